From an optimization exercise on the open Yosys and OpenROAD flow, aimed at small area, a short achievable clock period and few clock cycles per item; shortcuts taken in it are not production practice.
At most, simulation tests tie the RTL to the original design; equivalence was not proved.
Runs are listed by start time; runs that overlapped did not see each other's results, and the first one shown may already differ from the original design.
Not every run is shown, and edits may drop behaviour that the tests do not exercise.
For runs 2 to 6, 9, 10 and 17, only the layout was checked, not whether the RTL still works.
No activity file was given, so power comes from the tool's default toggle rates.

==> flow/constraint.sdc <==
create_clock -name core_clock -period 10.0 [get_ports {clk}]
set_input_delay 2.0000 -clock core_clock [delete_from_list [all_inputs] [get_ports {clk}]]
set_output_delay 2.0000 -clock core_clock [all_outputs]
set_load 0.01 [all_outputs]
==> flow/run.sh <==
#!/bin/bash
# synth_recipe.tcl (not shown) runs the flow's synth.tcl, then flattens the netlist and writes it again
# the make line also repeats each setting of config.mk as NAME=value (left out here)
make -C /OpenROAD-flow-scripts/flow DESIGN_CONFIG=/design/flow/config.mk WORK_HOME=/design/flow/orfs CLKGATE_MAP_FILE= SYNTH_SCRIPT=/design/flow/synth_recipe.tcl finish
==> flow/config.mk <==
export PLATFORM = sky130hd
export DESIGN_NAME = clkrate_engine
export DESIGN_NICKNAME = clkrate_engine
export VERILOG_FILES = /design/flow/design.v
export SDC_FILE = /design/flow/constraint.sdc
export NUM_CORES = 4
export LEC_CHECK = 0
export CAP_MARGIN = 20
export CORE_MARGIN = 2
export CORE_UTILIZATION = 40
export SLEW_MARGIN = 20
==> flow/design.v <==
module clkrate_engine (
    input  wire        clk,
    input  wire        rst,
    input  wire        start,
    input  wire [31:0] tag,
    input  wire [1:0]  core,
    output wire        ready,
    output reg         done,
    output reg  [63:0] rate,
    output reg  [1:0]  err,
    input  wire [63:0] osc_hz,
    input  wire [63:0] intosc_hz,
    input  wire [63:0] fpga_hz,
    input  wire [31:0] m_pllglob,
    input  wire [31:0] m_pllm,
    input  wire [31:0] m_pllc1,
    input  wire [31:0] m_pllc2,
    input  wire [31:0] m_pllc3,
    input  wire [31:0] p_pllglob,
    input  wire [31:0] p_pllm,
    input  wire [31:0] p_pllc1,
    input  wire [31:0] p_pllc2,
    input  wire [31:0] p_pllc3,
    input  wire [31:0] m_nocclk,
    input  wire [31:0] m_nocdiv,
    input  wire [31:0] ctrl,
    input  wire [31:0] core01ctr,
    input  wire [31:0] core23ctr,
    input  wire [31:0] core2ctr,
    input  wire [31:0] core3ctr,
    input  wire [31:0] p_emacctl,
    input  wire [31:0] emacactr,
    input  wire [31:0] emacbctr,
    input  wire [31:0] emacptpctr
);
    localparam [1:0] ERR_OK          = 2'd0;
    localparam [1:0] ERR_UNSUPPORTED = 2'd1;
    localparam [1:0] ERR_DIVZERO     = 2'd2;
    localparam [3:0] T_MPU      = 4'd0;
    localparam [3:0] T_L4_MAIN  = 4'd1;
    localparam [3:0] T_L4_MP    = 4'd2;
    localparam [3:0] T_L4_SP    = 4'd3;
    localparam [3:0] T_SYSFREE  = 4'd4;
    localparam [3:0] T_SDMMC    = 4'd5;
    localparam [3:0] T_EMAC0    = 4'd6;
    localparam [3:0] T_EMAC1    = 4'd7;
    localparam [3:0] T_EMAC2    = 4'd8;
    localparam [3:0] T_EMACPTP  = 4'd9;
    localparam [3:0] T_USB      = 4'd10;
    localparam [3:0] T_NAND     = 4'd11;
    localparam [3:0] T_NANDX    = 4'd12;
    localparam [2:0] SEL_MAIN   = 3'd0;
    localparam [2:0] SEL_PERI   = 3'd1;
    localparam [2:0] SEL_EOSC   = 3'd2;
    localparam [2:0] SEL_INTOSC = 3'd3;
    localparam [2:0] SEL_FPGA   = 3'd4;
    localparam [1:0] PSRC_EOSC   = 2'd0;
    localparam [1:0] PSRC_INTOSC = 2'd1;
    localparam [1:0] PSRC_FPGA   = 2'd2;
    localparam [3:0] S_IDLE     = 4'd0;
    localparam [3:0] S_SRC      = 4'd1;
    localparam [3:0] S_DIV_AREF = 4'd2;     
    localparam [3:0] S_MUL      = 4'd3;
    localparam [3:0] S_DIV_PLLC = 4'd4;
    localparam [3:0] S_DIV_GATE = 4'd5;
    localparam [3:0] S_DIV_CORE = 4'd6;
    localparam [3:0] S_SHIFT    = 4'd7;
    localparam [3:0] S_VCO      = 4'd8;
    reg  [3:0]  state;
    reg  [31:0] tag_q;
    reg  [1:0]  core_q;
    reg         peri_q;      
    reg  [63:0] x;           
    reg  [11:0] rem;         
    reg  [5:0]  iter;        
    assign ready = (state == S_IDLE);
    wire [3:0] t = tag_q[3:0];
    wire supported = (tag_q <= 32'd12);
    wire is_mpu   = (t == T_MPU);
    wire is_emac  = (t == T_EMAC0) || (t == T_EMAC1) || (t == T_EMAC2);
    wire is_ptp   = (t == T_EMACPTP);
    wire is_gate  = is_mpu || is_emac || is_ptp;    
    wire core_div = is_mpu && core_q[1];            
    reg emac_sel;
    always @(*) begin
        case (t)
            T_EMAC0: emac_sel = p_emacctl[26];
            T_EMAC1: emac_sel = p_emacctl[27];
            default: emac_sel = p_emacctl[28];
        endcase
    end
    reg [31:0] gsel;
    reg [1:0]  slice;
    always @(*) begin
        if (is_mpu) begin
            gsel  = core_q[1] ? core23ctr : core01ctr;
            slice = 2'd1;
        end else if (is_emac) begin
            gsel  = emac_sel ? emacbctr : emacactr;
            slice = 2'd2;
        end else if (is_ptp) begin
            gsel  = emacptpctr;
            slice = 2'd2;
        end else begin
            gsel  = m_nocclk;
            slice = 2'd3;
        end
    end
    wire [2:0] src = gsel[18:16];
    wire       pll_src = (src == SEL_MAIN) || (src == SEL_PERI);
    wire [31:0] pllglob = peri_q ? p_pllglob : m_pllglob;
    wire [31:0] pllm    = peri_q ? p_pllm    : m_pllm;
    wire [1:0]  psrc    = pllglob[17:16];
    wire [3:0]  aref    = pllglob[11:8];
    wire [9:0]  mdiv    = pllm[9:0];
    reg  [31:0] pllc;
    always @(*) begin
        case (slice)
            2'd1:    pllc = peri_q ? p_pllc1 : m_pllc1;
            2'd2:    pllc = peri_q ? p_pllc2 : m_pllc2;
            default: pllc = peri_q ? p_pllc3 : m_pllc3;
        endcase
    end
    reg [63:0] ref_hz;
    always @(*) begin
        case (psrc)
            PSRC_EOSC:   ref_hz = osc_hz;
            PSRC_INTOSC: ref_hz = intosc_hz;
            default:     ref_hz = fpga_hz;
        endcase
    end
    wire psrc_ok = (psrc != 2'd3);
    reg [63:0] osc_sel;
    always @(*) begin
        case (src)
            SEL_EOSC:   osc_sel = osc_hz;
            SEL_INTOSC: osc_sel = intosc_hz;
            SEL_FPGA:   osc_sel = fpga_hz;
            default:    osc_sel = 64'd0;
        endcase
    end
    wire [1:0] l4mp = m_nocdiv[17:16];
    wire [1:0] l4sp = m_nocdiv[19:18];
    reg  [2:0] shamt;
    always @(*) begin
        case (t)
            T_L4_MP, T_USB, T_NANDX: shamt = {1'b0, l4mp};
            T_L4_SP:                 shamt = {1'b0, l4sp};
            T_SYSFREE:               shamt = ctrl[0] ? 3'd1 : 3'd2;
            T_SDMMC, T_NAND:         shamt = {1'b0, l4mp} + 3'd2;
            default:                 shamt = 3'd0;
        endcase
    end
    wire [11:0] gcnt1 = {1'b0, gsel[10:0]} + 12'd1;
    wire [31:0] corex = core_q[0] ? core3ctr : core2ctr;
    reg  [11:0] divisor;
    always @(*) begin
        case (state)
            S_DIV_AREF: divisor = {8'd0, aref};
            S_DIV_PLLC: divisor = {1'b0, pllc[10:0]} + 12'd1;
            S_DIV_GATE: divisor = gcnt1;
            default:    divisor = {1'b0, corex[10:0]} + 12'd1;
        endcase
    end
    wire [12:0] trial  = {rem, x[63]};
    wire        qbit   = (trial >= {1'b0, divisor});
    wire [12:0] diff   = trial - {1'b0, divisor};
    wire [11:0] rem_nx = qbit ? diff[11:0] : trial[11:0];
    wire        last   = (iter == 6'd63);
    wire [3:0] after_pll  = is_gate  ? S_DIV_GATE : S_SHIFT;
    wire [3:0] after_gate = core_div ? S_DIV_CORE : S_SHIFT;
    always @(posedge clk) begin
        if (rst) begin
            state  <= S_IDLE;
            done   <= 1'b0;
            rate   <= 64'd0;
            err    <= ERR_OK;
            tag_q  <= 32'd0;
            core_q <= 2'd0;
            peri_q <= 1'b0;
            x      <= 64'd0;
            rem    <= 12'd0;
            iter   <= 6'd0;
        end else begin
            done <= 1'b0;
            case (state)
                S_IDLE: begin
                    if (start) begin
                        tag_q  <= tag;
                        core_q <= core;
                        state  <= S_SRC;
                    end
                end
                S_SRC: begin
                    rem  <= 12'd0;
                    iter <= 6'd0;
                    if (!supported) begin
                        done  <= 1'b1;
                        rate  <= 64'd0;
                        err   <= ERR_UNSUPPORTED;
                        state <= S_IDLE;
                    end else if (pll_src) begin
                        peri_q <= (src == SEL_PERI);
                        state  <= S_VCO;
                    end else begin
                        x     <= osc_sel;
                        state <= after_pll;
                    end
                end
                S_VCO: begin
                    if (!psrc_ok) begin
                        x     <= 64'd0;
                        state <= after_pll;
                    end else if (aref == 4'd0) begin
                        done  <= 1'b1;
                        rate  <= 64'd0;
                        err   <= ERR_DIVZERO;
                        state <= S_IDLE;
                    end else begin
                        x     <= ref_hz;
                        state <= S_DIV_AREF;
                    end
                end
                S_MUL: begin
                    x     <= x * {54'd0, mdiv};
                    rem   <= 12'd0;
                    iter  <= 6'd0;
                    state <= S_DIV_PLLC;
                end
                S_DIV_AREF, S_DIV_PLLC, S_DIV_GATE, S_DIV_CORE: begin
                    x    <= {x[62:0], qbit};
                    rem  <= rem_nx;
                    iter <= iter + 6'd1;
                    if (last) begin
                        rem  <= 12'd0;
                        if (state == S_DIV_AREF)
                            state <= S_MUL;
                        else if (state == S_DIV_PLLC)
                            state <= after_pll;
                        else if (state == S_DIV_GATE)
                            state <= after_gate;
                        else
                            state <= S_SHIFT;
                    end
                end
                S_SHIFT: begin
                    done  <= 1'b1;
                    rate  <= x >> shamt;
                    err   <= ERR_OK;
                    state <= S_IDLE;
                end
                default: state <= S_IDLE;
            endcase
        end
    end
endmodule
==> metrics.cfg, run 1 <==
[run_status]
status = finished clean

[global_routing]
grt_overflow = 0
global_route_wire_length_before_repair_um = 217000
grt_pass1_vias = 33317
total_routing_resource_utilization_after_global_routing_pct = 33.96
grt_max_degree = 71
antenna_found_initial = 35

[sta]
fin_setup_tns_ns = 0
post-route-min-period_ns = 8.693
timing.final.max_slew_violations = 0
final_min_period_over_clock_period_pct = 86.93
final.setup.worst_slack_ns = 1.307
unrepaired_setup_endpoints_after_global_routing = false
timing_worst_slew_pin_value_ns = 1.092
final.setup_skew_ns = 0.02259
worst_slew_margin_rel_pct = 26.93
setup_viol = 0
timing.final.hold_violations = 0
timing.fmax_mhz = 115.0

[yosys]
netlist_instances = 4251
synthesis.nets = 5699
ys_top_cells_by_area = fa_1 27%, dfxtp_1 11%, nand2_1 7.6%
avgSynthCellArea_um2 = 7.860
post_synth_instance_area_um2 = 33410
ys_seq_area_share_pct = 11.26
ys.warnings.count = 1
flip_flop_cell_with_the_highest_count_after_synthesis = dfxtp_1
yosysTopAreaCellShare_pct = 27.26
most_frequent_cell_after_synthesis = nand2_1
synthArstFlopShare_pct = 0
synth.lib_cells_used.distinct = 83
synth_edf_count = 0
postSynthRegisterBits = 188
netlist.top_cell.by_area = fa_1
netlist_top_cells_count = 677 x nand2_1, 455 x fa_1, 437 x inv_1

[finish]
area.growth.synth_to_final_pct = 19.30
final_design_area_no_fill_um2 = 39860
nNetsFinal = 5959
nFillCells = 8029
multi_input_area_um2 = 26840
layoutNonFillerInstCount = 5604
drive_gt1_share_pct = 4.378
sequential_cell_area_um2 = 3765

[worst_setup_path]
crit_path_start_kind = input pin
worst_path_most_repeated_cell = fa_1
crit_required_ns = 10.41
arrival_ns = 9.11
timing.rr.start = peri_q
crit_slowest_cell = mux2_2
critical_path_buf_inv_count = 7
critPathKind = input pin to register
critical_path.top_delay_family = adder cells
regToRegSetupSlack_ns = 1.98
worst_path_fanout_max = 22
critPathMaxStageDelay_ns = 0.64
worstPathCellList = clkdlybuf4s50_1 -> mux2_2 -> buf_4 -> nand2_1 -> fa_1 -> inv_1 -> fa_1 -> fa_1 -> fa_1 -> inv_1 -> fa_1 -> inv_1 -> ha_1 -> o21ai_0 -> a21oi_1 -> o221ai_1 -> a211oi_1 -> buf_4 -> a31oi_1 -> buf_4 -> o21ai_0 -> a211o_1 -> o211ai_1 -> a32o_1
setup.worst_path.end_class = register
ff2ff_path_depth = 21
rr_endpoint = x[60]

[place]
dp_slack_ns = 0.9211
place_area_um2 = 39250
place.port_buffers = 508
gp_congestion = 0.9842
numPlacedInstances = 5561
dp.final_hpwl_um = 112500

[pwr]
power_density_over_the_cells_nw_per_um2 = 222.8
power.switching_fraction_pct = 58.33
clkPwrFrac_pct = 8.5
p_seq_share_pct = 15.1
share_comb_of_total_power_pct = 76.5
power.ir.vdd_worst_v = 0.0001503
power_switching_uw = 5181
cell_internal_pwr_uw = 3701
p_leak_uw = 0.01714
design_power_total_uw = 8883

[route]
number_of_nets_with_antenna_violations_after_detailed_routing = 0
route.vias.total = 33176
wl_per_cell_um = 26.14
vias_per_inst = 5.920
detail_route.drc_violations = 0
total_wirelength_of_the_detailed_routed_design_um = 146500
drt_iter0_markers = 3310
drt_pre_antenna_iters = 8

[hold_path]
hold_sp = rate[38]
min_delay_path_depth = 2
hold_end = rate[38]
min-delay-path-class = register to register

[floorplanning]
floorplan.core_area_um2 = 82370
die_h_um = 293.0
initial_utilization_pct = 40.56
dieWidth_um = 293.0
design.portCount = 969
design.die.area_um2 = 85850
rows = 105

[clock_tree]
tritoncts.num_buffers = 17
clk_root_buffer_cell = clkbuf_16
clock_insertion_delay_worst_skew_ns = 0.52
postCtsSetupBuffers = 0
holdBufCountCts = 0
cts-resized-gates = 0
path_clk_slew_ns = 0.09
ctsHtreeMaxLevel = 4
tritoncts_num_sinks = 188
clock_tree.buffer_depth = 2
tritoncts_clock_tree = done

[run]
max_cap_viol_count = 0

[kinds of logic (layout without fill, tap and decap cells)]
| group | count (synthesis) | in the layout | share of synthesized area, % |
|---|---|---|---|
| other | 0 | 11 | 0 |
| xor gates and xnor gates | 71 | 71 | 1.902 |
| AOI/OAI and AO/OA | 1001 | 1001 | 18.60 |
| muxes | 289 | 289 | 8.860 |
| and+or+nand+nor | 1376 | 1376 | 19.67 |
| DFF | 188 | 188 | 11.26 |
| adders and majority gates | 547 | 547 | 30.71 |
| buffers and inverters | 779 | 1051 | 8.988 |
[cell type report]
class	count	area share (%)
Clock inverter	14	0.3861
Multi-Input combinational cell	3284	67.33
Tap cell	1070	3.359
Inverter	437	4.115
Timing Repair Buffer	583	14.23
Clock buffer	17	1.067
Sequential cell	188	9.445
Antenna cell	11	0.06906
[worst max-delay path by stage]
stage	cells past startpoint	end	start	slack (ns)
after floorplan	22	x[59]	p_pllm[6]	1.95
after global placement	23	x[59]	m_pllm[1]	0.91
after detailed placement	21	x[60]	m_pllm[1]	0.92
after CTS	24	x[43]	m_pllm[3]	1.45
after global routing	24	x[49]	m_pllm[1]	1.0
final	24	x[43]	m_pllm[3]	1.31
[tightest hold or removal path: cells and delay by family, from the launching register on]
family,cells,cell delay (ns)
compound gates,1,0.05
flops,1,0.32
simple gates,1,0.05
[layer usage]
metal / routed length (µm) / GRT usage, % / up-vias
li1: - / - / 14715
met1: 59740 / 44.19 / 16450
met2: 61480 / 50.07 / 1704
met3: 17390 / 11.78 / 279
met4: 7701 / 16.71 / 28
met5: 171 / 0 / -
[sequential cells by signal, summed over array words and instances (netlist names)]
name / cells
tag_q: 32
iter: 6
err: 2
core_q: 2
rate: 64
x: 64
state: 4
rem: 12
done: 1
peri_q: 1
[power groups by stage]
stage	sequential [µW]	combinational, µW	clock (µW)
after floorplan	945	4800	0
after global placement	1320	6590	0
after detailed placement	1320	6630	0
after CTS	1300	6700	762
after global routing	1340	7520	782
final	1340	6790	751
[metrics by stage]
stage | hold WS [ns] | util (%)
floorplan | 0.4360 | -
global placement | 0.4399 | 47.65
detailed placement | 0.4452 | 47.65
CTS | 0.4561 | 48.35
global route | 0.4739 | 48.38
finish | 0.4531 | 48.39
[placed cells by master (no fill, tap or decap), types with 9 or more instances in the layout]
cell	instances
a211oi_1	33
a21o_1	32
a21oi_1	409
a221oi_1	17
a222oi_1	19
a22oi_1	84
a31oi_1	28
and2_1	170
and3_1	10
buf_4	72
clkbuf_16	17
clkdlybuf4s50_1	507
dfxtp_1	187
diode_2	11
fa_1	455
ha_1	92
inv_1	437
mux2_2	46
mux2i_1	237
nand2_1	677
nand2b_1	22
nand3_1	56
nand4_1	32
nor2_1	117
nor2b_1	189
nor3_1	36
nor4_1	14
o211ai_1	29
o21a_1	11
o21ai_0	183
o21bai_1	15
o221ai_1	20
o31ai_1	16
or3_1	12
or4_1	9
xnor2_1	39
xor2_1	31
Testbench counts, summed over its fixed seeds: cycles 212,481, items 2,400.
==> run 2: changes to the inputs <==
==> flow/design.v (replaced) <==
module clkrate_engine (
    input  wire        clk,
    input  wire        rst,
    input  wire        start,
    input  wire [31:0] tag,
    input  wire [1:0]  core,
    output wire        ready,
    output reg         done,
    output wire [63:0] rate,
    output reg  [1:0]  err,
    input  wire [63:0] osc_hz,
    input  wire [63:0] intosc_hz,
    input  wire [63:0] fpga_hz,
    input  wire [31:0] m_pllglob,
    input  wire [31:0] m_pllm,
    input  wire [31:0] m_pllc1,
    input  wire [31:0] m_pllc2,
    input  wire [31:0] m_pllc3,
    input  wire [31:0] p_pllglob,
    input  wire [31:0] p_pllm,
    input  wire [31:0] p_pllc1,
    input  wire [31:0] p_pllc2,
    input  wire [31:0] p_pllc3,
    input  wire [31:0] m_nocclk,
    input  wire [31:0] m_nocdiv,
    input  wire [31:0] ctrl,
    input  wire [31:0] core01ctr,
    input  wire [31:0] core23ctr,
    input  wire [31:0] core2ctr,
    input  wire [31:0] core3ctr,
    input  wire [31:0] p_emacctl,
    input  wire [31:0] emacactr,
    input  wire [31:0] emacbctr,
    input  wire [31:0] emacptpctr
);
    parameter integer R1 = 4;            
    parameter integer R2 = 2;            
    localparam integer N1 = 64 / R1;
    localparam integer N2 = 64 / R2;
    localparam [1:0] ERR_OK          = 2'd0;
    localparam [1:0] ERR_UNSUPPORTED = 2'd1;
    localparam [1:0] ERR_DIVZERO     = 2'd2;
    localparam [1:0] S_IDLE = 2'd0;
    localparam [1:0] S_LOAD = 2'd1;
    localparam [1:0] S_P1   = 2'd2;
    localparam [1:0] S_P2   = 2'd3;
    reg  [1:0]  state;
    reg         sup_q;       
    reg  [3:0]  t;           
    reg  [1:0]  core_q;
    reg  [73:0] z;
    reg  [3:0]  aq;          
    reg  [9:0]  mq;          
    reg  [3:0]  ra;          
    reg  [10:0] c1, c2, c3;  
    reg  [10:0] r1, r2, r3;  
    reg  [5:0]  cnt;         
    reg  [2:0]  shamt;
    assign ready = (state == S_IDLE);
    assign rate  = z[63:0] >> shamt;
    wire is_mpu  = (t == 4'd0);
    wire is_emac = (t == 4'd6) || (t == 4'd7) || (t == 4'd8);
    wire is_ptp  = (t == 4'd9);
    reg emac_sel;
    always @(*) begin
        case (t)
            4'd6:    emac_sel = p_emacctl[26];
            4'd7:    emac_sel = p_emacctl[27];
            default: emac_sel = p_emacctl[28];
        endcase
    end
    reg [31:0] gsel;
    reg [1:0]  slice;
    always @(*) begin
        if (is_mpu) begin
            gsel  = core_q[1] ? core23ctr : core01ctr;
            slice = 2'd1;
        end else if (is_emac) begin
            gsel  = emac_sel ? emacbctr : emacactr;
            slice = 2'd2;
        end else if (is_ptp) begin
            gsel  = emacptpctr;
            slice = 2'd2;
        end else begin
            gsel  = m_nocclk;
            slice = 2'd3;
        end
    end
    wire [2:0]  src  = gsel[18:16];
    wire        pll  = (src[2:1] == 2'b00);
    wire        peri = src[0];
    wire [31:0] pllglob = peri ? p_pllglob : m_pllglob;
    wire [31:0] pllm    = peri ? p_pllm    : m_pllm;
    wire [1:0]  psrc    = pllglob[17:16];
    wire [3:0]  aref    = pllglob[11:8];
    reg  [31:0] pllc;
    always @(*) begin
        case (slice)
            2'd1:    pllc = peri ? p_pllc1 : m_pllc1;
            2'd2:    pllc = peri ? p_pllc2 : m_pllc2;
            default: pllc = peri ? p_pllc3 : m_pllc3;
        endcase
    end
    wire [31:0] corex = core_q[0] ? core3ctr : core2ctr;
    wire [1:0] osel = pll ? psrc : (src[1:0] ^ 2'b10);    
    wire       zero_src = pll ? (psrc == 2'd3) : (src > 3'd4);
    reg [63:0] f;
    always @(*) begin
        case (osel)
            2'd0:    f = osc_hz;
            2'd1:    f = intosc_hz;
            default: f = fpga_hz;
        endcase
    end
    wire f_hi0 = (f[63:32] == 32'd0);
    wire [1:0] l4mp = m_nocdiv[17:16];
    wire [1:0] l4sp = m_nocdiv[19:18];
    reg  [2:0] shamt_d;
    always @(*) begin
        case (t)
            4'd2, 4'd10, 4'd12: shamt_d = {1'b0, l4mp};
            4'd3:               shamt_d = {1'b0, l4sp};
            4'd4:               shamt_d = ctrl[0] ? 3'd1 : 3'd2;
            4'd5, 4'd11:        shamt_d = {1'b0, l4mp} + 3'd2;
            default:            shamt_d = 3'd0;
        endcase
    end
    reg [R1-1:0] qd;
    reg [3:0]    ra_n;
    reg [4:0]    tr_a;
    integer i;
    always @(*) begin
        ra_n = ra;
        for (i = 0; i < R1; i = i + 1) begin
            tr_a = {ra_n, z[73-i]};
            qd[R1-1-i] = (tr_a >= {1'b0, aq});
            ra_n = qd[R1-1-i] ? (tr_a - {1'b0, aq}) : tr_a[3:0];
        end
    end
    wire [73:0] z_p1 = {z[73-R1:0], {R1{1'b0}}} + qd * mq;
    function [11:0] dstep;           
        input [10:0] r;
        input        b;
        input [10:0] c;
        reg   [11:0] tr;
        begin
            tr = {r, b};
            if (tr > {1'b0, c}) dstep = {1'b1, tr[10:0] - c - 11'd1};
            else                dstep = {1'b0, tr[10:0]};
        end
    endfunction
    reg [R2-1:0] q3;
    reg [10:0]   r1_n, r2_n, r3_n;
    reg [11:0]   s1, s2, s3;
    integer j;
    always @(*) begin
        r1_n = r1; r2_n = r2; r3_n = r3;
        for (j = 0; j < R2; j = j + 1) begin
            s1 = dstep(r1_n, z[63-j], c1);
            s2 = dstep(r2_n, s1[11], c2);
            s3 = dstep(r3_n, s2[11], c3);
            r1_n = s1[10:0]; r2_n = s2[10:0]; r3_n = s3[10:0];
            q3[R2-1-j] = s3[11];
        end
    end
    always @(posedge clk) begin
        if (rst) begin
            state <= S_IDLE;
            done  <= 1'b0;
        end else begin
            done <= 1'b0;
            case (state)
                S_IDLE: begin
                    if (start) begin
                        sup_q  <= (tag <= 32'd12);
                        t      <= tag[3:0];
                        core_q <= core;
                        state  <= S_LOAD;
                    end
                end
                S_LOAD: begin
                    shamt <= shamt_d;
                    aq    <= aref;
                    mq    <= pllm[9:0];
                    ra    <= 4'd0;
                    r1    <= 11'd0;
                    r2    <= 11'd0;
                    r3    <= 11'd0;
                    c1    <= pll ? pllc[10:0] : 11'd0;
                    c2    <= (is_mpu || is_emac || is_ptp) ? gsel[10:0] : 11'd0;
                    c3    <= (is_mpu && core_q[1]) ? corex[10:0] : 11'd0;
                    if (!sup_q || zero_src || (pll && aref == 4'd0)) begin
                        done  <= 1'b1;
                        err   <= !sup_q ? ERR_UNSUPPORTED :
                                 zero_src ? ERR_OK : ERR_DIVZERO;
                        z     <= 74'd0;
                        state <= S_IDLE;
                    end else if (pll) begin
                        z     <= f_hi0 ? {f[31:0], 42'd0} : {f, 10'd0};
                        cnt   <= f_hi0 ? N1/2 - 1 : N1 - 1;
                        state <= S_P1;
                    end else begin
                        z     <= f_hi0 ? {10'd0, f[31:0], 32'd0} : {10'd0, f};
                        cnt   <= f_hi0 ? N2/2 - 1 : N2 - 1;
                        state <= S_P2;
                    end
                end
                S_P1: begin
                    z   <= z_p1;
                    ra  <= ra_n;
                    cnt <= cnt - 6'd1;
                    if (cnt == 6'd0) begin
                        cnt   <= N2 - 1;
                        state <= S_P2;
                    end
                end
                S_P2: begin
                    z[63:0] <= {z[63-R2:0], q3};
                    r1  <= r1_n;
                    r2  <= r2_n;
                    r3  <= r3_n;
                    cnt <= cnt - 6'd1;
                    if (cnt == 6'd0) begin
                        done  <= 1'b1;
                        err   <= ERR_OK;
                        state <= S_IDLE;
                    end
                end
            endcase
        end
    end
endmodule
--- a/flow/config.mk
+++ b/flow/config.mk
@@ -10,2 +10,3 @@
 export CORE_UTILIZATION = 40
+export SETUP_SLACK_MARGIN = 2
 export SLEW_MARGIN = 20
==> run 2 against run 1 <==
Effect of this change:
- the run now fails in I/O pin placement
- area after synthesis is 40% lower
- synthesized cell count is 46% lower
==> metrics.cfg, run 2 <==
[run_status]
status = aborted with a tool error
outcome.stop_stage = I/O pin placement
flow.first_error = [ERROR PPL-0024] Number of IO pins (969) exceeds maximum number of available positions (820). Increase the die perimeter from 910.52um to 1317.84um.

[yosys]
netlist_top_cells_count = 298 x nand2_1, 207 x nor2_1, 176 x edfxtp_1
avgSynthCellArea_um2 = 8.679
netlist.top_cell.by_area = edfxtp_1
postSynthRegisterBits = 179
synth.lib_cells_used.distinct = 80
ys_seq_area_share_pct = 26.72
synthArstFlopShare_pct = 0
synthesis.nets = 3357
post_synth_instance_area_um2 = 20000
netlist_instances = 2305
yosysTopAreaCellShare_pct = 26.42
flip_flop_cell_with_the_highest_count_after_synthesis = edfxtp_1
synth_edf_count = 176
most_frequent_cell_after_synthesis = nand2_1
ys.warnings.count = 1
ys_top_cells_by_area = edfxtp_1 26%, ha_1 7.3%, nand2_1 5.6%

[floorplanning]
rows = 81
die_h_um = 227.6
initial_utilization_pct = 40.70
dieWidth_um = 227.6

-- run 2: logic make-up after synthesis --
kind of cell / Yosys count / share of synthesized area [%]
simple gates: 714 / 15.97
buf+inv: 312 / 6.105
mux: 207 / 13.81
fa+ha+maj: 151 / 10.76
flops: 179 / 26.72
xor+xnor: 126 / 5.517
compound gates: 616 / 21.12
==> run 3: changes to the inputs <==
--- a/flow/config.mk
+++ b/flow/config.mk
@@ -10,3 +10,2 @@
 export CORE_UTILIZATION = 40
-export SETUP_SLACK_MARGIN = 2
 export SLEW_MARGIN = 20
==> run 3 against run 2 <==
Effect of this change:
- the flow again stops in I/O pin placement
- area after synthesis is the same
- synthesized cell count unchanged
==> metrics.cfg, run 3 <==
[yosys]
netlist_instances = 2305
flip_flop_cell_with_the_highest_count_after_synthesis = edfxtp_1
ys.warnings.count = 1
ys_seq_area_share_pct = 26.72
avgSynthCellArea_um2 = 8.679
yosysTopAreaCellShare_pct = 26.42
netlist.top_cell.by_area = edfxtp_1
synthArstFlopShare_pct = 0
synthesis.nets = 3357
ys_top_cells_by_area = edfxtp_1 26%, ha_1 7.3%, nand2_1 5.6%
synth_edf_count = 176
netlist_top_cells_count = 298 x nand2_1, 207 x nor2_1, 176 x edfxtp_1
most_frequent_cell_after_synthesis = nand2_1
synth.lib_cells_used.distinct = 80
postSynthRegisterBits = 179
post_synth_instance_area_um2 = 20000

[run_status]
flow.first_error = [ERROR PPL-0024] Number of IO pins (969) exceeds maximum number of available positions (820). Increase the die perimeter from 910.52um to 1317.84um.
status = aborted with a tool error
outcome.stop_stage = I/O pin placement

[floorplanning]
rows = 81
initial_utilization_pct = 40.70
die_h_um = 227.6
dieWidth_um = 227.6

-- run 3: cell families after synthesis --
family,after synthesis,synth area share [%]
flip-flops,179,26.72
adder cells (fa/ha/maj),151,10.76
multiplexers,207,13.81
XOR/XNOR,126,5.517
AO/OA/AOI/OAI,616,21.12
AND/OR/NAND/NOR,714,15.97
buffers and inverters,312,6.105
==> run 4: changes to the inputs <==
==> flow/design.v (replaced) <==
module clkrate_engine (
    input  wire        clk,
    input  wire        rst,
    input  wire        start,
    input  wire [31:0] tag,
    input  wire [1:0]  core,
    output wire        ready,
    output reg         done,
    output wire [63:0] rate,
    output reg  [1:0]  err,
    input  wire [63:0] osc_hz,
    input  wire [63:0] intosc_hz,
    input  wire [63:0] fpga_hz,
    input  wire [31:0] m_pllglob,
    input  wire [31:0] m_pllm,
    input  wire [31:0] m_pllc1,
    input  wire [31:0] m_pllc2,
    input  wire [31:0] m_pllc3,
    input  wire [31:0] p_pllglob,
    input  wire [31:0] p_pllm,
    input  wire [31:0] p_pllc1,
    input  wire [31:0] p_pllc2,
    input  wire [31:0] p_pllc3,
    input  wire [31:0] m_nocclk,
    input  wire [31:0] m_nocdiv,
    input  wire [31:0] ctrl,
    input  wire [31:0] core01ctr,
    input  wire [31:0] core23ctr,
    input  wire [31:0] core2ctr,
    input  wire [31:0] core3ctr,
    input  wire [31:0] p_emacctl,
    input  wire [31:0] emacactr,
    input  wire [31:0] emacbctr,
    input  wire [31:0] emacptpctr
);
    parameter integer R1 = 2;                    
    parameter integer R2 = 2;                    
    localparam integer N1  = 64 / R1;
    localparam integer N2  = 64 / R2;
    localparam integer K2S = ((42 + R2 - 1) / R2) * R2;   
    localparam integer PS  = 64 - K2S;           
    localparam [1:0] ERR_OK          = 2'd0;
    localparam [1:0] ERR_UNSUPPORTED = 2'd1;
    localparam [1:0] ERR_DIVZERO     = 2'd2;
    localparam [2:0] S_IDLE = 3'd0;
    localparam [2:0] S_L1   = 3'd1;
    localparam [2:0] S_L2   = 3'd2;
    localparam [2:0] S_P1   = 3'd3;
    localparam [2:0] S_P2   = 3'd4;
    reg  [2:0]  state;
    reg         sup_q;       
    reg  [3:0]  t;           
    reg  [1:0]  core_q;
    reg         pll_q;       
    reg         peri_q;      
    reg  [1:0]  osel_q;      
    reg         skip;        
    reg  [73:0] z;
    reg  [3:0]  aq;          
    reg  [9:0]  mq;          
    reg  [3:0]  ra;          
    reg  [R1-1:0] dq;        
    reg  [10:0] c1, c2, c3;  
    reg  [10:0] r1, r2, r3;  
    reg  [R2-1:0] q1p, q2p;  
    reg  [5:0]  cnt;         
    reg  [2:0]  shamt;
    reg         zr;          
    reg         zsrc_q;      
    reg         fault_q;     
    assign ready = (state == S_IDLE);
    assign rate  = zr ? 64'd0 : (z[63:0] >> shamt);
    wire is_mpu  = (t == 4'd0);
    wire is_emac = (t == 4'd6) || (t == 4'd7) || (t == 4'd8);
    wire is_ptp  = (t == 4'd9);
    reg emac_sel;
    always @(*) begin
        case (t)
            4'd6:    emac_sel = p_emacctl[26];
            4'd7:    emac_sel = p_emacctl[27];
            default: emac_sel = p_emacctl[28];
        endcase
    end
    reg [31:0] gsel;
    always @(*) begin
        if (is_mpu)       gsel = core_q[1] ? core23ctr : core01ctr;
        else if (is_emac) gsel = emac_sel ? emacbctr : emacactr;
        else if (is_ptp)  gsel = emacptpctr;
        else              gsel = m_nocclk;
    end
    wire [2:0]  src  = gsel[18:16];
    wire        pll  = (src[2:1] == 2'b00);
    wire        peri = src[0];
    wire [31:0] pllglob = peri ? p_pllglob : m_pllglob;
    wire [1:0]  psrc    = pllglob[17:16];
    wire [3:0]  aref    = pllglob[11:8];
    wire [31:0] corex = core_q[0] ? core3ctr : core2ctr;
    wire [1:0] l4mp = m_nocdiv[17:16];
    wire [1:0] l4sp = m_nocdiv[19:18];
    reg  [2:0] shamt_d;
    always @(*) begin
        case (t)
            4'd2, 4'd10, 4'd12: shamt_d = {1'b0, l4mp};
            4'd3:               shamt_d = {1'b0, l4sp};
            4'd4:               shamt_d = ctrl[0] ? 3'd1 : 3'd2;
            4'd5, 4'd11:        shamt_d = {1'b0, l4mp} + 3'd2;
            default:            shamt_d = 3'd0;
        endcase
    end
    wire [31:0] pllm = peri_q ? p_pllm : m_pllm;
    wire [31:0] pglob_q = peri_q ? p_pllglob : m_pllglob;
    reg  [31:0] pllc;
    always @(*) begin
        if (is_mpu)                  pllc = peri_q ? p_pllc1 : m_pllc1;
        else if (is_emac || is_ptp)  pllc = peri_q ? p_pllc2 : m_pllc2;
        else                         pllc = peri_q ? p_pllc3 : m_pllc3;
    end
    reg [63:0] f;
    always @(*) begin
        case (osel_q)
            2'd0:    f = osc_hz;
            2'd1:    f = intosc_hz;
            default: f = fpga_hz;
        endcase
    end
    wire f_hi0 = (f[63:32] == 32'd0);
    reg [R1-1:0] qd;
    reg [3:0]    ra_n;
    reg [4:0]    tr_a;
    integer i;
    always @(*) begin
        ra_n = ra;
        for (i = 0; i < R1; i = i + 1) begin
            tr_a = {ra_n, z[73-i]};
            qd[R1-1-i] = (tr_a >= {1'b0, aq});
            ra_n = qd[R1-1-i] ? (tr_a - {1'b0, aq}) : tr_a[3:0];
        end
    end
    wire [R1+9:0] dm   = dq * mq;
    wire [73:0]   addp = skip ? ({{(64-R1-PS){1'b0}}, dm} << PS) : {{(64-R1){1'b0}}, dm};
    wire [73:0]   z_p1 = {z[73-R1:0], {R1{1'b0}}} + addp;
    function [11:0] dstep;           
        input [10:0] r;
        input        b;
        input [10:0] c;
        reg   [11:0] tr;
        begin
            tr = {r, b};
            if (tr > {1'b0, c}) dstep = {1'b1, tr[10:0] - c - 11'd1};
            else                dstep = {1'b0, tr[10:0]};
        end
    endfunction
    reg [R2-1:0] q1n, q2n, q3n;
    reg [10:0]   r1_n, r2_n, r3_n;
    reg [11:0]   s1, s2, s3;
    integer j;
    always @(*) begin
        r1_n = r1; r2_n = r2; r3_n = r3;
        for (j = 0; j < R2; j = j + 1) begin
            s1 = dstep(r1_n, z[63-j], c1);
            s2 = dstep(r2_n, q1p[R2-1-j], c2);
            s3 = dstep(r3_n, q2p[R2-1-j], c3);
            r1_n = s1[10:0]; r2_n = s2[10:0]; r3_n = s3[10:0];
            q1n[R2-1-j] = s1[11];
            q2n[R2-1-j] = s2[11];
            q3n[R2-1-j] = s3[11];
        end
    end
    wire early1 = !sup_q;                        
    wire early2 = zsrc_q || fault_q;             
    wire last   = (cnt == 6'd0);
    always @(posedge clk) begin
        if (rst) begin
            state <= S_IDLE;
            done  <= 1'b0;
        end else begin
            done <= 1'b0;
            case (state)
                S_IDLE: if (start) state <= S_L1;
                S_L1: begin
                    if (early1) begin
                        done  <= 1'b1;
                        state <= S_IDLE;
                    end else begin
                        state <= S_L2;
                    end
                end
                S_L2: begin
                    if (early2) begin
                        done  <= 1'b1;
                        state <= S_IDLE;
                    end else begin
                        state <= pll_q ? S_P1 : S_P2;
                    end
                end
                S_P1: if (last) state <= S_P2;
                default: begin
                    if (last) begin
                        done  <= 1'b1;
                        state <= S_IDLE;
                    end
                end
            endcase
        end
    end
    always @(posedge clk) begin
        case (state)
            S_IDLE: begin
                sup_q  <= (tag <= 32'd12);
                t      <= tag[3:0];
                core_q <= core;
            end
            S_L1: begin
                pll_q   <= pll;
                peri_q  <= peri;
                osel_q  <= pll ? psrc : (src[1:0] ^ 2'b10);    
                shamt   <= shamt_d;
                c2      <= (is_mpu || is_emac || is_ptp) ? gsel[10:0] : 11'd0;
                c3      <= (is_mpu && core_q[1]) ? corex[10:0] : 11'd0;
                zsrc_q  <= pll ? (psrc == 2'd3) : (src > 3'd4);
                fault_q <= pll && (psrc != 2'd3) && (aref == 4'd0);
                err     <= ERR_UNSUPPORTED;
                zr      <= 1'b1;
            end
            S_L2: begin
                aq   <= pglob_q[11:8];
                mq   <= pllm[9:0];
                ra   <= 4'd0;
                dq   <= {R1{1'b0}};
                r1   <= 11'd0;
                r2   <= 11'd0;
                r3   <= 11'd0;
                q1p  <= {R2{1'b0}};
                q2p  <= {R2{1'b0}};
                c1   <= pll_q ? pllc[10:0] : 11'd0;
                skip <= f_hi0;
                zr   <= early2;
                err  <= fault_q ? ERR_DIVZERO : ERR_OK;
                if (pll_q) begin
                    z   <= f_hi0 ? {f[31:0], 42'd0} : {f, 10'd0};
                    cnt <= f_hi0 ? N1/2 : N1;
                end else begin
                    z   <= f_hi0 ? {10'd0, f[31:0], 32'd0} : {10'd0, f};
                    cnt <= f_hi0 ? N2/2 + 1 : N2 + 1;
                end
            end
            S_P1: begin
                z   <= z_p1;
                ra  <= ra_n;
                dq  <= qd;
                cnt <= last ? (skip ? K2S / R2 + 1 : N2 + 1) : cnt - 6'd1;
            end
            default: begin    
                z[63:0] <= {z[63-R2:0], q3n};
                r1  <= r1_n;
                r2  <= r2_n;
                r3  <= r3_n;
                q1p <= q1n;
                q2p <= q2n;
                cnt <= cnt - 6'd1;
            end
        endcase
    end
endmodule
--- a/flow/config.mk
+++ b/flow/config.mk
@@ -8,4 +8,4 @@
 export CAP_MARGIN = 20
-export CORE_MARGIN = 2
-export CORE_UTILIZATION = 40
+export CORE_AREA = 5 5 335 335
+export DIE_AREA = 0 0 340 340
 export SLEW_MARGIN = 20
==> run 4 against run 3 <==
Effect of this change:
- the run now finishes clean
- area after synthesis up 5.0%
- synthesized cell count down 0.52%
==> metrics.cfg, run 4 <==
[sta]
post-route-min-period_ns = 5.813
timing.fmax_mhz = 172.0
fin_setup_tns_ns = 0
unrepaired_setup_endpoints_after_global_routing = false
final_min_period_over_clock_period_pct = 58.13
timing_worst_slew_pin_value_ns = 1.154
timing.final.max_slew_violations = 0
worst_slew_margin_rel_pct = 22.26
final.setup_skew_ns = 0.02505
timing.final.hold_violations = 0
finalHoldWorstSlack_ns = 0.5936
setup_viol = 0

[route]
route.vias.total = 20608
number_of_nets_with_antenna_violations_after_detailed_routing = 0
drt_pre_antenna_iters = 8
wl_per_cell_um = 21.11
detail_route.drc_violations = 0
vias_per_inst = 4.987
total_wirelength_of_the_detailed_routed_design_um = 87240
drt_iter0_markers = 1932

[global_routing]
grt_overflow = 0
grt_max_degree = 88
total_routing_resource_utilization_after_global_routing_pct = 14.30
global_route_wire_length_before_repair_um = 126600
antenna_found_initial = 5
grt_pass1_vias = 19668

[place]
place.port_buffers = 497
numPlacedInstances = 4096
gp_congestion = 0.9128
dp.final_hpwl_um = 70590

[yosys]
ys.warnings.count = 1
ys_seq_area_share_pct = 27.55
netlist_instances = 2293
post_synth_instance_area_um2 = 21000
synthesis.nets = 3317
netlist_top_cells_count = 190 x edfxtp_1, 190 x mux2i_1, 179 x nor2_1
avgSynthCellArea_um2 = 9.158
ys_top_cells_by_area = edfxtp_1 27%, mux2i_1 9.1%, mux4_2 7.4%
yosys.area_share.xor_xnor_pct = 3.629
flip_flop_cell_with_the_highest_count_after_synthesis = edfxtp_1
yosysTopAreaCellShare_pct = 27.17
synth_edf_count = 190
synth_comb_area_leader = multiplexers
synthSimpleGateAreaFrac_pct = 16.00
synthArstFlopShare_pct = 0
synth-adder-area-share_pct = 7.686
synth.lib_cells_used.distinct = 82
netlist.top_cell.by_area = edfxtp_1
postSynthRegisterBits = 194
synth_compound_area_share_pct = 19.62
yosys-mux-area-fraction_pct = 20.71

[pwr]
power.ir.vdd_worst_v = 0.0001330
power_density_over_the_cells_nw_per_um2 = 141.3
design_power_total_uw = 3969
p_leak_uw = 0.01047

[clock_tree]
tritoncts.num_buffers = 17
holdBufCountCts = 0
ctsHtreeMaxLevel = 4
path_clk_slew_ns = 0.10
tritoncts_clock_tree = done
clock_insertion_delay_worst_skew_ns = 0.51
cts-resized-gates = 0
clock_tree.buffer_depth = 2
tritoncts_num_sinks = 194
postCtsSetupBuffers = 0
clk_root_buffer_cell = clkbuf_16

[finish]
mostFrequentLayoutCells = 497 x clkdlybuf4s50_1, 190 x edfxtp_1, 189 x mux2i_1
nFillCells = 11580
drive_gt1_share_pct = 9.278
finish.utilization_pct = 25.87
area.growth.synth_to_final_pct = 33.75
layoutNonFillerInstCount = 4132
number_of_flip_flops_under_the_largest_register_name = 74
layout.cells.most_common = clkdlybuf4s50_1
nNetsFinal = 3727
top_register = z

[hold_path]
min-delay-path-class = register to register

[worst_setup_path]
crit_required_ns = 10.29
critical_path.top_delay_family = simple AND/OR/NAND/NOR gates
crit_slowest_cell = mux2i_1
critPathMaxStageDelay_ns = 0.59
arrival_ns = 6.10
worstPathCellList = clkdlybuf4s50_1 -> mux2_4 -> mux2i_1 -> or4b_1 -> nor4_4 -> nand2_2 -> inv_2 -> a21boi_0 -> a211o_1 -> o311ai_0
critPathKind = input pin to register
critical_path_buf_inv_count = 2
setup.worst_path.end_class = register
crit_path_start_kind = input pin
worst_path_fanout_max = 23

[floorplanning]
die_h_um = 340
floorplan.core_area_um2 = 108600
rows = 121
design.die.area_um2 = 115600
initial_utilization_pct = 19.34
design.portCount = 969
dieWidth_um = 340

[run_status]
status = finished clean

[run]
max_cap_viol_count = 0

[run 4: changes by cell type after synthesis, sizes merged, moves of 24 or more]
cell | previous run | this run
nand3 | 39 | 70
inv | 173 | 110
o21bai | 30 | 6
nand2 | 300 | 145
o21ai | 117 | 144
nor2 | 207 | 179
mux2i | 88 | 190
o221ai | 60 | 9
xnor2 | 94 | 50
and2 | 15 | 43
nor2b | 14 | 42
fa | 35 | 10
[run 4: tightest hold or removal path, cell delays in order, from the launching register on]
cell      delay (ns)
edfxtp_1        0.32
nor2_1          0.09
nand2_1         0.08
[run 4: final timing paths]
kind	start	to	slack, ns	depth (start not counted)
worst max-delay path	intosc_hz[63]	z[60]	4.19	10
worst max register to register	dq[0]	z[31]	4.29	20
worst min-delay path	zsrc_q	zr	0.59	2
worst min register to register	zsrc_q	zr	0.59	2
[run 4: logic make-up after synthesis]
logic type,after synthesis
simple gates,671
fa+ha+maj,123
compound gates,621
buf+inv,259
xor+xnor,87
flops,194
mux,338
[run 4: final cells by class]
| type | instances | area, µm² | share of cell area, % |
|---|---|---|---|
| multi-input combinational | 1840 | 14230 | 50.66 |
| sequential | 194 | 5786 | 20.60 |
| timing repair buffer | 538 | 5286 | 18.82 |
| tap | 1414 | 1769 | 6.299 |
| clock buffer | 17 | 425.4 | 1.515 |
| inverter | 112 | 422.9 | 1.506 |
| clock inverter | 15 | 162.7 | 0.5791 |
| antenna | 2 | 5.005 | 0.01782 |
[run 4: metrics by stage]
| stage | area (µm²) | worst slack [ns] |
|---|---|---|
| finish | 28090 | 4.187 |
| global route | 28080 | 3.979 |
| CTS | 28060 | 4.244 |
| detailed placement | 27470 | 3.701 |
| global placement | 27470 | 3.674 |
| floorplan | 21000 | 5.062 |
[run 4: where the power goes]
part	switching (µW)	total, µW	internal [µW]	leakage, µW
combinational	1170	2130	951	0.00841
sequential	72.1	1100	1030	0.00178
clock	385	741	356	0.000284
[run 4: routing by layer]
| layer | part of all wire, % | wire length [µm] | track usage, % |
|---|---|---|---|
| met1 | 43 | 37190 | 18.97 |
| met2 | 46 | 39830 | 22.86 |
| met3 | 8.8 | 7693 | 3.567 |
| met4 | 2.9 | 2511 | 4.614 |
| met5 | 0.023 | 20 | 0 |
==> run 5: changes to the inputs <==
--- a/flow/config.mk
+++ b/flow/config.mk
@@ -10,2 +10,3 @@
 export DIE_AREA = 0 0 340 340
+export SETUP_SLACK_MARGIN = 5
 export SLEW_MARGIN = 20
==> run 5 against run 4 <==
Effect of this change:
- hold slack got worse by 0.0012 ns
- final area is 2.1% higher
- non-clock buffer count grew 30
- maximum frequency is 16% higher
- global-route usage grew 0.074 points
- critical path depth up 1
- area after synthesis stayed put
- power increased by 1.4%
- clock power about the same
- register-to-register slack improved by 0.91 ns
- count of clock-buffer cells in the layout is the same
- critical endpoint is now z[12]
- largest cell class unchanged
==> metrics.cfg, run 5 <==
[run_status]
status = finished clean

[pwr]
power.ir.vdd_worst_v = 0.0001331
power_switching_uw = 1657
clkPwrFrac_pct = 18.5
cell_internal_pwr_uw = 2368
power_density_over_the_cells_nw_per_um2 = 140.4
p_seq_share_pct = 27.4
share_comb_of_total_power_pct = 54.1
power.switching_fraction_pct = 41.16
p_leak_uw = 0.01070

[route]
vias_per_inst = 4.973
drt_iter0_markers = 1963
detail_route.drc_violations = 0
wl_per_cell_um = 21.33
total_wirelength_of_the_detailed_routed_design_um = 88770
drt_pre_antenna_iters = 9
number_of_nets_with_antenna_violations_after_detailed_routing = 0
route.vias.total = 20692

[global_routing]
total_routing_resource_utilization_after_global_routing_pct = 14.38
grt_max_degree = 88
grt_pass1_vias = 19764
grt_overflow = 0
global_route_wire_length_before_repair_um = 127200
antenna_found_initial = 5

[floorplanning]
initial_utilization_pct = 19.34
floorplan.core_area_um2 = 108600
rows = 121
design.die.area_um2 = 115600
design.portCount = 969
dieWidth_um = 340
die_h_um = 340

[yosys]
synthArstFlopShare_pct = 0
ys_top_cells_by_area = edfxtp_1 27%, mux2i_1 9.1%, mux4_2 7.4%
postSynthRegisterBits = 194
synthesis.nets = 3317
flip_flop_cell_with_the_highest_count_after_synthesis = edfxtp_1
netlist_instances = 2293
synth_edf_count = 190
ys_seq_area_share_pct = 27.55
ys.warnings.count = 1
netlist_top_cells_count = 190 x edfxtp_1, 190 x mux2i_1, 179 x nor2_1
yosysTopAreaCellShare_pct = 27.17
avgSynthCellArea_um2 = 9.158
netlist.top_cell.by_area = edfxtp_1
post_synth_instance_area_um2 = 21000
synth.lib_cells_used.distinct = 82

[finish]
final_design_area_no_fill_um2 = 28670
mostFrequentLayoutCells = 497 x clkdlybuf4s50_1, 190 x edfxtp_1, 186 x mux2i_1
number_of_flip_flops_under_the_largest_register_name = 74
layout.cells.most_common = clkdlybuf4s50_1
drive_gt1_share_pct = 11.80
top_register = z
layoutNonFillerInstCount = 4161
sequential_cell_area_um2 = 5786
area.growth.synth_to_final_pct = 36.54
nFillCells = 11534
nNetsFinal = 3757
multi_input_area_um2 = 14500

[clock_tree]
holdBufCountCts = 0
clk_root_buffer_cell = clkbuf_16
clock_insertion_delay_worst_skew_ns = 0.51
tritoncts_num_sinks = 194
path_clk_slew_ns = 0.09
ctsHtreeMaxLevel = 4
tritoncts.num_buffers = 17
clock_tree.buffer_depth = 2
tritoncts_clock_tree = done

[worst_setup_path]
worst_path_fanout_max = 25
setup.worst_path.end_class = register
crit_required_ns = 10.23
critPathKind = input pin to register
arrival_ns = 5.22
crit_path_start_kind = input pin

[sta]
fin_setup_tns_ns = 0
final_min_period_over_clock_period_pct = 49.90
final.setup.worst_slack_ns = 5.010
post-route-min-period_ns = 4.990
timing_worst_slew_pin_value_ns = 1.113
timing.fmax_mhz = 200.4
timing.final.hold_violations = 0
timing.final.max_slew_violations = 0
final.setup_skew_ns = 0.02509
setup_viol = 0
unrepaired_setup_endpoints_after_global_routing = true
worst_slew_margin_rel_pct = 25.79

[place]
dp_slack_ns = 3.701
place.port_buffers = 497
numPlacedInstances = 4096
dp.final_hpwl_um = 70590
gp_congestion = 0.9128
place_area_um2 = 27470

[hold_path]
min-delay-path-class = register to register

[run]
max_cap_viol_count = 0

## run 5: repair_timing
| action | 4_1_cts | 5_1_grt |
|---|---|---|
| cloned | 0 | 3 |
| resized for setup | 30 | 54 |
| endpoints found under the setup margin | 145 | 80 |
| pin swaps | 6 | 27 |
| setup buffers | 15 | 14 |
## run 5: through the flow
stage | total power (µW) | hold WS [ns] | util [%]
floorplan | 2529 | 0.5285 | -
global placement | 3204 | 0.5641 | 25.31
detailed placement | 3223 | 0.5709 | 25.31
CTS | 4000 | 0.5902 | 26.08
global route | 4268 | 0.6307 | 26.41
finish | 4025 | 0.5923 | 26.41
## run 5: cell families after synthesis
kind of cell	count (synthesis)	synth area share, %
compound gates	621	19.62
xor+xnor	87	3.629
fa+ha+maj	123	7.686
buf+inv	259	4.802
flops	194	27.55
mux	338	20.71
simple gates	671	16.00
## run 5: critical path, stage by stage
cell	delay, ns
clkdlybuf4s50_1	0.39
mux2_2	0.25
mux2i_1	0.56
nand4b_1	0.27
nor4_4	0.42
nand2_4	0.23
inv_8	0.21
nor2_1	0.07
buf_4	0.24
a2bb2oi_1	0.35
o311ai_0	0.19
## run 5: path summary, 6_finish.rpt
| check | to | depth (start not counted) | startpoint | slack, ns |
|---|---|---|---|---|
| worst max-delay path | z[12] | 11 | osc_hz[43] | 5.01 |
| worst min-delay path | zr | 2 | zsrc_q | 0.59 |
| worst max register to register | z[71] | 20 | dq[1] | 5.20 |
| worst min register to register | zr | 2 | zsrc_q | 0.59 |
## run 5: routing by layer
layer	routed length [µm]	track usage, %	vias to the layer above	part of all wire (%)
li1	-	-	9643	-
met1	37590	18.99	10000	42
met2	40410	22.98	945	46
met3	8091	3.656	102	9.1
met4	2655	4.709	2	3.0
met5	20	0	-	0.023
## run 5: layout make-up
cell class	instances	share of cell area (%)
well taps	1414	6.171
multi-input cells	1840	50.57
repair buffers	568	19.52
inverters	112	1.501
diodes	1	0.008728
flip-flops and latches	194	20.18
clock buffers	17	1.484
clock inverters	15	0.5673
## run 5: power by group through the flow
stage,Sequential (µW),Clock (µW),Combinational (µW)
final,1100,744,2180
after global routing,1110,790,2370
after CTS,1100,767,2130
after detailed placement,1120,0,2100
after global placement,1120,0,2080
after floorplan,1080,0,1450
==> run 6: changes to the inputs <==
--- a/flow/design.v
+++ b/flow/design.v
@@ -206,34 +206,30 @@
     always @(posedge clk) begin
+        if (state == S_IDLE) begin
+            sup_q  <= (tag <= 32'd12);
+            t      <= tag[3:0];
+            core_q <= core;
+        end
+        pll_q   <= pll;
+        peri_q  <= peri;
+        osel_q  <= pll ? psrc : (src[1:0] ^ 2'b10);      
+        shamt   <= shamt_d;
+        c2      <= (is_mpu || is_emac || is_ptp) ? gsel[10:0] : 11'd0;
+        c3      <= (is_mpu && core_q[1]) ? corex[10:0] : 11'd0;
+        zsrc_q  <= pll ? (psrc == 2'd3) : (src > 3'd4);
+        fault_q <= pll && (psrc != 2'd3) && (aref == 4'd0);
+        aq      <= pglob_q[11:8];
+        mq      <= pllm[9:0];
+        c1      <= pll_q ? pllc[10:0] : 11'd0;
+        skip    <= pll_q && f_hi0;
+        zr      <= !sup_q || zsrc_q || fault_q;
+        err     <= !sup_q ? ERR_UNSUPPORTED : fault_q ? ERR_DIVZERO : ERR_OK;
+        ra  <= (state == S_P1) ? ra_n : 4'd0;
+        dq  <= (state == S_P1) ? qd : {R1{1'b0}};
+        r1  <= (state == S_P2) ? r1_n : 11'd0;
+        r2  <= (state == S_P2) ? r2_n : 11'd0;
+        r3  <= (state == S_P2) ? r3_n : 11'd0;
+        q1p <= (state == S_P2) ? q1n : {R2{1'b0}};
+        q2p <= (state == S_P2) ? q2n : {R2{1'b0}};
         case (state)
-            S_IDLE: begin
-                sup_q  <= (tag <= 32'd12);
-                t      <= tag[3:0];
-                core_q <= core;
-            end
-            S_L1: begin
-                pll_q   <= pll;
-                peri_q  <= peri;
-                osel_q  <= pll ? psrc : (src[1:0] ^ 2'b10);    
-                shamt   <= shamt_d;
-                c2      <= (is_mpu || is_emac || is_ptp) ? gsel[10:0] : 11'd0;
-                c3      <= (is_mpu && core_q[1]) ? corex[10:0] : 11'd0;
-                zsrc_q  <= pll ? (psrc == 2'd3) : (src > 3'd4);
-                fault_q <= pll && (psrc != 2'd3) && (aref == 4'd0);
-                err     <= ERR_UNSUPPORTED;
-                zr      <= 1'b1;
-            end
             S_L2: begin
-                aq   <= pglob_q[11:8];
-                mq   <= pllm[9:0];
-                ra   <= 4'd0;
-                dq   <= {R1{1'b0}};
-                r1   <= 11'd0;
-                r2   <= 11'd0;
-                r3   <= 11'd0;
-                q1p  <= {R2{1'b0}};
-                q2p  <= {R2{1'b0}};
-                c1   <= pll_q ? pllc[10:0] : 11'd0;
-                skip <= f_hi0;
-                zr   <= early2;
-                err  <= fault_q ? ERR_DIVZERO : ERR_OK;
                 if (pll_q) begin
@@ -248,14 +244,7 @@
                 z   <= z_p1;
-                ra  <= ra_n;
-                dq  <= qd;
                 cnt <= last ? (skip ? K2S / R2 + 1 : N2 + 1) : cnt - 6'd1;
             end
-            default: begin    
+            default: begin
                 z[63:0] <= {z[63-R2:0], q3n};
-                r1  <= r1_n;
-                r2  <= r2_n;
-                r3  <= r3_n;
-                q1p <= q1n;
-                q2p <= q2n;
-                cnt <= cnt - 6'd1;
+                cnt     <= cnt - 6'd1;
             end
==> run 6 against run 5 <==
Effect of this change:
- register-to-register slack worse by 0.04 ns
- via count is 5.6% lower
- power is 35% higher
- final area is 7.3% lower
- cell count is 1.2% lower
- critical path depth is 2 lower
- sequential power is 25% higher
- sequential share of layout area is 4.8 points lower
- wire length is 7.4% higher
- count of clock-buffer cells in the layout is 2 higher
- critical path type unchanged
==> metrics.cfg, run 6 <==
[clock_tree]
path_clk_slew_ns = 0.07
clock_tree.buffer_depth = 2
ctsHtreeMaxLevel = 4
tritoncts_num_sinks = 194
tritoncts_clock_tree = done
clk_root_buffer_cell = clkbuf_16
tritoncts.num_buffers = 17
holdBufCountCts = 0
clock_insertion_delay_worst_skew_ns = 0.50

[global_routing]
grt_max_degree = 71
antenna_found_initial = 21
grt_overflow = 0
global_route_wire_length_before_repair_um = 133000
grt_pass1_vias = 18668
total_routing_resource_utilization_after_global_routing_pct = 15.76

[sta]
timing.fmax_mhz = 199.1
post-route-min-period_ns = 5.023
final.setup_skew_ns = 0.01994
unrepaired_setup_endpoints_after_global_routing = false
setup_viol = 0
timing.final.max_slew_violations = 0
final_min_period_over_clock_period_pct = 50.23
worst_slew_margin_rel_pct = 18.90
timing.final.hold_violations = 0
fin_setup_tns_ns = 0
timing_worst_slew_pin_value_ns = 1.204

[finish]
nNetsFinal = 3706
layout.cells.most_common = clkdlybuf4s50_1
drive_gt1_share_pct = 10.80
top_register = z
mostFrequentLayoutCells = 497 x clkdlybuf4s50_1, 204 x nor2_1, 189 x mux2i_1
area.growth.synth_to_final_pct = 38.13
final_design_area_no_fill_um2 = 26570
number_of_flip_flops_under_the_largest_register_name = 74

[floorplanning]
initial_utilization_pct = 17.72
design.die.area_um2 = 115600
die_h_um = 340
design.portCount = 969
dieWidth_um = 340
floorplan.core_area_um2 = 108600
rows = 121

[yosys]
ys_top_cells_by_area = dfxtp_1 18%, mux2i_1 10%, mux4_2 8.1%
ys.warnings.count = 1
postSynthRegisterBits = 194
avgSynthCellArea_um2 = 8.458
post_synth_instance_area_um2 = 19230
ys_seq_area_share_pct = 21.08
flip_flop_cell_with_the_highest_count_after_synthesis = dfxtp_1
netlist_top_cells_count = 210 x nor2_1, 196 x mux2i_1, 177 x dfxtp_1
synth.lib_cells_used.distinct = 93
netlist.top_cell.by_area = dfxtp_1
most_frequent_cell_after_synthesis = nor2_1
yosysTopAreaCellShare_pct = 18.42
netlist_instances = 2274
synth_edf_count = 17
synthArstFlopShare_pct = 0
synthesis.nets = 3298

[place]
dp.final_hpwl_um = 80730
place_area_um2 = 25660
gp_congestion = 0.9418
place.port_buffers = 497

[pwr]
power_switching_uw = 2536
p_seq_share_pct = 25.2
share_comb_of_total_power_pct = 61.1
clkPwrFrac_pct = 13.7
power_density_over_the_cells_nw_per_um2 = 204.9
power.switching_fraction_pct = 46.59
power.ir.vdd_worst_v = 0.0001323
p_leak_uw = 0.01010
cell_internal_pwr_uw = 2907

[worst_setup_path]
critPathMaxStageDelay_ns = 0.57
crit_required_ns = 10.38
crit_path_start_kind = input pin
worstPathCellList = clkdlybuf4s50_1 -> mux2_1 -> mux2i_2 -> nand4_1 -> nor4_4 -> nand2_2 -> nand2_4 -> o22ai_1 -> a221o_1
arrival_ns = 5.40
crit_slowest_cell = mux2i_2
setup.worst_path.end_class = register
worst_path_fanout_max = 24
critPathKind = input pin to register

[route]
detail_route.drc_violations = 0
total_wirelength_of_the_detailed_routed_design_um = 95360
wl_per_cell_um = 23.19
drt_iter0_markers = 1803
number_of_nets_with_antenna_violations_after_detailed_routing = 0
route.vias.total = 19526
drt_pre_antenna_iters = 6
vias_per_inst = 4.749

[run_status]
status = finished clean

[run]
max_cap_viol_count = 0

[hold_path]
min-delay-path-class = register to register

## run 6: final timing paths
| path | startpoint | end | slack [ns] | depth (start not counted) |
|---|---|---|---|---|
| max | osc_hz[48] | z[18] | 4.98 | 9 |
| min | fault_q | err[1] | 0.46 | 1 |
| max reg2reg | dq[1] | z[42] | 5.16 | 20 |
| min reg2reg | fault_q | err[1] | 0.46 | 1 |
## run 6: cell type report
cell class | instances | area [µm²]
antenna | 3 | 7.507
sequential | 194 | 4079
fill | 11756 | 81980
clock inverter | 13 | 156.4
multi-input combinational | 1827 | 14380
tap | 1414 | 1769
clock buffer | 19 | 454.2
timing repair buffer | 543 | 5353
inverter | 99 | 371.6
## run 6: stage by stage
stage,power (µW),worst slack [ns],std cells,hold WS (ns),util [%]
floorplan,3532,5.235,2274,0.4244,-
global placement,4604,3.683,4069,0.4367,23.63
detailed placement,4638,3.694,4070,0.4457,23.64
CTS,5409,5.003,4106,0.4638,24.34
global route,5838,4.996,4109,0.5000,24.47
finish,5443,4.977,4112,0.4617,24.48
## run 6: routing by layer
layer	wire length (µm)	share of wire [%]	GRT usage, %
met3	8202	8.6	4.035
met4	3085	3.2	4.892
met5	103	0.11	0
met2	40070	42	23.71
met1	43900	46	22.04
## run 6: kinds of logic after synthesis
kind of cell | count (synthesis) | synth area share (%)
muxes | 348 | 23.29
and+or+nand+nor | 668 | 16.63
xor gates and xnor gates | 99 | 4.508
buffers and inverters | 253 | 5.380
DFF | 194 | 21.08
AOI/OAI and AO/OA | 589 | 20.73
adders and majority gates | 123 | 8.392
## run 6: critical path: cells and delay by family
| kind | cells | cell delay, ns |
|---|---|---|
| AO/OA/AOI/OAI | 2 | 0.49 |
| buffers and inverters | 1 | 0.45 |
| multiplexers | 2 | 0.88 |
| AND/OR/NAND/NOR | 4 | 1.56 |
## run 6: timing repair
| action | CTS | global route |
|---|---|---|
| pin swaps | 3 | 7 |
| endpoints found under the setup margin | 130 | 76 |
| setup buffers | 4 | 3 |
| gates resized for setup | 25 | 26 |
## run 6: power by group through the flow
stage,sequential [µW],clock (µW),combinational (µW)
finish,1370,745,3330
global route,1400,793,3650
CTS,1350,765,3300
detailed placement,1370,0,3270
global placement,1360,0,3250
floorplan,1100,0,2430
==> run 7: changes to the inputs <==
--- a/flow/design.v
+++ b/flow/design.v
@@ -35,3 +35,3 @@
 );
-    parameter integer R1 = 2;                    
+    localparam integer R1 = 2;                   
     parameter integer R2 = 2;                    
@@ -40,3 +40,2 @@
     localparam integer K2S = ((42 + R2 - 1) / R2) * R2;   
-    localparam integer PS  = 64 - K2S;           
     localparam [1:0] ERR_OK          = 2'd0;
@@ -60,2 +59,4 @@
     reg  [9:0]  mq;          
+    reg  [11:0] mq3;         
+    reg  [2:0]  hi0;         
     reg  [3:0]  ra;          
@@ -66,3 +67,2 @@
     reg  [5:0]  cnt;         
-    reg  [2:0]  shamt;
     reg         zr;          
@@ -71,3 +71,3 @@
     assign ready = (state == S_IDLE);
-    assign rate  = zr ? 64'd0 : (z[63:0] >> shamt);
+    assign rate  = zr ? 64'd0 : z[63:0];
     wire is_mpu  = (t == 4'd0);
@@ -109,2 +109,13 @@
     end
+    reg [4:0] pow2m1;                
+    always @(*) begin
+        case (shamt_d)
+            3'd0:    pow2m1 = 5'h00;
+            3'd1:    pow2m1 = 5'h01;
+            3'd2:    pow2m1 = 5'h03;
+            3'd3:    pow2m1 = 5'h07;
+            3'd4:    pow2m1 = 5'h0f;
+            default: pow2m1 = 5'h1f;
+        endcase
+    end
     wire [31:0] pllm = peri_q ? p_pllm : m_pllm;
@@ -125,3 +136,3 @@
     end
-    wire f_hi0 = (f[63:32] == 32'd0);
+    wire f_hi0 = (osel_q == 2'd0) ? hi0[0] : (osel_q == 2'd1) ? hi0[1] : hi0[2];
     reg [R1-1:0] qd;
@@ -138,5 +149,20 @@
     end
-    wire [R1+9:0] dm   = dq * mq;
-    wire [73:0]   addp = skip ? ({{(64-R1-PS){1'b0}}, dm} << PS) : {{(64-R1){1'b0}}, dm};
-    wire [73:0]   z_p1 = {z[73-R1:0], {R1{1'b0}}} + addp;
+    reg  [11:0] dm;
+    always @(*) begin
+        case (dq)
+            2'd0:    dm = 12'd0;
+            2'd1:    dm = {2'b00, mq};
+            2'd2:    dm = {1'b0, mq, 1'b0};
+            default: dm = mq3;
+        endcase
+    end
+    wire [14:0] plo = {1'b0, z[11:0], 2'b00} + {3'd0, dm};
+    wire [59:0] zhi = z[71:12];
+    reg  [59:0] phi;
+    integer k;
+    always @(*) begin
+        for (k = 0; k < 60; k = k + 1)
+            phi[k] = zhi[k] ^ (plo[14] & (&(zhi | ~((60'd1 << k) - 60'd1))));
+    end
+    wire [73:0] z_p1 = {phi, plo[13:0]};
     function [11:0] dstep;           
@@ -159,3 +185,3 @@
         for (j = 0; j < R2; j = j + 1) begin
-            s1 = dstep(r1_n, z[63-j], c1);
+            s1 = dstep(r1_n, skip ? z[K2S-1-j] : z[63-j], c1);
             s2 = dstep(r2_n, q1p[R2-1-j], c2);
@@ -214,5 +240,4 @@
         osel_q  <= pll ? psrc : (src[1:0] ^ 2'b10);      
-        shamt   <= shamt_d;
         c2      <= (is_mpu || is_emac || is_ptp) ? gsel[10:0] : 11'd0;
-        c3      <= (is_mpu && core_q[1]) ? corex[10:0] : 11'd0;
+        c3      <= (is_mpu && core_q[1]) ? corex[10:0] : {6'd0, pow2m1};
         zsrc_q  <= pll ? (psrc == 2'd3) : (src > 3'd4);
@@ -221,2 +246,4 @@
         mq      <= pllm[9:0];
+        mq3     <= {2'b00, mq} + {1'b0, mq, 1'b0};
+        hi0     <= {fpga_hz[63:32] == 32'd0, intosc_hz[63:32] == 32'd0, osc_hz[63:32] == 32'd0};
         c1      <= pll_q ? pllc[10:0] : 11'd0;
@@ -247,3 +274,3 @@
             default: begin
-                z[63:0] <= {z[63-R2:0], q3n};
+                z[63:0] <= {z[63-R2:K2S] & {(64-R2-K2S){~skip}}, z[K2S-1:0], q3n};
                 cnt     <= cnt - 6'd1;
==> run 7 against run 6 <==
Effect of this change:
- sequential power decreased by 5%
- maximum frequency increased by 8.5%
- sequential cell count increased by 12
- synthesized cell count decreased by 5.8%
- critical path depth increased by 9
- worst setup slack improved by 0.40 ns
- sequential share of layout area increased by 2.0 points
- final area decreased by 6.5%
- wire length decreased by 12%
- first-iteration DRC count decreased by 24%
- via count decreased by 6.8%
- largest power group unchanged
==> metrics.cfg, run 7 <==
[yosys]
ys.warnings.count = 1
netlist_instances = 2142
netlist_top_cells_count = 192 x nand2_1, 189 x dfxtp_1, 169 x o21ai_0
most_frequent_cell_after_synthesis = nand2_1
synthArstFlopShare_pct = 0
ys_seq_area_share_pct = 25.04
postSynthRegisterBits = 206
ys_top_cells_by_area = dfxtp_1 22%, mux2i_1 8.0%, ha_1 7.6%
synthesis.nets = 3157
synth.lib_cells_used.distinct = 86
netlist.top_cell.by_area = dfxtp_1
yosysTopAreaCellShare_pct = 22.06
flip_flop_cell_with_the_highest_count_after_synthesis = dfxtp_1
post_synth_instance_area_um2 = 17150
synth_edf_count = 17
avgSynthCellArea_um2 = 8.005

[worst_setup_path]
rr_endpoint = r2[6]
setup.worst_path.end_class = register
ff2ff_path_depth = 18
arrival_ns = 5.09
timing.rr.start = c2[8]
critPathKind = register to register
startpoint = c2[8]
worst_path_fanout_max = 14
crit_required_ns = 10.46
regToRegSetupSlack_ns = 5.37
crit_path_start_kind = register

[sta]
timing_worst_slew_pin_value_ns = 1.042
fin_setup_tns_ns = 0
setup_viol = 0
timing.final.max_slew_violations = 0
unrepaired_setup_endpoints_after_global_routing = false
final_min_period_over_clock_period_pct = 46.28
timing.final.hold_violations = 0
worst_slew_margin_rel_pct = 30.30
post-route-min-period_ns = 4.628
timing.fmax_mhz = 216.1
final.setup_skew_ns = 0.03938

[finish]
nFillCells = 11915
top_regs = z (74), mq3 (12)
number_of_flip_flops_under_the_largest_register_name = 74
nNetsFinal = 3614
mostFrequentLayoutCells = 497 x clkdlybuf4s50_1, 190 x nand2_1, 185 x dfxtp_1
area.growth.synth_to_final_pct = 44.79
top_register = z
layout.cells.most_common = clkdlybuf4s50_1
drive_gt1_share_pct = 8.508
final_design_area_no_fill_um2 = 24830

[route]
number_of_nets_with_antenna_violations_after_detailed_routing = 0
total_wirelength_of_the_detailed_routed_design_um = 83650
vias_per_inst = 4.510
detail_route.drc_violations = 0
wl_per_cell_um = 20.73
drt_iter0_markers = 1362
route.vias.total = 18201
drt_pre_antenna_iters = 5

[hold_path]
min-delay-path-class = register to register
hold_end = mq3[0]
min_delay_path_depth = 0
hold_sp = mq[0]

[global_routing]
global_route_wire_length_before_repair_um = 120200
total_routing_resource_utilization_after_global_routing_pct = 13.72
antenna_found_initial = 16
grt_overflow = 0
grt_max_degree = 66
grt_pass1_vias = 18148

[floorplanning]
design.die.area_um2 = 115600
rows = 121
floorplan.core_area_um2 = 108600
initial_utilization_pct = 15.80
die_h_um = 340
design.portCount = 969
dieWidth_um = 340

[place]
place_area_um2 = 23820
place.port_buffers = 497
gp_congestion = 0.9392
dp.final_hpwl_um = 69790

[pwr]
power.ir.vdd_worst_v = 0.0001338
p_leak_uw = 0.009401
power_density_over_the_cells_nw_per_um2 = 176.3

[run_status]
status = finished clean

[run]
max_cap_viol_count = 0

[clock_tree]
clk_root_buffer_cell = clkbuf_16
clock_insertion_delay_worst_skew_ns = 0.61
path_clk_slew_ns = 0.06
postCtsSetupBuffers = 0
tritoncts.num_buffers = 30
ctsHtreeMaxLevel = 1
tritoncts_clock_tree = done
clock_tree.buffer_depth = 3
tritoncts_num_sinks = 206

==> run 7: cell types whose count changed after synthesis, moves of 32 or more <==
cell | previous run | this run
nor2_1 | 210 | 167
nand2_1 | 157 | 192
and2_1 | 46 | 7
o21ai_0 | 120 | 169
mux4_2 | 69 | 11
a21oi_1 | 120 | 153
mux2i_1 | 196 | 137
o21ai_1 | 38 | 6
nor2b_1 | 31 | 82
==> run 7: stage by stage <==
stage	setup WS, ns	hold slack, ns	utilization, %	cells	total power (µW)
detailed placement	4.851	0.4142	21.94	3981	3286
finish	5.372	0.4182	22.87	4036	4377
global placement	4.840	0.4062	21.94	3981	3274
CTS	5.018	0.4224	22.85	4035	4404
global route	5.001	0.4379	22.87	4035	4670
floorplan	5.913	0.3660	-	2142	2533
==> run 7: worst max path at each step <==
stage | endpoint | cells past startpoint
final | r2[6] | 18
after global routing | r2[10] | 18
after floorplan | r2[1] | 20
after global placement | r1[1] | 19
after CTS | r2[10] | 18
after detailed placement | osel_q[1] | 10
==> run 7: layer usage <==
layer	track usage (%)	vias up	part of all wire, %
met5	0	-	0.032
met4	5.110	4	4.3
met3	3.528	136	8.4
met2	23.94	820	48
met1	16.20	8481	40
li1	-	8760	-
==> run 7: critical path, stage by stage (launching register included) <==
cell and delay (ns):
dfxtp_1 0.30, inv_1 0.06, ha_1 0.35, a21oi_1 0.17, nor2_1 0.07, a2111oi_1 0.57
o211ai_1 0.31, and2_2 0.36, a21oi_1 0.28, inv_1 0.10, ha_1 0.32, nor2b_1 0.14
o211ai_1 0.16, a21boi_0 0.11, o311ai_0 0.28, a31oi_1 0.17, a211o_2 0.46, mux2i_1 0.23
nor2_1 0.05
==> run 7: cells by family (layout without fill, tap and decap cells) <==
group           Yosys count  count (layout)  share of synthesized area, %
simple gates            704             704                         20.17
compound gates          582             582                         22.00
buf+inv                 218             697                         4.962
mux                     212             212                         13.66
flops                   206             206                         25.04
fa+ha+maj               114             114                         8.756
xor+xnor                106             106                         5.414
other cells               0               1                             0
==> run 7: where the power goes <==
group | internal (µW) | switching, µW | leakage [µW] | total, µW
sequential | 1020 | 276 | 0.00173 | 1300
combinational | 933 | 1060 | 0.00719 | 2000
clock | 641 | 444 | 0.000481 | 1080
total | 2590 | 1780 | 0.00940 | 4380
==> run 7: layout make-up <==
type	count	area, µm²	share of cell area, %
Timing Repair Buffer	545	5335	21.49
Multi-Input combinational cell	1718	12070	48.60
Tap cell	1414	1769	7.126
Inverter	98	367.9	1.482
Sequential cell	206	4304	17.34
Antenna cell	1	2.502	0.01008
Clock buffer	42	847.1	3.412
Clock inverter	12	136.4	0.5493
==> run 7: what timing repair did <==
| item | CTS | global route |
|---|---|---|
| endpoints found under the setup margin | 11 | 30 |
| gates resized for setup | 1 | 8 |
| hold buffers | 0 | 0 |
Testbench counts for the RTL of run 7, summed over its fixed seeds: cycles 70,186, items 2,400.
==> run 8: changes to the inputs <==
==> flow/flow/run.sh (new file) <==
#!/bin/bash
# Layout flow: the standard ORFS flow (standard.sh, unchanged synthesis and
# steps), with plain sky130_fd_sc_hd__buf_1 cells as the input/output port
# buffers. The make output goes to flow_make.log; each ORFS step keeps its own
# log under orfs/logs/.
set -euo pipefail
export BUFFER_PORTS_ARGS="-buffer_cell sky130_fd_sc_hd__buf_1"
bash standard.sh "$@" > flow_make.log 2>&1
==> flow/standard.sh (new file) <==
#!/bin/bash
# synth_recipe.tcl (not shown) runs the flow's synth.tcl, then flattens the netlist and writes it again
# the make line also repeats each setting of config.mk as NAME=value (left out here)
make -C /OpenROAD-flow-scripts/flow DESIGN_CONFIG=/design/flow/config.mk WORK_HOME=/design/flow/orfs CLKGATE_MAP_FILE= SYNTH_SCRIPT=/design/flow/synth_recipe.tcl "${@:-finish}"
removed: flow/run.sh
==> run 8 against run 7 <==
Effect of this change:
- still clean on timing, DRC and antenna
- first-iteration DRC count shrank 4.1%
- clock power grew 6%
- sequential share of layout area grew 2.5 points
- global-route usage shrank 0.077 points
- maximum frequency shrank 1.4%
- critical path type unchanged
- largest cell class unchanged
- highest routed layer is now met4
==> metrics.cfg, run 8 <==
[run_status]
status = finished clean

[clock_tree]
ctsHtreeMaxLevel = 1
clock_insertion_delay_worst_skew_ns = 0.61
tritoncts_num_sinks = 206
clock_tree.buffer_depth = 3
holdBufCountCts = 0
path_clk_slew_ns = 0.06
tritoncts.num_buffers = 30
tritoncts_clock_tree = done
clk_root_buffer_cell = clkbuf_16

[place]
dp.final_hpwl_um = 69250
place.port_buffers = 497
dp_slack_ns = 4.986
gp_congestion = 0.9700

[worst_setup_path]
timing.rr.start = c3[0]
critPathMaxStageDelay_ns = 0.72
worst_path_fanout_max = 23
critical_path.top_delay_family = compound AO/OA/AOI/OAI gates
crit_required_ns = 10.48
worstPathCellList = inv_1 -> ha_1 -> fa_1 -> a21oi_1 -> o21ai_1 -> a2111oi_1 -> nor2_1 -> xnor2_1 -> o21ai_0 -> ha_1 -> nand3_1 -> nor3_1 -> nor3_1 -> o21ai_0 -> and4bb_2 -> nor3_1 -> a31o_2
startpoint = c3[0]
arrival_ns = 5.17
worst_path_most_repeated_cell = nor3_1
setup.worst_path.end_class = register
crit_slowest_cell = a2111oi_1
critical_path_buf_inv_count = 1
critPathKind = register to register
crit_path_start_kind = register

[global_routing]
global_route_wire_length_before_repair_um = 118800
antenna_found_initial = 14
total_routing_resource_utilization_after_global_routing_pct = 13.65
grt_max_degree = 82
grt_overflow = 0
grt_pass1_vias = 18019

[finish]
number_of_flip_flops_under_the_largest_register_name = 74
nNetsFinal = 3609
multi_input_area_um2 = 12090
sequential_cell_area_um2 = 4304
drive_gt1_share_pct = 8.518
layout.cells.most_common = buf_1
top_register = z
area.growth.synth_to_final_pct = 26.85
mostFrequentLayoutCells = 497 x buf_1, 190 x nand2_1, 185 x dfxtp_1
nFillCells = 12172
top_regs = z (74), mq3 (12)

[pwr]
power_switching_uw = 1821
p_leak_uw = 0.008091
share_comb_of_total_power_pct = 43.2
clkPwrFrac_pct = 26.5
power_density_over_the_cells_nw_per_um2 = 198.8
power.ir.vdd_worst_v = 0.0001260
cell_internal_pwr_uw = 2504
p_seq_share_pct = 30.3
power.switching_fraction_pct = 42.10

[yosys]
flip_flop_cell_with_the_highest_count_after_synthesis = dfxtp_1
synth_edf_count = 17
netlist_instances = 2142
synth.lib_cells_used.distinct = 86
ys.warnings.count = 1
postSynthRegisterBits = 206
synthesis.nets = 3157
netlist_top_cells_count = 192 x nand2_1, 189 x dfxtp_1, 169 x o21ai_0
post_synth_instance_area_um2 = 17150
synthArstFlopShare_pct = 0
netlist.top_cell.by_area = dfxtp_1
ys_top_cells_by_area = dfxtp_1 22%, mux2i_1 8.0%, ha_1 7.6%
most_frequent_cell_after_synthesis = nand2_1
ys_seq_area_share_pct = 25.04
avgSynthCellArea_um2 = 8.005
yosysTopAreaCellShare_pct = 22.06

[floorplanning]
rows = 121
design.die.area_um2 = 115600
dieWidth_um = 340
design.portCount = 969
initial_utilization_pct = 15.80
die_h_um = 340
floorplan.core_area_um2 = 108600

[route]
wl_per_cell_um = 20.70
detail_route.drc_violations = 0
total_wirelength_of_the_detailed_routed_design_um = 83510
vias_per_inst = 4.550
number_of_nets_with_antenna_violations_after_detailed_routing = 0
route.vias.total = 18358
drt_pre_antenna_iters = 7
drt_iter0_markers = 1306

[sta]
worst_slew_margin_rel_pct = 29.76
final_min_period_over_clock_period_pct = 46.92
post-route-min-period_ns = 4.692
timing.final.hold_violations = 0
fin_setup_tns_ns = 0
timing_worst_slew_pin_value_ns = 1.050
final.setup.worst_slack_ns = 5.308
unrepaired_setup_endpoints_after_global_routing = true
timing.fmax_mhz = 213.1
final.setup_skew_ns = 0.02289
timing.final.max_slew_violations = 0
setup_viol = 0

[run]
max_cap_viol_count = 0

[hold_path]
min-delay-path-class = register to register
hold_sp = mq[0]

-- run 8: stage by stage --
step           cell area [µm²]  utilization [%]  power, µW  std cells  hold WS, ns
6_report                 21750            20.04       4325       4035       0.4208
5_1_grt                  21750            20.04       4613       4034       0.4397
4_1_cts                  21720            20.01       4354       4032       0.4281
3_5_place_dp             20690            19.06       3166       3976       0.4197
3_3_place_gp             20690            19.06       3144       3976       0.4078
2_1_floorplan            17150                -       2533       2142       0.3660
-- run 8: final cells by class --
type,count,area share (%)
Tap cell,1414,8.133
Clock buffer,40,3.814
Inverter,98,1.691
Multi-Input combinational cell,1718,55.57
Timing Repair Buffer,540,10.06
Sequential cell,206,19.79
Clock inverter,16,0.9088
Antenna cell,3,0.03451
-- run 8: final timing paths --
| check | slack, ns | cells past startpoint | endpoint |
|---|---|---|---|
| setup / recovery | 5.31 | 17 | r3[1] |
| hold / removal | 0.42 | 0 | mq3[0] |
| setup reg to reg | 5.31 | 17 | r3[1] |
| hold reg to reg | 0.42 | 0 | mq3[0] |
-- run 8: power groups by stage --
stage                     clock network (µW)  registers, µW  logic, µW
after global placement                     0           1320       1830
after detailed placement                   0           1320       1850
after floorplan                            0           1160       1370
after global routing                    1220           1330       2060
after CTS                               1190           1300       1860
final                                   1150           1310       1870
-- run 8: worst reg2reg max path, delay by kind of cell, from the launching register on --
kind / cells / cell delay (ns)
buffers and inverters: 1 / 0.09
adders and majority gates: 3 / 1.06
xor gates and xnor gates: 1 / 0.17
AOI/OAI and AO/OA: 6 / 1.49
DFF: 1 / 0.39
and+or+nand+nor: 6 / 1.38
-- run 8: repair_timing --
action | 4_1_cts | 5_1_grt
hold endpoints to repair | 0 | 0
gates resized for setup | 2 | 5
endpoints found under the setup margin | 3 | 35
setup buffers | 0 | 0
-- run 8: cell families after synthesis --
family                     synth area share, %
and+or+nand+nor                          20.17
AOI/OAI and AO/OA                        22.00
buffers and inverters                    4.962
muxes                                    13.66
DFF                                      25.04
adders and majority gates                8.756
xor gates and xnor gates                 5.414
-- run 8: per-layer routing --
layer	vias to the layer above	part of all wire (%)	track usage, %
li1	8764	-	-
met5	-	0	0
met4	0	4.6	5.580
met2	869	47	23.66
met3	137	7.1	2.517
met1	8588	41	16.63
==> run 9: changes to the inputs <==
--- a/flow/design.v
+++ b/flow/design.v
@@ -35,3 +35,3 @@
 );
-    localparam integer R1 = 2;                   
+    localparam integer R1 = 4;                   
     parameter integer R2 = 2;                    
@@ -58,2 +58,3 @@
     reg  [3:0]  aq;          
+    reg  [5:0]  aq3;         
     reg  [9:0]  mq;          
@@ -137,32 +138,46 @@
     wire f_hi0 = (osel_q == 2'd0) ? hi0[0] : (osel_q == 2'd1) ? hi0[1] : hi0[2];
-    reg [R1-1:0] qd;
-    reg [3:0]    ra_n;
-    reg [4:0]    tr_a;
-    integer i;
-    always @(*) begin
-        ra_n = ra;
-        for (i = 0; i < R1; i = i + 1) begin
-            tr_a = {ra_n, z[73-i]};
-            qd[R1-1-i] = (tr_a >= {1'b0, aq});
-            ra_n = qd[R1-1-i] ? (tr_a - {1'b0, aq}) : tr_a[3:0];
-        end
-    end
-    reg  [11:0] dm;
-    always @(*) begin
-        case (dq)
-            2'd0:    dm = 12'd0;
-            2'd1:    dm = {2'b00, mq};
-            2'd2:    dm = {1'b0, mq, 1'b0};
-            default: dm = mq3;
-        endcase
-    end
-    wire [14:0] plo = {1'b0, z[11:0], 2'b00} + {3'd0, dm};
-    wire [59:0] zhi = z[71:12];
-    reg  [59:0] phi;
+    function [5:0] astep;            
+        input [3:0] r;
+        input [1:0] b;
+        input [3:0] a;
+        input [5:0] a3;
+        reg   [5:0] tr;
+        reg   [6:0] d1, d2, d3;
+        begin
+            tr = {r, b};
+            d1 = {1'b0, tr} - {3'b000, a};
+            d2 = {1'b0, tr} - {2'b00, a, 1'b0};
+            d3 = {1'b0, tr} - {1'b0, a3};
+            if (!d3[6])      astep = {2'd3, d3[3:0]};
+            else if (!d2[6]) astep = {2'd2, d2[3:0]};
+            else if (!d1[6]) astep = {2'd1, d1[3:0]};
+            else             astep = {2'd0, tr[3:0]};
+        end
+    endfunction
+    wire [5:0] as1  = astep(ra, z[73:72], aq, aq3);
+    wire [5:0] as2  = astep(as1[3:0], z[71:70], aq, aq3);
+    wire [3:0] qd   = {as1[5:4], as2[5:4]};
+    wire [3:0] ra_n = as2[3:0];
+    function [11:0] mmul;            
+        input [1:0]  d;
+        input [9:0]  m;
+        input [11:0] m3;
+        case (d)
+            2'd0:    mmul = 12'd0;
+            2'd1:    mmul = {2'b00, m};
+            2'd2:    mmul = {1'b0, m, 1'b0};
+            default: mmul = m3;
+        endcase
+    endfunction
+    wire [11:0] pa  = mmul(dq[3:2], mq, mq3);
+    wire [11:0] pb  = mmul(dq[1:0], mq, mq3);
+    wire [16:0] plo = {1'b0, z[11:0], 4'd0} + {3'd0, pa, 2'd0} + {5'd0, pb};
+    wire [57:0] zhi = z[69:12];
+    reg  [57:0] phi;
     integer k;
     always @(*) begin
-        for (k = 0; k < 60; k = k + 1)
-            phi[k] = zhi[k] ^ (plo[14] & (&(zhi | ~((60'd1 << k) - 60'd1))));
-    end
-    wire [73:0] z_p1 = {phi, plo[13:0]};
+        for (k = 0; k < 58; k = k + 1)
+            phi[k] = zhi[k] ^ (plo[16] & (&(zhi | ~((58'd1 << k) - 58'd1))));
+    end
+    wire [73:0] z_p1 = {phi, plo[15:0]};
     function [11:0] dstep;           
@@ -245,2 +260,3 @@
         aq      <= pglob_q[11:8];
+        aq3     <= {2'b00, pglob_q[11:8]} + {1'b0, pglob_q[11:8], 1'b0};
         mq      <= pllm[9:0];
==> run 9 against run 8 <==
Effect of this change:
- still clean on timing, DRC and antenna
- cell count rose by 4.6%
- wire length increased by 0.51%
- combinational power is 97% higher
- sequential cell count increased by 7
- power up 43%
- clock power is 9.6% lower
- critical path type unchanged
- largest cell class unchanged
- highest routed layer is now met5
==> metrics.cfg, run 9 <==
[sta]
setup_viol = 0
unrepaired_setup_endpoints_after_global_routing = false
timing_worst_slew_pin_value_ns = 1.135
fin_setup_tns_ns = 0
timing.fmax_mhz = 215.5
post-route-min-period_ns = 4.639
timing.final.hold_violations = 0
final.setup_skew_ns = 0.03656
timing.final.max_slew_violations = 0
final_min_period_over_clock_period_pct = 46.39
worst_slew_margin_rel_pct = 24.05

[worst_setup_path]
critPathKind = register to register
crit_path_start_kind = register
regToRegSetupSlack_ns = 5.36
crit_slowest_cell = nand2_1
critical_path_buf_inv_count = 0
critical_path.top_delay_family = compound AO/OA/AOI/OAI gates
arrival_ns = 5.09
worstPathCellList = mux2_2 -> ha_1 -> fa_1 -> a21oi_1 -> o2111ai_1 -> and3_1 -> o31ai_1 -> ha_1 -> and4_1 -> nand2_1 -> a211o_1 -> o211ai_1 -> o31ai_1 -> nand2_1 -> mux2i_1 -> nor2_1
worst_path_fanout_max = 12
critPathMaxStageDelay_ns = 0.49
setup.worst_path.end_class = register
crit_required_ns = 10.45

[finish]
nFillCells = 12115
nNetsFinal = 3839
mostFrequentLayoutCells = 497 x buf_1, 202 x nor2_1, 189 x dfxtp_1
top_regs = z (74), mq3 (12)
number_of_flip_flops_under_the_largest_register_name = 74
layout.cells.most_common = buf_1
drive_gt1_share_pct = 6.531
sequential_cell_area_um2 = 4448
multi_input_area_um2 = 13490
top_register = z
area.growth.synth_to_final_pct = 22.88

[clock_tree]
ctsHtreeMaxLevel = 1
tritoncts.num_buffers = 28
tritoncts_num_sinks = 213
clk_root_buffer_cell = clkbuf_16
tritoncts_clock_tree = done
holdBufCountCts = 0
path_clk_slew_ns = 0.07
clock_insertion_delay_worst_skew_ns = 0.60
clock_tree.buffer_depth = 3

[route]
wl_per_cell_um = 19.89
vias_per_inst = 4.615
total_wirelength_of_the_detailed_routed_design_um = 83940
detail_route.drc_violations = 0
drt_iter0_markers = 1338
number_of_nets_with_antenna_violations_after_detailed_routing = 0
drt_pre_antenna_iters = 6
route.vias.total = 19476

[yosys]
flip_flop_cell_with_the_highest_count_after_synthesis = dfxtp_1
synth.lib_cells_used.distinct = 80
netlist_instances = 2359
synthArstFlopShare_pct = 0
post_synth_instance_area_um2 = 18880
postSynthRegisterBits = 213
yosysTopAreaCellShare_pct = 20.78
ys_top_cells_by_area = dfxtp_1 21%, mux2i_1 9.0%, ha_1 8.9%
netlist.top_cell.by_area = dfxtp_1
most_frequent_cell_after_synthesis = nor2_1
ys_seq_area_share_pct = 23.49
synthesis.nets = 3418
netlist_top_cells_count = 202 x nor2_1, 196 x dfxtp_1, 185 x nand2_1
ys.warnings.count = 1
avgSynthCellArea_um2 = 8.003
synth_edf_count = 17

[global_routing]
grt_pass1_vias = 19395
grt_max_degree = 107
antenna_found_initial = 17
grt_overflow = 0
global_route_wire_length_before_repair_um = 122000
total_routing_resource_utilization_after_global_routing_pct = 13.72

[run_status]
status = finished clean

[floorplanning]
rows = 121
die_h_um = 340
floorplan.core_area_um2 = 108600
design.portCount = 969
dieWidth_um = 340
initial_utilization_pct = 17.39
design.die.area_um2 = 115600

[place]
gp_congestion = 0.9929
place.port_buffers = 497
dp.final_hpwl_um = 69160

[pwr]
power.ir.vdd_worst_v = 0.0001329
p_leak_uw = 0.008726
design_power_total_uw = 6173
power_density_over_the_cells_nw_per_um2 = 266.1

[run]
max_cap_viol_count = 0

[hold_path]
min-delay-path-class = register to register

[run 9: through the flow]
| stage | setup WS, ns | hold WS, ns | cell area [µm²] | utilization, % | instances |
|---|---|---|---|---|---|
| 4_1_cts | 5.004 | 0.4336 | 23150 | 21.33 | 4215 |
| 5_1_grt | 5.043 | 0.4553 | 23190 | 21.37 | 4218 |
| 6_report | 5.361 | 0.4371 | 23200 | 21.37 | 4220 |
| 2_1_floorplan | 6.060 | 0.3855 | 18880 | - | 2359 |
| 3_5_place_dp | 4.814 | 0.4244 | 22230 | 20.48 | 4163 |
| 3_3_place_gp | 4.869 | 0.4252 | 22230 | 20.48 | 4163 |
[run 9: final cells by class]
type / count / share of cell area, %
Tap cell: 1414 / 7.626
Antenna cell: 4 / 0.04315
Sequential cell: 213 / 19.17
Timing Repair Buffer: 524 / 8.969
Clock inverter: 18 / 0.7551
Inverter: 129 / 2.087
Clock buffer: 34 / 3.204
Multi-Input combinational cell: 1884 / 58.14
[run 9: worst paths after layout]
| path | startpoint | to | depth (start not counted) |
|---|---|---|---|
| max | skip | r1[3] | 16 |
| min | mq[0] | mq3[0] | 0 |
| max reg2reg | skip | r1[3] | 16 |
| min reg2reg | mq[0] | mq3[0] | 0 |
[run 9: what timing repair did]
| item | 4_1_cts | 5_1_grt |
|---|---|---|
| setup buffers | 0 | 1 |
| cloned | 0 | 0 |
| endpoints found under the setup margin | 7 | 25 |
| resized for setup | 2 | 4 |
[run 9: where the power goes]
part           internal, µW  switching, µW  leakage (µW)
combinational          1590           2100       0.00649
clock                   585            459      0.000451
sequential             1100            346       0.00179
[run 9: cells by family after synthesis]
family / synth area share [%]
AOI/OAI and AO/OA: 20.08
xor gates and xnor gates: 5.753
adders and majority gates: 11.39
buffers and inverters: 5.348
DFF: 23.49
muxes: 13.80
and+or+nand+nor: 20.14
[run 9: metal layers]
layer,global-route usage [%],vias to the layer above,wire length [µm]
met5,0,-,43
met4,4.640,6,3243
met3,2.668,154,5453
met2,24.08,828,39930
met1,16.77,9070,35270
li1,-,9418,-
==> run 10: changes to the inputs <==
==> flow/flow/run.sh (replaced) <==
#!/bin/bash
# Layout flow: the standard ORFS flow (standard.sh, unchanged synthesis and
# steps), with plain sky130_fd_sc_hd__buf_1 cells as the input/output port
# buffers and timing repair aimed at a 4 ns cycle (setup margin 6 ns on the
# 10 ns clock). The make output goes to flow_make.log; each ORFS step keeps its
# own log under orfs/logs/.
set -euo pipefail
export BUFFER_PORTS_ARGS="-buffer_cell sky130_fd_sc_hd__buf_1"
bash standard.sh SETUP_SLACK_MARGIN=6 "${@:-finish}" > flow_make.log 2>&1
==> run 10 against run 9 <==
Effect of this change:
- final area up 5.8%
- critical path type is now input pin to register
- clock power about the same
- first-iteration DRC count up 14%
- die area unchanged
- worst setup slack better by 0.72 ns
- largest power group unchanged
- highest routed layer unchanged
- combinational power up about 20%
- critical path depth down 6
- via count up 2.5%
- register-to-register slack better by 0.77 ns
- core utilization up 1.2 points
- cell count up 1.6%
==> metrics.cfg, run 10 <==
[yosys]
synth_edf_count = 17
postSynthRegisterBits = 213
flip_flop_cell_with_the_highest_count_after_synthesis = dfxtp_1
post_synth_instance_area_um2 = 18880
ys.warnings.count = 1
most_frequent_cell_after_synthesis = nor2_1
ys_seq_area_share_pct = 23.49
netlist.top_cell.by_area = dfxtp_1
netlist_top_cells_count = 202 x nor2_1, 196 x dfxtp_1, 185 x nand2_1
synthesis.nets = 3418
synthArstFlopShare_pct = 0
synth.lib_cells_used.distinct = 80
yosysTopAreaCellShare_pct = 20.78
avgSynthCellArea_um2 = 8.003
netlist_instances = 2359
ys_top_cells_by_area = dfxtp_1 21%, mux2i_1 9.0%, ha_1 8.9%

[clock_tree]
ctsHtreeMaxLevel = 1
clock_tree.buffer_depth = 3
clock_insertion_delay_worst_skew_ns = 0.61
path_clk_slew_ns = 0.06
tritoncts_clock_tree = done
tritoncts.num_buffers = 28
holdBufCountCts = 0
clk_root_buffer_cell = clkbuf_16
tritoncts_num_sinks = 213

[hold_path]
min_delay_path_depth = 0
min-delay-path-class = register to register

[sta]
final_min_period_over_clock_period_pct = 39.16
unrepaired_setup_endpoints_after_global_routing = true
timing_worst_slew_pin_value_ns = 1.148
timing.final.hold_violations = 0
setup_viol = 0
timing.fmax_mhz = 255.4
timing.final.max_slew_violations = 0
fin_setup_tns_ns = 0
worst_slew_margin_rel_pct = 23.46
post-route-min-period_ns = 3.916
final.setup_skew_ns = 0.03349

[route]
detail_route.drc_violations = 0
wl_per_cell_um = 20.24
drt_pre_antenna_iters = 6
vias_per_inst = 4.653
total_wirelength_of_the_detailed_routed_design_um = 86770
route.vias.total = 19954
number_of_nets_with_antenna_violations_after_detailed_routing = 0
drt_iter0_markers = 1519

[run_status]
status = finished clean

[global_routing]
global_route_wire_length_before_repair_um = 123700
grt_overflow = 0
grt_pass1_vias = 19639
grt_max_degree = 107
total_routing_resource_utilization_after_global_routing_pct = 13.90
antenna_found_initial = 18

[finish]
top_regs = z (74), mq3 (12)
number_of_flip_flops_under_the_largest_register_name = 74
mostFrequentLayoutCells = 497 x buf_1, 199 x nor2_1, 181 x nand2_1
area.growth.synth_to_final_pct = 29.98
drive_gt1_share_pct = 12.62
layout.cells.most_common = buf_1
final_design_area_no_fill_um2 = 24540
nNetsFinal = 3906
top_register = z

[worst_setup_path]
worst_setup_path_endpoint = osel_q[1]
regToRegSetupSlack_ns = 6.13
startpoint = p_emacctl[27]
arrival_ns = 4.40
crit_required_ns = 10.48
worst_path_fanout_max = 14
ff2ff_path_depth = 18
timing.rr.start = c3[3]
rr_endpoint = r3[2]
setup.worst_path.end_class = register
critPathKind = input pin to register
crit_path_start_kind = input pin

[floorplanning]
die_h_um = 340
design.die.area_um2 = 115600
initial_utilization_pct = 17.39
floorplan.core_area_um2 = 108600
rows = 121
design.portCount = 969
dieWidth_um = 340

[place]
gp_congestion = 0.9929
dp.final_hpwl_um = 69160
place.port_buffers = 497
place_area_um2 = 22230

[pwr]
power_density_over_the_cells_nw_per_um2 = 282.2
p_leak_uw = 0.009174
power.ir.vdd_worst_v = 0.0001619

[run]
max_cap_viol_count = 0

==> run 10: cell counts after synthesis <==
No cell type changed its count.
==> run 10: area by class of cell <==
type                    count  area [µm²]
flip-flops and latches    213        4479
repair buffers            590        2693
fillers                 12007       84010
clock inverters            18       175.2
clock buffers              34       743.2
multi-input cells        1885       14180
inverters                 129       490.5
well taps                1414        1769
diodes                      5       12.51
==> run 10: cells by family (layout without fill, tap and decap cells) <==
family	after synthesis	after routing	share of synthesized area [%]
buffers and inverters	262	771	5.348
and+or+nand+nor	761	761	20.14
muxes	239	239	13.80
adders and majority gates	158	158	11.39
xor gates and xnor gates	124	124	5.753
AOI/OAI and AO/OA	602	603	20.08
other	0	5	0
DFF	213	213	23.49
==> run 10: timing repair <==
item / in CTS / in global routing
pin swaps: 10 / 47
cloned: 2 / 2
resized for setup: 54 / 131
endpoints found under the setup margin: 113 / 56
setup buffers: 24 / 40
==> run 10: how the worst min path moves through the flow <==
stage,from,to,slack (ns)
2_1_floorplan,mq[0],mq3[0],0.39
3_3_place_gp,mq[0],mq3[0],0.43
3_5_place_dp,mq[0],mq3[0],0.42
4_1_cts,mq[0],mq3[0],0.43
5_1_grt,mq[0],mq3[0],0.46
6_report,mq[0],mq3[0],0.43
==> run 10: power by group <==
part | switching, µW | total (µW) | leakage [µW] | internal (µW)
Clock | 462 | 1050 | 0.000451 | 585
Sequential | 346 | 1450 | 0.00179 | 1100
Combinational | 2370 | 4430 | 0.00693 | 2060
==> run 10: critical path, stage by stage <==
cell     delay [ns]
buf_1          0.08
mux2_2         0.26
mux2i_2        0.13
buf_4          0.27
mux2i_1        0.12
nand2_1        0.07
a21oi_1        0.05
a21oi_1        0.89
mux2i_1        0.17
a21oi_1        0.34
==> run 10: routing by layer <==
metal / part of all wire [%] / track usage [%] / vias up
li1: - / - / 9552
met1: 41 / 16.91 / 9358
met2: 48 / 24.51 / 871
met3: 6.8 / 2.707 / 167
met4: 4.0 / 4.666 / 6
met5: 0.050 / 0 / -
==> run 10: per-stage QoR <==
stage	worst slack, ns	std cells	util [%]	power, µW	hold slack [ns]
after CTS	5.993	4241	21.76	6507	0.4336
after global placement	4.869	4163	20.48	5089	0.4252
after global routing	5.899	4285	22.60	7441	0.4553
after detailed placement	4.814	4163	20.48	5119	0.4244
after floorplan	6.060	2359	-	4080	0.3855
final	6.084	4288	22.61	6925	0.4318
==> run 11: changes to the inputs <==
--- a/flow/design.v
+++ b/flow/design.v
@@ -200,3 +200,3 @@
         for (j = 0; j < R2; j = j + 1) begin
-            s1 = dstep(r1_n, skip ? z[K2S-1-j] : z[63-j], c1);
+            s1 = dstep(r1_n, !pll_q ? z[73-j] : skip ? z[K2S-1-j] : z[63-j], c1);
             s2 = dstep(r2_n, q1p[R2-1-j], c2);
@@ -277,9 +277,5 @@
             S_L2: begin
-                if (pll_q) begin
-                    z   <= f_hi0 ? {f[31:0], 42'd0} : {f, 10'd0};
-                    cnt <= f_hi0 ? N1/2 : N1;
-                end else begin
-                    z   <= f_hi0 ? {10'd0, f[31:0], 32'd0} : {10'd0, f};
-                    cnt <= f_hi0 ? N2/2 + 1 : N2 + 1;
-                end
+                z <= f_hi0 ? {f[31:0], 42'd0} : {f, 10'd0};
+                if (pll_q) cnt <= f_hi0 ? N1/2 : N1;
+                else       cnt <= f_hi0 ? N2/2 + 1 : N2 + 1;
             end
@@ -290,3 +286,3 @@
             default: begin
-                z[63:0] <= {z[63-R2:K2S] & {(64-R2-K2S){~skip}}, z[K2S-1:0], q3n};
+                z <= {z[73-R2:K2S] & {(74-R2-K2S){~skip}}, z[K2S-1:0], q3n};
                 cnt     <= cnt - 6'd1;
==> run 11 against run 10 <==
Effect of this change:
- power decreased by 24%
- combinational power decreased by 35%
- still clean
- global-route usage decreased by 1.2 points
- hold slack got worse by 0.0054 ns
- highest routed layer is now met4
- via count decreased by 7.9%
==> metrics.cfg, run 11 <==
[run_status]
status = finished clean

[pwr]
power.ir.vdd_worst_v = 0.0001373
power_density_over_the_cells_nw_per_um2 = 228.0
p_leak_uw = 0.008743

[clock_tree]
holdBufCountCts = 0
path_clk_slew_ns = 0.06
clock_insertion_delay_worst_skew_ns = 0.60
tritoncts_num_sinks = 213
clk_root_buffer_cell = clkbuf_16
clock_tree.buffer_depth = 3
tritoncts_clock_tree = done
tritoncts.num_buffers = 25
ctsHtreeMaxLevel = 1

[global_routing]
total_routing_resource_utilization_after_global_routing_pct = 12.67
global_route_wire_length_before_repair_um = 113500
grt_overflow = 0
grt_max_degree = 73
antenna_found_initial = 11
grt_pass1_vias = 18114

[yosys]
yosys-mux-area-fraction_pct = 13.20
netlist.top_cell.by_area = dfxtp_1
synth.lib_cells_used.distinct = 78
post_synth_instance_area_um2 = 17960
avgSynthCellArea_um2 = 8.122
ys_top_cells_by_area = dfxtp_1 23%, ha_1 9.4%, mux2i_1 8.4%
most_frequent_cell_after_synthesis = dfxtp_1
synthArstFlopShare_pct = 0
ys.warnings.count = 1
synth_compound_area_share_pct = 20.24
synthSimpleGateAreaFrac_pct = 18.58
postSynthRegisterBits = 213
yosysTopAreaCellShare_pct = 22.96
synthesis.nets = 3270
netlist_top_cells_count = 206 x dfxtp_1, 178 x nor2_1, 169 x nand2_1
ys_seq_area_share_pct = 24.13
synth-adder-area-share_pct = 11.97
netlist_instances = 2211
synth_comb_area_leader = compound AO/OA/AOI/OAI gates
yosys.area_share.xor_xnor_pct = 6.438
flip_flop_cell_with_the_highest_count_after_synthesis = dfxtp_1
synth_edf_count = 7

[finish]
nFillCells = 12054
layout.cells.most_common = buf_1
top_register = z
area.growth.synth_to_final_pct = 28.38
mostFrequentLayoutCells = 497 x buf_1, 188 x dfxtp_1, 175 x nor2_1
final_design_area_no_fill_um2 = 23050
drive_gt1_share_pct = 10.42
top_regs = z (74), mq3 (12)
nNetsFinal = 3738
number_of_flip_flops_under_the_largest_register_name = 74

[floorplanning]
design.die.area_um2 = 115600
dieWidth_um = 340
floorplan.core_area_um2 = 108600
design.portCount = 969
die_h_um = 340
rows = 121
initial_utilization_pct = 16.54

[hold_path]
min-delay-path-class = register to register
hold_sp = mq[0]

[route]
route.vias.total = 18374
wl_per_cell_um = 18.97
drt_iter0_markers = 1148
vias_per_inst = 4.455
total_wirelength_of_the_detailed_routed_design_um = 78220
drt_pre_antenna_iters = 5
number_of_nets_with_antenna_violations_after_detailed_routing = 0
detail_route.drc_violations = 0

[sta]
timing.fmax_mhz = 245.5
worst_slew_margin_rel_pct = 27.35
timing.final.hold_violations = 0
final_min_period_over_clock_period_pct = 40.73
post-route-min-period_ns = 4.073
unrepaired_setup_endpoints_after_global_routing = true
final.setup_skew_ns = 0.04234
setup_viol = 0
timing_worst_slew_pin_value_ns = 1.078
fin_setup_tns_ns = 0
timing.final.max_slew_violations = 0
final.setup.worst_slack_ns = 5.927

[place]
dp.final_hpwl_um = 63810
place.port_buffers = 497
dp_slack_ns = 4.928
place_area_um2 = 21340
gp_congestion = 0.9043

[worst_setup_path]
timing.rr.start = skip
startpoint = skip
setup.worst_path.end_class = register
worst_path_fanout_max = 6
arrival_ns = 4.53
critPathKind = register to register
crit_required_ns = 10.46
crit_path_start_kind = register

[run]
max_cap_viol_count = 0

## run 11: cell type report
cell class / instances / area (µm²) / share of cell area [%]
multi-input combinational: 1747 / 13170 / 57.13
tap: 1414 / 1769 / 7.674
clock buffer: 34 / 710.7 / 3.083
timing repair buffer: 558 / 2390 / 10.37
inverter: 134 / 503.0 / 2.182
sequential: 213 / 4369 / 18.95
antenna: 12 / 30.03 / 0.1303
clock inverter: 12 / 111.4 / 0.4830
## run 11: per-stage QoR
step	hold WS [ns]	cells	power, µW	util [%]
2_1_floorplan	0.3838	2211	3149	-
3_3_place_gp	0.4117	4028	3837	19.65
3_5_place_dp	0.4201	4028	3872	19.65
4_1_cts	0.4285	4102	5096	20.89
5_1_grt	0.4450	4112	5649	21.21
6_report	0.4264	4124	5256	21.24
## run 11: power by group
group | total, µW | leakage [µW] | internal, µW | switching, µW
Combinational | 2900 | 0.00655 | 1370 | 1530
Clock | 953 | 0.000409 | 530 | 423
Sequential | 1400 | 0.00178 | 1080 | 324
Total | 5260 | 0.00874 | 2980 | 2280
## run 11: critical path: stages, from the launching register on
cell	delay [ns]
dfxtp_4	0.36
mux2i_4	0.26
a21oi_4	0.08
buf_12	0.14
ha_4	0.26
nand4b_1	0.11
nor4_1	0.29
a21oi_1	0.08
o21ai_2	0.12
buf_6	0.20
mux2i_4	0.24
inv_1	0.12
ha_4	0.24
nor2b_1	0.12
o211ai_1	0.21
a21oi_2	0.08
o21ai_1	0.18
a21oi_2	0.10
a211o_4	0.34
nor2b_2	0.19
a32o_1	0.22
## run 11: routing by layer
metal	vias up	global-route usage, %	routed length, µm
li1	8960	-	-
met1	8619	17.24	35000
met2	695	20.75	35120
met3	100	2.266	5836
met4	0	3.186	2262
met5	-	0	0
## run 11: final timing paths
kind	to	slack [ns]	cells past startpoint
worst max-delay path	r1[10]	5.93	20
worst min-delay path	mq3[0]	0.43	0
worst max register to register	r1[10]	5.93	20
worst min register to register	mq3[0]	0.43	0
## run 11: cell families after synthesis
| kind of cell | count (synthesis) |
|---|---|
| AOI/OAI and AO/OA | 566 |
| adders and majority gates | 158 |
| muxes | 215 |
| and+or+nand+nor | 675 |
| DFF | 213 |
| buffers and inverters | 252 |
| xor gates and xnor gates | 132 |
## run 11: repair_timing
action | 4_1_cts | 5_1_grt
setup buffers | 26 | 10
pin swaps | 13 | 31
endpoints found under the hold margin | 0 | 0
cloned | 2 | 0
setup endpoints to repair | 115 | 65
gates resized for setup | 70 | 71
Testbench counts for the RTL of run 11, summed over its fixed seeds: cycles 59,914, items 2,400.
==> run 12: changes to the inputs <==
==> flow/flow/run.sh (replaced) <==
#!/bin/bash
# Layout flow: the standard ORFS flow (standard.sh, unchanged synthesis and
# steps), with plain sky130_fd_sc_hd__buf_1 cells as the input/output port
# buffers and timing repair aimed at a 3.6 ns cycle (setup margin 6.4 ns on the
# 10 ns clock). The make output goes to flow_make.log; each ORFS step keeps its
# own log under orfs/logs/.
set -euo pipefail
export BUFFER_PORTS_ARGS="-buffer_cell sky130_fd_sc_hd__buf_1"
bash standard.sh SETUP_SLACK_MARGIN=6.4 "${@:-finish}" > flow_make.log 2>&1
==> run 12 against run 11 <==
Effect of this change:
- still clean on timing, DRC and antenna
- hold slack better by 0.012 ns
- area after synthesis unchanged
- die area unchanged
- sequential share of layout area down 1.8 points
- register-to-register slack about the same
- maximum frequency down 0.18%
- non-clock buffer count up 107
- largest power group unchanged
==> metrics.cfg, run 12 <==
[yosys]
flip_flop_cell_with_the_highest_count_after_synthesis = dfxtp_1
synth_edf_count = 7
netlist.top_cell.by_area = dfxtp_1
yosysTopAreaCellShare_pct = 22.96
synthArstFlopShare_pct = 0
postSynthRegisterBits = 213
post_synth_instance_area_um2 = 17960
ys_top_cells_by_area = dfxtp_1 23%, ha_1 9.4%, mux2i_1 8.4%
synthesis.nets = 3270
most_frequent_cell_after_synthesis = dfxtp_1
avgSynthCellArea_um2 = 8.122
netlist_instances = 2211
ys.warnings.count = 1
ys_seq_area_share_pct = 24.13
synth.lib_cells_used.distinct = 78
netlist_top_cells_count = 206 x dfxtp_1, 178 x nor2_1, 169 x nand2_1

[sta]
setup_viol = 0
timing.final.max_slew_violations = 0
post-route-min-period_ns = 4.081
finalHoldWorstSlack_ns = 0.4386
timing.final.hold_violations = 0
timing_worst_slew_pin_value_ns = 0.9811
final_min_period_over_clock_period_pct = 40.81
final.setup_skew_ns = 0.04946
worst_slew_margin_rel_pct = 34.60
timing.fmax_mhz = 245.1
unrepaired_setup_endpoints_after_global_routing = true
fin_setup_tns_ns = 0

[floorplanning]
initial_utilization_pct = 16.54
design.portCount = 969
rows = 121
dieWidth_um = 340
design.die.area_um2 = 115600
die_h_um = 340
floorplan.core_area_um2 = 108600

[place]
dp.final_hpwl_um = 62570
place.port_buffers = 497
place_area_um2 = 21410
gp_congestion = 0.9275

[clock_tree]
tritoncts.num_buffers = 28
path_clk_slew_ns = 0.06
tritoncts_clock_tree = done
tritoncts_num_sinks = 213
ctsHtreeMaxLevel = 1
clk_root_buffer_cell = clkbuf_16
clock_tree.buffer_depth = 3
clock_insertion_delay_worst_skew_ns = 0.60

[finish]
mostFrequentLayoutCells = 468 x buf_1, 171 x dfxtp_1, 168 x nor2_1
drive_gt1_share_pct = 21.78
area.growth.synth_to_final_pct = 42.79
top_regs = z (74), mq3 (12)
sequential_cell_area_um2 = 4410
finish.utilization_pct = 23.62
multi_input_area_um2 = 14510
number_of_flip_flops_under_the_largest_register_name = 74
nNetsFinal = 3852
final_design_area_no_fill_um2 = 25640
nFillCells = 11736
top_register = z
layout.cells.most_common = buf_1

[worst_setup_path]
ff2ff_path_depth = 18
crit_required_ns = 10.43
setup.worst_path.end_class = register
startpoint = skip
arrival_ns = 4.52
timing.rr.start = skip
crit_path_start_kind = register
critPathKind = register to register
worst_path_fanout_max = 8

[pwr]
power_switching_uw = 2477
share_comb_of_total_power_pct = 58.0
clkPwrFrac_pct = 17.2
power.ir.vdd_worst_v = 0.0001157
cell_internal_pwr_uw = 3305
power.switching_fraction_pct = 42.85
power_density_over_the_cells_nw_per_um2 = 225.5
p_leak_uw = 0.009768
p_seq_share_pct = 24.8

[global_routing]
antenna_found_initial = 19
groute.layer.met3.usage_pct = 2.411
grt_overflow = 0
gr-usage-met1_pct = 16.71
grt_most_used_layer = met2
global_route_wire_length_before_repair_um = 114200
grt_max_degree = 104
groute.layer.met2.usage_pct = 21.12
grt_pass1_vias = 18617
total_routing_resource_utilization_after_global_routing_pct = 12.73

[route]
vias_per_inst = 4.553
number_of_nets_with_antenna_violations_after_detailed_routing = 0
route.vias.total = 19282
total_wirelength_of_the_detailed_routed_design_um = 81090
drt_pre_antenna_iters = 5
wl_per_cell_um = 19.15
detail_route.drc_violations = 0
drt_iter0_markers = 1309

[run]
max_cap_viol_count = 0

[run_status]
status = finished clean

[hold_path]
hold_sp = mq[0]
min-delay-path-class = register to register
min_delay_path_depth = 0

[run 12: worst paths after layout]
check	endpoint	slack, ns
hold reg to reg	mq3[0]	0.44
hold / removal	mq3[0]	0.44
setup reg to reg	r1[7]	5.92
setup / recovery	r1[7]	5.92
[run 12: layout make-up]
| class | count | area share (%) |
|---|---|---|
| multi-input cells | 1751 | 56.60 |
| repair buffers | 665 | 13.70 |
| clock inverters | 11 | 0.4196 |
| flip-flops and latches | 213 | 17.20 |
| clock buffers | 40 | 3.103 |
| diodes | 7 | 0.06831 |
| inverters | 134 | 2.010 |
| well taps | 1414 | 6.900 |
[run 12: kinds of logic after synthesis]
group | share of synthesized area (%)
xor+xnor | 6.438
mux | 13.20
fa+ha+maj | 11.97
compound gates | 20.24
buf+inv | 5.434
simple gates | 18.58
flops | 24.13
[run 12: power groups by stage]
stage	Combinational [µW]	Sequential (µW)	Clock [µW]
final	3350	1430	996
after global placement	2440	1410	0
after CTS	2940	1400	1020
after detailed placement	2470	1410	0
after floorplan	1930	1250	0
after global routing	3640	1460	1050
[run 12: through the flow]
| step | setup WS (ns) | power (µW) | std cells |
|---|---|---|---|
| after global routing | 5.749 | 6160 | 4229 |
| after floorplan | 6.401 | 3181 | 2211 |
| after global placement | 4.924 | 3851 | 4025 |
| after detailed placement | 4.898 | 3878 | 4025 |
| after CTS | 5.985 | 5372 | 4152 |
| final | 5.919 | 5782 | 4235 |
[run 12: metal layers]
metal / part of all wire, % / wire [µm] / vias up
met5: 0.016 / 13 / -
met4: 3.7 / 2970 / 2
met3: 8.1 / 6575 / 135
met2: 46 / 37130 / 855
met1: 42 / 34400 / 9099
li1: - / - / 9191
[run 12: worst max-delay path, stage by stage, from the launching register on]
cell	delay (ns)
dfxtp_4	0.36
mux2i_4	0.27
a21oi_4	0.09
buf_12	0.14
ha_4	0.26
nand4b_1	0.12
nor4_2	0.35
a21oi_2	0.12
o21ai_4	0.11
buf_6	0.14
mux2_4	0.32
ha_4	0.29
nand4_1	0.20
o32ai_2	0.35
a21oi_2	0.07
a211o_4	0.34
buf_12	0.16
mux2i_2	0.16
nor2_1	0.06
[run 12: repair_timing]
action                     CTS  global route
hold buffers                 0             0
setup endpoints to repair  177           148
gates resized for setup    223           282
gates cloned                 7             5
setup buffers               69            71
pin swaps                   44           123
==> run 13: changes to the inputs <==
--- a/flow/config.mk
+++ b/flow/config.mk
@@ -7,2 +7,3 @@
 export LEC_CHECK = 0
+export ABC_AREA = 1
 export CAP_MARGIN = 20
==> run 13 against run 12 <==
Effect of this change:
- non-clock buffer count decreased by 79
- hold slack got worse by 0.058 ns
- die area did not move
- first-iteration DRC count up 23%
- sequential cell count unchanged
- combinational power increased by 100%
- final area shrank 2.4%
- clock skew decreased by 0.029 ns
- cell count increased by 12%
- critical path depth shrank 14
- wire length is 22% higher
- worst setup slack better by 0.38 ns
- critical path type is now register to output pin
==> metrics.cfg, run 13 <==
[route]
detail_route.drc_violations = 0
wl_per_cell_um = 20.79
total_wirelength_of_the_detailed_routed_design_um = 98890
route.vias.total = 21613
drt_iter0_markers = 1614
number_of_nets_with_antenna_violations_after_detailed_routing = 0
vias_per_inst = 4.543
drt_pre_antenna_iters = 5

[worst_setup_path]
crit_slowest_cell = dfxtp_4
critPathKind = register to output pin
ff2ff_path_depth = 24
regToRegSetupSlack_ns = 6.45
setup.worst_path.end_class = output pin
arrival_ns = 1.70
critPathMaxStageDelay_ns = 0.42
worstPathCellList = buf_4 -> buf_12 -> nor2_4 -> buf_2
crit_path_start_kind = register
worst_path_fanout_max = 8
crit_required_ns = 8.00

[yosys]
avgSynthCellArea_um2 = 6.644
most_frequent_cell_after_synthesis = nand2_1
synth_compound_area_share_pct = 18.92
synthesis.nets = 3853
yosysTopAreaCellShare_pct = 22.21
synth.lib_cells_used.distinct = 68
post_synth_instance_area_um2 = 18560
synth_edf_count = 7
ys_top_cells_by_area = dfxtp_1 22%, nand2_1 11%, ha_1 9.1%
synthSimpleGateAreaFrac_pct = 29.70
netlist.top_cell.by_area = dfxtp_1
netlist_instances = 2794
yosys-mux-area-fraction_pct = 2.595
synthArstFlopShare_pct = 0
synth_comb_area_leader = simple AND/OR/NAND/NOR gates
postSynthRegisterBits = 213
ys.warnings.count = 1
yosys.area_share.xor_xnor_pct = 3.491
synth-adder-area-share_pct = 11.58
flip_flop_cell_with_the_highest_count_after_synthesis = dfxtp_1
netlist_top_cells_count = 553 x nand2_1, 368 x inv_1, 306 x nor2_1
ys_seq_area_share_pct = 23.35

[floorplanning]
floorplan.core_area_um2 = 108600
initial_utilization_pct = 17.10
design.portCount = 969
dieWidth_um = 340
die_h_um = 340
design.die.area_um2 = 115600
rows = 121

[clock_tree]
tritoncts_num_sinks = 213
clock_tree.buffer_depth = 3
path_clk_slew_ns = 0.06
clk_root_buffer_cell = clkbuf_16
clock_insertion_delay_worst_skew_ns = 0.63
tritoncts.num_buffers = 29
holdBufCountCts = 0
tritoncts_clock_tree = done
ctsHtreeMaxLevel = 1

[sta]
worst_slew_margin_rel_pct = 25.80
final.setup_skew_ns = 0.02091
timing.fmax_mhz = 270.3
timing.final.max_slew_violations = 0
post-route-min-period_ns = 3.699
unrepaired_setup_endpoints_after_global_routing = true
final.setup.worst_slack_ns = 6.301
fin_setup_tns_ns = 0
setup_viol = 0
final_min_period_over_clock_period_pct = 36.99
timing.final.hold_violations = 0
timing_worst_slew_pin_value_ns = 1.109

[pwr]
clkPwrFrac_pct = 12.2
power.switching_fraction_pct = 52.82
power.ir.vdd_worst_v = 0.0002027
power_switching_uw = 4908
p_leak_uw = 0.01074
cell_internal_pwr_uw = 4383
p_seq_share_pct = 15.2
share_comb_of_total_power_pct = 72.6
power_density_over_the_cells_nw_per_um2 = 371.4

[global_routing]
grt_pass1_vias = 19983
grt_overflow = 0
total_routing_resource_utilization_after_global_routing_pct = 15.80
grt_max_degree = 69
global_route_wire_length_before_repair_um = 135800
antenna_found_initial = 44

[place]
dp_slack_ns = 4.929
place.port_buffers = 508
gp_congestion = 0.9206
dp.final_hpwl_um = 79660

[finish]
drive_gt1_share_pct = 14.71
multi_input_area_um2 = 13380
top_register = z
layout.cells.most_common = nand2_1
area.growth.synth_to_final_pct = 34.76
number_of_flip_flops_under_the_largest_register_name = 74
nFillCells = 12105
nNetsFinal = 4374
sequential_cell_area_um2 = 4362
mostFrequentLayoutCells = 536 x nand2_1, 462 x buf_1, 348 x inv_1
top_regs = z (74), mq3 (12)

[run]
max_cap_viol_count = 0

[run_status]
status = finished clean

[hold_path]
min-delay-path-class = register to register
min_delay_path_depth = 0

[run 13: cell types whose count changed after synthesis, sizes merged, moves of 29 or more]
cell / change
mux2i: -140
nor2b: -88
xnor2: -42
nand3: +157
a22oi: -37
o22ai: +68
nor2: +135
nand2: +394
clkbuf: -29
inv: +259
[run 13: layout make-up]
type | instances | share of cell area, %
diodes | 6 | 0.06002
multi-input cells | 2091 | 53.48
clock inverters | 17 | 0.8202
clock buffers | 36 | 3.211
flip-flops and latches | 213 | 17.43
well taps | 1414 | 7.072
inverters | 394 | 6.052
repair buffers | 586 | 11.87
[run 13: power groups by stage]
stage	clock [µW]	combinational [µW]	sequential [µW]
global placement	0	5390	1410
global route	1200	7480	1450
detailed placement	0	5440	1420
finish	1130	6750	1410
CTS	1170	5910	1400
floorplan	0	4000	1320
[run 13: stage by stage]
| step | total power [µW] | utilization [%] | area [µm²] | hold slack [ns] | instances |
|---|---|---|---|---|---|
| floorplan | 5321 | - | 18560 | 0.3552 | 2794 |
| global placement | 6807 | 20.27 | 22000 | 0.3698 | 4636 |
| detailed placement | 6853 | 20.27 | 22000 | 0.3722 | 4636 |
| CTS | 8474 | 21.77 | 23630 | 0.3804 | 4716 |
| global route | 10120 | 23.03 | 25000 | 0.3937 | 4751 |
| finish | 9291 | 23.05 | 25020 | 0.3804 | 4757 |
[run 13: layer usage]
metal,global-route usage [%],vias to the layer above,wire length (µm)
met1,23.67,10121,47530
met3,4.817,120,9916
met4,2.803,38,2359
met2,22.25,868,38860
li1,-,10466,-
met5,0,-,226
[run 13: final timing paths]
path              startpoint  endpoint
setup / recovery          zr  rate[45]
hold / removal         mq[0]    mq3[0]
setup reg to reg       c1[3]     r1[1]
hold reg to reg        mq[0]    mq3[0]
[run 13: worst max-delay path, delay by kind of cell, from the launching register on]
kind,cells,cell delay [ns]
AND/OR/NAND/NOR,1,0.16
buffers and inverters,3,0.49
flip-flops,1,0.42
[run 13: cells by family after synthesis]
kind of cell | after synthesis
simple gates | 1232
compound gates | 578
buf+inv | 495
flops | 213
fa+ha+maj | 158
xor+xnor | 74
mux | 44
[run 13: timing repair]
action,in CTS,in global routing
gates cloned,4,9
gates resized for setup,120,316
setup buffers,23,26
pin swaps,14,62
setup endpoints to repair,163,157
==> run 14: changes to the inputs <==
--- a/flow/design.v
+++ b/flow/design.v
@@ -64,7 +64,8 @@
     reg  [R1-1:0] dq;        
-    reg  [10:0] c1, c2, c3;  
-    reg  [10:0] r1, r2, r3;  
-    reg  [R2-1:0] q1p, q2p;  
+    reg  [10:0] c1, c2;      
+    reg         rtop;        
+    reg         pass2;       
+    reg  [10:0] r1, r2;      
+    reg  [R2-1:0] q1p;       
     reg  [5:0]  cnt;         
-    reg         zr;          
     reg         zsrc_q;      
@@ -72,3 +73,3 @@
     assign ready = (state == S_IDLE);
-    assign rate  = zr ? 64'd0 : z[63:0];
+    assign rate  = z[63:0];
     wire is_mpu  = (t == 4'd0);
@@ -193,16 +194,14 @@
     endfunction
-    reg [R2-1:0] q1n, q2n, q3n;
-    reg [10:0]   r1_n, r2_n, r3_n;
-    reg [11:0]   s1, s2, s3;
+    reg [R2-1:0] q1n, q2n;
+    reg [10:0]   r1_n, r2_n;
+    reg [11:0]   s1, s2;
     integer j;
     always @(*) begin
-        r1_n = r1; r2_n = r2; r3_n = r3;
+        r1_n = r1; r2_n = r2;
         for (j = 0; j < R2; j = j + 1) begin
-            s1 = dstep(r1_n, !pll_q ? z[73-j] : skip ? z[K2S-1-j] : z[63-j], c1);
+            s1 = dstep(r1_n, rtop ? z[73-j] : skip ? z[K2S-1-j] : z[63-j], c1);
             s2 = dstep(r2_n, q1p[R2-1-j], c2);
-            s3 = dstep(r3_n, q2p[R2-1-j], c3);
-            r1_n = s1[10:0]; r2_n = s2[10:0]; r3_n = s3[10:0];
+            r1_n = s1[10:0]; r2_n = s2[10:0];
             q1n[R2-1-j] = s1[11];
             q2n[R2-1-j] = s2[11];
-            q3n[R2-1-j] = s3[11];
         end
@@ -212,2 +211,6 @@
     wire last   = (cnt == 6'd0);
+    wire need2  = is_mpu && core_q[1];
+    wire again  = last && need2 && !pass2;       
+    wire p2n    = (state == S_P2) && (pass2 || again);
+    wire cont2  = (state == S_P2) && !again;
     always @(posedge clk) begin
@@ -238,3 +241,3 @@
                 default: begin
-                    if (last) begin
+                    if (last && !again) begin
                         done  <= 1'b1;
@@ -255,4 +258,3 @@
         osel_q  <= pll ? psrc : (src[1:0] ^ 2'b10);      
-        c2      <= (is_mpu || is_emac || is_ptp) ? gsel[10:0] : 11'd0;
-        c3      <= (is_mpu && core_q[1]) ? corex[10:0] : {6'd0, pow2m1};
+        c2      <= p2n ? 11'd0 : (is_mpu || is_emac || is_ptp) ? gsel[10:0] : {6'd0, pow2m1};
         zsrc_q  <= pll ? (psrc == 2'd3) : (src > 3'd4);
@@ -264,5 +266,6 @@
         hi0     <= {fpga_hz[63:32] == 32'd0, intosc_hz[63:32] == 32'd0, osc_hz[63:32] == 32'd0};
-        c1      <= pll_q ? pllc[10:0] : 11'd0;
-        skip    <= pll_q && f_hi0;
-        zr      <= !sup_q || zsrc_q || fault_q;
+        c1      <= p2n ? corex[10:0] : pll_q ? pllc[10:0] : 11'd0;
+        rtop    <= !pll_q && !p2n;
+        skip    <= (pll_q || p2n) && f_hi0;
+        pass2   <= p2n;
         err     <= !sup_q ? ERR_UNSUPPORTED : fault_q ? ERR_DIVZERO : ERR_OK;
@@ -270,12 +273,11 @@
         dq  <= (state == S_P1) ? qd : {R1{1'b0}};
-        r1  <= (state == S_P2) ? r1_n : 11'd0;
-        r2  <= (state == S_P2) ? r2_n : 11'd0;
-        r3  <= (state == S_P2) ? r3_n : 11'd0;
-        q1p <= (state == S_P2) ? q1n : {R2{1'b0}};
-        q2p <= (state == S_P2) ? q2n : {R2{1'b0}};
+        r1  <= cont2 ? r1_n : 11'd0;
+        r2  <= cont2 ? r2_n : 11'd0;
+        q1p <= cont2 ? q1n : {R2{1'b0}};
         case (state)
+            S_L1: z <= 74'd0;                
             S_L2: begin
-                z <= f_hi0 ? {f[31:0], 42'd0} : {f, 10'd0};
+                z <= (f_hi0 ? {f[31:0], 42'd0} : {f, 10'd0}) & {74{~early2}};
                 if (pll_q) cnt <= f_hi0 ? N1/2 : N1;
-                else       cnt <= f_hi0 ? N2/2 + 1 : N2 + 1;
+                else       cnt <= f_hi0 ? N2/2 : N2;
             end
@@ -283,7 +285,7 @@
                 z   <= z_p1;
-                cnt <= last ? (skip ? K2S / R2 + 1 : N2 + 1) : cnt - 6'd1;
+                cnt <= last ? (skip ? K2S / R2 : N2) : cnt - 6'd1;
             end
             default: begin
-                z <= {z[73-R2:K2S] & {(74-R2-K2S){~skip}}, z[K2S-1:0], q3n};
-                cnt     <= cnt - 6'd1;
+                z   <= {z[73-R2:K2S] & {(74-R2-K2S){~skip}}, z[K2S-1:0], q2n};
+                cnt <= again ? (f_hi0 ? K2S / R2 : N2) : cnt - 6'd1;
             end
==> run 14 against run 13 <==
Effect of this change:
- core utilization down 3.2 points
- non-clock buffer count down 19
- final area down 14%
- power down 15%
- synthesized cell count down 9.5%
- hold slack better by 0.030 ns
- cell count down 7.5%
- first-iteration DRC count up 2.1%
- area after synthesis down 9.6%
- sequential cell count down 23
- via count down 10%
- count of clock-buffer cells in the layout down 19
- critical path type is now register to register
- highest routed layer unchanged
==> metrics.cfg, run 14 <==
[yosys]
synth-adder-area-share_pct = 10.70
yosys.area_share.xor_xnor_pct = 2.974
postSynthRegisterBits = 190
synthArstFlopShare_pct = 0
flip_flop_cell_with_the_highest_count_after_synthesis = dfxtp_1
most_frequent_cell_after_synthesis = nand2_1
synth_compound_area_share_pct = 18.79
synthSimpleGateAreaFrac_pct = 29.80
synthesis.nets = 3561
post_synth_instance_area_um2 = 16780
ys_seq_area_share_pct = 23.44
synth_edf_count = 13
netlist_instances = 2529
yosysTopAreaCellShare_pct = 21.11
ys_top_cells_by_area = dfxtp_1 21%, nand2_1 11%, ha_1 8.2%
yosys-mux-area-fraction_pct = 1.983
netlist_top_cells_count = 514 x nand2_1, 296 x inv_1, 231 x nor2_1
synth_comb_area_leader = simple AND/OR/NAND/NOR gates
netlist.top_cell.by_area = dfxtp_1
avgSynthCellArea_um2 = 6.637
ys.warnings.count = 1
synth.lib_cells_used.distinct = 65

[worst_setup_path]
crit_path_start_kind = register
critPathMaxStageDelay_ns = 0.42
setup.worst_path.end_class = register
crit_slowest_cell = dfxtp_4
timing.rr.start = skip
critPathKind = register to register
crit_required_ns = 10.42
startpoint = skip
arrival_ns = 3.89
worst_path_fanout_max = 6

[global_routing]
grt_pass1_vias = 18357
total_routing_resource_utilization_after_global_routing_pct = 14.42
grt_overflow = 0
antenna_found_initial = 25
grt_max_degree = 74
global_route_wire_length_before_repair_um = 122900

[clock_tree]
tritoncts.num_buffers = 17
clock_tree.buffer_depth = 2
tritoncts_clock_tree = done
ctsHtreeMaxLevel = 4
path_clk_slew_ns = 0.09
tritoncts_num_sinks = 190
clk_root_buffer_cell = clkbuf_16
clock_insertion_delay_worst_skew_ns = 0.51

[pwr]
p_leak_uw = 0.008816
design_power_total_uw = 7923
power_density_over_the_cells_nw_per_um2 = 368.6
power.ir.vdd_worst_v = 0.0002285

[floorplanning]
design.portCount = 969
floorplan.core_area_um2 = 108600
dieWidth_um = 340
design.die.area_um2 = 115600
die_h_um = 340
initial_utilization_pct = 15.46
rows = 121

[route]
drt_pre_antenna_iters = 6
total_wirelength_of_the_detailed_routed_design_um = 88160
drt_iter0_markers = 1648
detail_route.drc_violations = 0
vias_per_inst = 4.404
wl_per_cell_um = 20.03
number_of_nets_with_antenna_violations_after_detailed_routing = 0
route.vias.total = 19384

[finish]
number_of_flip_flops_under_the_largest_register_name = 74
layout.cells.most_common = buf_1
top_register = z
nNetsFinal = 3999
area.growth.synth_to_final_pct = 28.07
drive_gt1_share_pct = 10.23
layoutNonFillerInstCount = 4401
nFillCells = 12370
sequential_cell_area_um2 = 3954
final_design_area_no_fill_um2 = 21500
top_regs = z (74), mq3 (12)
mostFrequentLayoutCells = 505 x buf_1, 493 x nand2_1, 277 x inv_1
multi_input_area_um2 = 11420

[sta]
unrepaired_setup_endpoints_after_global_routing = true
finalHoldWorstSlack_ns = 0.4102
timing.fmax_mhz = 288.4
post-route-min-period_ns = 3.467
timing.final.max_slew_violations = 0
final_min_period_over_clock_period_pct = 34.67
timing.final.hold_violations = 0
worst_slew_margin_rel_pct = 22.53
timing_worst_slew_pin_value_ns = 1.162
final.setup_skew_ns = 0.03409
setup_viol = 0
fin_setup_tns_ns = 0

[run]
max_cap_viol_count = 0

[hold_path]
hold_sp = mq[0]
min-delay-path-class = register to register

[place]
place.port_buffers = 506
numPlacedInstances = 4316
gp_congestion = 0.9332
dp.final_hpwl_um = 71860
place_area_um2 = 19770

[run_status]
status = finished clean

[run 14: metrics by stage]
step	setup WS (ns)	util (%)
after floorplan	6.700	-
after global placement	5.277	18.19
after detailed placement	5.311	18.21
after CTS	6.383	19.17
after global routing	6.270	19.79
final	6.533	19.80
[run 14: what timing repair did]
item,4_1_cts,5_1_grt
resized for setup,50,129
pin swaps,13,45
cloned,4,3
endpoints found under the setup margin,75,85
hold buffers,0,0
setup buffers,17,22
[run 14: cell type report]
type                       count  share of cell area (%)
antenna                        7                 0.08149
clock buffer                  17                   1.979
clock inverter                15                   1.048
inverter                     315                   5.588
multi-input combinational   1876                   53.12
sequential                   190                   18.39
tap                         1414                   8.231
timing repair buffer         567                   11.56
[run 14: final timing paths]
kind	slack (ns)	depth (start not counted)	to
hold reg to reg	0.41	0	mq3[0]
hold / removal	0.41	0	mq3[0]
setup / recovery	6.53	27	r1[1]
setup reg to reg	6.53	27	r1[1]
[run 14: kinds of logic after synthesis]
| logic type | after synthesis |
|---|---|
| compound gates | 530 |
| xor+xnor | 57 |
| fa+ha+maj | 131 |
| buf+inv | 467 |
| flops | 190 |
| mux | 32 |
| simple gates | 1122 |
[run 14: routing by layer]
layer	part of all wire, %	routed length (µm)	track usage [%]	vias to the layer above
met5	0.035	31	0	-
li1	-	-	-	9415
met4	2.4	2121	3.865	4
met3	8.3	7307	3.338	106
met2	41	36100	21.21	957
met1	48	42610	20.99	8902
[run 14: critical path: cells and delay by family (launching register included)]
family	cells	cell delay (ns)
buffers and inverters	4	0.57
AO/OA/AOI/OAI	7	0.89
AND/OR/NAND/NOR	14	1.08
adder cells (fa/ha/maj)	2	0.42
flip-flops	1	0.42
[run 14: report_power, final]
group | total (µW) | internal (µW) | switching (µW) | leakage [µW]
clock | 779 | 357 | 423 | 0.000313
combinational | 5760 | 2180 | 3570 | 0.00691
sequential | 1390 | 1060 | 325 | 0.00159
Testbench counts for the RTL of run 14, summed over its fixed seeds: cycles 60,627, items 2,400.
==> run 15: changes to the inputs <==
==> flow/flow/run.sh (replaced) <==
#!/bin/bash
# Layout flow: the standard ORFS flow (standard.sh, unchanged synthesis and
# steps), with plain sky130_fd_sc_hd__buf_1 cells as the input/output port
# buffers and timing repair aimed at a 3.3 ns cycle (setup margin 6.7 ns on the
# 10 ns clock). The make output goes to flow_make.log; each ORFS step keeps its
# own log under orfs/logs/.
set -euo pipefail
export BUFFER_PORTS_ARGS="-buffer_cell sky130_fd_sc_hd__buf_1"
bash standard.sh SETUP_SLACK_MARGIN=6.7 "${@:-finish}" > flow_make.log 2>&1
==> run 15 against run 14 <==
Effect of this change:
- synthesized cell count stayed put
- wire length is 1.7% higher
- maximum frequency decreased by 0.39%
- core utilization rose by 0.90 points
- critical path depth is 4 lower
- die area unchanged
- worst setup slack got worse by 0.014 ns
- global-route usage increased by 0.19 points
- count of clock-buffer cells in the layout did not move
- critical path type unchanged
- largest cell class unchanged
- highest routed layer unchanged
==> metrics.cfg, run 15 <==
[floorplanning]
design.die.area_um2 = 115600
initial_utilization_pct = 15.46
rows = 121
floorplan.core_area_um2 = 108600
design.portCount = 969
die_h_um = 340
dieWidth_um = 340

[yosys]
ys_top_cells_by_area = dfxtp_1 21%, nand2_1 11%, ha_1 8.2%
synth_comb_area_leader = simple AND/OR/NAND/NOR gates
ys_seq_area_share_pct = 23.44
yosys.area_share.xor_xnor_pct = 2.974
synth.lib_cells_used.distinct = 65
synthesis.nets = 3561
postSynthRegisterBits = 190
post_synth_instance_area_um2 = 16780
yosys-mux-area-fraction_pct = 1.983
synthArstFlopShare_pct = 0
avgSynthCellArea_um2 = 6.637
most_frequent_cell_after_synthesis = nand2_1
flip_flop_cell_with_the_highest_count_after_synthesis = dfxtp_1
netlist.top_cell.by_area = dfxtp_1
synthSimpleGateAreaFrac_pct = 29.80
ys.warnings.count = 1
synth-adder-area-share_pct = 10.70
synth_compound_area_share_pct = 18.79
netlist_top_cells_count = 514 x nand2_1, 296 x inv_1, 231 x nor2_1
netlist_instances = 2529
synth_edf_count = 13
yosysTopAreaCellShare_pct = 21.11

[route]
number_of_nets_with_antenna_violations_after_detailed_routing = 0
drt_pre_antenna_iters = 5
wl_per_cell_um = 20.16
drt_iter0_markers = 1786
route.vias.total = 19635
detail_route.drc_violations = 0
vias_per_inst = 4.413
total_wirelength_of_the_detailed_routed_design_um = 89700

[global_routing]
global_route_wire_length_before_repair_um = 124600
total_routing_resource_utilization_after_global_routing_pct = 14.61
grt_overflow = 0
antenna_found_initial = 26
grt_max_degree = 74
grt_pass1_vias = 18660

[finish]
top_regs = z (74), mq3 (12)
finish.utilization_pct = 20.70
area.growth.synth_to_final_pct = 33.90
nFillCells = 12276
nNetsFinal = 4045
mostFrequentLayoutCells = 499 x buf_1, 479 x nand2_1, 252 x inv_1
drive_gt1_share_pct = 15.14
top_register = z
number_of_flip_flops_under_the_largest_register_name = 74
final_design_area_no_fill_um2 = 22470
layout.cells.most_common = buf_1

[hold_path]
min-delay-path-class = register to register

[sta]
final.setup.worst_slack_ns = 6.519
timing.final.hold_violations = 0
fin_setup_tns_ns = 0
unrepaired_setup_endpoints_after_global_routing = true
worst_slew_margin_rel_pct = 23.15
final_min_period_over_clock_period_pct = 34.81
post-route-min-period_ns = 3.481
final.setup_skew_ns = 0.03443
timing_worst_slew_pin_value_ns = 1.153
timing.fmax_mhz = 287.3
timing.final.max_slew_violations = 0
setup_viol = 0

[run_status]
status = finished clean

[clock_tree]
path_clk_slew_ns = 0.09
tritoncts_clock_tree = done
tritoncts_num_sinks = 190
tritoncts.num_buffers = 17
ctsHtreeMaxLevel = 4
clk_root_buffer_cell = clkbuf_16
clock_tree.buffer_depth = 2
clock_insertion_delay_worst_skew_ns = 0.52

[worst_setup_path]
critical_path_buf_inv_count = 1
arrival_ns = 3.86
critPathKind = register to register
worstPathCellList = nor2_4 -> o21bai_4 -> nand2_2 -> o21ai_4 -> ha_4 -> fa_2 -> a21oi_2 -> xor2_1 -> o21ai_1 -> ha_1 -> nand2_1 -> nand2_1 -> a21oi_2 -> o21ai_2 -> nand2_1 -> nand2_1 -> nand2_1 -> nand2_2 -> o21ai_4 -> nand2_4 -> clkbuf_16 -> nand3_1 -> nand2_1
worst_path_most_repeated_cell = nand2_1
crit_path_start_kind = register
regToRegSetupSlack_ns = 6.52
critical_path.top_delay_family = adder cells
crit_slowest_cell = dfxtp_4
setup.worst_path.end_class = register
worst_path_fanout_max = 6
crit_required_ns = 10.38
critPathMaxStageDelay_ns = 0.42

[pwr]
power_density_over_the_cells_nw_per_um2 = 377.4
power.ir.vdd_worst_v = 0.0002682
p_leak_uw = 0.009143

[place]
dp.final_hpwl_um = 71860
gp_congestion = 0.9332
place_area_um2 = 19770
place.port_buffers = 506
dp_slack_ns = 5.311

[run]
max_cap_viol_count = 0

## run 15: cell counts after synthesis
Identical to the previous run, type by type.
## run 15: worst paths after layout
check                           startpoint      to  depth (start not counted)
worst min-delay path                 mq[0]  mq3[0]                          0
worst max register to register        skip   r1[4]                         23
worst min register to register       mq[0]  mq3[0]                          0
worst max-delay path                  skip   r1[4]                         23
## run 15: per-stage QoR
| step | power [µW] | hold WS [ns] | cells |
|---|---|---|---|
| CTS | 7544 | 0.4007 | 4394 |
| floorplan | 4700 | 0.3552 | 2529 |
| detailed placement | 6105 | 0.3970 | 4316 |
| global placement | 6057 | 0.4004 | 4315 |
| finish | 8481 | 0.4129 | 4449 |
| global route | 9185 | 0.4035 | 4443 |
## run 15: kinds of logic (layout without fill, tap and decap cells)
group                    after synthesis  count (layout)
AND/OR/NAND/NOR                     1122            1127
flip-flops                           190             190
adder cells (fa/ha/maj)              131             131
AO/OA/AOI/OAI                        530             530
other                                  0               9
multiplexers                          32              32
buffers and inverters                467             959
XOR/XNOR                              57              57
## run 15: metal layers
layer  vias up  routed length, µm  track usage (%)  part of all wire [%]
li1       9501                  -                -                     -
met1      9097              42820            21.09                    48
met2       923              37110            21.59                    41
met3       110               7565            3.489                   8.4
met4         4               2177            3.995                   2.4
met5         -                 24                0                 0.027
## run 15: timing repair
action,CTS,global route
endpoints found under the setup margin,109,100
cloned,7,2
pin swaps,50,87
setup buffers,39,44
hold buffers,0,0
gates resized for setup,151,210
## run 15: layout make-up
type                    instances  area, µm²  share of cell area, %
diodes                          9      22.52                 0.1002
inverters                     315       1239                  5.512
repair buffers                611       2888                  12.85
flip-flops and latches        190       3996                  17.78
multi-input cells            1877      11900                  52.97
repair inverters                1      5.005                0.02227
clock inverters                15      225.2                  1.002
clock buffers                  17      425.4                  1.893
well taps                    1414       1769                  7.872
## run 15: power by group
group	internal [µW]	switching [µW]	leakage, µW
clock	357	424	0.000313
sequential	1070	334	0.00160
combinational	2510	3790	0.00723
## run 15: worst reg2reg max path: stages, from the launching register on
cell,delay [ns]
dfxtp_4,0.42
nor2_4,0.05
o21bai_4,0.17
nand2_2,0.08
o21ai_4,0.10
ha_4,0.19
fa_2,0.40
a21oi_2,0.18
xor2_1,0.21
o21ai_1,0.11
ha_1,0.33
nand2_1,0.09
nand2_1,0.08
a21oi_2,0.14
o21ai_2,0.07
nand2_1,0.06
nand2_1,0.04
nand2_1,0.07
nand2_2,0.07
o21ai_4,0.07
nand2_4,0.13
clkbuf_16,0.18
nand3_1,0.06
nand2_1,0.07
==> run 16: changes to the inputs <==
==> flow/flow/run.sh (replaced) <==
#!/bin/bash
# Layout flow: the standard ORFS flow (standard.sh, unchanged synthesis and
# steps), with plain sky130_fd_sc_hd__buf_1 cells as the input/output port
# buffers and timing repair aimed at a 3.6 ns cycle (setup margin 6.4 ns on the
# 10 ns clock). The make output goes to flow_make.log; each ORFS step keeps its
# own log under orfs/logs/.
set -euo pipefail
export BUFFER_PORTS_ARGS="-buffer_cell sky130_fd_sc_hd__buf_1"
bash standard.sh SETUP_SLACK_MARGIN=6.4 "${@:-finish}" > flow_make.log 2>&1
--- a/flow/config.mk
+++ b/flow/config.mk
@@ -9,4 +9,4 @@
 export CAP_MARGIN = 20
-export CORE_AREA = 5 5 335 335
-export DIE_AREA = 0 0 340 340
+export CORE_AREA = 5 5 555 115
+export DIE_AREA = 0 0 560 120
 export SETUP_SLACK_MARGIN = 5
==> run 16 against run 15 <==
Effect of this change:
- hold slack better by 0.0011 ns
- clock power up 8.6%
- cell count down 15%
- maximum frequency down 3.8%
- register-to-register slack worse by 0.14 ns
- non-clock buffer count down 58
- sequential cell count unchanged
- sequential share of layout area up 1.4 points
- combinational power down 14%
- final area down 8.1%
- sequential power about the same
- critical path type unchanged
- first-iteration DRC count up 8.1%
==> metrics.cfg, run 16 <==
[finish]
nFillCells = 6513
layout.cells.most_common = buf_1
finish.utilization_pct = 34.52
top_regs = z (74), mq3 (12)
nNetsFinal = 3994
number_of_flip_flops_under_the_largest_register_name = 74
mostFrequentLayoutCells = 505 x buf_1, 502 x nand2_1, 282 x inv_1
drive_gt1_share_pct = 9.572
area.growth.synth_to_final_pct = 23.00
final_design_area_no_fill_um2 = 20650
top_register = z

[place]
place_area_um2 = 18930
gp_congestion = 0.9798
dp.final_hpwl_um = 58740
place.port_buffers = 506

[route]
number_of_nets_with_antenna_violations_after_detailed_routing = 0
wl_per_cell_um = 19.41
detail_route.drc_violations = 0
vias_per_inst = 5.103
total_wirelength_of_the_detailed_routed_design_um = 73490
route.vias.total = 19324
drt_pre_antenna_iters = 6
drt_iter0_markers = 1931

[hold_path]
min-delay-path-class = register to register
hold_sp = mq[0]
hold_end = mq3[0]
min_delay_path_depth = 0

[yosys]
netlist_top_cells_count = 514 x nand2_1, 296 x inv_1, 231 x nor2_1
yosysTopAreaCellShare_pct = 21.11
synth-adder-area-share_pct = 10.70
avgSynthCellArea_um2 = 6.637
synthArstFlopShare_pct = 0
postSynthRegisterBits = 190
synthSimpleGateAreaFrac_pct = 29.80
flip_flop_cell_with_the_highest_count_after_synthesis = dfxtp_1
synthesis.nets = 3561
yosys-mux-area-fraction_pct = 1.983
ys_seq_area_share_pct = 23.44
post_synth_instance_area_um2 = 16780
synth_comb_area_leader = simple AND/OR/NAND/NOR gates
netlist_instances = 2529
netlist.top_cell.by_area = dfxtp_1
synth_edf_count = 13
synth.lib_cells_used.distinct = 65
ys_top_cells_by_area = dfxtp_1 21%, nand2_1 11%, ha_1 8.2%
synth_compound_area_share_pct = 18.79
yosys.area_share.xor_xnor_pct = 2.974
most_frequent_cell_after_synthesis = nand2_1
ys.warnings.count = 1

[pwr]
share_comb_of_total_power_pct = 70.4
power_switching_uw = 4059
power.ir.vdd_worst_v = 0.0002107
cell_internal_pwr_uw = 3637
clkPwrFrac_pct = 11.0
design_power_total_uw = 7696
p_seq_share_pct = 18.6
p_leak_uw = 0.008773
power_density_over_the_cells_nw_per_um2 = 372.8
power.switching_fraction_pct = 52.74

[sta]
post-route-min-period_ns = 3.618
worst_slew_margin_rel_pct = 31.93
timing_worst_slew_pin_value_ns = 1.020
timing.final.max_slew_violations = 0
timing.final.hold_violations = 0
timing.fmax_mhz = 276.4
final_min_period_over_clock_period_pct = 36.18
final.setup_skew_ns = 0.03503
setup_viol = 0
fin_setup_tns_ns = 0
unrepaired_setup_endpoints_after_global_routing = true

[clock_tree]
tritoncts_num_sinks = 190
clk_root_buffer_cell = clkbuf_16
tritoncts.num_buffers = 25
ctsHtreeMaxLevel = 4
holdBufCountCts = 0
clock_tree.buffer_depth = 3
tritoncts_clock_tree = done
clock_insertion_delay_worst_skew_ns = 0.52
path_clk_slew_ns = 0.09

[worst_setup_path]
crit_required_ns = 10.40
ff2ff_path_depth = 26
setup.worst_path.end_class = register
timing.rr.start = z[41]
arrival_ns = 4.02
regToRegSetupSlack_ns = 6.38
worst_path_fanout_max = 7
critPathKind = register to register
crit_path_start_kind = register
rr_endpoint = r1[2]

[floorplanning]
design.portCount = 969
floorplan.core_area_um2 = 59810
rows = 40
die_h_um = 120
dieWidth_um = 560
design.die.area_um2 = 67200
initial_utilization_pct = 28.06

[global_routing]
grt_pass1_vias = 17753
total_routing_resource_utilization_after_global_routing_pct = 20.33
grt_max_degree = 75
global_route_wire_length_before_repair_um = 106700
antenna_found_initial = 2
grt_overflow = 0

[run_status]
status = finished clean

[run]
max_cap_viol_count = 0

## run 16: changes by cell type in the layout (fill, tap and decap cells not counted), moves of 9 or more
cell and change:
ha_1 +13, ha_4 -16, inv_1 +30, buf_6 -11
nand2_2 -11, o21ai_1 -9, o21ai_0 +16, inv_2 -21
dfxtp_1 +13, buf_4 -47, nand2_1 +23
## run 16: kinds of logic (layout without fill, tap and decap cells)
| family | Yosys count | after routing |
|---|---|---|
| xor+xnor | 57 | 57 |
| simple gates | 1122 | 1127 |
| flops | 190 | 190 |
| fa+ha+maj | 131 | 131 |
| buf+inv | 467 | 900 |
| other cells | 0 | 1 |
| mux | 32 | 32 |
| compound gates | 530 | 530 |
## run 16: through the flow
step,worst slack (ns),hold slack (ns),std cells
6_report,6.382,0.4140,3787
3_3_place_gp,5.542,0.4116,3712
5_1_grt,6.119,0.4148,3786
3_5_place_dp,5.535,0.4036,3712
4_1_cts,6.386,0.4039,3764
2_1_floorplan,6.700,0.3552,2529
## run 16: layout make-up
cell class / count / area, µm² / area share (%)
Tap cell: 819 / 1025 / 4.963
Timing Repair Buffer: 553 / 2369 / 11.47
Clock buffer: 27 / 643.1 / 3.115
Antenna cell: 1 / 2.502 / 0.01212
Sequential cell: 190 / 3965 / 19.20
Inverter: 315 / 1210 / 5.860
Clock inverter: 5 / 77.57 / 0.3757
Multi-Input combinational cell: 1877 / 11350 / 55.00
## run 16: metal layers
| metal | global-route usage [%] | part of all wire [%] | wire length (µm) | vias to the layer above |
|---|---|---|---|---|
| li1 | - | - | - | 9367 |
| met1 | 28.97 | 45 | 33210 | 9017 |
| met2 | 30.81 | 43 | 31660 | 810 |
| met3 | 3.197 | 8.0 | 5912 | 128 |
| met4 | 7.487 | 3.7 | 2701 | 2 |
| met5 | 0 | 0.014 | 10 | - |
## run 16: power by group through the flow
stage | clock [µW] | sequential [µW] | combinational, µW
after floorplan | 0 | 1240 | 3460
after global placement | 0 | 1420 | 4410
after detailed placement | 0 | 1420 | 4420
after CTS | 854 | 1410 | 4790
after global routing | 890 | 1460 | 5970
final | 848 | 1430 | 5420
## run 16: how the worst max path moves through the flow
stage / startpoint / to / slack, ns / depth (start not counted)
2_1_floorplan: skip / r1[1] / 6.70 / 23
3_5_place_dp: skip / r1[2] / 5.54 / 20
3_3_place_gp: skip / r1[2] / 5.54 / 20
6_report: z[41] / r1[2] / 6.38 / 26
5_1_grt: c1[2] / r1[1] / 6.12 / 27
4_1_cts: skip / r1[2] / 6.39 / 27
## run 16: timing repair
action                     4_1_cts  5_1_grt
gates resized for setup         52      120
setup endpoints to repair       88       93
setup buffers                   15       20
gates cloned                     5        2
pin swaps                        9       44
## run 16: critical path: stages (launching register included)
cell and delay, ns:
dfxtp_4 0.40, inv_2 0.08, o21bai_1 0.14, nand2_1 0.11, o21ai_4 0.14, inv_1 0.08, ha_2 0.20, nor2_1 0.12
o21ai_1 0.09, nand3_2 0.13, nand2_4 0.11, buf_12 0.15, o21ai_0 0.31, ha_1 0.34, nand2_2 0.09, inv_2 0.04
a21oi_1 0.11, o21ai_1 0.07, nand2_1 0.06, nand2_1 0.04, nand2_1 0.06, nand2_1 0.07, o21ai_2 0.09, nand2_4 0.15
buf_12 0.16, nand3_1 0.05, nand2_1 0.10
==> run 17: changes to the inputs <==
--- a/flow/design.v
+++ b/flow/design.v
@@ -69,2 +69,4 @@
     reg  [R2-1:0] q1p;       
+    reg  [R2-1:0] nb;        
+    reg         rdy;
     reg  [5:0]  cnt;         
@@ -72,3 +74,3 @@
     reg         fault_q;     
-    assign ready = (state == S_IDLE);
+    assign ready = rdy;
     assign rate  = z[63:0];
@@ -201,3 +203,3 @@
         for (j = 0; j < R2; j = j + 1) begin
-            s1 = dstep(r1_n, rtop ? z[73-j] : skip ? z[K2S-1-j] : z[63-j], c1);
+            s1 = dstep(r1_n, nb[R2-1-j], c1);
             s2 = dstep(r2_n, q1p[R2-1-j], c2);
@@ -218,2 +220,3 @@
             state <= S_IDLE;
+            rdy   <= 1'b1;
             done  <= 1'b0;
@@ -222,3 +225,8 @@
             case (state)
-                S_IDLE: if (start) state <= S_L1;
+                S_IDLE: begin
+                    if (start) begin
+                        state <= S_L1;
+                        rdy   <= 1'b0;
+                    end
+                end
                 S_L1: begin
@@ -226,2 +234,3 @@
                         done  <= 1'b1;
+                        rdy   <= 1'b1;
                         state <= S_IDLE;
@@ -234,2 +243,3 @@
                         done  <= 1'b1;
+                        rdy   <= 1'b1;
                         state <= S_IDLE;
@@ -243,2 +253,3 @@
                         done  <= 1'b1;
+                        rdy   <= 1'b1;
                         state <= S_IDLE;
@@ -280,2 +291,3 @@
                 z <= (f_hi0 ? {f[31:0], 42'd0} : {f, 10'd0}) & {74{~early2}};
+                nb  <= f_hi0 ? f[31:30] : f[63:62];
                 if (pll_q) cnt <= f_hi0 ? N1/2 : N1;
@@ -285,2 +297,3 @@
                 z   <= z_p1;
+                nb  <= skip ? z_p1[K2S-1:K2S-2] : z_p1[63:62];
                 cnt <= last ? (skip ? K2S / R2 : N2) : cnt - 6'd1;
@@ -290,2 +303,6 @@
                 cnt <= again ? (f_hi0 ? K2S / R2 : N2) : cnt - 6'd1;
+                if (again)     nb <= f_hi0 ? z[K2S-3:K2S-4] : z[61:60];
+                else if (rtop) nb <= z[71:70];
+                else if (skip) nb <= z[K2S-3:K2S-4];
+                else           nb <= z[61:60];
             end
--- a/flow/config.mk
+++ b/flow/config.mk
@@ -9,4 +9,4 @@
 export CAP_MARGIN = 20
-export CORE_AREA = 5 5 555 115
-export DIE_AREA = 0 0 560 120
+export CORE_AREA = 5 5 335 335
+export DIE_AREA = 0 0 340 340
 export SETUP_SLACK_MARGIN = 5
==> run 17 against run 16 <==
Effect of this change:
- non-clock buffer count grew 7
- final area grew 5.2%
- sequential cell count grew 3
- worst setup slack gained 0.11 ns
- global-route usage shrank 5.5 points
- clock power shrank 13%
- die area grew 72%
- count of clock-buffer cells in the layout shrank 9
- wire length grew 24%
- register-to-register slack gained 0.11 ns
- first-iteration DRC count shrank 4.7%
- clock skew shrank 0.018 ns
- largest cell class unchanged
==> metrics.cfg, run 17 <==
[yosys]
netlist.top_cell.by_area = dfxtp_1
avgSynthCellArea_um2 = 6.594
post_synth_instance_area_um2 = 17180
ys_seq_area_share_pct = 23.36
ys_top_cells_by_area = dfxtp_1 21%, nand2_1 11%, ha_1 8.1%
ys.warnings.count = 1
yosysTopAreaCellShare_pct = 20.74
netlist_top_cells_count = 525 x nand2_1, 316 x inv_1, 233 x nor2_1
flip_flop_cell_with_the_highest_count_after_synthesis = dfxtp_1
postSynthRegisterBits = 193
synthArstFlopShare_pct = 0
synthesis.nets = 3639
synth_edf_count = 15
netlist_instances = 2606
most_frequent_cell_after_synthesis = nand2_1
synth.lib_cells_used.distinct = 61

[finish]
area.growth.synth_to_final_pct = 26.44
top_regs = z (74), mq3 (12)
finish.utilization_pct = 20.01
number_of_flip_flops_under_the_largest_register_name = 74
mostFrequentLayoutCells = 508 x nand2_1, 505 x buf_1, 299 x inv_1
final_design_area_no_fill_um2 = 21730
multi_input_area_um2 = 11620
nNetsFinal = 4060
nFillCells = 12369
sequential_cell_area_um2 = 4040
drive_gt1_share_pct = 9.016
top_register = z
layout.cells.most_common = nand2_1

[clock_tree]
tritoncts_clock_tree = done
tritoncts_num_sinks = 193
holdBufCountCts = 0
ctsHtreeMaxLevel = 4
path_clk_slew_ns = 0.09
clock_tree.buffer_depth = 2
tritoncts.num_buffers = 17
clk_root_buffer_cell = clkbuf_16
clock_insertion_delay_worst_skew_ns = 0.49

[pwr]
power_switching_uw = 4218
cell_internal_pwr_uw = 3369
share_comb_of_total_power_pct = 72.2
p_seq_share_pct = 18.1
clkPwrFrac_pct = 9.7
power.ir.vdd_worst_v = 0.0002577
power.switching_fraction_pct = 55.60
design_power_total_uw = 7587
p_leak_uw = 0.009011
power_density_over_the_cells_nw_per_um2 = 349.2

[sta]
worst_slew_margin_rel_pct = 27.71
post-route-min-period_ns = 3.508
timing.final.max_slew_violations = 0
setup_viol = 0
fin_setup_tns_ns = 0
final.setup_skew_ns = 0.01747
timing.fmax_mhz = 285.1
unrepaired_setup_endpoints_after_global_routing = true
timing_worst_slew_pin_value_ns = 1.083
final_min_period_over_clock_period_pct = 35.08
timing.final.hold_violations = 0
final.setup.worst_slack_ns = 6.492

[place]
place.port_buffers = 505
dp_slack_ns = 5.112
dp.final_hpwl_um = 74950
place_area_um2 = 20100
gp_congestion = 0.8862

[floorplanning]
dieWidth_um = 340
design.portCount = 969
rows = 121
die_h_um = 340
design.die.area_um2 = 115600
floorplan.core_area_um2 = 108600
initial_utilization_pct = 15.83

[global_routing]
antenna_found_initial = 26
grt_overflow = 0
global_route_wire_length_before_repair_um = 125400
grt_max_degree = 76
grt_pass1_vias = 18371
total_routing_resource_utilization_after_global_routing_pct = 14.79

[run_status]
status = finished clean

[worst_setup_path]
critical_path_buf_inv_count = 6
worst_setup_path_endpoint = r2[9]
arrival_ns = 3.90
crit_slowest_cell = ha_1
crit_cells = 25
critical_path.top_delay_family = simple AND/OR/NAND/NOR gates
regToRegSetupSlack_ns = 6.49
rr_endpoint = r2[9]
worst_path_most_repeated_cell = nand2_1
worst_path_fanout_max = 6
crit_path_start_kind = register
setup.worst_path.end_class = register
startpoint = c2[4]
critPathKind = register to register
timing.rr.start = c2[4]
critPathMaxStageDelay_ns = 0.35
ff2ff_path_depth = 25
crit_required_ns = 10.39

[route]
detail_route.drc_violations = 0
number_of_nets_with_antenna_violations_after_detailed_routing = 0
vias_per_inst = 4.463
total_wirelength_of_the_detailed_routed_design_um = 91400
wl_per_cell_um = 20.52
route.vias.total = 19881
drt_iter0_markers = 1840
drt_pre_antenna_iters = 6

[run]
max_cap_viol_count = 0

[hold_path]
min-delay-path-class = register to register

==> run 17: changes by cell type in the layout (fill, tap and decap cells not counted), moves of 7 or more <==
cell	before	now
o21ai_0	124	134
inv_1	282	299
o21ai_1	25	17
nand3_1	195	217
or2_2	18	10
o22ai_1	73	81
a21oi_1	147	168
nor3_2	5	12
a22oi_1	3	10
ha_4	14	23
==> run 17: through the flow <==
step	hold WS [ns]	instances
2_1_floorplan	0.3552	2606
3_3_place_gp	0.3814	4384
3_5_place_dp	0.3909	4384
4_1_cts	0.4118	4433
5_1_grt	0.4231	4453
6_report	0.4064	4455
==> run 17: area by class of cell <==
class / instances / share of cell area [%]
multi-input combinational: 1926 / 53.50
clock buffer: 18 / 2.021
timing repair buffer: 560 / 11.29
tap: 1414 / 8.143
inverter: 329 / 5.771
sequential: 193 / 18.60
clock inverter: 13 / 0.6623
antenna: 2 / 0.02304
==> run 17: worst min-delay path by stage <==
stage,from,to,slack [ns],cells past startpoint
6_report,mq[0],mq3[0],0.41,0
4_1_cts,mq[0],mq3[0],0.41,0
3_3_place_gp,mq[0],mq3[0],0.38,0
5_1_grt,mq[0],mq3[0],0.42,0
2_1_floorplan,mq[0],mq3[0],0.36,0
3_5_place_dp,mq[0],mq3[0],0.39,0
==> run 17: layer usage <==
| layer | vias up | share of wire [%] | global-route usage (%) |
|---|---|---|---|
| met5 | - | 0.062 | 0 |
| li1 | 9617 | - | - |
| met2 | 870 | 41 | 21.71 |
| met4 | 8 | 2.7 | 3.900 |
| met3 | 103 | 8.4 | 3.611 |
| met1 | 9283 | 48 | 21.47 |
==> run 17: kinds of logic (layout without fill, tap and decap cells) <==
group                    Yosys count  in the layout  share of synthesized area, %
AND/OR/NAND/NOR                 1143           1144                         29.59
other                              0              2                             0
buffers and inverters            488            920                         12.42
adder cells (fa/ha/maj)          132            132                         10.53
XOR/XNOR                          58             58                         2.956
multiplexers                      32             32                         1.937
AO/OA/AOI/OAI                    560            560                         19.21
flip-flops                       193            193                         23.36
==> run 17: repair_timing <==
action                                  4_1_cts  5_1_grt
resized for setup                            40      135
gates cloned                                  2        3
pin swaps                                     6       32
endpoints found under the setup margin       95       88
setup buffers                                16       17
==> run 17: power groups by stage <==
stage | clock (µW) | combinational, µW | sequential [µW]
4_1_cts | 760 | 4910 | 1360
6_report | 734 | 5480 | 1370
2_1_floorplan | 0 | 3280 | 1230
3_3_place_gp | 0 | 4520 | 1380
3_5_place_dp | 0 | 4560 | 1380
5_1_grt | 784 | 5980 | 1410
==> run 18: changes to the inputs <==
--- a/flow/design.v
+++ b/flow/design.v
@@ -69,4 +69,2 @@
     reg  [R2-1:0] q1p;       
-    reg  [R2-1:0] nb;        
-    reg         rdy;
     reg  [5:0]  cnt;         
@@ -74,3 +72,3 @@
     reg         fault_q;     
-    assign ready = rdy;
+    assign ready = (state == S_IDLE);
     assign rate  = z[63:0];
@@ -203,3 +201,3 @@
         for (j = 0; j < R2; j = j + 1) begin
-            s1 = dstep(r1_n, nb[R2-1-j], c1);
+            s1 = dstep(r1_n, rtop ? z[73-j] : skip ? z[K2S-1-j] : z[63-j], c1);
             s2 = dstep(r2_n, q1p[R2-1-j], c2);
@@ -220,3 +218,2 @@
             state <= S_IDLE;
-            rdy   <= 1'b1;
             done  <= 1'b0;
@@ -225,8 +222,3 @@
             case (state)
-                S_IDLE: begin
-                    if (start) begin
-                        state <= S_L1;
-                        rdy   <= 1'b0;
-                    end
-                end
+                S_IDLE: if (start) state <= S_L1;
                 S_L1: begin
@@ -234,3 +226,2 @@
                         done  <= 1'b1;
-                        rdy   <= 1'b1;
                         state <= S_IDLE;
@@ -243,3 +234,2 @@
                         done  <= 1'b1;
-                        rdy   <= 1'b1;
                         state <= S_IDLE;
@@ -253,3 +243,2 @@
                         done  <= 1'b1;
-                        rdy   <= 1'b1;
                         state <= S_IDLE;
@@ -291,3 +280,2 @@
                 z <= (f_hi0 ? {f[31:0], 42'd0} : {f, 10'd0}) & {74{~early2}};
-                nb  <= f_hi0 ? f[31:30] : f[63:62];
                 if (pll_q) cnt <= f_hi0 ? N1/2 : N1;
@@ -297,3 +285,2 @@
                 z   <= z_p1;
-                nb  <= skip ? z_p1[K2S-1:K2S-2] : z_p1[63:62];
                 cnt <= last ? (skip ? K2S / R2 : N2) : cnt - 6'd1;
@@ -303,6 +290,2 @@
                 cnt <= again ? (f_hi0 ? K2S / R2 : N2) : cnt - 6'd1;
-                if (again)     nb <= f_hi0 ? z[K2S-3:K2S-4] : z[61:60];
-                else if (rtop) nb <= z[71:70];
-                else if (skip) nb <= z[K2S-3:K2S-4];
-                else           nb <= z[61:60];
             end
--- a/flow/config.mk
+++ b/flow/config.mk
@@ -11,2 +11,3 @@
 export DIE_AREA = 0 0 340 340
+export PLACE_DENSITY = 0.8
 export SETUP_SLACK_MARGIN = 5
==> run 18 against run 17 <==
Effect of this change:
- still clean
- non-clock buffer count rose by 23
- final area down 0.32%
- count of clock-buffer cells in the layout down 1
- register-to-register slack worse by 0.03 ns
- die area unchanged
- clock skew rose by 0.010 ns
- maximum frequency shrank 0.85%
- first-iteration DRC count is 1.5% higher
- core utilization fell by 0.063 points
- cell count decreased by 0.83%
- largest cell class unchanged
==> metrics.cfg, run 18 <==
[clock_tree]
tritoncts.num_buffers = 17
path_clk_slew_ns = 0.09
clock_tree.buffer_depth = 2
ctsHtreeMaxLevel = 4
tritoncts_num_sinks = 190
clock_insertion_delay_worst_skew_ns = 0.50
tritoncts_clock_tree = done
clk_root_buffer_cell = clkbuf_16
holdBufCountCts = 0

[yosys]
yosysTopAreaCellShare_pct = 21.11
netlist.top_cell.by_area = dfxtp_1
post_synth_instance_area_um2 = 16780
ys.warnings.count = 1
synthesis.nets = 3561
most_frequent_cell_after_synthesis = nand2_1
synthArstFlopShare_pct = 0
ys_seq_area_share_pct = 23.44
synth.lib_cells_used.distinct = 65
avgSynthCellArea_um2 = 6.637
netlist_instances = 2529
netlist_top_cells_count = 514 x nand2_1, 296 x inv_1, 231 x nor2_1
ys_top_cells_by_area = dfxtp_1 21%, nand2_1 11%, ha_1 8.2%
synth_edf_count = 13
flip_flop_cell_with_the_highest_count_after_synthesis = dfxtp_1
postSynthRegisterBits = 190

[pwr]
power_switching_uw = 4366
p_seq_share_pct = 17.7
share_comb_of_total_power_pct = 72.9
power_density_over_the_cells_nw_per_um2 = 365.8
power.switching_fraction_pct = 55.12
p_leak_uw = 0.008915
power.ir.vdd_worst_v = 0.0002370
clkPwrFrac_pct = 9.5
cell_internal_pwr_uw = 3555

[run_status]
status = finished clean

[sta]
unrepaired_setup_endpoints_after_global_routing = true
timing_worst_slew_pin_value_ns = 1.223
timing.fmax_mhz = 282.7
timing.final.hold_violations = 0
final.setup.worst_slack_ns = 6.462
final_min_period_over_clock_period_pct = 35.38
setup_viol = 0
final.setup_skew_ns = 0.02744
finalHoldWorstSlack_ns = 0.3839
timing.final.max_slew_violations = 0
post-route-min-period_ns = 3.538
worst_slew_margin_rel_pct = 18.49
fin_setup_tns_ns = 0

[finish]
top_register = z
number_of_flip_flops_under_the_largest_register_name = 74
area.growth.synth_to_final_pct = 29.03
nNetsFinal = 4013
top_regs = z (74), mq3 (12)
layoutNonFillerInstCount = 4418
mostFrequentLayoutCells = 505 x buf_1, 490 x nand2_1, 280 x inv_1
drive_gt1_share_pct = 11.19
layout.cells.most_common = buf_1
final_design_area_no_fill_um2 = 21660

[worst_setup_path]
ff2ff_path_depth = 25
arrival_ns = 3.96
critPathKind = register to register
worst_path_fanout_max = 7
crit_required_ns = 10.42
crit_path_start_kind = register
setup.worst_path.end_class = register
rr_endpoint = r1[6]
timing.rr.start = z[63]
regToRegSetupSlack_ns = 6.46

[route]
vias_per_inst = 4.537
drt_iter0_markers = 1868
detail_route.drc_violations = 0
drt_pre_antenna_iters = 5
total_wirelength_of_the_detailed_routed_design_um = 92380
number_of_nets_with_antenna_violations_after_detailed_routing = 0
wl_per_cell_um = 20.91
route.vias.total = 20045

[floorplanning]
dieWidth_um = 340
die_h_um = 340
rows = 121
floorplan.core_area_um2 = 108600
initial_utilization_pct = 15.46
design.portCount = 969
design.die.area_um2 = 115600

[place]
gp_congestion = 0.9796
dp_slack_ns = 5.300
place_area_um2 = 19800
numPlacedInstances = 4322
dp.final_hpwl_um = 75450
place.port_buffers = 506

[global_routing]
grt_overflow = 0
antenna_found_initial = 37
grt_max_degree = 74
global_route_wire_length_before_repair_um = 126700
total_routing_resource_utilization_after_global_routing_pct = 14.96
grt_pass1_vias = 18941

[hold_path]
hold_sp = mq[0]
hold_end = mq3[0]
min-delay-path-class = register to register
min_delay_path_depth = 0

[run]
max_cap_viol_count = 0

run 18: repair_timing:
action                                  CTS  global route
gates cloned                              3             2
endpoints found under the setup margin   66            89
hold endpoints to repair                  0             0
gates resized for setup                  57           151
pin swaps                                12            46
setup buffers                            19            30
run 18: through the flow:
| step | util (%) | total power (µW) |
|---|---|---|
| CTS | 19.18 | 7234 |
| global route | 19.94 | 8559 |
| finish | 19.95 | 7922 |
| global placement | 18.23 | 6008 |
| floorplan | - | 4700 |
| detailed placement | 18.24 | 6110 |
run 18: worst max path at each step:
stage	start	endpoint	slack, ns	cells past startpoint
CTS	skip	r1[0]	6.39	27
global placement	skip	r1[0]	5.37	24
global route	skip	r1[6]	6.28	26
detailed placement	skip	r1[0]	5.30	20
finish	z[63]	r1[6]	6.46	25
floorplan	skip	r1[1]	6.70	23
run 18: cell families (layout without fill, tap and decap cells):
logic type      count (synthesis)  after routing  synth area share, %
other cells                     0             10                    0
xor+xnor                       57             57                2.974
simple gates                 1122           1124                29.80
flops                         190            190                23.44
mux                            32             32                1.983
buf+inv                       467            930                12.31
compound gates                530            530                18.79
fa+ha+maj                     131            131                10.70
run 18: power by group through the flow:
stage | clock network, µW | registers (µW) | logic [µW]
after CTS | 770 | 1380 | 5080
final | 750 | 1400 | 5770
after global placement | 0 | 1380 | 4620
after detailed placement | 0 | 1390 | 4720
after floorplan | 0 | 1240 | 3460
after global routing | 798 | 1430 | 6330
run 18: final cells by class:
type	instances	area, µm²
fill	12213	86890
multi-input combinational	1874	11480
sequential	190	3960
timing repair buffer	583	2601
tap	1414	1769
inverter	315	1205
clock buffer	17	425.4
clock inverter	15	186.4
antenna	10	25.02
run 18: worst max-delay path, stage by stage (launching register included):
cell      delay, ns
dfxtp_4        0.37
inv_2          0.08
nor2_4         0.04
o21bai_4       0.18
nand2_2        0.08
o21ai_4        0.10
ha_4           0.19
fa_2           0.41
nand2_1        0.10
nand2_1        0.08
xnor2_2        0.17
o21ai_4        0.21
ha_4           0.24
nand2_1        0.07
nand2_1        0.08
a21oi_1        0.13
o21ai_1        0.09
nand2_1        0.07
nand2_1        0.05
nand2_1        0.05
nand2_1        0.06
o21ai_2        0.09
nand2_4        0.14
nor2_4         0.20
nand2_1        0.08
nand2_1        0.09
run 18: per-layer routing:
layer | up-vias | part of all wire [%] | GRT usage, %
li1 | 9425 | - | -
met5 | - | 0.053 | 0
met2 | 1134 | 42 | 22.39
met4 | 8 | 3.3 | 4.674
met1 | 9323 | 45 | 20.64
met3 | 155 | 9.7 | 4.426
Testbench counts for the RTL of run 18, summed over its fixed seeds: cycles 60,627, items 2,400.
==> run 19: changes to the inputs <==
--- a/flow/design.v
+++ b/flow/design.v
@@ -48,2 +48,3 @@
     localparam [2:0] S_P2   = 3'd4;
+    localparam [2:0] S_SH   = 3'd5;
     reg  [2:0]  state;
@@ -67,2 +68,4 @@
     reg         pass2;       
+    reg         fastp;       
+    reg  [2:0]  sh_q;        
     reg  [10:0] r1, r2;      
@@ -232,3 +235,3 @@
                 S_L2: begin
-                    if (early2) begin
+                    if (early2 || (fastp && sh_q == 3'd0)) begin
                         done  <= 1'b1;
@@ -236,3 +239,9 @@
                     end else begin
-                        state <= pll_q ? S_P1 : S_P2;
+                        state <= fastp ? S_SH : pll_q ? S_P1 : S_P2;
+                    end
+                end
+                S_SH: begin
+                    if (last) begin
+                        done  <= 1'b1;
+                        state <= S_IDLE;
                     end
@@ -270,2 +279,4 @@
         pass2   <= p2n;
+        fastp   <= !pll && !(is_mpu || is_emac || is_ptp);
+        sh_q    <= shamt_d;
         err     <= !sup_q ? ERR_UNSUPPORTED : fault_q ? ERR_DIVZERO : ERR_OK;
@@ -279,5 +290,10 @@
             S_L2: begin
-                z <= (f_hi0 ? {f[31:0], 42'd0} : {f, 10'd0}) & {74{~early2}};
-                if (pll_q) cnt <= f_hi0 ? N1/2 : N1;
-                else       cnt <= f_hi0 ? N2/2 : N2;
+                z <= (fastp ? {10'd0, f} : f_hi0 ? {f[31:0], 42'd0} : {f, 10'd0}) & {74{~early2}};
+                if (fastp)      cnt <= {3'd0, sh_q} - 6'd1;
+                else if (pll_q) cnt <= f_hi0 ? N1/2 : N1;
+                else            cnt <= f_hi0 ? N2/2 : N2;
+            end
+            S_SH: begin
+                z   <= {1'b0, z[73:1]};
+                cnt <= cnt - 6'd1;
             end
--- a/flow/config.mk
+++ b/flow/config.mk
@@ -11,3 +11,2 @@
 export DIE_AREA = 0 0 340 340
-export PLACE_DENSITY = 0.8
 export SETUP_SLACK_MARGIN = 5
==> run 19 against run 18 <==
Effect of this change:
- count of clock-buffer cells in the layout unchanged
- global-route usage hardly changed
- register-to-register slack improved by 0.06 ns
- maximum frequency grew 0.97%
- final area increased by 8.1%
- cell count grew 7.0%
- clock power down 0.8%
- worst setup slack gained 0.034 ns
- first-iteration DRC count decreased by 7.3%
- area after synthesis grew 11%
- power rose by 7.8%
- critical endpoint is now rate[19]
- highest routed layer unchanged
==> metrics.cfg, run 19 <==
[finish]
top_regs = z (74), mq3 (12)
top_register = z
multi_input_area_um2 = 13020
mostFrequentLayoutCells = 562 x nand2_1, 506 x buf_1, 336 x inv_1
drive_gt1_share_pct = 10.15
nFillCells = 12208
nNetsFinal = 4332
layout.cells.most_common = nand2_1
area.growth.synth_to_final_pct = 25.62
sequential_cell_area_um2 = 4053
finish.utilization_pct = 21.57
number_of_flip_flops_under_the_largest_register_name = 74

[worst_setup_path]
crit_required_ns = 8.00
worst_path_fanout_max = 8
worstPathCellList = buf_1
arrival_ns = 1.50
critical_path.top_delay_family = flip-flops
critPathMaxStageDelay_ns = 0.57
crit_slowest_cell = dfxtp_1
crit_path_start_kind = register
critical_path_buf_inv_count = 1
critPathKind = register to output pin
setup.worst_path.end_class = output pin

[pwr]
power_density_over_the_cells_nw_per_um2 = 364.6
power.ir.vdd_worst_v = 0.0002412
p_leak_uw = 0.009641

[sta]
final.setup.worst_slack_ns = 6.496
final.setup_skew_ns = 0.01551
post-route-min-period_ns = 3.504
final_min_period_over_clock_period_pct = 35.04
timing_worst_slew_pin_value_ns = 1.033
timing.fmax_mhz = 285.4
unrepaired_setup_endpoints_after_global_routing = true
fin_setup_tns_ns = 0
setup_viol = 0
worst_slew_margin_rel_pct = 30.53
timing.final.max_slew_violations = 0
timing.final.hold_violations = 0

[route]
detail_route.drc_violations = 0
wl_per_cell_um = 19.58
drt_pre_antenna_iters = 6
number_of_nets_with_antenna_violations_after_detailed_routing = 0
route.vias.total = 21697
drt_iter0_markers = 1731
total_wirelength_of_the_detailed_routed_design_um = 92580
vias_per_inst = 4.589

[global_routing]
grt_overflow = 0
total_routing_resource_utilization_after_global_routing_pct = 14.93
grt_max_degree = 74
global_route_wire_length_before_repair_um = 130200
grt_pass1_vias = 19963
antenna_found_initial = 21

[floorplanning]
die_h_um = 340
rows = 121
dieWidth_um = 340
floorplan.core_area_um2 = 108600
design.die.area_um2 = 115600
design.portCount = 969
initial_utilization_pct = 17.17

[yosys]
synthArstFlopShare_pct = 0
most_frequent_cell_after_synthesis = nand2_1
synth.lib_cells_used.distinct = 60
netlist_instances = 2890
netlist_top_cells_count = 605 x nand2_1, 358 x inv_1, 253 x nor2_1
ys_top_cells_by_area = dfxtp_1 19%, nand2_1 12%, ha_1 7.6%
avgSynthCellArea_um2 = 6.451
synthesis.nets = 3925
yosysTopAreaCellShare_pct = 19.44
post_synth_instance_area_um2 = 18640
flip_flop_cell_with_the_highest_count_after_synthesis = dfxtp_1
ys_seq_area_share_pct = 21.53
postSynthRegisterBits = 194
netlist.top_cell.by_area = dfxtp_1
ys.warnings.count = 1
synth_edf_count = 13

[clock_tree]
tritoncts_num_sinks = 194
tritoncts.num_buffers = 17
path_clk_slew_ns = 0.08
holdBufCountCts = 0
clock_insertion_delay_worst_skew_ns = 0.48
ctsHtreeMaxLevel = 4
clock_tree.buffer_depth = 2
clk_root_buffer_cell = clkbuf_16
tritoncts_clock_tree = done

[run_status]
status = finished clean

[place]
dp_slack_ns = 4.903
dp.final_hpwl_um = 74190
place.port_buffers = 507
gp_congestion = 0.9094

[hold_path]
min-delay-path-class = register to register

[run]
max_cap_viol_count = 0

run 19: repair_timing:
item | 4_1_cts | 5_1_grt
pin swaps | 11 | 40
gates resized for setup | 75 | 179
cloned | 5 | 2
setup buffers | 19 | 20
setup endpoints to repair | 89 | 93
run 19: worst paths after layout:
path	start	to	slack, ns	cells past startpoint
max reg2reg	z[63]	r1[2]	6.52	26
min reg2reg	mq[0]	mq3[0]	0.39	0
min	mq[0]	mq3[0]	0.39	0
max	z[19]	rate[19]	6.50	1
run 19: cell type report:
type | instances | area share, %
clock inverters | 15 | 0.7694
diodes | 4 | 0.04274
clock buffers | 17 | 1.817
flip-flops and latches | 194 | 17.31
repair buffers | 571 | 10.85
inverters | 373 | 6.053
multi-input cells | 2140 | 55.61
well taps | 1414 | 7.555
run 19: kinds of logic (layout without fill, tap and decap cells):
family	Yosys count	count (layout)	synth area share (%)
xor gates and xnor gates	54	54	2.537
other	0	4	0
adders and majority gates	134	134	9.839
AOI/OAI and AO/OA	613	613	20.07
DFF	194	194	21.53
and+or+nand+nor	1304	1307	31.31
buffers and inverters	559	976	12.93
muxes	32	32	1.785
run 19: report_power, final:
group,switching [µW],internal [µW],leakage (µW)
clock network,403,341,0.000290
registers,424,1110,0.00163
logic,3980,2290,0.00772
total,4800,3740,0.00964
run 19: metal layers:
metal	wire, µm	GRT usage, %	part of all wire (%)
met5	61	0	0.066
met2	38240	22.14	41
met4	2257	3.595	2.4
met1	42330	20.71	46
met3	9697	5.163	10
run 19: per-stage QoR:
| stage | total power, µW | instance area, µm² | instances | hold slack [ns] |
|---|---|---|---|---|
| after global routing | 9296 | 23410 | 4724 | 0.4156 |
| final | 8539 | 23420 | 4728 | 0.3945 |
| after detailed placement | 6688 | 21490 | 4646 | 0.3919 |
| after CTS | 7793 | 22580 | 4702 | 0.4011 |
| after floorplan | 5125 | 18640 | 2890 | 0.3552 |
| after global placement | 6647 | 21480 | 4645 | 0.3893 |
Testbench counts for the RTL of run 19, summed over its fixed seeds: cycles 53,159, items 2,400.
==> run 20: changes to the inputs <==
==> flow/flow/run.sh (replaced) <==
#!/bin/bash
# Layout flow: the standard ORFS flow (standard.sh, unchanged synthesis and
# steps), with plain sky130_fd_sc_hd__buf_1 cells as the input/output port
# buffers and timing repair aimed at a 3.8 ns cycle (setup margin 6.2 ns on the
# 10 ns clock). The make output goes to flow_make.log; each ORFS step keeps its
# own log under orfs/logs/.
set -euo pipefail
export BUFFER_PORTS_ARGS="-buffer_cell sky130_fd_sc_hd__buf_1"
bash standard.sh SETUP_SLACK_MARGIN=6.2 "${@:-finish}" > flow_make.log 2>&1
==> run 20 against run 19 <==
Effect of this change:
- first-iteration DRC count down 5.5%
- sequential cell count unchanged
- global-route usage down 0.15 points
- clock power about the same
- final area down 2.6%
- critical endpoint is now r1[5]
- count of clock-buffer cells in the layout unchanged
- core utilization down 0.55 points
- non-clock buffer count down 13
- critical path depth up 27
- area after synthesis unchanged
- clock skew up 0.0011 ns
- worst setup slack worse by 0.14 ns
==> metrics.cfg, run 20 <==
[sta]
timing_worst_slew_pin_value_ns = 1.046
final.setup_skew_ns = 0.01663
unrepaired_setup_endpoints_after_global_routing = false
timing.final.max_slew_violations = 0
finalHoldWorstSlack_ns = 0.3968
final_min_period_over_clock_period_pct = 36.45
timing.fmax_mhz = 274.3
post-route-min-period_ns = 3.645
worst_slew_margin_rel_pct = 29.70
setup_viol = 0
final.setup.worst_slack_ns = 6.355
fin_setup_tns_ns = 0
timing.final.hold_violations = 0

[finish]
drive_gt1_share_pct = 7.154
area.growth.synth_to_final_pct = 22.39
layoutNonFillerInstCount = 4718
layout.cells.most_common = nand2_1
nNetsFinal = 4321
number_of_flip_flops_under_the_largest_register_name = 74
final_design_area_no_fill_um2 = 22820
top_register = z
mostFrequentLayoutCells = 588 x nand2_1, 506 x buf_1, 348 x inv_1
top_regs = z (74), mq3 (12)

[place]
dp_slack_ns = 4.903
numPlacedInstances = 4646
place_area_um2 = 21490
place.port_buffers = 507
gp_congestion = 0.9094
dp.final_hpwl_um = 74190

[route]
route.vias.total = 21487
drt_pre_antenna_iters = 6
wl_per_cell_um = 19.42
vias_per_inst = 4.554
detail_route.drc_violations = 0
drt_iter0_markers = 1635
total_wirelength_of_the_detailed_routed_design_um = 91630
number_of_nets_with_antenna_violations_after_detailed_routing = 0

[yosys]
synthArstFlopShare_pct = 0
netlist_instances = 2890
synth.lib_cells_used.distinct = 60
yosysTopAreaCellShare_pct = 19.44
ys_seq_area_share_pct = 21.53
post_synth_instance_area_um2 = 18640
synth_edf_count = 13
ys_top_cells_by_area = dfxtp_1 19%, nand2_1 12%, ha_1 7.6%
synthesis.nets = 3925
most_frequent_cell_after_synthesis = nand2_1
avgSynthCellArea_um2 = 6.451
netlist.top_cell.by_area = dfxtp_1
postSynthRegisterBits = 194
flip_flop_cell_with_the_highest_count_after_synthesis = dfxtp_1
netlist_top_cells_count = 605 x nand2_1, 358 x inv_1, 253 x nor2_1
ys.warnings.count = 1

[worst_setup_path]
critical_path_buf_inv_count = 4
critPathKind = register to register
crit_required_ns = 10.40
arrival_ns = 4.05
critPathMaxStageDelay_ns = 0.39
crit_slowest_cell = fa_2
worst_path_fanout_max = 5
critical_path.top_delay_family = simple AND/OR/NAND/NOR gates
setup.worst_path.end_class = register
crit_path_start_kind = register
worst_path_most_repeated_cell = nand2_1
regToRegSetupSlack_ns = 6.35

[clock_tree]
tritoncts_num_sinks = 194
holdBufCountCts = 0
tritoncts.num_buffers = 17
clk_root_buffer_cell = clkbuf_16
tritoncts_clock_tree = done
clock_tree.buffer_depth = 2
clock_insertion_delay_worst_skew_ns = 0.49
ctsHtreeMaxLevel = 4
path_clk_slew_ns = 0.09

[global_routing]
grt_overflow = 0
groute.layer.met3.usage_pct = 5.163
total_routing_resource_utilization_after_global_routing_pct = 14.78
grt_max_degree = 74
global_route_wire_length_before_repair_um = 129100
grt_most_used_layer = met2
grt_pass1_vias = 19821
groute.layer.met2.usage_pct = 21.78
antenna_found_initial = 21
gr-usage-met1_pct = 20.49

[pwr]
power_switching_uw = 4582
share_comb_of_total_power_pct = 71.7
p_seq_share_pct = 19.0
clkPwrFrac_pct = 9.3
cell_internal_pwr_uw = 3438
power.switching_fraction_pct = 57.13
power_density_over_the_cells_nw_per_um2 = 351.5
p_leak_uw = 0.009476
power.ir.vdd_worst_v = 0.0001976

[floorplanning]
rows = 121
dieWidth_um = 340
floorplan.core_area_um2 = 108600
die_h_um = 340
design.portCount = 969
design.die.area_um2 = 115600
initial_utilization_pct = 17.17

[hold_path]
min-delay-path-class = register to register

[run]
max_cap_viol_count = 0

[run_status]
status = finished clean

==> run 20: cell counts after synthesis <==
Identical to the previous run, type by type.
==> run 20: metal layers <==
metal  up-vias  wire, µm
met5         -        70
met4        14      2232
met3       110      9388
met2       863     37620
met1      9932     42320
li1      10568         -
==> run 20: cell families after synthesis <==
| logic type | after synthesis | share of synthesized area [%] |
|---|---|---|
| AO/OA/AOI/OAI | 613 | 20.07 |
| XOR/XNOR | 54 | 2.537 |
| adder cells (fa/ha/maj) | 134 | 9.839 |
| buffers and inverters | 559 | 12.93 |
| flip-flops | 194 | 21.53 |
| multiplexers | 32 | 1.785 |
| AND/OR/NAND/NOR | 1304 | 31.31 |
==> run 20: path summary, 6_finish.rpt <==
| path | startpoint | to | cells after the start |
|---|---|---|---|
| setup reg to reg | z[63] | r1[5] | 28 |
| setup / recovery | z[63] | r1[5] | 28 |
| hold reg to reg | mq[0] | mq3[0] | 0 |
| hold / removal | mq[0] | mq3[0] | 0 |
==> run 20: layout make-up <==
cell class              instances  area (µm²)
flip-flops and latches        194        4036
multi-input cells            2142       12600
repair buffers                558        2384
clock buffers                  17       425.4
diodes                          5       12.51
fillers                     12274       85730
clock inverters                15       180.2
inverters                     373        1410
well taps                    1414        1769
==> run 20: power groups by stage <==
stage / Sequential [µW] / Clock [µW] / Combinational (µW)
finish: 1520 / 743 / 5750
global route: 1570 / 785 / 6420
CTS: 1520 / 761 / 5340
detailed placement: 1530 / 0 / 5150
global placement: 1530 / 0 / 5120
floorplan: 1320 / 0 / 3810
==> run 20: stage by stage <==
stage,util [%],total power (µW)
global placement,19.79,6647
CTS,20.56,7620
global route,21.01,8777
floorplan,-,5125
finish,21.02,8020
detailed placement,19.79,6688
==> run 20: repair_timing <==
| item | 4_1_cts | 5_1_grt |
|---|---|---|
| cloned | 2 | 6 |
| setup buffers | 8 | 19 |
| endpoints found under the setup margin | 62 | 55 |
| gates resized for setup | 37 | 78 |
| pin swaps | 3 | 17 |
==> run 21: changes to the inputs <==
--- a/flow/design.v
+++ b/flow/design.v
@@ -57,2 +57,4 @@
     reg         skip;        
+    reg  [1:0]  lz;          
+    reg         lzon;        
     reg  [73:0] z;
@@ -204,3 +206,4 @@
         for (j = 0; j < R2; j = j + 1) begin
-            s1 = dstep(r1_n, rtop ? z[73-j] : skip ? z[K2S-1-j] : z[63-j], c1);
+            s1 = dstep(r1_n, rtop ? z[73-j] : !skip ? z[63-j] :
+                             lz == 2'd0 ? z[K2S-1-j] : lz == 2'd1 ? z[K2S-5-j] : z[K2S-9-j], c1);
             s2 = dstep(r2_n, q1p[R2-1-j], c2);
@@ -291,2 +294,4 @@
                 z <= (fastp ? {10'd0, f} : f_hi0 ? {f[31:0], 42'd0} : {f, 10'd0}) & {74{~early2}};
+                lz   <= 2'd0;
+                lzon <= 1'b1;
                 if (fastp)      cnt <= {3'd0, sh_q} - 6'd1;
@@ -301,7 +306,12 @@
                 z   <= z_p1;
-                cnt <= last ? (skip ? K2S / R2 : N2) : cnt - 6'd1;
+                cnt <= last ? (skip ? K2S / R2 - {4'd0, lz, 1'b0} : N2) : cnt - 6'd1;
+                if (lzon && !last && qd == 4'd0 && lz != 2'd2) lz <= lz + 2'd1;
+                else if (!last) lzon <= 1'b0;
             end
             default: begin
-                z   <= {z[73-R2:K2S] & {(74-R2-K2S){~skip}}, z[K2S-1:0], q2n};
-                cnt <= again ? (f_hi0 ? K2S / R2 : N2) : cnt - 6'd1;
+                z   <= {z[73-R2:K2S] & {(74-R2-K2S){~skip}},
+                        z[K2S-1:K2S-4] & {4{~(skip && lz != 2'd0)}},
+                        z[K2S-5:K2S-8] & {4{~(skip && lz == 2'd2)}},
+                        z[K2S-9:0], q2n};
+                cnt <= again ? (f_hi0 ? K2S / R2 - {4'd0, lz, 1'b0} : N2) : cnt - 6'd1;
             end
==> flow/flow/run.sh (replaced) <==
#!/bin/bash
# Layout flow: the standard ORFS flow (standard.sh, unchanged synthesis and
# steps), with plain sky130_fd_sc_hd__buf_1 cells as the input/output port
# buffers and timing repair aimed at a 3.6 ns cycle (setup margin 6.4 ns on the
# 10 ns clock). The make output goes to flow_make.log; each ORFS step keeps its
# own log under orfs/logs/.
set -euo pipefail
export BUFFER_PORTS_ARGS="-buffer_cell sky130_fd_sc_hd__buf_1"
bash standard.sh SETUP_SLACK_MARGIN=6.4 "${@:-finish}" > flow_make.log 2>&1
==> run 21 against run 20 <==
Effect of this change:
- critical path depth up 3
- cell count grew 0.76%
- area after synthesis increased by 1.1%
- core utilization rose by 0.73 points
- final area is 3.5% higher
- clock skew up 0.015 ns
- wire length increased by 9.2%
- power increased by 9.4%
- via count up 3.0%
- critical path type unchanged
==> metrics.cfg, run 21 <==
[clock_tree]
tritoncts_clock_tree = done
path_clk_slew_ns = 0.09
clock_insertion_delay_worst_skew_ns = 0.52
clock_tree.buffer_depth = 2
tritoncts_num_sinks = 197
ctsHtreeMaxLevel = 4
clk_root_buffer_cell = clkbuf_16
tritoncts.num_buffers = 17

[worst_setup_path]
rr_endpoint = r1[2]
critPathKind = register to register
timing.rr.start = lz[1]
arrival_ns = 4.27
crit_slowest_cell = edfxtp_1
critPathMaxStageDelay_ns = 0.41
regToRegSetupSlack_ns = 6.17
worst_path_fanout_max = 8
worst_path_most_repeated_cell = nand2_1
crit_path_start_kind = register
setup.worst_path.end_class = register
crit_required_ns = 10.44
ff2ff_path_depth = 31

[finish]
top_register = z
top_regs = z (74), mq3 (12)
layoutNonFillerInstCount = 4754
drive_gt1_share_pct = 10.46
mostFrequentLayoutCells = 549 x nand2_1, 506 x buf_1, 311 x nor2_1
area.growth.synth_to_final_pct = 25.29
number_of_flip_flops_under_the_largest_register_name = 74
nFillCells = 12241
nNetsFinal = 4360
layout.cells.most_common = nand2_1

[floorplanning]
dieWidth_um = 340
rows = 121
design.die.area_um2 = 115600
initial_utilization_pct = 17.36
floorplan.core_area_um2 = 108600
design.portCount = 969
die_h_um = 340

[sta]
worst_slew_margin_rel_pct = 27.47
timing.final.max_slew_violations = 0
final.setup_skew_ns = 0.03151
timing.fmax_mhz = 261.4
timing.final.hold_violations = 0
final_min_period_over_clock_period_pct = 38.25
unrepaired_setup_endpoints_after_global_routing = true
setup_viol = 0
post-route-min-period_ns = 3.825
timing_worst_slew_pin_value_ns = 1.086
fin_setup_tns_ns = 0

[yosys]
ys_seq_area_share_pct = 21.77
synth.lib_cells_used.distinct = 66
synthArstFlopShare_pct = 0
post_synth_instance_area_um2 = 18850
avgSynthCellArea_um2 = 6.475
netlist_top_cells_count = 579 x nand2_1, 325 x inv_1, 318 x nor2_1
netlist_instances = 2911
yosysTopAreaCellShare_pct = 19.22
postSynthRegisterBits = 197
ys_top_cells_by_area = dfxtp_1 19%, nand2_1 12%, ha_1 7.7%
netlist.top_cell.by_area = dfxtp_1
synthesis.nets = 3949
ys.warnings.count = 1
synth_edf_count = 16
most_frequent_cell_after_synthesis = nand2_1
flip_flop_cell_with_the_highest_count_after_synthesis = dfxtp_1

[route]
vias_per_inst = 4.654
number_of_nets_with_antenna_violations_after_detailed_routing = 0
detail_route.drc_violations = 0
route.vias.total = 22123
drt_iter0_markers = 2082
total_wirelength_of_the_detailed_routed_design_um = 100100
drt_pre_antenna_iters = 6
wl_per_cell_um = 21.05

[global_routing]
grt_max_degree = 70
global_route_wire_length_before_repair_um = 139300
antenna_found_initial = 26
total_routing_resource_utilization_after_global_routing_pct = 16.36
grt_pass1_vias = 20654
grt_overflow = 0

[run_status]
status = finished clean

[place]
numPlacedInstances = 4664
place.port_buffers = 507
gp_congestion = 0.9392
dp.final_hpwl_um = 81450

[hold_path]
min_delay_path_depth = 0
min-delay-path-class = register to register
hold_sp = mq[0]
hold_end = mq3[0]

[pwr]
p_leak_uw = 0.009705
power_density_over_the_cells_nw_per_um2 = 371.5
power.ir.vdd_worst_v = 0.0003014

[run]
max_cap_viol_count = 0

[run 21: cell types whose count changed after synthesis, moves of 19 or more]
cell / before / now
nor2_1: 253 / 318
inv_1: 358 / 325
nand4_1: 84 / 52
a21oi_1: 153 / 180
o21ai_0: 189 / 162
nand2_1: 605 / 579
clkbuf_1: 73 / 53
o21ai_1: 5 / 25
nand3_1: 228 / 209
[run 21: per-layer routing]
metal / global-route usage [%] / part of all wire [%]
met1: 21.11 / 42
met2: 25.66 / 45
met3: 5.386 / 9.8
met4: 5.554 / 3.1
met5: 0 / 0.11
[run 21: logic make-up (layout without fill, tap and decap cells)]
kind of cell / Yosys count / in the layout / synth area share (%)
AOI/OAI and AO/OA: 645 / 645 / 20.82
xor gates and xnor gates: 58 / 58 / 2.695
adders and majority gates: 137 / 137 / 9.931
buffers and inverters: 532 / 954 / 12.48
DFF: 197 / 197 / 21.77
muxes: 11 / 11 / 0.5842
other: 0 / 5 / 0
and+or+nand+nor: 1331 / 1333 / 31.71
[run 21: through the flow]
stage	utilization (%)	power [µW]	worst slack, ns	instance area, µm²	hold slack (ns)
after floorplan	-	5258	6.424	18850	0.3552
after global placement	19.92	6827	5.042	21620	0.3822
after detailed placement	19.92	6854	5.042	21620	0.3996
after CTS	21.12	8225	6.122	22930	0.4122
after global routing	21.75	9505	5.941	23610	0.4217
final	21.75	8772	6.175	23610	0.4065
[run 21: final cells by class]
class,count,area (µm²),area share [%]
clock inverters,15,202.7,0.8584
inverters,350,1348,5.707
repair buffers,572,2527,10.70
clock buffers,17,425.4,1.802
flip-flops and latches,197,4139,17.53
diodes,5,12.51,0.05299
well taps,1414,1769,7.492
multi-input cells,2184,13190,55.86
[run 21: timing repair]
action | CTS | global route
hold buffers | 0 | 0
setup buffers | 31 | 17
gates cloned | 4 | 1
setup endpoints to repair | 98 | 84
gates resized for setup | 103 | 120
pin swaps | 23 | 44
[run 21: worst max-delay path, delay by kind of cell, from the launching register on]
kind                     cells  cell delay, ns
flip-flops                   1            0.41
AND/OR/NAND/NOR             15            1.27
AO/OA/AOI/OAI                7            0.73
buffers and inverters        6            0.77
adder cells (fa/ha/maj)      3            0.58
[run 21: report_power, final]
group          internal [µW]  total [µW]  switching (µW)
registers               1120        1480             357
logic                   2370        6520            4140
clock network            367         780             413
total                   3860        8770            4910
[run 21: how the worst max path moves through the flow]
stage	slack [ns]	depth (start not counted)	startpoint	end
after floorplan	6.42	23	lz[0]	r1[1]
after global placement	5.04	24	c2[3]	r2[9]
after detailed placement	5.04	24	c2[3]	r2[9]
after CTS	6.12	21	lz[0]	r1[8]
after global routing	5.94	28	lz[1]	r1[9]
final	6.17	31	lz[1]	r1[2]
Testbench counts for the RTL of run 21, summed over its fixed seeds: cycles 49,905, items 2,400.
==> run 22: changes to the inputs <==
--- a/flow/design.v
+++ b/flow/design.v
@@ -39,3 +39,3 @@
     localparam integer N2  = 64 / R2;
-    localparam integer K2S = ((42 + R2 - 1) / R2) * R2;   
+    localparam integer K2S = 44;                 
     localparam [1:0] ERR_OK          = 2'd0;
@@ -58,2 +58,3 @@
     reg  [1:0]  lz;          
+    reg  [R2-1:0] nb;        
     reg         lzon;        
@@ -206,4 +207,3 @@
         for (j = 0; j < R2; j = j + 1) begin
-            s1 = dstep(r1_n, rtop ? z[73-j] : !skip ? z[63-j] :
-                             lz == 2'd0 ? z[K2S-1-j] : lz == 2'd1 ? z[K2S-5-j] : z[K2S-9-j], c1);
+            s1 = dstep(r1_n, nb[R2-1-j], c1);
             s2 = dstep(r2_n, q1p[R2-1-j], c2);
@@ -296,2 +296,3 @@
                 lzon <= 1'b1;
+                nb   <= f_hi0 ? f[31:30] : f[63:62];
                 if (fastp)      cnt <= {3'd0, sh_q} - 6'd1;
@@ -305,4 +306,5 @@
             S_P1: begin
-                z   <= z_p1;
-                cnt <= last ? (skip ? K2S / R2 - {4'd0, lz, 1'b0} : N2) : cnt - 6'd1;
+                z   <= {z_p1[73:66], z_p1[65:64] & {2{~last}}, z_p1[63:0]};
+                nb  <= 2'b00;
+                cnt <= last ? (skip ? K2S / R2 - {4'd0, lz, 1'b0} : N2 + 1) : cnt - 6'd1;
                 if (lzon && !last && qd == 4'd0 && lz != 2'd2) lz <= lz + 2'd1;
@@ -311,7 +313,15 @@
             default: begin
-                z   <= {z[73-R2:K2S] & {(74-R2-K2S){~skip}},
-                        z[K2S-1:K2S-4] & {4{~(skip && lz != 2'd0)}},
-                        z[K2S-5:K2S-8] & {4{~(skip && lz == 2'd2)}},
-                        z[K2S-9:0], q2n};
-                cnt <= again ? (f_hi0 ? K2S / R2 - {4'd0, lz, 1'b0} : N2) : cnt - 6'd1;
+                z   <= {z[73-R2:K2S-R2] & {(74-K2S){~skip}},
+                        z[K2S-R2-1:K2S-R2-4] & {4{~(skip && lz != 2'd0)}},
+                        z[K2S-R2-5:K2S-R2-8] & {4{~(skip && lz == 2'd2)}},
+                        z[K2S-R2-9:0], q2n};
+                cnt <= again ? (f_hi0 ? K2S / R2 - {4'd0, lz, 1'b0} : N2 + 1) : cnt - 6'd1;
+                if (again)     nb <= 2'b00;
+                else if (rtop) nb <= z[71:70];
+                else if (!skip) nb <= z[63:62];
+                else case (lz)
+                    2'd0:    nb <= z[K2S-3:K2S-4];
+                    2'd1:    nb <= z[K2S-7:K2S-8];
+                    default: nb <= z[K2S-11:K2S-12];
+                endcase
             end
==> run 22 against run 21 <==
Effect of this change:
- still clean
- sequential power increased by 6%
- via count is 1.7% higher
- first-iteration DRC count up 4.8%
- global-route usage rose by 0.71 points
- largest cell class unchanged
- highest routed layer unchanged
==> metrics.cfg, run 22 <==
[run_status]
status = finished clean

[floorplanning]
initial_utilization_pct = 17.44
floorplan.core_area_um2 = 108600
design.portCount = 969
die_h_um = 340
rows = 121
design.die.area_um2 = 115600
dieWidth_um = 340

[route]
detail_route.drc_violations = 0
wl_per_cell_um = 22.09
number_of_nets_with_antenna_violations_after_detailed_routing = 0
drt_pre_antenna_iters = 7
route.vias.total = 22497
drt_iter0_markers = 2181
total_wirelength_of_the_detailed_routed_design_um = 105700
vias_per_inst = 4.703

[place]
dp.final_hpwl_um = 86530
dp_slack_ns = 5.673
numPlacedInstances = 4683
gp_congestion = 0.9447
place.port_buffers = 507
place_area_um2 = 21800

[worst_setup_path]
regToRegSetupSlack_ns = 6.53
crit_required_ns = 8.00
arrival_ns = 1.47
timing.rr.start = dq[0]
rr_endpoint = z[17]
worst_path_fanout_max = 3
critPathKind = register to output pin
crit_path_start_kind = register
setup.worst_path.end_class = output pin
ff2ff_path_depth = 18

[hold_path]
min_delay_path_depth = 0
min-delay-path-class = register to register
hold_end = mq3[0]
hold_sp = mq[0]

[finish]
drive_gt1_share_pct = 9.126
top_register = z
final_design_area_no_fill_um2 = 23450
nNetsFinal = 4366
top_regs = z (74), mq3 (12)
mostFrequentLayoutCells = 590 x nand2_1, 507 x buf_1, 371 x inv_1
layoutNonFillerInstCount = 4784
area.growth.synth_to_final_pct = 23.87
layout.cells.most_common = nand2_1
number_of_flip_flops_under_the_largest_register_name = 74

[sta]
unrepaired_setup_endpoints_after_global_routing = true
timing.fmax_mhz = 288.2
timing.final.hold_violations = 0
post-route-min-period_ns = 3.469
timing.final.max_slew_violations = 0
final_min_period_over_clock_period_pct = 34.69
final.setup_skew_ns = 0.01569
fin_setup_tns_ns = 0
worst_slew_margin_rel_pct = 23.90
setup_viol = 0
final.setup.worst_slack_ns = 6.531
timing_worst_slew_pin_value_ns = 1.130

[pwr]
clkPwrFrac_pct = 8.9
design_power_total_uw = 8559
power_switching_uw = 4866
p_seq_share_pct = 18.4
power.switching_fraction_pct = 56.85
power.ir.vdd_worst_v = 0.0001669
p_leak_uw = 0.009886
share_comb_of_total_power_pct = 72.8
cell_internal_pwr_uw = 3693
power_density_over_the_cells_nw_per_um2 = 365.0

[yosys]
netlist.top_cell.by_area = dfxtp_1
most_frequent_cell_after_synthesis = nand2_1
netlist_instances = 2920
yosys-mux-area-fraction_pct = 1.758
flip_flop_cell_with_the_highest_count_after_synthesis = dfxtp_1
ys_seq_area_share_pct = 21.99
post_synth_instance_area_um2 = 18930
yosysTopAreaCellShare_pct = 19.14
synthesis.nets = 3957
synth.lib_cells_used.distinct = 57
synthSimpleGateAreaFrac_pct = 31.18
synth-adder-area-share_pct = 9.821
netlist_top_cells_count = 606 x nand2_1, 380 x inv_1, 248 x nor2_1
avgSynthCellArea_um2 = 6.484
postSynthRegisterBits = 199
synth_compound_area_share_pct = 19.56
ys_top_cells_by_area = dfxtp_1 19%, nand2_1 12%, ha_1 7.6%
ys.warnings.count = 1
yosys.area_share.xor_xnor_pct = 2.544
synth_edf_count = 18
synth_comb_area_leader = simple AND/OR/NAND/NOR gates
synthArstFlopShare_pct = 0

[clock_tree]
tritoncts_clock_tree = done
ctsHtreeMaxLevel = 4
tritoncts.num_buffers = 17
clk_root_buffer_cell = clkbuf_16
path_clk_slew_ns = 0.09
holdBufCountCts = 0
clock_tree.buffer_depth = 2
clock_insertion_delay_worst_skew_ns = 0.53
tritoncts_num_sinks = 199

[global_routing]
grt_pass1_vias = 20344
grt_max_degree = 66
global_route_wire_length_before_repair_um = 143200
total_routing_resource_utilization_after_global_routing_pct = 17.07
grt_overflow = 0
antenna_found_initial = 51

[run]
max_cap_viol_count = 0

[run 22: changes by cell type in the layout (fill, tap and decap cells not counted), moves of 13 or more]
cell,delta
a21oi_1,-14
nand3_1,+36
nor3_1,-16
o21bai_1,-13
nand2_1,+41
o21ai_1,-13
o211ai_1,+13
nor2_2,+17
inv_1,+68
diode_2,+23
a22oi_1,+15
nand4_1,+19
nor2_1,-78
[run 22: metal layers]
layer  part of all wire [%]  vias up  GRT usage, %
met5                   0.26        -             0
met3                     16      184         9.628
li1                       -    10685             -
met4                    3.0       46         6.024
met1                     41    10369         21.58
met2                     40     1213         24.21
[run 22: power groups by stage]
stage	clock network [µW]	logic (µW)	registers [µW]
after floorplan	0	3950	1370
after global placement	0	5370	1560
after detailed placement	0	5410	1570
after CTS	785	5640	1550
after global routing	806	6880	1610
final	761	6230	1570
[run 22: final cells by class]
cell class	instances	area, µm²
sequential	199	4202
clock inverter	11	115.1
tap	1414	1769
clock buffer	21	471.7
multi-input combinational	2146	12880
fill	12269	85100
antenna	28	70.07
timing repair buffer	562	2421
inverter	403	1524
[run 22: worst max path at each step]
stage,from,endpoint,slack (ns)
after global routing,dq[3],z[17],6.34
after CTS,dq[3],z[17],6.29
after global placement,dq[2],z[17],5.70
after detailed placement,dq[2],z[17],5.67
final,state[0],ready,6.53
after floorplan,dq[0],z[17],6.45
[run 22: logic make-up after synthesis]
kind of cell             Yosys count
AND/OR/NAND/NOR                 1311
AO/OA/AOI/OAI                    608
buffers and inverters            579
flip-flops                       199
adder cells (fa/ha/maj)          136
XOR/XNOR                          55
multiplexers                      32
[run 22: worst max-delay path: stages, from the launching register on]
cell and delay, ns:
dfxtp_1 0.35, nor2_1 0.11, inv_1 0.09, nor2_4 0.21, buf_1 0.18
[run 22: what timing repair did]
item | CTS | global route
pin swaps | 7 | 38
setup buffers | 10 | 24
endpoints found under the setup margin | 93 | 92
gates cloned | 2 | 5
gates resized for setup | 36 | 124
[run 22: through the flow]
stage                     util, %  hold slack, ns
after global placement      20.08          0.3727
after detailed placement    20.08          0.3752
after floorplan                 -          0.3552
final                       21.60          0.3849
after CTS                   20.84          0.3868
after global routing        21.56          0.3948
Testbench counts for the RTL of run 22, summed over its fixed seeds: cycles 51,133, items 2,400.

==> separate check: timing with driven ports <==
The results above use ideal ports. As a check the final layouts listed here were re-extracted and re-timed, cells and wires unchanged.
Step 1: set_driving_cell puts a clkbuf_16 on clk and a buf_2 on each other input, an assumption about the parent block.
Step 2 also shifts input and output timing later by t, the mid clock arrival at the registers, as if the neighbouring blocks saw the same clock.
Three values: ideal, step 1, step 2; two values: the first two.
run	t, ns	slack for setup (ns)	worst setup path after step 2	clock arrival spread, ns	worst data-port slew with drivers (ns)
run 1	0.575	1.307 / 1.345 / 0.771	input to register	0.022 / 0.023	0.37
run 4	0.546	4.187 / 4.206 / 3.660	input to register	0.025 / 0.026	0.09
run 5	0.548	5.010 / 5.021 / 4.473	input to register	0.025 / 0.025	0.08
run 6	0.550	4.977 / 5.007 / 4.457	input to register	0.020 / 0.020	0.29
run 7	0.656	5.372 / 5.372 / 5.052	input to register	0.041 / 0.042	0.18
run 8	0.659	5.308 / 5.308 / 5.295	input to register	0.026 / 0.027	0.29
run 9	0.652	5.361 / 5.361 / 5.361	register to register	0.039 / 0.040	0.21
run 10	0.655	6.084 / 6.103 / 5.471	input to register	0.034 / 0.035	0.21
run 11	0.643	5.927 / 5.927 / 5.647	input to register	0.042 / 0.043	0.25
run 12	0.635	5.919 / 5.919 / 5.867	input to register	0.051 / 0.050	0.28
run 13	0.673	6.301 / 6.240 / 5.868	input to register	0.024 / 0.025	0.18
run 14	0.559	6.533 / 6.473 / 6.026	input to register	0.035 / 0.035	0.27
run 15	0.562	6.519 / 6.519 / 6.193	input to register	0.036 / 0.036	0.29
run 16	0.540	6.382 / 6.382 / 6.077	input to register	0.036 / 0.036	0.14
run 17	0.532	6.492 / 6.492 / 6.102	input to register	0.017 / 0.017	0.26
run 18	0.551	6.462 / 6.462 / 6.037	input to register	0.028 / 0.029	0.23
run 19	0.528	6.496 / 6.444 / 6.062	input to register	0.017 / 0.017	0.32
run 20	0.526	6.355 / 6.348 / 5.921	input to register	0.020 / 0.019	0.33
run 21	0.572	6.175 / 6.175 / 6.054	input to register	0.033 / 0.033	0.20
run 22	0.575	6.531 / 6.472 / 6.118	input to register	0.017 / 0.018	0.33
After both steps setup and hold are still met in every run listed. For run 10, which loses most, drivers alone change the setup slack by +0.019 ns; drivers and shift together by -0.613 ns.
